Context: an optimization exercise on an open-source flow, tuned for small area, a short achievable clock period and few clock cycles. The choices shown serve that exercise and are no tape-out recipe. RTL that was checked went through simulation tests only; none was proved equivalent to the original. Order is by start time. A run may have started before the one above it ended, and the first run may already hold edits. Not every run is shown, and edits may drop behaviour that the tests do not exercise. Function not checked in runs 3 to 6, 9, 11 and 12: the RTL went through the layout flow alone. Power is estimated from default activity; no workload was simulated.

==> design/flow/design.v <==
module sha2_k (
    input  wire [5:0]  t,
    output reg  [31:0] k
);
    always @(*) begin
        case (t)
            6'd0:  k = 32'h428a2f98; 6'd1:  k = 32'h71374491; 6'd2:  k = 32'hb5c0fbcf; 6'd3:  k = 32'he9b5dba5;
            6'd4:  k = 32'h3956c25b; 6'd5:  k = 32'h59f111f1; 6'd6:  k = 32'h923f82a4; 6'd7:  k = 32'hab1c5ed5;
            6'd8:  k = 32'hd807aa98; 6'd9:  k = 32'h12835b01; 6'd10: k = 32'h243185be; 6'd11: k = 32'h550c7dc3;
            6'd12: k = 32'h72be5d74; 6'd13: k = 32'h80deb1fe; 6'd14: k = 32'h9bdc06a7; 6'd15: k = 32'hc19bf174;
            6'd16: k = 32'he49b69c1; 6'd17: k = 32'hefbe4786; 6'd18: k = 32'h0fc19dc6; 6'd19: k = 32'h240ca1cc;
            6'd20: k = 32'h2de92c6f; 6'd21: k = 32'h4a7484aa; 6'd22: k = 32'h5cb0a9dc; 6'd23: k = 32'h76f988da;
            6'd24: k = 32'h983e5152; 6'd25: k = 32'ha831c66d; 6'd26: k = 32'hb00327c8; 6'd27: k = 32'hbf597fc7;
            6'd28: k = 32'hc6e00bf3; 6'd29: k = 32'hd5a79147; 6'd30: k = 32'h06ca6351; 6'd31: k = 32'h14292967;
            6'd32: k = 32'h27b70a85; 6'd33: k = 32'h2e1b2138; 6'd34: k = 32'h4d2c6dfc; 6'd35: k = 32'h53380d13;
            6'd36: k = 32'h650a7354; 6'd37: k = 32'h766a0abb; 6'd38: k = 32'h81c2c92e; 6'd39: k = 32'h92722c85;
            6'd40: k = 32'ha2bfe8a1; 6'd41: k = 32'ha81a664b; 6'd42: k = 32'hc24b8b70; 6'd43: k = 32'hc76c51a3;
            6'd44: k = 32'hd192e819; 6'd45: k = 32'hd6990624; 6'd46: k = 32'hf40e3585; 6'd47: k = 32'h106aa070;
            6'd48: k = 32'h19a4c116; 6'd49: k = 32'h1e376c08; 6'd50: k = 32'h2748774c; 6'd51: k = 32'h34b0bcb5;
            6'd52: k = 32'h391c0cb3; 6'd53: k = 32'h4ed8aa4a; 6'd54: k = 32'h5b9cca4f; 6'd55: k = 32'h682e6ff3;
            6'd56: k = 32'h748f82ee; 6'd57: k = 32'h78a5636f; 6'd58: k = 32'h84c87814; 6'd59: k = 32'h8cc70208;
            6'd60: k = 32'h90befffa; 6'd61: k = 32'ha4506ceb; 6'd62: k = 32'hbef9a3f7; default: k = 32'hc67178f2;
        endcase
    end
endmodule
module sha2_round (
    input  wire [255:0] st_in,    
    input  wire [31:0]  k,
    input  wire [31:0]  w,
    output wire [255:0] st_out,
    input  wire [31:0]  w_m16,
    input  wire [31:0]  w_m15,
    input  wire [31:0]  w_m7,
    input  wire [31:0]  w_m2,
    output wire [31:0]  w_new
);
    wire [31:0] a = st_in[255:224];
    wire [31:0] b = st_in[223:192];
    wire [31:0] c = st_in[191:160];
    wire [31:0] d = st_in[159:128];
    wire [31:0] e = st_in[127:96];
    wire [31:0] f = st_in[95:64];
    wire [31:0] g = st_in[63:32];
    wire [31:0] h = st_in[31:0];
    wire [31:0] big_s0 = {a[1:0], a[31:2]} ^ {a[12:0], a[31:13]} ^ {a[21:0], a[31:22]};
    wire [31:0] big_s1 = {e[5:0], e[31:6]} ^ {e[10:0], e[31:11]} ^ {e[24:0], e[31:25]};
    wire [31:0] ch     = (e & f) ^ (~e & g);
    wire [31:0] maj    = (a & b) ^ (a & c) ^ (b & c);
    wire [31:0] t1     = h + big_s1 + ch + k + w;
    wire [31:0] t2     = big_s0 + maj;
    assign st_out = {t1 + t2, a, b, c, d + t1, e, f, g};
    wire [31:0] sm_s0 = {w_m15[6:0], w_m15[31:7]} ^ {w_m15[17:0], w_m15[31:18]} ^ (w_m15 >> 3);
    wire [31:0] sm_s1 = {w_m2[16:0], w_m2[31:17]} ^ {w_m2[18:0], w_m2[31:19]} ^ (w_m2 >> 10);
    assign w_new = sm_s1 + w_m7 + sm_s0 + w_m16;
endmodule
module sha2_stream (
    input  wire         clk,
    input  wire         rst,           
    input  wire         in_valid,
    output wire         in_ready,
    input  wire [31:0]  in_data,
    input  wire [2:0]   in_nbytes,     
    input  wire         in_last,
    input  wire         in_sha224,     
    output wire         out_valid,
    input  wire         out_ready,
    output wire [255:0] out_digest
);
    localparam [2:0] S_FILL   = 3'd0,
                     S_PAD    = 3'd1,
                     S_ROUND  = 3'd2,
                     S_UPDATE = 3'd3,
                     S_OUT    = 3'd4;
    localparam [255:0] IV_256 = {32'h6a09e667, 32'hbb67ae85, 32'h3c6ef372, 32'ha54ff53a,
                                 32'h510e527f, 32'h9b05688c, 32'h1f83d9ab, 32'h5be0cd19};
    localparam [255:0] IV_224 = {32'hc1059ed8, 32'h367cd507, 32'h3070dd17, 32'hf70e5939,
                                 32'hffc00b31, 32'h68581511, 32'h64f98fa7, 32'hbefa4fa4};
    reg [2:0]   state;
    reg [511:0] blk;           
    reg [6:0]   fill;          
    reg [23:0]  carry;         
    reg [1:0]   carry_n;
    reg [19:0]  msg_len;       
    reg         in_msg;        
    reg         last_seen;     
    reg         pad80_done;    
    reg         final_blk;     
    reg         sha224;
    reg [255:0] hv;            
    reg [255:0] st;            
    reg [5:0]   rnd;
    wire        accept = in_valid && in_ready;
    wire [2:0]  nb     = (in_nbytes > 3'd4) ? 3'd4 : in_nbytes;
    wire [7:0]  new_fill = {1'b0, fill} + {5'b0, nb};
    function [7:0] in_byte(input [31:0] d, input integer k);
        in_byte = d[31 - 8*k -: 8];
    endfunction
    wire [31:0]  k_t;
    wire [255:0] st_next;
    wire [31:0]  w_new;
    sha2_k u_k (.t(rnd), .k(k_t));
    sha2_round u_round (
        .st_in (st),
        .k     (k_t),
        .w     (blk[511:480]),
        .st_out(st_next),
        .w_m16 (blk[511:480]),
        .w_m15 (blk[479:448]),
        .w_m7  (blk[511-32*9 -: 32]),
        .w_m2  (blk[511-32*14 -: 32]),
        .w_new (w_new)
    );
    wire [255:0] hv_sum;
    genvar gi;
    generate
        for (gi = 0; gi < 8; gi = gi + 1) begin : g_add
            assign hv_sum[255-32*gi -: 32] = hv[255-32*gi -: 32] + st[255-32*gi -: 32];
        end
    endgenerate
    wire [63:0] bit_len = {41'b0, msg_len, 3'b0};
    integer p, k;
    always @(posedge clk) begin
        if (rst) begin
            state      <= S_FILL;
            fill       <= 7'd0;
            carry_n    <= 2'd0;
            in_msg     <= 1'b0;
            last_seen  <= 1'b0;
            pad80_done <= 1'b0;
            final_blk  <= 1'b0;
        end else begin
            case (state)
            S_FILL: if (accept) begin
                if (!in_msg) begin
                    in_msg  <= 1'b1;
                    sha224  <= in_sha224;
                    hv      <= in_sha224 ? IV_224 : IV_256;
                    msg_len <= {17'b0, nb};
                end else begin
                    msg_len <= msg_len + {17'b0, nb};
                end
                for (p = 0; p < 64; p = p + 1)
                    for (k = 0; k < 4; k = k + 1)
                        if (k < nb && fill + k == p)
                            blk[511 - 8*p -: 8] <= in_byte(in_data, k);
                for (p = 0; p < 3; p = p + 1)
                    for (k = 0; k < 4; k = k + 1)
                        if (k < nb && fill + k == 64 + p)
                            carry[23 - 8*p -: 8] <= in_byte(in_data, k);
                if (in_last)
                    last_seen <= 1'b1;
                if (new_fill >= 8'd64) begin
                    carry_n <= new_fill[1:0];
                    fill    <= 7'd64;
                    st      <= hv;
                    rnd     <= 6'd0;
                    state   <= S_ROUND;
                end else begin
                    fill <= new_fill[6:0];
                    if (in_last)
                        state <= S_PAD;
                end
            end
            S_PAD: begin
                for (p = 0; p < 64; p = p + 1) begin
                    if (pad80_done || p > fill)
                        blk[511 - 8*p -: 8] <= 8'h00;
                    else if (p == fill)
                        blk[511 - 8*p -: 8] <= 8'h80;
                end
                if (pad80_done || fill < 7'd56) begin
                    blk[63:0] <= bit_len;
                    final_blk <= 1'b1;
                end
                pad80_done <= 1'b1;
                st    <= hv;
                rnd   <= 6'd0;
                state <= S_ROUND;
            end
            S_ROUND: begin
                st  <= st_next;
                blk <= {blk[479:0], w_new};
                rnd <= rnd + 6'd1;
                if (rnd == 6'd63)
                    state <= S_UPDATE;
            end
            S_UPDATE: begin
                hv <= hv_sum;
                if (final_blk) begin
                    state <= S_OUT;
                end else begin
                    blk[511:488] <= carry;
                    fill    <= {5'b0, carry_n};
                    carry_n <= 2'd0;
                    state   <= last_seen ? S_PAD : S_FILL;
                end
            end
            S_OUT: if (out_ready) begin
                in_msg     <= 1'b0;
                last_seen  <= 1'b0;
                pad80_done <= 1'b0;
                final_blk  <= 1'b0;
                fill       <= 7'd0;
                state      <= S_FILL;
            end
            default: state <= S_FILL;
            endcase
        end
    end
    assign in_ready   = (state == S_FILL);
    assign out_valid  = (state == S_OUT);
    assign out_digest = {hv[255:32], sha224 ? 32'h0 : hv[31:0]};
endmodule
==> design/flow/run.sh <==
#!/bin/bash
# synth_recipe.tcl (not shown) runs the flow's synth.tcl, then flattens the netlist and writes it again
# the make line also repeats each setting of config.mk as NAME=value (left out here)
make -C /OpenROAD-flow-scripts/flow DESIGN_CONFIG=/design/flow/config.mk WORK_HOME=/design/flow/orfs CLKGATE_MAP_FILE= SYNTH_SCRIPT=/design/flow/synth_recipe.tcl finish
==> design/flow/config.mk <==
export PLATFORM = sky130hd
export DESIGN_NAME = sha2_stream
export DESIGN_NICKNAME = sha2_stream
export VERILOG_FILES = /design/flow/design.v
export SDC_FILE = /design/flow/constraint.sdc
export NUM_CORES = 4
export LEC_CHECK = 0
export CAP_MARGIN = 20
export CORE_MARGIN = 2
export CORE_UTILIZATION = 25
export PLACE_DENSITY = 0.45
export SLEW_MARGIN = 20
==> design/flow/constraint.sdc <==
create_clock -name core_clock -period 10.0 [get_ports {clk}]
set_input_delay 2.0000 -clock core_clock [delete_from_list [all_inputs] [get_ports {clk}]]
set_output_delay 2.0000 -clock core_clock [all_outputs]
set_load 0.01 [all_outputs]
==> results of run 1 <==
[power groups by stage]
stage / clock, uW / combinational, uW / sequential (uW)
final: 5780 / 16600 / 6030
after global routing: 6030 / 18000 / 6040
after CTS: 5870 / 16500 / 6020
after detailed placement: 0 / 16400 / 6110
after global placement: 0 / 16600 / 6110
after floorplan: 0 / 11000 / 5870
[cells in the mapped netlist (24+ instances only)]
library cell | instances | share of area (%)
a22oi_1 | 41 | 0.32
a311oi_1 | 28 | 0.26
nand2b_1 | 83 | 0.54
o21ai_1 | 28 | 0.15
a21o_1 | 156 | 1.2
mux2_2 | 28 | 0.33
a21oi_1 | 1003 | 5.2
nand4_1 | 38 | 0.25
fa_1 | 197 | 4.1
xnor2_1 | 390 | 3.6
o21bai_1 | 46 | 0.36
o21ai_0 | 993 | 5.2
edfxtp_1 | 1075 | 34
and2_1 | 38 | 0.25
a211oi_1 | 421 | 3.3
and3_1 | 40 | 0.26
a31oi_1 | 69 | 0.45
a221oi_1 | 24 | 0.22
buf_1 | 37 | 0.15
dfxtp_1 | 48 | 1.0
nor2_1 | 850 | 3.3
maj3_1 | 30 | 0.31
o221ai_1 | 33 | 0.30
mux2i_1 | 621 | 6.5
inv_1 | 414 | 1.6
buf_2 | 101 | 0.53
o31ai_1 | 42 | 0.33
buf_4 | 240 | 1.9
nand2_1 | 1700 | 6.7
nor2b_1 | 83 | 0.54
o22ai_1 | 45 | 0.29
nor3_1 | 165 | 0.86
a22o_1 | 71 | 0.65
or3_1 | 47 | 0.31
o211ai_1 | 54 | 0.42
xor2_1 | 177 | 1.6
clkbuf_1 | 676 | 2.7
ha_1 | 401 | 5.2
o21a_1 | 62 | 0.49
nand3_1 | 170 | 0.89
[metrics by stage]
stage | power (uW) | hold slack [ns] | std cells | setup slack [ns] | util [%]
after floorplan | 16900 | 0.441 | 11100 | 1.39 | -
after global placement | 22700 | 0.453 | 15700 | 1.78 | 26.7
after detailed placement | 22500 | 0.463 | 15700 | 1.79 | 26.7
after CTS | 28400 | 0.477 | 15900 | 1.77 | 28.0
after global routing | 30000 | 0.506 | 16000 | 1.18 | 28.1
final | 28400 | 0.480 | 16000 | 1.60 | 28.1
[logic make-up (layout without fill, tap and decap cells)]
group                      count (synthesis)  after routing
other                                      0             10
and+or+nand+nor                         3377           3377
adders and majority gates                628            628
AOI/OAI and AO/OA                       3323           3323
xor gates and xnor gates                 567            567
muxes                                    652            652
DFF                                     1123           1123
buffers and inverters                   1477           1244
[sequential cells by signal, summed over array words and instances (netlist names)]
signal / cells
hv: 256
pad80_done: 1
fill: 7
last_seen: 1
u_round.k: 32
sha224: 1
final_blk: 1
carry_n: 2
rnd: 6
in_msg: 1
blk: 512
carry: 24
st: 256
msg_len: 20
state: 3
[layout make-up]
type,instances,area share [%]
flip-flops and latches,1123,31.0
inverters,422,1.48
diodes,10,0.0233
multi-input cells,8547,52.4
clock inverters,89,0.852
repair buffers,544,4.54
clock buffers,189,3.82
well taps,5038,5.88
[worst max-delay path by stage]
stage                     cells after the start  slack, ns     start       to
after floorplan                               2       1.39  in_valid    hv[0]
after global placement                       26       1.78    st[97]  st[254]
after detailed placement                     26       1.79    st[97]  st[254]
after CTS                                    26       1.77    st[97]  st[254]
after global routing                         26       1.18    st[97]  st[255]
final                                        26       1.60    st[97]  st[254]
[metal layers]
layer  vias to the layer above  wire length [um]  share of wire [%]
met4                        26             20500                4.4
met1                     43100            205000                 44
met5                         -               182              0.039
li1                      39100                 -                  -
met2                      4365            206000                 44
met3                       963             38400                8.2
==> run_results.csv, run 1 <==
group,metric,value,unit
outcome,status,"no timing/DRC/antenna violations",
pwr,leakage,0.0406,uW
critical_path,max_stage_delay,0.75,ns
timing,min_period,8.40,ns
clocking,postCtsSetupBuffers,0,
synthesis,syn_inst,11100,
critical_path,reg2reg_from,"st[97]",
synthesis,synth_ff_type,"edfxtp_1",
worst_hold_path,min_to,"last_seen",
synthesis,synth_xor_area_share,5.19,%
synthesis,synthesis.nets,11800,
clocking,clockRootBuffer,"clkbuf_16",
layout,nFillCells,41100,
timing,rsz0062_at_grt,"no",
pwr,pwr-share-clk,20.3,%
worst_hold_path,hold_start,"last_seen",
clocking,path_clk_slew,0.07,ns
timing,tns,0,ns
floorplan,dieArea,388000,sq um
clocking,clock_path_buffers,4,
critical_path,cp_num_buf_inv,1,
floorplan,dieHeight,623,um
clocking,clock_latency,0.90,ns
routing,firstDrtPassIters,6,
global_routing,use_met1,32.1,%
pwr,internal_power,14800,uW
layout,register_area,33200,sq um
layout,layout_common_cells,"nand2_1, edfxtp_1, a21oi_1, o21ai_0, nor2_1",
timing,finalHoldViolCount,0,
global_routing,grt-ovfl-total,0,
routing,drc,0,
routing,viasPerCell,5.48,
layout,multi_input_area,56200,sq um
layout,layout-drive-gt1-share,6.73,%
critical_path,cp-end-kind,"flip-flop",
floorplan,chipWidth,623,um
global_routing,antenna_found_initial,34,
worst_hold_path,whs_path_depth,1,
placement,io_buffers,298,
pwr,netSwitchingPower,13600,uW
floorplan,pin_count,299,
layout,final_common_cell,"nand2_1",
critical_path,ff2ff_path_depth,26,
timing,worstMarginPinSlew,1.21,ns
floorplan,start_util,25.1,%
synthesis,synth_compound_area_share,21.3,%
timing,fmax,119,MHz
timing,post-route-period-util,84.0,%
clocking,htreeDepth,4,
layout,layout.nets,11400,
critical_path,r2r_slack,1.60,ns
synthesis,synth.mux.area_fraction,6.89,%
floorplan,core-area,382000,sq um
routing,routedWlPerCell,29.5,um
routing,ant_nets,0,
placement,dpl-instance-area,102000,sq um
synthesis,synth_edf_count,1075,
synthesis,synth_area_per_cell,8.58,sq um
layout,final_cell_area,107000,sq um
timing,slew_headroom,18.9,%
floorplan,rows,227,
worst_hold_path,hold_class,"reg2reg",
timing,drv_slew,0,
global_routing,gr-usage-met3,4.15,%
pwr,switching_share,47.9,%
synthesis,synth_area,95700,sq um
synthesis,synth_comb_area_leader,"compound AO/OA/AOI/OAI gates",
synthesis,async_flop_share,0,%
pwr,ir_worst_vdd,509,uV
synthesis,synth-simple-area-share,15.3,%
placement,place_congestion,1.03,
clocking,tritoncts,"done",
placement,dpl.hpwl,340,mm
global_routing,track_usage,23.2,%
pwr,p_comb_share,58.5,%
global_routing,grt_pass1_wl,657,mm
critical_path,crit_arrival,8.97,ns
synthesis,seq_area_frac_synth,34.7,%
global_routing,grt_util_met2,36.0,%
synthesis,synth-seq-cells,1123,
clocking,cts_num_sinks,1123,
clocking,post_cts_resized,0,
global_routing,grt_pass1_vias,81900,
flow_run,drv_cap,0,
critical_path,cp-start-kind,"flip-flop",
routing,num_vias,87500,
critical_path,critPathKind,"reg2reg",
pwr,p_seq_share,21.2,%
routing,drtIter0Drc,10800,
synthesis,synth.distinct_cells,106,
critical_path,worst-path-max-fanout,6,
clocking,numCtsBuffers,155,
global_routing,grt_busiest_layer,"met2",
routing,wirelength,470,mm
critical_path,cp.required,10.57,ns
synthesis,synth_fa_ha_area_share,9.68,%
critical_path,crit_top_cell,"fa_1",
clocking,hold_buffers,0,
global_routing,grt_max_degree,193,
critical_path,crit_path_top_delay_cell,"a2111oi_0",
layout,syn_to_final_growth,12.0,%
timing,finalSetupViolCount,0,
pwr,power.density,265,nW/um^2
critical_path,cp_top_family,"adder cells",
critical_path,r2r_end,"st[254]",
timing,finClkSkew,0.0738,ns
synthesis,yosysWarningCount,2,
Testbench counts, summed over its fixed seeds: cycles 158,849.
==> inputs of run 2 (changes only) <==
==> design/flow/design.v (replaced) <==
module sha2_k (
    input  wire [5:0]  t,
    output reg  [31:0] k
);
    always @(*) begin
        case (t)
            6'd0:  k = 32'h428a2f98; 6'd1:  k = 32'h71374491; 6'd2:  k = 32'hb5c0fbcf; 6'd3:  k = 32'he9b5dba5;
            6'd4:  k = 32'h3956c25b; 6'd5:  k = 32'h59f111f1; 6'd6:  k = 32'h923f82a4; 6'd7:  k = 32'hab1c5ed5;
            6'd8:  k = 32'hd807aa98; 6'd9:  k = 32'h12835b01; 6'd10: k = 32'h243185be; 6'd11: k = 32'h550c7dc3;
            6'd12: k = 32'h72be5d74; 6'd13: k = 32'h80deb1fe; 6'd14: k = 32'h9bdc06a7; 6'd15: k = 32'hc19bf174;
            6'd16: k = 32'he49b69c1; 6'd17: k = 32'hefbe4786; 6'd18: k = 32'h0fc19dc6; 6'd19: k = 32'h240ca1cc;
            6'd20: k = 32'h2de92c6f; 6'd21: k = 32'h4a7484aa; 6'd22: k = 32'h5cb0a9dc; 6'd23: k = 32'h76f988da;
            6'd24: k = 32'h983e5152; 6'd25: k = 32'ha831c66d; 6'd26: k = 32'hb00327c8; 6'd27: k = 32'hbf597fc7;
            6'd28: k = 32'hc6e00bf3; 6'd29: k = 32'hd5a79147; 6'd30: k = 32'h06ca6351; 6'd31: k = 32'h14292967;
            6'd32: k = 32'h27b70a85; 6'd33: k = 32'h2e1b2138; 6'd34: k = 32'h4d2c6dfc; 6'd35: k = 32'h53380d13;
            6'd36: k = 32'h650a7354; 6'd37: k = 32'h766a0abb; 6'd38: k = 32'h81c2c92e; 6'd39: k = 32'h92722c85;
            6'd40: k = 32'ha2bfe8a1; 6'd41: k = 32'ha81a664b; 6'd42: k = 32'hc24b8b70; 6'd43: k = 32'hc76c51a3;
            6'd44: k = 32'hd192e819; 6'd45: k = 32'hd6990624; 6'd46: k = 32'hf40e3585; 6'd47: k = 32'h106aa070;
            6'd48: k = 32'h19a4c116; 6'd49: k = 32'h1e376c08; 6'd50: k = 32'h2748774c; 6'd51: k = 32'h34b0bcb5;
            6'd52: k = 32'h391c0cb3; 6'd53: k = 32'h4ed8aa4a; 6'd54: k = 32'h5b9cca4f; 6'd55: k = 32'h682e6ff3;
            6'd56: k = 32'h748f82ee; 6'd57: k = 32'h78a5636f; 6'd58: k = 32'h84c87814; 6'd59: k = 32'h8cc70208;
            6'd60: k = 32'h90befffa; 6'd61: k = 32'ha4506ceb; 6'd62: k = 32'hbef9a3f7; default: k = 32'hc67178f2;
        endcase
    end
endmodule
module sha2_round (
    input  wire [255:0] st_in,    
    input  wire [31:0]  p,
    input  wire [31:0]  q,
    output wire [255:0] st_out
);
    wire [31:0] a = st_in[255:224];
    wire [31:0] b = st_in[223:192];
    wire [31:0] c = st_in[191:160];
    wire [31:0] e = st_in[127:96];
    wire [31:0] f = st_in[95:64];
    wire [31:0] g = st_in[63:32];
    wire [31:0] big_s0 = {a[1:0], a[31:2]} ^ {a[12:0], a[31:13]} ^ {a[21:0], a[31:22]};
    wire [31:0] big_s1 = {e[5:0], e[31:6]} ^ {e[10:0], e[31:11]} ^ {e[24:0], e[31:25]};
    wire [31:0] ch     = (e & f) ^ (~e & g);
    wire [31:0] maj    = (a & b) ^ (a & c) ^ (b & c);
    wire [31:0] a_new = big_s1 + ch + p + big_s0 + maj;
    wire [31:0] e_new = big_s1 + ch + q;
    assign st_out = {a_new, st_in[255:160], e_new, st_in[127:32]};
endmodule
module sha2_stream (
    input  wire         clk,
    input  wire         rst,           
    input  wire         in_valid,
    output wire         in_ready,
    input  wire [31:0]  in_data,
    input  wire [2:0]   in_nbytes,     
    input  wire         in_last,
    input  wire         in_sha224,     
    output wire         out_valid,
    input  wire         out_ready,
    output wire [255:0] out_digest
);
    localparam integer FB = 16;        
    localparam [2:0] S_IDLE = 3'd0,    
                     S_P1   = 3'd1,    
                     S_P2   = 3'd2,    
                     S_RND  = 3'd3,
                     S_UPD  = 3'd4,
                     S_OUT  = 3'd5;
    localparam [255:0] IV_256 = {32'h6a09e667, 32'hbb67ae85, 32'h3c6ef372, 32'ha54ff53a,
                                 32'h510e527f, 32'h9b05688c, 32'h1f83d9ab, 32'h5be0cd19};
    localparam [255:0] IV_224 = {32'hc1059ed8, 32'h367cd507, 32'h3070dd17, 32'hf70e5939,
                                 32'hffc00b31, 32'h68581511, 32'h64f98fa7, 32'hbefa4fa4};
    reg [8*FB-1:0] fb;         
    reg [4:0]   cnt;           
    reg         lastin;        
    reg         first;         
    reg         nxt224;        
    reg         padz;          
    reg         lenblk;        
    reg [3:0]   widx;          
    reg [19:0]  mlen;          
    wire        data_av = (cnt >= 5'd4);
    wire        w_av    = padz | data_av | lastin;
    wire [31:0] fhead   = fb[8*FB-1 -: 32];
    reg  [31:0] padw;
    always @(*) begin
        case (cnt[1:0])
            2'd0: padw = 32'h80000000;
            2'd1: padw = {fhead[31:24], 24'h800000};
            2'd2: padw = {fhead[31:16], 16'h8000};
            default: padw = {fhead[31:8], 8'h80};
        endcase
    end
    wire        len_w  = padz & lenblk & (widx == 4'd15);
    wire [31:0] word   = padz ? (len_w ? {9'b0, mlen, 3'b0} : 32'h0)
                       : (data_av ? fhead : padw);
    reg [2:0]   state;
    reg [5:0]   t;
    reg         fin;           
    reg         got0;          
    reg         cur224;
    reg [31:0]  a, b, c, d, e, f, g, h;
    reg [31:0]  p, q;
    reg [31:0]  x [0:15];      
    reg [31:0]  ha [0:3];      
    reg [31:0]  he [0:3];
    wire in_rnd = (state == S_RND);
    wire want_s = (state == S_IDLE) | (state == S_P1) | (state == S_P2) |
                  (in_rnd & ((t <= 6'd13) | ((t == 6'd63) & ~fin))) |
                  ((state == S_UPD) & got0 & ~fin);
    wire want   = want_s | ((state == S_OUT) & out_ready);
    wire take   = want & w_av;
    wire adv    = ~(in_rnd & (t <= 6'd13) & ~w_av);    
    assign in_ready = ~lastin & ((cnt <= FB - 4) | (want_s & data_av & ~padz));
    wire        accept = in_valid & in_ready;
    wire [2:0]  nb     = (in_nbytes > 3'd4) ? 3'd4 : in_nbytes;
    wire        popd   = take & ~padz & data_av;
    wire        popz   = take & ~padz & ~data_av;    
    wire [4:0]  base   = popd ? cnt - 5'd4 : (popz ? 5'd0 : cnt);
    wire [8*FB-1:0] fsh = popd ? {fb[8*FB-33:0], 32'b0} : fb;
    reg  [8*FB-1:0] fnext;
    integer i, k;
    always @(*) begin
        fnext = fsh;
        if (accept)
            for (i = 0; i < FB; i = i + 1)
                for (k = 0; k < 4; k = k + 1)
                    if (k < nb && base + k == i)
                        fnext[8*FB-1-8*i -: 8] = in_data[31-8*k -: 8];
    end
    always @(posedge clk) begin
        fb <= fnext;
        if (rst) begin
            cnt    <= 5'd0;
            lastin <= 1'b0;
            first  <= 1'b1;
            padz   <= 1'b0;
            lenblk <= 1'b0;
            widx   <= 4'd0;
            mlen   <= 20'd0;
        end else begin
            cnt <= base + (accept ? {2'b0, nb} : 5'd0);
            if (accept) begin
                first <= in_last;
                if (first) nxt224 <= in_sha224;
                if (in_last) lastin <= 1'b1;
            end
            if (take) begin
                widx <= widx + 4'd1;
                if (padz) begin
                    if (widx == 4'd15) begin
                        if (lenblk) begin
                            padz   <= 1'b0;
                            lenblk <= 1'b0;
                            mlen   <= 20'd0;
                        end else
                            lenblk <= 1'b1;
                    end
                end else if (data_av) begin
                    mlen <= mlen + 20'd4;
                end else begin
                    mlen   <= mlen + {18'b0, cnt[1:0]};
                    padz   <= 1'b1;
                    lenblk <= (widx != 4'd14);
                    lastin <= 1'b0;
                end
            end
        end
    end
    wire [255:0] st_next;
    sha2_round u_round (
        .st_in ({a, b, c, d, e, f, g, h}),
        .p     (p),
        .q     (q),
        .st_out(st_next)
    );
    wire [5:0]  kidx = in_rnd ? t + 6'd1 : 6'd0;
    wire [31:0] k_t;
    sha2_k u_k (.t(kidx), .k(k_t));
    wire [31:0] sm_s0 = {x[1][6:0], x[1][31:7]} ^ {x[1][17:0], x[1][31:18]} ^ (x[1] >> 3);
    wire [31:0] sm_s1 = {x[14][16:0], x[14][31:17]} ^ {x[14][18:0], x[14][31:19]} ^ (x[14] >> 10);
    wire [31:0] w_sch = sm_s1 + x[9] + sm_s0 + x[0];
    wire        use_w = ~in_rnd | (t <= 6'd13) | (t == 6'd63);
    wire [31:0] x_in  = use_w ? word : w_sch;
    wire [31:0] ph = in_rnd ? g : ((state == S_UPD) ? he[2] : h);
    wire [31:0] pd = in_rnd ? c : ((state == S_UPD) ? ha[2] : d);
    wire [31:0] kw = k_t + x[15];
    wire [31:0] p_next = ph + kw;
    wire [31:0] q_next = pd + ph + kw;
    wire [31:0] sum_a = ha[3] + a;
    wire [31:0] sum_e = he[3] + e;
    wire        ring  = (in_rnd & (t >= 6'd61)) | (state == S_UPD);
    wire        start_msg = ((state == S_IDLE) | (state == S_OUT)) & take;
    wire        x_en = (in_rnd & adv) | take;
    always @(posedge clk) begin
        if (x_en) begin
            for (i = 0; i < 15; i = i + 1)
                x[i] <= x[i + 1];
            x[15] <= x_in;
        end
        if (in_rnd & adv) begin
            {a, b, c, d, e, f, g, h} <= st_next;
        end else if (state == S_UPD) begin
            {a, b, c, d} <= {sum_a, ha[0], ha[1], ha[2]};
            {e, f, g, h} <= {sum_e, he[0], he[1], he[2]};
        end else if (start_msg) begin
            {a, b, c, d, e, f, g, h} <= nxt224 ? IV_224 : IV_256;
        end
        if (ring) begin
            ha[0] <= sum_a; ha[1] <= ha[0]; ha[2] <= ha[1]; ha[3] <= ha[2];
            he[0] <= sum_e; he[1] <= he[0]; he[2] <= he[1]; he[3] <= he[2];
        end else if (start_msg) begin
            {ha[0], ha[1], ha[2], ha[3], he[0], he[1], he[2], he[3]} <= nxt224 ? IV_224 : IV_256;
        end
        if ((in_rnd & adv) | (((state == S_P2) | (state == S_UPD)) & take)) begin
            p <= p_next;
            q <= q_next;
        end
        if (start_msg)
            cur224 <= nxt224;
        if (rst) begin
            state <= S_IDLE;
            t     <= 6'd0;
            fin   <= 1'b0;
            got0  <= 1'b0;
        end else begin
            case (state)
            S_IDLE: if (take) state <= S_P2;
            S_P1:   if (take) state <= S_P2;
            S_P2:   if (take) state <= S_RND;
            S_RND: if (adv) begin
                t <= t + 6'd1;
                if (take & padz & len_w)
                    fin <= 1'b1;
                if (t == 6'd63) begin
                    got0  <= take;
                    state <= S_UPD;
                end
            end
            S_UPD: begin
                if (fin) begin
                    fin   <= 1'b0;
                    state <= S_OUT;
                end else if (!got0)
                    state <= S_P1;
                else if (take)
                    state <= S_RND;
                else
                    state <= S_P2;
            end
            S_OUT: if (out_ready) state <= take ? S_P2 : S_IDLE;
            default: state <= S_IDLE;
            endcase
        end
    end
    assign out_valid  = (state == S_OUT);
    assign out_digest = {ha[0], ha[1], ha[2], ha[3], he[0], he[1], he[2],
                         cur224 ? 32'h0 : he[3]};
endmodule
==> run_results.csv, run 2 <==
group,metric,value,unit
outcome,status,"no timing/DRC/antenna violations",
routing,firstDrtPassIters,6,
placement,dpl.hpwl,216,mm
floorplan,pin_count,299,
clocking,tritoncts,"done",
timing,post-route-period-util,90.4,%
global_routing,grt_pass1_vias,57200,
clocking,cts_num_sinks,1262,
flow_run,drv_cap,0,
placement,place_congestion,0.915,
synthesis,synth-seq-cells,1262,
clocking,postCtsSetupBuffers,0,
floorplan,dieArea,306000,sq um
synthesis,synth.distinct_cells,114,
floorplan,chipWidth,553,um
global_routing,track_usage,18.8,%
worst_hold_path,hold_class,"reg2reg",
synthesis,synth-simple-area-share,11.7,%
critical_path,cp-end-kind,"flip-flop",
clocking,path_clk_slew,0.06,ns
critical_path,max_stage_delay,0.48,ns
timing,worstMarginPinSlew,1.33,ns
synthesis,async_flop_share,0,%
critical_path,worst-path-max-fanout,12,
synthesis,synth_xor_area_share,6.21,%
layout,layout_common_cells,"edfxtp_1, nand2_1, a21oi_1, nor2_1, xnor2_1",
timing,slew_headroom,11.1,%
routing,drtIter0Drc,5880,
layout,layout-drive-gt1-share,7.23,%
synthesis,synthesis.nets,7703,
timing,worst_slack,0.962,ns
layout,final-instance-count-excl-fill,11400,
timing,finalHoldViolCount,0,
timing,finalSetupViolCount,0,
layout,regMostFlops,"x",
critical_path,cp-start-kind,"flip-flop",
timing,fmax,111,MHz
synthesis,synth_comb_area_leader,"compound AO/OA/AOI/OAI gates",
routing,num_vias,58700,
synthesis,seq_area_frac_synth,47.9,%
synthesis,syn_inst,7186,
timing,tns,0,ns
clocking,clockRootBuffer,"clkbuf_16",
global_routing,grt_max_degree,185,
global_routing,grt_pass1_wl,425,mm
synthesis,ys_top_cells_by_count,"edfxtp_1, nand2_1, a21oi_1, nor2_1, xnor2_1",
global_routing,grt-ovfl-total,0,
synthesis,yosysWarningCount,5,
placement,pre_cts_ws,0.975,ns
synthesis,synthTopCellsByArea,"edfxtp_1, ha_1, xnor2_1",
critical_path,cp.required,10.60,ns
floorplan,core-area,300000,sq um
synthesis,synth_ff_type,"edfxtp_1",
layout,utilization,29.4,%
synthesis,synth.mux.area_fraction,2.95,%
synthesis,yosysTopAreaCellShare,43.4,%
layout,largest_register_ffs,512,
clocking,numCtsBuffers,163,
placement,io_buffers,298,
layout,final_common_cell,"edfxtp_1",
clocking,hold_buffers,0,
floorplan,rows,201,
clocking,clock_path_buffers,4,
critical_path,critPathKind,"reg2reg",
critical_path,crit_arrival,9.64,ns
synthesis,synth_top_area_cell,"edfxtp_1",
synthesis,synth_most_common_cell,"edfxtp_1",
floorplan,start_util,25.2,%
synthesis,synth_edf_count,1090,
timing,drv_slew,0,
clocking,htreeDepth,4,
synthesis,synth_area,75500,sq um
synthesis,synth_area_per_cell,10.5,sq um
routing,wirelength,298,mm
clocking,post_cts_resized,0,
placement,dp.cells,11100,
layout,syn_to_final_growth,16.8,%
critical_path,crit_path_top_delay_cell,"a2111oi_0",
routing,drc,0,
timing,finClkSkew,0.0589,ns
global_routing,antenna_found_initial,16,
layout,layout.nets,7845,
clocking,clock_latency,0.86,ns
synthesis,synth_fa_ha_area_share,9.93,%
synthesis,synth_compound_area_share,17.2,%
floorplan,dieHeight,553,um
routing,routedWlPerCell,26.1,um
timing,min_period,9.04,ns
routing,ant_nets,0,
timing,rsz0062_at_grt,"no",
routing,viasPerCell,5.15,
==> run 2: changes by cell type after synthesis, sizes merged, moves of 85 or more <==
cell    before  now
clkbuf     676  376
nand2     1735  887
dfxtp       48  172
mux2i      623  148
a211oi     421   52
inv        419  334
o21ai     1024  358
nor3       176   86
ha         401  312
buf        379   79
nor2       873  431
a21oi     1007  550
==> run 2: layer usage <==
metal	up-vias	GRT usage (%)	routed length, um
met1	29800	27.6	142000
met4	12	4.65	7190
met3	356	2.70	17800
met5	-	0	75
li1	26500	-	-
met2	2012	28.8	131000
==> run 2: through the flow <==
step                instance area (sq um)  hold slack [ns]
floorplan                           75500            0.400
global placement                    82900            0.400
detailed placement                  82900            0.405
CTS                                 88100            0.379
global route                        88100            0.388
finish                              88100            0.386
==> run 2: worst paths after layout <==
| check | startpoint | end | slack, ns | cells past startpoint |
|---|---|---|---|---|
| worst min-delay path | x[10][1] | x[9][1] | 0.39 | 0 |
| worst max-delay path | t[0] | q[31] | 0.96 | 38 |
| worst min register to register | x[10][1] | x[9][1] | 0.39 | 0 |
| worst max register to register | t[0] | q[31] | 0.96 | 38 |
==> run 2: logic make-up (layout without fill, tap and decap cells) <==
kind of cell / Yosys count / in the layout
AOI/OAI and AO/OA: 1940 / 1940
xor gates and xnor gates: 533 / 533
adders and majority gates: 507 / 507
buffers and inverters: 791 / 1049
DFF: 1262 / 1262
muxes: 213 / 213
other: 0 / 2
and+or+nand+nor: 1940 / 1940
==> run 2: worst max-delay path, delay by kind of cell, from the launching register on <==
kind | cells | cell delay, ns
AOI/OAI and AO/OA | 15 | 3.60
adders and majority gates | 5 | 2.02
buffers and inverters | 8 | 1.28
and+or+nand+nor | 8 | 1.03
xor gates and xnor gates | 2 | 0.51
DFF | 1 | 0.35
==> run 2: area by class of cell <==
cell class / count / area (sq um)
Inverter: 336 / 1260
Multi-Input combinational cell: 5133 / 36500
Fill cell: 31000 / 212000
Sequential cell: 1262 / 36200
Timing Repair Buffer: 432 / 4120
Antenna cell: 2 / 5.00
Clock buffer: 204 / 4340
Tap cell: 3958 / 4950
Clock inverter: 77 / 817
Testbench counts for the RTL of run 2, summed over its fixed seeds: cycles 128,822.
Power of run 2 is not shown: default switching activity piles up to over one toggle a cycle in this logic, so the estimate is an artifact.
==> inputs of run 3 (changes only) <==
--- a/design/flow/design.v
+++ b/design/flow/design.v
@@ -25,23 +25,34 @@
 endmodule
 module sha2_round (
     input  wire [255:0] st_in,    
-    input  wire [31:0]  p,
-    input  wire [31:0]  q,
+    input  wire [31:0]  kw,
     output wire [255:0] st_out
 );
     wire [31:0] a = st_in[255:224];
     wire [31:0] b = st_in[223:192];
     wire [31:0] c = st_in[191:160];
+    wire [31:0] d = st_in[159:128];
     wire [31:0] e = st_in[127:96];
     wire [31:0] f = st_in[95:64];
     wire [31:0] g = st_in[63:32];
+    wire [31:0] h = st_in[31:0];
     wire [31:0] big_s0 = {a[1:0], a[31:2]} ^ {a[12:0], a[31:13]} ^ {a[21:0], a[31:22]};
     wire [31:0] big_s1 = {e[5:0], e[31:6]} ^ {e[10:0], e[31:11]} ^ {e[24:0], e[31:25]};
     wire [31:0] ch     = (e & f) ^ (~e & g);
     wire [31:0] maj    = (a & b) ^ (a & c) ^ (b & c);
-    wire [31:0] a_new = big_s1 + ch + p + big_s0 + maj;
-    wire [31:0] e_new = big_s1 + ch + q;
-    assign st_out = {a_new, st_in[255:160], e_new, st_in[127:32]};
+    function [63:0] csa(input [31:0] x, input [31:0] y, input [31:0] z);
+        csa = {x ^ y ^ z, ((x & y) | (x & z) | (y & z)) << 1};
+    endfunction
+    wire [63:0] a1 = csa(h, kw, ch);
+    wire [63:0] a2 = csa(big_s0, big_s1, maj);
+    wire [63:0] a3 = csa(a1[63:32], a1[31:0], a2[63:32]);
+    wire [63:0] a4 = csa(a3[63:32], a3[31:0], a2[31:0]);
+    wire [31:0] a_new = a4[63:32] + a4[31:0];
+    wire [63:0] e1 = csa(d, h, kw);
+    wire [63:0] e2 = csa(e1[63:32], e1[31:0], ch);
+    wire [63:0] e3 = csa(e2[63:32], e2[31:0], big_s1);
+    wire [31:0] e_new = e3[63:32] + e3[31:0];
+    assign st_out = {a_new, a, b, c, e_new, e, f, g};
 endmodule
 module sha2_stream (
     input  wire         clk,
@@ -56,7 +67,7 @@
     input  wire         out_ready,
     output wire [255:0] out_digest
 );
-    localparam integer FB = 16;        
+    localparam integer FB = 7;         
     localparam [2:0] S_IDLE = 3'd0,    
                      S_P1   = 3'd1,    
                      S_P2   = 3'd2,    
@@ -68,7 +79,7 @@
     localparam [255:0] IV_224 = {32'hc1059ed8, 32'h367cd507, 32'h3070dd17, 32'hf70e5939,
                                  32'hffc00b31, 32'h68581511, 32'h64f98fa7, 32'hbefa4fa4};
     reg [8*FB-1:0] fb;         
-    reg [4:0]   cnt;           
+    reg [2:0]   cnt;           
     reg         lastin;        
     reg         first;         
     reg         nxt224;        
@@ -76,7 +87,7 @@
     reg         lenblk;        
     reg [3:0]   widx;          
     reg [19:0]  mlen;          
-    wire        data_av = (cnt >= 5'd4);
+    wire        data_av = (cnt >= 3'd4);
     wire        w_av    = padz | data_av | lastin;
     wire [31:0] fhead   = fb[8*FB-1 -: 32];
     reg  [31:0] padw;
@@ -93,27 +104,30 @@
                        : (data_av ? fhead : padw);
     reg [2:0]   state;
     reg [5:0]   t;
+    reg [5:0]   kn;            
     reg         fin;           
     reg         got0;          
-    reg         cur224;
+    reg         newmsg;        
+    reg         m224;          
+    reg         cur224;        
     reg [31:0]  a, b, c, d, e, f, g, h;
-    reg [31:0]  p, q;
+    reg [31:0]  kw;            
     reg [31:0]  x [0:15];      
     reg [31:0]  ha [0:3];      
     reg [31:0]  he [0:3];
     wire in_rnd = (state == S_RND);
     wire want_s = (state == S_IDLE) | (state == S_P1) | (state == S_P2) |
                   (in_rnd & ((t <= 6'd13) | ((t == 6'd63) & ~fin))) |
-                  ((state == S_UPD) & got0 & ~fin);
-    wire want   = want_s | ((state == S_OUT) & out_ready);
+                  ((state == S_UPD) & got0 & ~fin) | ((state == S_OUT) & ~got0);
+    wire want   = want_s;
     wire take   = want & w_av;
     wire adv    = ~(in_rnd & (t <= 6'd13) & ~w_av);    
-    assign in_ready = ~lastin & ((cnt <= FB - 4) | (want_s & data_av & ~padz));
+    assign in_ready = ~lastin & ((cnt <= 3'd3) | (want_s & data_av & ~padz));
     wire        accept = in_valid & in_ready;
     wire [2:0]  nb     = (in_nbytes > 3'd4) ? 3'd4 : in_nbytes;
     wire        popd   = take & ~padz & data_av;
     wire        popz   = take & ~padz & ~data_av;    
-    wire [4:0]  base   = popd ? cnt - 5'd4 : (popz ? 5'd0 : cnt);
+    wire [2:0]  base   = popd ? cnt - 3'd4 : (popz ? 3'd0 : cnt);
     wire [8*FB-1:0] fsh = popd ? {fb[8*FB-33:0], 32'b0} : fb;
     reg  [8*FB-1:0] fnext;
     integer i, k;
@@ -128,7 +142,7 @@
     always @(posedge clk) begin
         fb <= fnext;
         if (rst) begin
-            cnt    <= 5'd0;
+            cnt    <= 3'd0;
             lastin <= 1'b0;
             first  <= 1'b1;
             padz   <= 1'b0;
@@ -136,7 +150,7 @@
             widx   <= 4'd0;
             mlen   <= 20'd0;
         end else begin
-            cnt <= base + (accept ? {2'b0, nb} : 5'd0);
+            cnt <= base + (accept ? nb : 3'd0);
             if (accept) begin
                 first <= in_last;
                 if (first) nxt224 <= in_sha224;
@@ -167,27 +181,22 @@
     wire [255:0] st_next;
     sha2_round u_round (
         .st_in ({a, b, c, d, e, f, g, h}),
-        .p     (p),
-        .q     (q),
+        .kw    (kw),
         .st_out(st_next)
     );
-    wire [5:0]  kidx = in_rnd ? t + 6'd1 : 6'd0;
     wire [31:0] k_t;
-    sha2_k u_k (.t(kidx), .k(k_t));
+    sha2_k u_k (.t(kn), .k(k_t));
     wire [31:0] sm_s0 = {x[1][6:0], x[1][31:7]} ^ {x[1][17:0], x[1][31:18]} ^ (x[1] >> 3);
     wire [31:0] sm_s1 = {x[14][16:0], x[14][31:17]} ^ {x[14][18:0], x[14][31:19]} ^ (x[14] >> 10);
     wire [31:0] w_sch = sm_s1 + x[9] + sm_s0 + x[0];
     wire        use_w = ~in_rnd | (t <= 6'd13) | (t == 6'd63);
     wire [31:0] x_in  = use_w ? word : w_sch;
-    wire [31:0] ph = in_rnd ? g : ((state == S_UPD) ? he[2] : h);
-    wire [31:0] pd = in_rnd ? c : ((state == S_UPD) ? ha[2] : d);
-    wire [31:0] kw = k_t + x[15];
-    wire [31:0] p_next = ph + kw;
-    wire [31:0] q_next = pd + ph + kw;
+    wire [31:0] kw_next = k_t + x[15];
     wire [31:0] sum_a = ha[3] + a;
     wire [31:0] sum_e = he[3] + e;
     wire        ring  = (in_rnd & (t >= 6'd61)) | (state == S_UPD);
     wire        start_msg = ((state == S_IDLE) | (state == S_OUT)) & take;
+    wire        ring_iv   = (state == S_P2) & newmsg;
     wire        x_en = (in_rnd & adv) | take;
     always @(posedge clk) begin
         if (x_en) begin
@@ -206,25 +215,35 @@
         if (ring) begin
             ha[0] <= sum_a; ha[1] <= ha[0]; ha[2] <= ha[1]; ha[3] <= ha[2];
             he[0] <= sum_e; he[1] <= he[0]; he[2] <= he[1]; he[3] <= he[2];
-        end else if (start_msg) begin
-            {ha[0], ha[1], ha[2], ha[3], he[0], he[1], he[2], he[3]} <= nxt224 ? IV_224 : IV_256;
+        end else if (ring_iv) begin
+            {ha[0], ha[1], ha[2], ha[3], he[0], he[1], he[2], he[3]} <= m224 ? IV_224 : IV_256;
         end
         if ((in_rnd & adv) | (((state == S_P2) | (state == S_UPD)) & take)) begin
-            p <= p_next;
-            q <= q_next;
+            kw <= kw_next;
+            kn <= (in_rnd && kn == 6'd0) ? 6'd0 : kn + 6'd1;
         end
         if (start_msg)
-            cur224 <= nxt224;
+            m224 <= nxt224;
+        if (ring_iv)
+            cur224 <= m224;
         if (rst) begin
             state <= S_IDLE;
             t     <= 6'd0;
+            kn    <= 6'd0;
             fin   <= 1'b0;
             got0  <= 1'b0;
+            newmsg <= 1'b0;
         end else begin
             case (state)
-            S_IDLE: if (take) state <= S_P2;
+            S_IDLE: if (take) begin
+                newmsg <= 1'b1;
+                state  <= S_P2;
+            end
             S_P1:   if (take) state <= S_P2;
-            S_P2:   if (take) state <= S_RND;
+            S_P2:   if (take) begin
+                newmsg <= 1'b0;
+                state  <= S_RND;
+            end
             S_RND: if (adv) begin
                 t <= t + 6'd1;
                 if (take & padz & len_w)
@@ -245,7 +264,16 @@
                 else
                     state <= S_P2;
             end
-            S_OUT: if (out_ready) state <= take ? S_P2 : S_IDLE;
+            S_OUT: begin
+                if (take) begin
+                    got0   <= 1'b1;
+                    newmsg <= 1'b1;
+                end
+                if (out_ready) begin
+                    got0  <= 1'b0;
+                    state <= (got0 | take) ? S_P2 : S_IDLE;
+                end
+            end
             default: state <= S_IDLE;
             endcase
         end
==> run_results.csv, run 3 <==
group,metric,value,unit
synthesis,synth-seq-cells,1196,
flow_run,drv_cap,0,
clocking,tritoncts,"done",
synthesis,yosysTopAreaCellShare,47.9,%
global_routing,track_usage,17.7,%
clocking,clock_latency,0.84,ns
floorplan,dieArea,270000,sq um
critical_path,crit_arrival,4.78,ns
synthesis,synth_ff_type,"edfxtp_1",
global_routing,grt_max_degree,174,
synthesis,synth.distinct_cells,100,
timing,worstMarginPinSlew,1.29,ns
critical_path,cp-start-kind,"flip-flop",
timing,tns,0,ns
floorplan,chipWidth,519,um
synthesis,synthTopCellsByArea,"edfxtp_1, fa_1, dfxtp_1",
routing,wirelength,245,mm
clocking,numCtsBuffers,143,
critical_path,critPathKind,"reg2out",
layout,regMostFlops,"x",
clocking,htreeDepth,4,
timing,drv_slew,0,
synthesis,synth_most_common_cell,"edfxtp_1",
routing,routedWlPerCell,25.8,um
timing,slew_headroom,14.2,%
routing,num_vias,46500,
floorplan,dieHeight,519,um
synthesis,syn_inst,5624,
routing,drtIter0Drc,5009,
clocking,post_cts_resized,0,
timing,finalHoldViolCount,0,
layout,layout_common_cells,"edfxtp_1, inv_1, nor2_1, nand2_1, clkdlybuf4s50_1",
synthesis,synth_edf_count,1059,
critical_path,ff2ff_path_depth,18,
layout,nFillCells,26900,
synthesis,seq_area_frac_synth,52.0,%
critical_path,cp.required,8.00,ns
clocking,hold_buffers,0,
global_routing,grt-ovfl-total,0,
critical_path,cp-end-kind,"output pin",
timing,rsz0062_at_grt,"no",
global_routing,antenna_found_initial,15,
critical_path,worst-path-max-fanout,25,
synthesis,synth_area,66400,sq um
clocking,postCtsSetupBuffers,0,
worst_hold_path,min_to,"x[6][1]",
synthesis,synth_top_area_cell,"edfxtp_1",
global_routing,grt_pass1_vias,45100,
clocking,clockRootBuffer,"clkbuf_16",
clocking,clock_path_buffers,3,
timing,fmax,147,MHz
floorplan,core-area,265000,sq um
layout,largest_register_ffs,512,
synthesis,ys_top_cells_by_count,"edfxtp_1, inv_1, nor2_1, nand2_1, fa_1",
routing,ant_nets,0,
placement,dpl.hpwl,180,mm
critical_path,reg2reg_from,"e[27]",
synthesis,synth_area_per_cell,11.8,sq um
routing,drc,0,
outcome,status,"no timing/DRC/antenna violations",
timing,post-route-period-util,67.8,%
floorplan,rows,189,
layout,utilization,29.5,%
floorplan,pin_count,299,
critical_path,r2r_end,"a[28]",
routing,viasPerCell,4.91,
placement,io_buffers,298,
layout,layout-drive-gt1-share,6.45,%
timing,finClkSkew,0.0518,ns
worst_hold_path,whs_path_depth,0,
routing,firstDrtPassIters,10,
worst_hold_path,hold_class,"reg2reg",
worst_hold_path,hold_start,"x[7][1]",
clocking,cts_num_sinks,1196,
synthesis,synthesis.nets,6165,
timing,min_period,6.78,ns
clocking,path_clk_slew,0.06,ns
critical_path,r2r_slack,3.89,ns
floorplan,start_util,25.1,%
global_routing,grt_pass1_wl,345,mm
timing,finalSetupViolCount,0,
layout,syn_to_final_growth,17.6,%
layout,layout.nets,6358,
layout,final_common_cell,"edfxtp_1",
synthesis,yosysWarningCount,6,
placement,place_congestion,0.906,
synthesis,async_flop_share,0,%
[run 3: through the flow]
step,instance area [sq um],hold WS (ns),worst slack (ns),std cells
after floorplan,66400,0.400,0.0425,5624
after global placement,73200,0.400,3.94,9205
after detailed placement,73200,0.405,3.87,9205
after CTS,78100,0.397,3.16,9470
after global routing,78100,0.409,2.86,9473
final,78100,0.403,3.22,9478
[run 3: worst max-delay path, stage by stage, from the launching register on]
cell	delay, ns
dfxtp_1	0.85
and3b_1	0.72
a211oi_2	0.28
nor2_2	0.60
nand2_2	0.30
nand2_2	0.22
inv_2	0.15
nor2_1	0.25
clkdlybuf4s50_1	0.59
[run 3: worst max path at each step]
stage             start        to  slack, ns  depth (start not counted)
3_3_place_gp      e[27]     a[28]       3.94                         18
3_5_place_dp      e[27]     a[28]       3.87                         18
5_1_grt        state[0]  in_ready       2.86                          8
4_1_cts        state[0]  in_ready       3.16                          8
2_1_floorplan      t[0]   x[0][0]       0.04                          5
6_report       state[0]  in_ready       3.22                          8
[run 3: final cells by class]
class	count	area (sq um)	share of cell area, %
clock inverter	98	1160	1.48
timing repair buffer	360	3520	4.50
sequential	1196	34500	44.2
multi-input combinational	3689	29100	37.3
clock buffer	167	3710	4.75
inverter	427	1610	2.06
tap	3533	4420	5.66
antenna	8	20.0	0.0256
[run 3: logic make-up after synthesis]
group	Yosys count	share of synthesized area, %
adder cells (fa/ha/maj)	501	12.6
buffers and inverters	739	4.34
flip-flops	1196	52.0
XOR/XNOR	429	5.66
AND/OR/NAND/NOR	1252	8.98
multiplexers	100	1.56
AO/OA/AOI/OAI	1407	14.8
[run 3: metal layers]
metal,up-vias,track usage [%],wire length [um]
met5,-,0,28
met4,4,4.61,6070
met3,272,3.11,16000
met2,1695,25.0,102000
met1,23700,27.3,121000
li1,20900,-,-
Power of run 3 is left out for the same reason.
==> inputs of run 4 (changes only) <==
--- a/design/flow/config.mk
+++ b/design/flow/config.mk
@@ -5,8 +5,9 @@
 export SDC_FILE = /design/flow/constraint.sdc
 export NUM_CORES = 4
 export LEC_CHECK = 0
+export ABC_AREA = 1
 export CAP_MARGIN = 20
 export CORE_MARGIN = 2
-export CORE_UTILIZATION = 25
-export PLACE_DENSITY = 0.45
+export CORE_UTILIZATION = 45
+export PLACE_DENSITY = 0.6
 export SLEW_MARGIN = 20
==> run_results.csv, run 4 <==
group,metric,value,unit
outcome,status,"no timing/DRC/antenna violations",
global_routing,grt-ovfl-total,0,
global_routing,grt_pass1_vias,51800,
critical_path,cp-start-kind,"flip-flop",
critical_path,cp.required,8.00,ns
timing,worst_slack,4.09,ns
critical_path,crit_path_top_delay_cell,"nor2_1",
floorplan,dieHeight,396,um
routing,routedWlPerCell,26.1,um
floorplan,pin_count,299,
synthesis,synth_ff_type,"edfxtp_1",
clocking,post_cts_resized,0,
placement,dpl.hpwl,190,mm
synthesis,synth_edf_count,1059,
placement,dpl-instance-area,74100,sq um
timing,slew_headroom,25.1,%
timing,fmax,169,MHz
synthesis,synthesis.nets,7877,
timing,post-route-period-util,59.1,%
layout,regMostFlops,"x",
timing,tns,0,ns
timing,finalSetupViolCount,0,
synthesis,syn_inst,7336,
synthesis,seq_area_frac_synth,49.9,%
layout,layout-drive-gt1-share,4.69,%
synthesis,synth-seq-cells,1196,
critical_path,worst-path-max-fanout,30,
timing,holdWs,0.387,ns
clocking,path_clk_slew,0.06,ns
synthesis,yosysTopAreaCellShare,45.9,%
global_routing,track_usage,31.9,%
placement,place_congestion,0.964,
floorplan,chipWidth,396,um
global_routing,grt_max_degree,197,
routing,drc,0,
timing,rsz0062_at_grt,"no",
routing,firstDrtPassIters,6,
layout,syn_to_final_growth,13.9,%
synthesis,yosysWarningCount,6,
routing,wirelength,253,mm
placement,pre_cts_ws,4.18,ns
layout,layout_common_cells,"nand2_1, edfxtp_1, inv_1, o21ai_0, nand3_1",
synthesis,async_flop_share,0,%
timing,min_period,5.91,ns
layout,final_common_cell,"nand2_1",
clocking,hold_buffers,0,
layout,layout.nets,8104,
timing,worstMarginPinSlew,1.11,ns
synthesis,synth_area_per_cell,9.44,sq um
clocking,cts_num_sinks,1196,
timing,finClkSkew,0.0777,ns
critical_path,critPathKind,"reg2out",
critical_path,crit_arrival,3.91,ns
synthesis,synth.distinct_cells,66,
clocking,htreeDepth,4,
synthesis,synthTopCellsByArea,"edfxtp_1, nand2_1, fa_1",
critical_path,cp-end-kind,"output pin",
routing,viasPerCell,5.64,
routing,drtIter0Drc,6712,
critical_path,max_stage_delay,0.65,ns
synthesis,ys_top_cells_by_count,"nand2_1, edfxtp_1, inv_1, o21ai_0, nand3_1",
floorplan,rows,143,
synthesis,synth_area,69200,sq um
flow_run,drv_cap,0,
clocking,clock_latency,0.80,ns
routing,ant_nets,0,
layout,nFillCells,14200,
clocking,numCtsBuffers,139,
global_routing,grt_pass1_wl,364,mm
placement,io_buffers,298,
floorplan,start_util,45.4,%
synthesis,synth_most_common_cell,"nand2_1",
layout,largest_register_ffs,512,
timing,drv_slew,0,
clocking,postCtsSetupBuffers,0,
synthesis,synth_top_area_cell,"edfxtp_1",
layout,final_cell_area,78900,sq um
timing,finalHoldViolCount,0,
routing,num_vias,54700,
floorplan,dieArea,157000,sq um
clocking,clockRootBuffer,"clkbuf_16",
floorplan,core-area,152000,sq um
clocking,tritoncts,"done",
clocking,clock_path_buffers,3,
worst_hold_path,hold_class,"reg2reg",
global_routing,antenna_found_initial,8,
critical_path,cp_cell_sequence,"inv_2, nor2_1, nand2_2, nand2_2, inv_2, nor2_1, clkdlybuf4s50_1",
## run 4: changes by cell type in the layout (fill, tap and decap cells not counted), sizes merged, moves of 82 or more
cell    change
xnor2     -117
a211oi     -82
nand2b     -93
inv       +611
a21o       -84
o21ai     +248
nand3     +402
a221o      -93
nand2    +1445
## run 4: path summary, 6_finish.rpt
kind	start	end	slack, ns	depth (start not counted)
worst max register to register	e[1]	e[23]	4.34	17
worst min-delay path	x[8][1]	x[7][1]	0.39	0
worst max-delay path	cnt[2]	in_ready	4.09	7
worst min register to register	x[8][1]	x[7][1]	0.39	0
## run 4: metal layers
layer | vias to the layer above | part of all wire (%) | track usage [%]
met3 | 355 | 10 | 6.34
met5 | - | 0.023 | 0
li1 | 24700 | - | -
met2 | 2704 | 41 | 44.2
met1 | 26900 | 46 | 50.0
met4 | 8 | 2.8 | 8.96
## run 4: critical path, delay by kind of cell, from the launching register on
kind	cells	cell delay [ns]
AND/OR/NAND/NOR	4	1.83
flip-flops	1	0.47
buffers and inverters	3	0.83
## run 4: per-stage QoR
| stage | utilization (%) | cells |
|---|---|---|
| after CTS | 51.7 | 9706 |
| after global routing | 51.7 | 9706 |
| after floorplan | - | 7336 |
| final | 51.7 | 9710 |
| after global placement | 48.6 | 9451 |
| after detailed placement | 48.6 | 9452 |
## run 4: cells by family after synthesis
| logic type | Yosys count | synth area share, % |
|---|---|---|
| mux | 1 | 0.0145 |
| xor+xnor | 369 | 4.67 |
| compound gates | 1146 | 9.21 |
| fa+ha+maj | 500 | 12.1 |
| flops | 1196 | 49.9 |
| buf+inv | 1298 | 7.26 |
| simple gates | 2826 | 16.9 |
## run 4: cell type report
type / count / area, sq um / area share, %
inverter: 1036 / 3900 / 4.94
sequential: 1196 / 34500 / 43.8
multi-input combinational: 4842 / 29800 / 37.7
timing repair buffer: 348 / 3410 / 4.32
tap: 2030 / 2540 / 3.22
clock inverter: 87 / 1030 / 1.31
antenna: 4 / 10.0 / 0.0127
clock buffer: 167 / 3660 / 4.65
Power of run 4 is left out for the same reason.
==> inputs of run 5 (changes only) <==
--- a/design/flow/design.v
+++ b/design/flow/design.v
@@ -129,15 +129,15 @@
     wire        popz   = take & ~padz & ~data_av;    
     wire [2:0]  base   = popd ? cnt - 3'd4 : (popz ? 3'd0 : cnt);
     wire [8*FB-1:0] fsh = popd ? {fb[8*FB-33:0], 32'b0} : fb;
+    wire [3:0]  nbm = (nb == 3'd0) ? 4'b0000 : (nb == 3'd1) ? 4'b1000 :
+                      (nb == 3'd2) ? 4'b1100 : (nb == 3'd3) ? 4'b1110 : 4'b1111;
+    wire [8*FB-1:0] ins = {in_data, 24'b0} >> (8 * base[1:0]);
+    wire [FB-1:0]   wm  = accept ? ({nbm, 3'b0} >> base[1:0]) : {FB{1'b0}};
     reg  [8*FB-1:0] fnext;
     integer i, k;
     always @(*) begin
-        fnext = fsh;
-        if (accept)
-            for (i = 0; i < FB; i = i + 1)
-                for (k = 0; k < 4; k = k + 1)
-                    if (k < nb && base + k == i)
-                        fnext[8*FB-1-8*i -: 8] = in_data[31-8*k -: 8];
+        for (i = 0; i < FB; i = i + 1)
+            fnext[8*FB-1-8*i -: 8] = wm[FB-1-i] ? ins[8*FB-1-8*i -: 8] : fsh[8*FB-1-8*i -: 8];
     end
     always @(posedge clk) begin
         fb <= fnext;
--- a/design/flow/config.mk
+++ b/design/flow/config.mk
@@ -8,6 +8,7 @@
 export ABC_AREA = 1
 export CAP_MARGIN = 20
 export CORE_MARGIN = 2
-export CORE_UTILIZATION = 45
-export PLACE_DENSITY = 0.6
+export CORE_UTILIZATION = 60
+export CTS_BUF_LIST = sky130_fd_sc_hd__clkbuf_8 sky130_fd_sc_hd__clkbuf_4
+export PLACE_DENSITY = 0.7
 export SLEW_MARGIN = 20
==> run_results.csv, run 5 <==
group,metric,value,unit
timing,min_period,5.48,ns
critical_path,critPathKind,"reg2reg",
timing,finalSetupViolCount,0,
critical_path,cp_cell_sequence,"o21ai_0, inv_1, fa_1, inv_1, fa_1, inv_1, ha_1, inv_1, fa_1, nor2_1, a21oi_1, o21ai_0, a21oi_1, o21ai_0, nand2_1, nand2_1, a21oi_1, o21ai_0, nand2_1",
critical_path,max_stage_delay,0.57,ns
synthesis,synth_area,67200,sq um
global_routing,track_usage,37.8,%
routing,firstDrtPassIters,10,
routing,viasPerCell,6.01,
timing,worstMarginPinSlew,1.13,ns
synthesis,syn_inst,6730,
timing,finalHoldViolCount,0,
timing,fmax,182,MHz
routing,drtIter0Drc,7970,
routing,ant_nets,0,
routing,wirelength,219,mm
clocking,hold_buffers,0,
synthesis,yosysTopAreaCellShare,49.8,%
synthesis,synthesis.nets,7268,
synthesis,synth_top_area_cell,"edfxtp_1",
clocking,clock_latency,0.99,ns
synthesis,synth-seq-cells,1196,
clocking,htreeDepth,4,
placement,dpl.hpwl,163,mm
clocking,post_cts_resized,0,
global_routing,antenna_found_initial,5,
routing,drc,0,
critical_path,cp-start-kind,"flip-flop",
synthesis,seq_area_frac_synth,52.2,%
critical_path,crit_path_top_delay_cell,"edfxtp_1",
floorplan,core-area,111000,sq um
timing,finClkSkew,0.0838,ns
worst_hold_path,hold_class,"reg2reg",
synthesis,async_flop_share,0,%
clocking,clock_path_buffers,3,
synthesis,synth_area_per_cell,9.99,sq um
synthesis,synth_most_common_cell,"nand2_1",
synthesis,synthTopCellsByArea,"edfxtp_1, fa_1, nand2_1",
floorplan,chipWidth,339,um
critical_path,crit_arrival,6.19,ns
clocking,postCtsSetupBuffers,0,
floorplan,pin_count,299,
placement,pre_cts_ws,4.47,ns
critical_path,cp.required,10.71,ns
clocking,path_clk_slew,0.06,ns
global_routing,grt_pass1_wl,320,mm
layout,layout_common_cells,"nand2_1, edfxtp_1, inv_1, o21ai_0, nor2_1",
flow_run,drv_cap,0,
clocking,cts_num_sinks,1196,
layout,largest_register_ffs,512,
critical_path,worst-path-max-fanout,7,
synthesis,yosysWarningCount,6,
layout,syn_to_final_growth,12.4,%
global_routing,grt_max_degree,161,
layout,final_cell_area,75600,sq um
outcome,status,"no timing/DRC/antenna violations",
synthesis,synth_ff_type,"edfxtp_1",
timing,rsz0062_at_grt,"no",
layout,regMostFlops,"x",
floorplan,dieHeight,339,um
synthesis,synth.distinct_cells,57,
timing,tns,0,ns
critical_path,cp-end-kind,"flip-flop",
routing,num_vias,52100,
global_routing,grt_pass1_vias,49700,
synthesis,synth_edf_count,1115,
layout,layout-drive-gt1-share,6.08,%
clocking,tritoncts,"done",
clocking,numCtsBuffers,193,
routing,routedWlPerCell,25.3,um
layout,layout.nets,7569,
placement,io_buffers,298,
clocking,clockRootBuffer,"clkbuf_8",
floorplan,rows,122,
floorplan,start_util,60.6,%
placement,dpl-instance-area,71500,sq um
layout,final_common_cell,"nand2_1",
placement,place_congestion,1.02,
timing,post-route-period-util,54.8,%
timing,drv_slew,0,
floorplan,dieArea,115000,sq um
timing,worst_slack,4.52,ns
synthesis,ys_top_cells_by_count,"nand2_1, edfxtp_1, inv_1, o21ai_0, nor2_1",
timing,slew_headroom,24.3,%
global_routing,grt-ovfl-total,0,
==> run 5: cell types whose count changed after synthesis, moves of 20 or more <==
| cell | before | now |
|---|---|---|
| dfxtp_1 | 137 | 81 |
| o21ai_0 | 527 | 485 |
| nand2_1 | 1766 | 1394 |
| nor2_1 | 423 | 393 |
| xnor2_1 | 153 | 182 |
| edfxtp_1 | 1059 | 1115 |
| xor2_1 | 216 | 189 |
| clkbuf_1 | 193 | 173 |
| nand3_1 | 463 | 363 |
==> run 5: logic make-up after synthesis <==
group / Yosys count / synth area share, %
adders and majority gates: 497 / 12.4
xor gates and xnor gates: 371 / 4.83
buffers and inverters: 1253 / 7.13
and+or+nand+nor: 2319 / 14.3
AOI/OAI and AO/OA: 1094 / 9.08
DFF: 1196 / 52.2
==> run 5: worst max-delay path, delay by kind of cell, from the launching register on <==
kind / cells / cell delay (ns)
fa+ha+maj: 4 / 1.58
flops: 1 / 0.57
compound gates: 7 / 2.23
buf+inv: 4 / 0.31
simple gates: 4 / 0.51
==> run 5: final cells by class <==
type	instances	area (sq um)
Antenna cell	2	5.00
Clock buffer	250	3110
Clock inverter	102	908
Fill cell	8414	35400
Inverter	1020	3840
Multi-Input combinational cell	4281	27400
Sequential cell	1196	35100
Tap cell	1488	1860
Timing Repair Buffer	339	3320
==> run 5: per-stage QoR <==
| stage | cells | hold slack [ns] | util, % |
|---|---|---|---|
| finish | 8678 | 0.371 | 68.1 |
| detailed placement | 8323 | 0.405 | 64.5 |
| floorplan | 6730 | 0.400 | - |
| global placement | 8323 | 0.400 | 64.5 |
| CTS | 8675 | 0.372 | 68.1 |
| global route | 8678 | 0.390 | 68.1 |
==> run 5: path summary, 6_finish.rpt <==
kind,start,end,slack (ns),cells after the start
min reg2reg,x[6][0],x[5][0],0.37,0
min,x[6][0],x[5][0],0.37,0
max reg2reg,e[1],e[17],4.52,19
max,e[1],e[17],4.52,19
==> run 5: per-layer routing <==
| metal | global-route usage [%] | up-vias | share of wire [%] |
|---|---|---|---|
| met5 | 0 | - | 0 |
| met4 | 12.9 | 0 | 3.7 |
| met3 | 12.0 | 498 | 14 |
| met2 | 53.4 | 3538 | 42 |
| met1 | 55.4 | 25100 | 40 |
| li1 | - | 23000 | - |
Power of run 5 is left out for the same reason.
==> inputs of run 6 (changes only) <==
--- a/design/flow/design.v
+++ b/design/flow/design.v
@@ -78,6 +78,7 @@
                                  32'h510e527f, 32'h9b05688c, 32'h1f83d9ab, 32'h5be0cd19};
     localparam [255:0] IV_224 = {32'hc1059ed8, 32'h367cd507, 32'h3070dd17, 32'hf70e5939,
                                  32'hffc00b31, 32'h68581511, 32'h64f98fa7, 32'hbefa4fa4};
+    integer i;
     reg [8*FB-1:0] fb;         
     reg [2:0]   cnt;           
     reg         lastin;        
@@ -87,7 +88,22 @@
     reg         lenblk;        
     reg [3:0]   widx;          
     reg [19:0]  mlen;          
-    wire        data_av = (cnt >= 3'd4);
+    reg [2:0]   state;
+    reg [5:0]   t;
+    reg [5:0]   kn;            
+    reg         fin;           
+    reg         got0;          
+    reg         newmsg;        
+    reg         m224;          
+    reg         cur224;        
+    reg         rdy_q;         
+    reg         outv_q;        
+    reg [31:0]  a, b, c, d, e, f, g, h;
+    reg [31:0]  kw;            
+    reg [31:0]  x [0:15];      
+    reg [31:0]  ha [0:3];      
+    reg [31:0]  he [0:3];
+    wire        data_av = cnt[2];                  
     wire        w_av    = padz | data_av | lastin;
     wire [31:0] fhead   = fb[8*FB-1 -: 32];
     reg  [31:0] padw;
@@ -102,28 +118,17 @@
     wire        len_w  = padz & lenblk & (widx == 4'd15);
     wire [31:0] word   = padz ? (len_w ? {9'b0, mlen, 3'b0} : 32'h0)
                        : (data_av ? fhead : padw);
-    reg [2:0]   state;
-    reg [5:0]   t;
-    reg [5:0]   kn;            
-    reg         fin;           
-    reg         got0;          
-    reg         newmsg;        
-    reg         m224;          
-    reg         cur224;        
-    reg [31:0]  a, b, c, d, e, f, g, h;
-    reg [31:0]  kw;            
-    reg [31:0]  x [0:15];      
-    reg [31:0]  ha [0:3];      
-    reg [31:0]  he [0:3];
+    function want_of(input [2:0] s, input [5:0] tt, input fn, input g0);
+        want_of = (s == S_IDLE) | (s == S_P1) | (s == S_P2) |
+                  ((s == S_RND) & ((tt <= 6'd13) | ((tt == 6'd63) & ~fn))) |
+                  ((s == S_UPD) & g0 & ~fn) | ((s == S_OUT) & ~g0);
+    endfunction
     wire in_rnd = (state == S_RND);
-    wire want_s = (state == S_IDLE) | (state == S_P1) | (state == S_P2) |
-                  (in_rnd & ((t <= 6'd13) | ((t == 6'd63) & ~fin))) |
-                  ((state == S_UPD) & got0 & ~fin) | ((state == S_OUT) & ~got0);
-    wire want   = want_s;
+    wire want   = want_of(state, t, fin, got0);
     wire take   = want & w_av;
     wire adv    = ~(in_rnd & (t <= 6'd13) & ~w_av);    
-    assign in_ready = ~lastin & ((cnt <= 3'd3) | (want_s & data_av & ~padz));
-    wire        accept = in_valid & in_ready;
+    assign in_ready = rdy_q;
+    wire        accept = in_valid & rdy_q;
     wire [2:0]  nb     = (in_nbytes > 3'd4) ? 3'd4 : in_nbytes;
     wire        popd   = take & ~padz & data_av;
     wire        popz   = take & ~padz & ~data_av;    
@@ -134,47 +139,131 @@
     wire [8*FB-1:0] ins = {in_data, 24'b0} >> (8 * base[1:0]);
     wire [FB-1:0]   wm  = accept ? ({nbm, 3'b0} >> base[1:0]) : {FB{1'b0}};
     reg  [8*FB-1:0] fnext;
-    integer i, k;
     always @(*) begin
         for (i = 0; i < FB; i = i + 1)
             fnext[8*FB-1-8*i -: 8] = wm[FB-1-i] ? ins[8*FB-1-8*i -: 8] : fsh[8*FB-1-8*i -: 8];
     end
+    reg [2:0]  cnt_n;
+    reg        lastin_n, padz_n, lenblk_n;
+    always @(*) begin
+        cnt_n    = base + (accept ? nb : 3'd0);
+        lastin_n = lastin;
+        padz_n   = padz;
+        lenblk_n = lenblk;
+        if (accept & in_last)
+            lastin_n = 1'b1;
+        if (take) begin
+            if (padz) begin
+                if (widx == 4'd15) begin
+                    if (lenblk) begin
+                        padz_n   = 1'b0;
+                        lenblk_n = 1'b0;
+                    end else
+                        lenblk_n = 1'b1;
+                end
+            end else if (!data_av) begin
+                padz_n   = 1'b1;
+                lenblk_n = (widx != 4'd14);
+                lastin_n = 1'b0;
+            end
+        end
+        if (rst) begin
+            cnt_n    = 3'd0;
+            lastin_n = 1'b0;
+            padz_n   = 1'b0;
+            lenblk_n = 1'b0;
+        end
+    end
+    reg [2:0]  state_n;
+    reg [5:0]  t_n;
+    reg        fin_n, got0_n, newmsg_n;
+    always @(*) begin
+        state_n  = state;
+        t_n      = t;
+        fin_n    = fin;
+        got0_n   = got0;
+        newmsg_n = newmsg;
+        case (state)
+        S_IDLE: if (take) begin
+            newmsg_n = 1'b1;
+            state_n  = S_P2;
+        end
+        S_P1: if (take) state_n = S_P2;
+        S_P2: if (take) begin
+            newmsg_n = 1'b0;
+            state_n  = S_RND;
+        end
+        S_RND: if (adv) begin
+            t_n = t + 6'd1;
+            if (take & len_w)
+                fin_n = 1'b1;
+            if (t == 6'd63) begin
+                got0_n  = take;
+                state_n = S_UPD;
+            end
+        end
+        S_UPD: begin
+            if (fin) begin
+                fin_n   = 1'b0;
+                state_n = S_OUT;
+            end else if (!got0)
+                state_n = S_P1;
+            else if (take)
+                state_n = S_RND;
+            else
+                state_n = S_P2;
+        end
+        S_OUT: begin
+            if (take) begin
+                got0_n   = 1'b1;
+                newmsg_n = 1'b1;
+            end
+            if (out_ready) begin
+                got0_n  = 1'b0;
+                state_n = (got0 | take) ? S_P2 : S_IDLE;
+            end
+        end
+        default: state_n = S_IDLE;
+        endcase
+        if (rst) begin
+            state_n  = S_IDLE;
+            t_n      = 6'd0;
+            fin_n    = 1'b0;
+            got0_n   = 1'b0;
+            newmsg_n = 1'b0;
+        end
+    end
     always @(posedge clk) begin
-        fb <= fnext;
+        fb     <= fnext;
+        cnt    <= cnt_n;
+        lastin <= lastin_n;
+        padz   <= padz_n;
+        lenblk <= lenblk_n;
+        state  <= state_n;
+        t      <= t_n;
+        fin    <= fin_n;
+        got0   <= got0_n;
+        newmsg <= newmsg_n;
+        rdy_q  <= ~lastin_n & (~cnt_n[2] | (want_of(state_n, t_n, fin_n, got0_n) & ~padz_n));
+        outv_q <= (state_n == S_OUT);
         if (rst) begin
-            cnt    <= 3'd0;
-            lastin <= 1'b0;
-            first  <= 1'b1;
-            padz   <= 1'b0;
-            lenblk <= 1'b0;
-            widx   <= 4'd0;
-            mlen   <= 20'd0;
+            first <= 1'b1;
+            widx  <= 4'd0;
+            mlen  <= 20'd0;
         end else begin
-            cnt <= base + (accept ? nb : 3'd0);
             if (accept) begin
                 first <= in_last;
                 if (first) nxt224 <= in_sha224;
-                if (in_last) lastin <= 1'b1;
             end
             if (take) begin
                 widx <= widx + 4'd1;
                 if (padz) begin
-                    if (widx == 4'd15) begin
-                        if (lenblk) begin
-                            padz   <= 1'b0;
-                            lenblk <= 1'b0;
-                            mlen   <= 20'd0;
-                        end else
-                            lenblk <= 1'b1;
-                    end
-                end else if (data_av) begin
+                    if (len_w)
+                        mlen <= 20'd0;
+                end else if (data_av)
                     mlen <= mlen + 20'd4;
-                end else begin
-                    mlen   <= mlen + {18'b0, cnt[1:0]};
-                    padz   <= 1'b1;
-                    lenblk <= (widx != 4'd14);
-                    lastin <= 1'b0;
-                end
+                else
+                    mlen <= mlen + {18'b0, cnt[1:0]};
             end
         end
     end
@@ -197,7 +286,7 @@
     wire        ring  = (in_rnd & (t >= 6'd61)) | (state == S_UPD);
     wire        start_msg = ((state == S_IDLE) | (state == S_OUT)) & take;
     wire        ring_iv   = (state == S_P2) & newmsg;
-    wire        x_en = (in_rnd & adv) | take;
+    wire        x_en      = (in_rnd & adv) | take;
     always @(posedge clk) begin
         if (x_en) begin
             for (i = 0; i < 15; i = i + 1)
@@ -226,59 +315,10 @@
             m224 <= nxt224;
         if (ring_iv)
             cur224 <= m224;
-        if (rst) begin
-            state <= S_IDLE;
-            t     <= 6'd0;
-            kn    <= 6'd0;
-            fin   <= 1'b0;
-            got0  <= 1'b0;
-            newmsg <= 1'b0;
-        end else begin
-            case (state)
-            S_IDLE: if (take) begin
-                newmsg <= 1'b1;
-                state  <= S_P2;
-            end
-            S_P1:   if (take) state <= S_P2;
-            S_P2:   if (take) begin
-                newmsg <= 1'b0;
-                state  <= S_RND;
-            end
-            S_RND: if (adv) begin
-                t <= t + 6'd1;
-                if (take & padz & len_w)
-                    fin <= 1'b1;
-                if (t == 6'd63) begin
-                    got0  <= take;
-                    state <= S_UPD;
-                end
-            end
-            S_UPD: begin
-                if (fin) begin
-                    fin   <= 1'b0;
-                    state <= S_OUT;
-                end else if (!got0)
-                    state <= S_P1;
-                else if (take)
-                    state <= S_RND;
-                else
-                    state <= S_P2;
-            end
-            S_OUT: begin
-                if (take) begin
-                    got0   <= 1'b1;
-                    newmsg <= 1'b1;
-                end
-                if (out_ready) begin
-                    got0  <= 1'b0;
-                    state <= (got0 | take) ? S_P2 : S_IDLE;
-                end
-            end
-            default: state <= S_IDLE;
-            endcase
-        end
+        if (rst)
+            kn <= 6'd0;
     end
-    assign out_valid  = (state == S_OUT);
+    assign out_valid  = outv_q;
     assign out_digest = {ha[0], ha[1], ha[2], ha[3], he[0], he[1], he[2],
                          cur224 ? 32'h0 : he[3]};
 endmodule
--- a/design/flow/config.mk
+++ b/design/flow/config.mk
@@ -8,7 +8,7 @@
 export ABC_AREA = 1
 export CAP_MARGIN = 20
 export CORE_MARGIN = 2
-export CORE_UTILIZATION = 60
-export CTS_BUF_LIST = sky130_fd_sc_hd__clkbuf_8 sky130_fd_sc_hd__clkbuf_4
-export PLACE_DENSITY = 0.7
+export CORE_UTILIZATION = 55
+export PLACE_DENSITY = 0.65
+export SETUP_SLACK_MARGIN = 5
 export SLEW_MARGIN = 20
==> run_results.csv, run 6 <==
group,metric,value,unit
outcome,status,"no timing/DRC/antenna violations",
synthesis,synth_most_common_cell,"nand2_1",
global_routing,grt_util_met2,53.0,%
routing,drc,0,
global_routing,gr-usage-met3,8.82,%
routing,viasPerCell,5.91,
timing,min_period,4.99,ns
timing,finalSetupViolCount,0,
clocking,tritoncts,"done",
synthesis,syn_inst,6735,
routing,ant_nets,0,
synthesis,synth_top_area_cell,"edfxtp_1",
timing,finClkSkew,0.0592,ns
floorplan,dieArea,125000,sq um
synthesis,ys_top_cells_by_count,"nand2_1, edfxtp_1, inv_1, o21ai_0, nor2_1",
synthesis,synth_ff_type,"edfxtp_1",
critical_path,crit_top_cell,"fa_1",
clocking,hold_buffers,0,
global_routing,grt_max_degree,211,
layout,final_common_cell,"nand2_1",
synthesis,synth-seq-cells,1198,
floorplan,start_util,55.3,%
layout,layout-drive-gt1-share,6.91,%
clocking,htreeDepth,4,
layout,syn_to_final_growth,15.3,%
critical_path,crit_arrival,5.54,ns
synthesis,synth_area_per_cell,9.99,sq um
synthesis,async_flop_share,0,%
flow_run,drv_cap,0,
routing,routedWlPerCell,26.3,um
clocking,path_clk_slew,0.06,ns
routing,firstDrtPassIters,8,
global_routing,antenna_found_initial,9,
synthesis,yosysWarningCount,6,
clocking,clockRootBuffer,"clkbuf_16",
synthesis,seq_area_frac_synth,52.2,%
synthesis,synth.distinct_cells,64,
timing,slew_headroom,20.4,%
critical_path,critPathKind,"reg2reg",
synthesis,synth_edf_count,1115,
floorplan,rows,128,
floorplan,dieHeight,354,um
timing,tns,0,ns
placement,place_congestion,1.01,
floorplan,pin_count,299,
floorplan,core-area,122000,sq um
critical_path,max_stage_delay,0.59,ns
layout,largest_register_ffs,512,
synthesis,synthesis.nets,7274,
routing,drtIter0Drc,7583,
critical_path,cp-start-kind,"flip-flop",
placement,pre_cts_ws,4.09,ns
placement,io_buffers,298,
synthesis,yosysTopAreaCellShare,49.8,%
timing,post-route-period-util,49.9,%
timing,rsz0062_at_grt,"yes",
global_routing,track_usage,36.5,%
global_routing,grt-ovfl-total,0,
global_routing,grt_pass1_wl,332,mm
critical_path,crit_path_top_delay_cell,"edfxtp_1",
clocking,clock_path_buffers,3,
global_routing,grt_pass1_vias,49300,
timing,finalHoldViolCount,0,
timing,worstMarginPinSlew,1.19,ns
layout,layout.nets,7605,
critical_path,r2r_slack,5.01,ns
worst_hold_path,hold_class,"reg2reg",
global_routing,grt_busiest_layer,"met1",
synthesis,synth_area,67300,sq um
critical_path,cp-end-kind,"flip-flop",
clocking,cts_num_sinks,1198,
critical_path,cp_cell_sequence,"xor2_1, xor2_1, fa_1, fa_1, inv_1, fa_1, ha_1, inv_1, nor3_1, nand4_1, or2_2, nand2_1, a21oi_1, o21ai_1, nand2_1",
floorplan,chipWidth,354,um
global_routing,use_met1,53.8,%
critical_path,cp.required,10.54,ns
timing,worst_slack,5.01,ns
clocking,numCtsBuffers,131,
timing,fmax,200,MHz
routing,num_vias,52000,
placement,dpl.hpwl,170,mm
layout,layout_common_cells,"nand2_1, edfxtp_1, inv_1, nor2_1, o21ai_0",
layout,regMostFlops,"x",
synthesis,synthTopCellsByArea,"edfxtp_1, fa_1, nand2_1",
routing,wirelength,231,mm
timing,drv_slew,0,
layout,nFillCells,9704,
critical_path,worst-path-max-fanout,6,
clocking,clock_latency,0.79,ns
## run 6: changes by cell type after synthesis, moves of 8 or more
cell / change
clkbuf_1: -15
o21ai_0: +8
nand3_1: -34
inv_1: -31
a221oi_1: -8
nor2_1: +65
nor3_1: +11
o21ai_1: +12
xor2_1: +31
buf_2: +8
xnor2_1: -32
a21o_1: -8
or2_2: -13
## run 6: layer usage
metal / vias up / share of wire [%]
met5: - / 0.011
met4: 4 / 3.9
met3: 480 / 12
met2: 3150 / 43
met1: 25400 / 41
li1: 23000 / -
## run 6: cell families after synthesis
kind of cell	after synthesis	share of synthesized area (%)
and+or+nand+nor	2353	14.5
adders and majority gates	498	12.4
xor gates and xnor gates	370	4.82
DFF	1198	52.2
buffers and inverters	1223	7.00
AOI/OAI and AO/OA	1093	9.00
## run 6: worst max-delay path, delay by kind of cell, from the launching register on
kind            cells  cell delay [ns]
flops               1             0.59
fa+ha+maj           4             2.00
simple gates        5             0.94
compound gates      2             0.23
xor+xnor            2             0.82
buf+inv             2             0.18
## run 6: path summary, 6_finish.rpt
kind	cells after the start	end	startpoint
setup reg to reg	15	a[30]	e[3]
hold / removal	0	x[10][30]	x[11][30]
setup / recovery	15	a[30]	e[3]
hold reg to reg	0	x[10][30]	x[11][30]
## run 6: metrics by stage
step | hold WS, ns | instances | utilization, % | cell area, sq um
2_1_floorplan | 0.400 | 6735 | - | 67300
3_3_place_gp | 0.400 | 8477 | 59.1 | 71800
3_5_place_dp | 0.405 | 8477 | 59.1 | 71800
4_1_cts | 0.397 | 8741 | 63.2 | 76800
5_1_grt | 0.411 | 8791 | 63.8 | 77500
6_report | 0.395 | 8792 | 63.8 | 77500
## run 6: cell type report
cell class / instances / area, sq um / share of cell area, %
clock buffer: 153 / 3380 / 4.36
timing repair buffer: 425 / 4070 / 5.25
clock inverter: 80 / 1090 / 1.41
antenna: 1 / 2.50 / 0.00323
inverter: 996 / 3760 / 4.85
sequential: 1198 / 35100 / 45.3
tap: 1625 / 2030 / 2.62
multi-input combinational: 4314 / 28000 / 36.2
## run 6: timing repair
action                     CTS  global route
setup endpoints to repair   32            43
cloned                       0             0
setup buffers               31            49
resized for setup           58            90
pin swaps                    3            10
Power of run 6 is left out for the same reason.
==> inputs of run 7 (changes only) <==
--- a/design/flow/design.v
+++ b/design/flow/design.v
@@ -25,7 +25,7 @@
 endmodule
 module sha2_round (
     input  wire [255:0] st_in,    
-    input  wire [31:0]  kw,
+    input  wire [31:0]  p,
     output wire [255:0] st_out
 );
     wire [31:0] a = st_in[255:224];
@@ -35,7 +35,6 @@
     wire [31:0] e = st_in[127:96];
     wire [31:0] f = st_in[95:64];
     wire [31:0] g = st_in[63:32];
-    wire [31:0] h = st_in[31:0];
     wire [31:0] big_s0 = {a[1:0], a[31:2]} ^ {a[12:0], a[31:13]} ^ {a[21:0], a[31:22]};
     wire [31:0] big_s1 = {e[5:0], e[31:6]} ^ {e[10:0], e[31:11]} ^ {e[24:0], e[31:25]};
     wire [31:0] ch     = (e & f) ^ (~e & g);
@@ -43,15 +42,13 @@
     function [63:0] csa(input [31:0] x, input [31:0] y, input [31:0] z);
         csa = {x ^ y ^ z, ((x & y) | (x & z) | (y & z)) << 1};
     endfunction
-    wire [63:0] a1 = csa(h, kw, ch);
-    wire [63:0] a2 = csa(big_s0, big_s1, maj);
-    wire [63:0] a3 = csa(a1[63:32], a1[31:0], a2[63:32]);
-    wire [63:0] a4 = csa(a3[63:32], a3[31:0], a2[31:0]);
-    wire [31:0] a_new = a4[63:32] + a4[31:0];
-    wire [63:0] e1 = csa(d, h, kw);
-    wire [63:0] e2 = csa(e1[63:32], e1[31:0], ch);
-    wire [63:0] e3 = csa(e2[63:32], e2[31:0], big_s1);
-    wire [31:0] e_new = e3[63:32] + e3[31:0];
+    wire [63:0] a1 = csa(p, ch, maj);
+    wire [63:0] a2 = csa(big_s0, big_s1, a1[63:32]);
+    wire [63:0] a3 = csa(a2[63:32], a2[31:0], a1[31:0]);
+    wire [31:0] a_new = a3[63:32] + a3[31:0];
+    wire [63:0] e1 = csa(p, ch, d);
+    wire [63:0] e2 = csa(e1[63:32], e1[31:0], big_s1);
+    wire [31:0] e_new = e2[63:32] + e2[31:0];
     assign st_out = {a_new, a, b, c, e_new, e, f, g};
 endmodule
 module sha2_stream (
@@ -91,6 +88,7 @@
     reg [2:0]   state;
     reg [5:0]   t;
     reg [5:0]   kn;            
+    reg [31:0]  kr;            
     reg         fin;           
     reg         got0;          
     reg         newmsg;        
@@ -99,7 +97,7 @@
     reg         rdy_q;         
     reg         outv_q;        
     reg [31:0]  a, b, c, d, e, f, g, h;
-    reg [31:0]  kw;            
+    reg [31:0]  p;             
     reg [31:0]  x [0:15];      
     reg [31:0]  ha [0:3];      
     reg [31:0]  he [0:3];
@@ -270,17 +268,20 @@
     wire [255:0] st_next;
     sha2_round u_round (
         .st_in ({a, b, c, d, e, f, g, h}),
-        .kw    (kw),
+        .p     (p),
         .st_out(st_next)
     );
+    wire        p_ld = (in_rnd & adv) | (((state == S_P2) | (state == S_UPD)) & take);
+    wire [5:0]  kn_n = rst ? 6'd0 : (p_ld ? ((in_rnd && kn == 6'd0) ? 6'd0 : kn + 6'd1) : kn);
     wire [31:0] k_t;
-    sha2_k u_k (.t(kn), .k(k_t));
+    sha2_k u_k (.t(kn_n), .k(k_t));
     wire [31:0] sm_s0 = {x[1][6:0], x[1][31:7]} ^ {x[1][17:0], x[1][31:18]} ^ (x[1] >> 3);
     wire [31:0] sm_s1 = {x[14][16:0], x[14][31:17]} ^ {x[14][18:0], x[14][31:19]} ^ (x[14] >> 10);
     wire [31:0] w_sch = sm_s1 + x[9] + sm_s0 + x[0];
     wire        use_w = ~in_rnd | (t <= 6'd13) | (t == 6'd63);
     wire [31:0] x_in  = use_w ? word : w_sch;
-    wire [31:0] kw_next = k_t + x[15];
+    wire [31:0] ph     = in_rnd ? g : ((state == S_UPD) ? he[2] : h);
+    wire [31:0] p_next = ph + kr + x[15];
     wire [31:0] sum_a = ha[3] + a;
     wire [31:0] sum_e = he[3] + e;
     wire        ring  = (in_rnd & (t >= 6'd61)) | (state == S_UPD);
@@ -307,16 +308,14 @@
         end else if (ring_iv) begin
             {ha[0], ha[1], ha[2], ha[3], he[0], he[1], he[2], he[3]} <= m224 ? IV_224 : IV_256;
         end
-        if ((in_rnd & adv) | (((state == S_P2) | (state == S_UPD)) & take)) begin
-            kw <= kw_next;
-            kn <= (in_rnd && kn == 6'd0) ? 6'd0 : kn + 6'd1;
-        end
+        if (p_ld)
+            p <= p_next;
+        kn <= kn_n;
+        kr <= k_t;
         if (start_msg)
             m224 <= nxt224;
         if (ring_iv)
             cur224 <= m224;
-        if (rst)
-            kn <= 6'd0;
     end
     assign out_valid  = outv_q;
     assign out_digest = {ha[0], ha[1], ha[2], ha[3], he[0], he[1], he[2],
--- a/design/flow/config.mk
+++ b/design/flow/config.mk
@@ -8,7 +8,6 @@
 export ABC_AREA = 1
 export CAP_MARGIN = 20
 export CORE_MARGIN = 2
-export CORE_UTILIZATION = 55
-export PLACE_DENSITY = 0.65
-export SETUP_SLACK_MARGIN = 5
+export CORE_UTILIZATION = 45
+export PLACE_DENSITY = 0.6
 export SLEW_MARGIN = 20
==> run_results.csv, run 7 <==
group,metric,value,unit
critical_path,crit_path_top_delay_cell,"edfxtp_1",
critical_path,cp.required,10.48,ns
floorplan,start_util,45.5,%
critical_path,crit_top_cell,"inv_1",
synthesis,synth_most_common_cell,"nand2_1",
clocking,path_clk_slew,0.06,ns
critical_path,r2r_end,"a[28]",
synthesis,synth_top_area_cell,"edfxtp_1",
clocking,htreeDepth,4,
synthesis,async_flop_share,0,%
clocking,post_cts_resized,0,
clocking,cts_num_sinks,1198,
worst_hold_path,hold_class,"reg2reg",
timing,drv_slew,0,
global_routing,grt_max_degree,188,
clocking,clockRootBuffer,"clkbuf_16",
clocking,clock_latency,0.79,ns
synthesis,synth-seq-cells,1198,
critical_path,cp_top_family,"adder cells",
critical_path,reg2reg_from,"a[1]",
routing,firstDrtPassIters,6,
synthesis,seq_area_frac_synth,52.2,%
timing,finClkSkew,0.0382,ns
synthesis,syn_inst,6859,
layout,regMostFlops,"x",
routing,num_vias,50700,
timing,slew_headroom,16.8,%
critical_path,worst-path-max-fanout,7,
timing,post-route-period-util,54.4,%
floorplan,pin_count,299,
routing,drc,0,
critical_path,crit_arrival,5.92,ns
critical_path,cp_cell_sequence,"nand2_1, nand2_1, o21ai_0, fa_1, inv_1, fa_1, inv_1, fa_1, inv_1, ha_1, inv_1, fa_1, inv_1, nand3_1, nand2_1, a21oi_1, nor2_1, nor2_1, o21ai_0, nand3_1, nand3_1, a21oi_1, o21ai_0, o21ai_0",
placement,dpl.hpwl,180,mm
timing,fmax,184,MHz
global_routing,grt_pass1_wl,343,mm
synthesis,yosysWarningCount,6,
global_routing,grt-ovfl-total,0,
floorplan,dieArea,153000,sq um
timing,worst_slack,4.56,ns
global_routing,track_usage,31.0,%
synthesis,ys_top_cells_by_count,"nand2_1, edfxtp_1, inv_1, o21ai_0, nor2_1",
timing,rsz0062_at_grt,"no",
critical_path,r2r_slack,4.56,ns
clocking,postCtsSetupBuffers,0,
clocking,clock_path_buffers,3,
synthesis,synth_area_per_cell,9.81,sq um
routing,routedWlPerCell,26.0,um
critical_path,cp-start-kind,"flip-flop",
timing,finalHoldViolCount,0,
critical_path,critPathKind,"reg2reg",
synthesis,synth_area,67300,sq um
synthesis,yosysTopAreaCellShare,49.8,%
synthesis,synth_edf_count,1115,
timing,tns,0,ns
floorplan,chipWidth,391,um
layout,layout.nets,7606,
synthesis,synth.distinct_cells,59,
synthesis,synthTopCellsByArea,"edfxtp_1, nand2_1, fa_1",
synthesis,synthesis.nets,7366,
floorplan,dieHeight,391,um
layout,layout-drive-gt1-share,4.84,%
routing,drtIter0Drc,5759,
critical_path,cp-end-kind,"flip-flop",
routing,wirelength,238,mm
global_routing,antenna_found_initial,5,
placement,io_buffers,298,
timing,finalSetupViolCount,0,
clocking,numCtsBuffers,137,
worst_hold_path,whs_path_depth,0,
clocking,tritoncts,"done",
floorplan,core-area,148000,sq um
routing,viasPerCell,5.55,
timing,min_period,5.44,ns
layout,syn_to_final_growth,14.1,%
clocking,hold_buffers,0,
floorplan,rows,141,
routing,ant_nets,0,
synthesis,synth_ff_type,"edfxtp_1",
critical_path,cp_num_buf_inv,5,
global_routing,grt_pass1_vias,49300,
layout,largest_register_ffs,512,
layout,layout_common_cells,"nand2_1, edfxtp_1, inv_1, o21ai_0, nor2_1",
flow_run,drv_cap,0,
timing,worstMarginPinSlew,1.24,ns
outcome,status,"no timing/DRC/antenna violations",
layout,final_common_cell,"nand2_1",
worst_hold_path,min_to,"x[12][30]",
placement,pre_cts_ws,4.16,ns
worst_hold_path,hold_start,"x[13][30]",
critical_path,max_stage_delay,0.72,ns
critical_path,ff2ff_path_depth,24,
placement,place_congestion,0.962,
==> run 7: cell types whose count changed in the layout (fill, tap and decap cells not counted), moves of 28 or more <==
cell     before   now
buf_4       116    55
fa_1        281   253
nand2_1    1381  1437
inv_1       969  1005
xnor2_1     143   171
o21ai_1      67    33
xor2_2       34     0
o21ai_0     435   535
==> run 7: final cells by class <==
type	instances	area, sq um
Fill cell	13500	71300
Sequential cell	1198	35100
Multi-Input combinational cell	4380	27300
Inverter	1026	3860
Clock buffer	164	3570
Timing Repair Buffer	356	3460
Tap cell	1930	2410
Clock inverter	82	1010
Antenna cell	1	2.50
==> run 7: worst max path at each step <==
stage,cells after the start,endpoint,slack [ns],start
after floorplan,10,x[0][0],1.49,t[0]
after global placement,13,kr[25],4.10,rst
after detailed placement,13,kr[22],4.16,rst
after CTS,22,a[28],4.68,a[2]
after global routing,24,a[28],4.23,a[1]
final,24,a[28],4.56,a[1]
==> run 7: cell families after synthesis <==
logic type      after synthesis  share of synthesized area (%)
compound gates             1149                           9.43
xor+xnor                    378                           4.92
fa+ha+maj                   466                           11.5
buf+inv                    1281                           7.32
flops                      1198                           52.2
simple gates               2387                           14.6
==> run 7: metrics by stage <==
stage / area, sq um / hold WS, ns / utilization (%) / cells
5_1_grt: 76700 / 0.412 / 51.8 / 9136
3_3_place_gp: 72200 / 0.400 / 48.7 / 8890
2_1_floorplan: 67300 / 0.400 / - / 6859
4_1_cts: 76700 / 0.396 / 51.8 / 9136
6_report: 76700 / 0.402 / 51.8 / 9137
3_5_place_dp: 72200 / 0.405 / 48.7 / 8890
==> run 7: routing by layer <==
layer / part of all wire (%) / GRT usage (%) / wire [um]
met5: 0.011 / 0 / 27
met4: 2.8 / 8.58 / 6680
met3: 7.0 / 4.70 / 16600
met2: 46 / 49.3 / 110000
met1: 44 / 44.2 / 104000
Testbench counts for the RTL of run 7, summed over its fixed seeds: cycles 132,635.
Power of run 7 is left out for the same reason.
==> inputs of run 8 (changes only) <==
--- a/design/flow/design.v
+++ b/design/flow/design.v
@@ -121,10 +121,11 @@
                   ((s == S_RND) & ((tt <= 6'd13) | ((tt == 6'd63) & ~fn))) |
                   ((s == S_UPD) & g0 & ~fn) | ((s == S_OUT) & ~g0);
     endfunction
-    wire in_rnd = (state == S_RND);
-    wire want   = want_of(state, t, fin, got0);
+    reg  f_rnd, f_upd, f_p2, f_early, f_usew, f_ring, f_want;
+    wire in_rnd = f_rnd;
+    wire want   = f_want;
     wire take   = want & w_av;
-    wire adv    = ~(in_rnd & (t <= 6'd13) & ~w_av);    
+    wire adv    = ~(f_early & ~w_av);                  
     assign in_ready = rdy_q;
     wire        accept = in_valid & rdy_q;
     wire [2:0]  nb     = (in_nbytes > 3'd4) ? 3'd4 : in_nbytes;
@@ -243,6 +244,13 @@
         got0   <= got0_n;
         newmsg <= newmsg_n;
         rdy_q  <= ~lastin_n & (~cnt_n[2] | (want_of(state_n, t_n, fin_n, got0_n) & ~padz_n));
+        f_want  <= want_of(state_n, t_n, fin_n, got0_n);
+        f_rnd   <= (state_n == S_RND);
+        f_upd   <= (state_n == S_UPD);
+        f_p2    <= (state_n == S_P2);
+        f_early <= (state_n == S_RND) & (t_n <= 6'd13);
+        f_usew  <= (state_n != S_RND) | (t_n <= 6'd13) | (t_n == 6'd63);
+        f_ring  <= ((state_n == S_RND) & (t_n >= 6'd61)) | (state_n == S_UPD);
         outv_q <= (state_n == S_OUT);
         if (rst) begin
             first <= 1'b1;
@@ -271,22 +279,22 @@
         .p     (p),
         .st_out(st_next)
     );
-    wire        p_ld = (in_rnd & adv) | (((state == S_P2) | (state == S_UPD)) & take);
+    wire        p_ld = (in_rnd & adv) | ((f_p2 | f_upd) & take);
     wire [5:0]  kn_n = rst ? 6'd0 : (p_ld ? ((in_rnd && kn == 6'd0) ? 6'd0 : kn + 6'd1) : kn);
     wire [31:0] k_t;
     sha2_k u_k (.t(kn_n), .k(k_t));
     wire [31:0] sm_s0 = {x[1][6:0], x[1][31:7]} ^ {x[1][17:0], x[1][31:18]} ^ (x[1] >> 3);
     wire [31:0] sm_s1 = {x[14][16:0], x[14][31:17]} ^ {x[14][18:0], x[14][31:19]} ^ (x[14] >> 10);
     wire [31:0] w_sch = sm_s1 + x[9] + sm_s0 + x[0];
-    wire        use_w = ~in_rnd | (t <= 6'd13) | (t == 6'd63);
+    wire        use_w = f_usew;
     wire [31:0] x_in  = use_w ? word : w_sch;
-    wire [31:0] ph     = in_rnd ? g : ((state == S_UPD) ? he[2] : h);
+    wire [31:0] ph     = in_rnd ? g : (f_upd ? he[2] : h);
     wire [31:0] p_next = ph + kr + x[15];
     wire [31:0] sum_a = ha[3] + a;
     wire [31:0] sum_e = he[3] + e;
-    wire        ring  = (in_rnd & (t >= 6'd61)) | (state == S_UPD);
+    wire        ring  = f_ring;
     wire        start_msg = ((state == S_IDLE) | (state == S_OUT)) & take;
-    wire        ring_iv   = (state == S_P2) & newmsg;
+    wire        ring_iv   = f_p2 & newmsg;
     wire        x_en      = (in_rnd & adv) | take;
     always @(posedge clk) begin
         if (x_en) begin
@@ -296,7 +304,7 @@
         end
         if (in_rnd & adv) begin
             {a, b, c, d, e, f, g, h} <= st_next;
-        end else if (state == S_UPD) begin
+        end else if (f_upd) begin
             {a, b, c, d} <= {sum_a, ha[0], ha[1], ha[2]};
             {e, f, g, h} <= {sum_e, he[0], he[1], he[2]};
         end else if (start_msg) begin
--- a/design/flow/config.mk
+++ b/design/flow/config.mk
@@ -8,6 +8,8 @@
 export ABC_AREA = 1
 export CAP_MARGIN = 20
 export CORE_MARGIN = 2
-export CORE_UTILIZATION = 45
-export PLACE_DENSITY = 0.6
+export CORE_UTILIZATION = 60
+export CTS_BUF_LIST = sky130_fd_sc_hd__clkbuf_8 sky130_fd_sc_hd__clkbuf_4
+export PLACE_DENSITY = 0.7
+export SETUP_SLACK_MARGIN = 5
 export SLEW_MARGIN = 20
==> run_results.csv, run 8 <==
group,metric,value,unit
global_routing,grt-ovfl-total,0,
layout,final_common_cell,"nand2_1",
layout,syn_to_final_growth,13.9,%
synthesis,async_flop_share,0,%
floorplan,dieArea,114000,sq um
critical_path,cp-end-kind,"flip-flop",
routing,routedWlPerCell,29.0,um
critical_path,cp.required,10.67,ns
clocking,cts_num_sinks,1205,
clocking,path_clk_slew,0.07,ns
flow_run,drv_cap,0,
timing,post-route-period-util,51.0,%
synthesis,synth-seq-cells,1205,
synthesis,synthesis.nets,7244,
synthesis,yosysWarningCount,6,
placement,io_buffers,298,
timing,finalHoldViolCount,0,
clocking,numCtsBuffers,193,
synthesis,synth_area_per_cell,9.94,sq um
routing,viasPerCell,6.26,
global_routing,grt_pass1_wl,359,mm
synthesis,synth_area,67000,sq um
routing,drtIter0Drc,8933,
layout,multi_input_area,27200,sq um
worst_hold_path,hold_class,"reg2reg",
clocking,clock_latency,1.01,ns
global_routing,antenna_found_initial,12,
clocking,hold_buffers,0,
critical_path,cp-start-kind,"flip-flop",
global_routing,grt_pass1_vias,52700,
timing,fmax,196,MHz
synthesis,syn_inst,6739,
layout,nFillCells,7872,
synthesis,seq_area_frac_synth,52.7,%
critical_path,cp_cell_sequence,"o21ai_0, fa_1, inv_1, fa_1, fa_1, ha_1, nand3_1, nand2_1, inv_1, nor2_1, nor2_1, o21ai_1, inv_1, o21ai_2, nand3_1, a21oi_1, o21ai_0",
synthesis,yosysTopAreaCellShare,50.0,%
synthesis,synthTopCellsByArea,"edfxtp_1, fa_1, nand2_1",
timing,slew_headroom,13.4,%
floorplan,core-area,111000,sq um
outcome,status,"no timing/DRC/antenna violations",
layout,regMostFlops,"x",
global_routing,track_usage,43.6,%
timing,finClkSkew,0.0887,ns
critical_path,max_stage_delay,0.57,ns
layout,largest_register_ffs,512,
floorplan,rows,122,
synthesis,synth_ff_type,"edfxtp_1",
layout,layout_common_cells,"nand2_1, edfxtp_1, inv_1, nor2_1, o21ai_0",
clocking,clockRootBuffer,"clkbuf_8",
critical_path,crit_path_top_delay_cell,"o21ai_0",
floorplan,dieHeight,338,um
layout,register_area,35300,sq um
global_routing,grt_max_degree,186,
floorplan,pin_count,299,
layout,layout-drive-gt1-share,7.53,%
synthesis,synth_edf_count,1115,
critical_path,crit_arrival,5.77,ns
timing,tns,0,ns
synthesis,ys_top_cells_by_count,"nand2_1, edfxtp_1, inv_1, nor2_1, o21ai_0",
clocking,clock_path_buffers,3,
timing,worstMarginPinSlew,1.29,ns
routing,firstDrtPassIters,11,
placement,place_congestion,1.06,
timing,finalSetupViolCount,0,
critical_path,critPathKind,"reg2reg",
clocking,tritoncts,"done",
synthesis,synth_top_area_cell,"edfxtp_1",
synthesis,synth.distinct_cells,61,
floorplan,chipWidth,338,um
timing,rsz0062_at_grt,"yes",
layout,utilization,68.9,%
timing,drv_slew,0,
routing,wirelength,254,mm
critical_path,worst-path-max-fanout,5,
placement,dpl.hpwl,188,mm
floorplan,start_util,60.5,%
layout,layout.nets,7609,
clocking,htreeDepth,4,
synthesis,synth_most_common_cell,"nand2_1",
timing,min_period,5.10,ns
routing,ant_nets,0,
routing,drc,0,
routing,num_vias,54800,
## run 8: cell count changes after synthesis, sizes merged, moves of 23 or more
cell | before | now
a21oi | 324 | 350
o211ai | 19 | 44
xor2 | 207 | 159
buf | 76 | 44
xnor2 | 171 | 194
nor2 | 480 | 541
nand3 | 313 | 268
inv | 1022 | 998
nand2 | 1465 | 1308
## run 8: layout make-up
type                    count  area share (%)
flip-flops and latches   1205            46.3
multi-input cells        4288            35.6
repair buffers            414            5.13
inverters                1002            4.95
clock buffers             253            4.10
well taps                1488            2.44
clock inverters           104            1.48
diodes                      4          0.0131
## run 8: timing repair
action	in CTS	in global routing
resized for setup	25	55
setup endpoints to repair	51	80
setup buffers	9	57
pin swaps	0	1
cloned	0	0
## run 8: critical path, delay by kind of cell (launching register included)
kind | cells | cell delay [ns]
buffers and inverters | 3 | 0.34
and+or+nand+nor | 5 | 0.61
adders and majority gates | 4 | 1.74
DFF | 1 | 0.49
AOI/OAI and AO/OA | 5 | 1.62
## run 8: kinds of logic (layout without fill, tap and decap cells)
family / count (synthesis) / count (layout) / synth area share, %
adder cells (fa/ha/maj): 464 / 464 / 11.5
buffers and inverters: 1246 / 1773 / 7.10
flip-flops: 1205 / 1205 / 52.7
multiplexers: 8 / 8 / 0.120
AO/OA/AOI/OAI: 1219 / 1219 / 10.3
AND/OR/NAND/NOR: 2244 / 2244 / 13.7
XOR/XNOR: 353 / 353 / 4.62
other: 0 / 4 / 0
## run 8: stage by stage
step | hold slack (ns) | cells | instance area [sq um] | setup WS [ns]
after global placement | 0.401 | 8329 | 71300 | 4.07
after CTS | 0.367 | 8696 | 75700 | 4.94
final | 0.361 | 8758 | 76300 | 4.90
after floorplan | 0.400 | 6739 | 67000 | 5.33
after global routing | 0.379 | 8755 | 76300 | 4.88
after detailed placement | 0.405 | 8330 | 71400 | 4.00
## run 8: worst paths after layout
kind / end / slack (ns) / cells past startpoint / startpoint
worst max register to register: a[29] / 4.90 / 17 / a[4]
worst max-delay path: a[29] / 4.90 / 17 / a[4]
worst min-delay path: x[11][30] / 0.36 / 0 / x[12][30]
worst min register to register: x[11][30] / 0.36 / 0 / x[12][30]
## run 8: per-layer routing
layer | global-route usage (%) | wire length [um]
met3 | 12.1 | 32400
met1 | 55.8 | 89800
met5 | 0 | 54
met4 | 28.6 | 21100
met2 | 65.5 | 111000
Testbench counts for the RTL of run 8, summed over its fixed seeds: cycles 132,635.
Power of run 8 is left out for the same reason.
==> inputs of run 9 (changes only) <==
--- a/design/flow/design.v
+++ b/design/flow/design.v
@@ -296,19 +296,32 @@
     wire        start_msg = ((state == S_IDLE) | (state == S_OUT)) & take;
     wire        ring_iv   = f_p2 & newmsg;
     wire        x_en      = (in_rnd & adv) | take;
+    wire        ld_rnd  = in_rnd & adv;
+    wire        ld_upd  = f_upd;
+    wire        ld_iv   = start_msg;
+    wire        ld_hold = ~(ld_rnd | ld_upd | ld_iv);
+    wire [31:0] iv_a    = nxt224 ? IV_224[255:224] : IV_256[255:224];
+    wire [31:0] iv_e    = nxt224 ? IV_224[127:96]  : IV_256[127:96];
+    wire [31:0] a_n = ({32{ld_rnd}} & st_next[255:224]) | ({32{ld_upd}} & sum_a) |
+                      ({32{ld_iv}} & iv_a) | ({32{ld_hold}} & a);
+    wire [31:0] e_n = ({32{ld_rnd}} & st_next[127:96]) | ({32{ld_upd}} & sum_e) |
+                      ({32{ld_iv}} & iv_e) | ({32{ld_hold}} & e);
     always @(posedge clk) begin
         if (x_en) begin
             for (i = 0; i < 15; i = i + 1)
                 x[i] <= x[i + 1];
             x[15] <= x_in;
         end
+        a <= a_n;
+        e <= e_n;
         if (in_rnd & adv) begin
-            {a, b, c, d, e, f, g, h} <= st_next;
+            {b, c, d, f, g, h} <= {st_next[223:128], st_next[95:0]};
         end else if (f_upd) begin
-            {a, b, c, d} <= {sum_a, ha[0], ha[1], ha[2]};
-            {e, f, g, h} <= {sum_e, he[0], he[1], he[2]};
+            {b, c, d} <= {ha[0], ha[1], ha[2]};
+            {f, g, h} <= {he[0], he[1], he[2]};
         end else if (start_msg) begin
-            {a, b, c, d, e, f, g, h} <= nxt224 ? IV_224 : IV_256;
+            {b, c, d, f, g, h} <= nxt224 ? {IV_224[223:128], IV_224[95:0]}
+                                         : {IV_256[223:128], IV_256[95:0]};
         end
         if (ring) begin
             ha[0] <= sum_a; ha[1] <= ha[0]; ha[2] <= ha[1]; ha[3] <= ha[2];
==> design/flow/flow/run.sh (new file) <==
#!/bin/bash
# Layout flow: the standard flow (standard.sh, unchanged synthesis,
# floorplan, power grid and tap cells) with these changes:
#  - repair_timing aims at a larger setup margin (SETUP_SLACK_MARGIN), so it
#    upsizes the cells of the round's critical paths further;
#  - the port buffers are buf_2 cells instead of the default pick;
#  - clock tree: clkbuf_8/clkbuf_4 buffers and no dummy loads.
# Every tool's output goes to logs in this folder (make's to flow_make.log;
# ORFS keeps its per-step logs under orfs/logs/).
set -euo pipefail
export SETUP_SLACK_MARGIN=6
export BUFFER_PORTS_ARGS="-buffer_cell sky130_fd_sc_hd__buf_2"
export CTS_ARGS="-sink_clustering_enable -repair_clock_nets -dont_use_dummy_load -buf_list {sky130_fd_sc_hd__clkbuf_8 sky130_fd_sc_hd__clkbuf_4}"
bash standard.sh finish > flow_make.log 2>&1
==> design/flow/standard.sh (new file) <==
#!/bin/bash
# synth_recipe.tcl (not shown) runs the flow's synth.tcl, then flattens the netlist and writes it again
# the make line also repeats each setting of config.mk as NAME=value (left out here)
make -C /OpenROAD-flow-scripts/flow DESIGN_CONFIG=/design/flow/config.mk WORK_HOME=/design/flow/orfs CLKGATE_MAP_FILE= SYNTH_SCRIPT=/design/flow/synth_recipe.tcl "${@:-finish}"
--- a/design/flow/config.mk
+++ b/design/flow/config.mk
@@ -9,7 +9,5 @@
 export CAP_MARGIN = 20
 export CORE_MARGIN = 2
 export CORE_UTILIZATION = 60
-export CTS_BUF_LIST = sky130_fd_sc_hd__clkbuf_8 sky130_fd_sc_hd__clkbuf_4
 export PLACE_DENSITY = 0.7
-export SETUP_SLACK_MARGIN = 5
 export SLEW_MARGIN = 20
removed: design/flow/run.sh
==> run_results.csv, run 9 <==
group,metric,value,unit
outcome,status,"no timing/DRC/antenna violations",
synthesis,synth_area,67000,sq um
global_routing,grt-ovfl-total,0,
placement,dp.cells,8410,
placement,place_congestion,1.09,
routing,wirelength,237,mm
floorplan,chipWidth,338,um
clocking,clock_latency,0.99,ns
critical_path,cp-start-kind,"flip-flop",
layout,multi_input_area,29900,sq um
floorplan,core-area,111000,sq um
routing,viasPerCell,6.25,
layout,utilization,68.7,%
critical_path,cp_top_family,"adder cells",
floorplan,pin_count,299,
layout,layout-drive-gt1-share,16.4,%
layout,regMostFlops,"x",
floorplan,start_util,60.6,%
placement,dpl-instance-area,69700,sq um
routing,num_vias,54800,
critical_path,cp_num_buf_inv,3,
critical_path,critical_path_cell_count,14,
timing,finClkSkew,0.139,ns
global_routing,grt_pass1_wl,339,mm
timing,rsz0062_at_grt,"yes",
critical_path,worstSetupEndpoint,"x[15][15]",
critical_path,ff2ff_path_depth,14,
layout,nFillCells,8240,
placement,io_buffers,298,
synthesis,synth_most_common_cell,"nand2_1",
global_routing,grt_pass1_vias,51500,
layout,layout.nets,7776,
placement,dpl.hpwl,170,mm
timing,fmax,240,MHz
synthesis,async_flop_share,0,%
clocking,cts_num_sinks,1205,
critical_path,r2r_slack,5.83,ns
clocking,path_clk_slew,0.06,ns
synthesis,synth_area_per_cell,9.80,sq um
critical_path,max_stage_delay,0.55,ns
timing,drv_slew,0,
layout,final-instance-count-excl-fill,8762,
synthesis,yosysTopAreaCellShare,47.1,%
global_routing,track_usage,40.2,%
worst_hold_path,whs_path_depth,0,
clocking,clockRootBuffer,"clkbuf_8",
critical_path,cp-end-kind,"flip-flop",
layout,final_cell_area,76000,sq um
synthesis,yosysWarningCount,6,
routing,drc,0,
synthesis,synthTopCellsByArea,"edfxtp_1, nand2_1, fa_1",
layout,syn_to_final_growth,13.4,%
critical_path,reg2reg_from,"x[1][28]",
critical_path,crit_path_top_delay_cell,"edfxtp_1",
critical_path,cp-startpoint,"x[1][28]",
layout,largest_register_ffs,512,
synthesis,syn_inst,6841,
clocking,numCtsBuffers,195,
floorplan,dieHeight,338,um
synthesis,synth_top_area_cell,"edfxtp_1",
timing,post-route-period-util,41.7,%
timing,finalHoldViolCount,0,
global_routing,antenna_found_initial,7,
floorplan,dieArea,114000,sq um
synthesis,synth-seq-cells,1205,
synthesis,synthesis.nets,7346,
routing,drtIter0Drc,8131,
routing,routedWlPerCell,27.0,um
timing,slew_headroom,25.0,%
synthesis,ys_top_cells_by_count,"nand2_1, edfxtp_1, inv_1, o21ai_0, nor2_1",
critical_path,worst-path-max-fanout,4,
synthesis,seq_area_frac_synth,51.7,%
clocking,htreeDepth,4,
timing,finalSetupViolCount,0,
clocking,clock_path_buffers,3,
floorplan,rows,122,
critical_path,r2r_end,"x[15][15]",
critical_path,crit_arrival,4.88,ns
synthesis,synth.distinct_cells,62,
timing,tns,0,ns
timing,min_period,4.17,ns
global_routing,grt_max_degree,99,
layout,register_area,34800,sq um
synthesis,synth_edf_count,1051,
routing,firstDrtPassIters,9,
layout,layout_common_cells,"nand2_1, edfxtp_1, inv_1, nor2_1, o21ai_0",
clocking,tritoncts,"done",
critical_path,cp_cell_sequence,"xnor2_1, xor2_1, inv_1, fa_1, fa_1, ha_2, inv_1, o21bai_2, o21bai_1, a21oi_2, o21ai_4, buf_4, or2_2, a32oi_1",
critical_path,critPathKind,"reg2reg",
timing,worstMarginPinSlew,1.12,ns
synthesis,synth_ff_type,"edfxtp_1",
critical_path,cp.required,10.71,ns
flow_run,drv_cap,0,
routing,ant_nets,0,
layout,final_common_cell,"nand2_1",
worst_hold_path,hold_class,"reg2reg",
-- run 9: cell types whose count changed after synthesis, sizes merged, moves of 22 or more --
cell,delta
a22o,-22
a22oi,+54
dfxtp,+64
edfxtp,-64
inv,-77
nand2,+200
nand3,+38
nand4,+25
nor2,-115
o21ai,-74
or2,+51
xnor2,-41
xor2,+30
-- run 9: worst reg2reg max path, stage by stage, from the launching register on --
cell and delay (ns):
edfxtp_1 0.55, xnor2_1 0.28, xor2_1 0.22, inv_1 0.08, fa_1 0.48, fa_1 0.52, ha_2 0.32, inv_1 0.12
o21bai_2 0.12, o21bai_1 0.19, a21oi_2 0.20, o21ai_4 0.12, buf_4 0.15, or2_2 0.29, a32oi_1 0.27
-- run 9: layout make-up --
class,count,share of cell area (%)
diodes,5,0.0165
clock buffers,195,3.53
inverters,924,4.62
multi-input cells,4458,39.4
flip-flops and latches,1205,45.8
well taps,1488,2.45
repair buffers,487,4.19
-- run 9: what timing repair did --
action | in CTS | in global routing
gates resized for setup | 366 | 279
cloned | 3 | 4
endpoints found under the setup margin | 507 | 160
pin swaps | 45 | 78
hold buffers | 0 | 0
setup buffers | 76 | 69
-- run 9: per-layer routing --
layer	track usage (%)	vias up	share of wire, %
li1	-	23600	-
met1	58.4	26300	39
met2	57.4	4120	42
met3	11.0	703	14
met4	15.8	8	4.7
met5	0	-	0.052
-- run 9: worst min path at each step --
stage	from	endpoint
global route	x[13][8]	x[12][8]
CTS	x[13][8]	x[12][8]
detailed placement	x[11][20]	x[10][20]
floorplan	x[11][0]	x[10][0]
finish	x[13][8]	x[12][8]
global placement	x[5][23]	x[4][23]
-- run 9: stage by stage --
step / hold slack, ns / setup WS, ns
after floorplan: 0.400 / 5.97
after global placement: 0.400 / 4.94
after detailed placement: 0.405 / 5.02
after CTS: 0.329 / 5.93
after global routing: 0.327 / 5.71
final: 0.332 / 5.83
-- run 9: cell families (layout without fill, tap and decap cells) --
kind of cell | after synthesis | after routing | share of synthesized area (%)
mux | 8 | 8 | 0.119
buf+inv | 1183 | 1606 | 6.76
flops | 1205 | 1205 | 51.7
simple gates | 2456 | 2461 | 15.3
other cells | 0 | 5 | 0
fa+ha+maj | 464 | 464 | 11.5
xor+xnor | 342 | 342 | 4.47
compound gates | 1183 | 1183 | 10.2
Power of run 9 is left out for the same reason.
==> inputs of run 10 (changes only) <==
--- a/design/flow/design.v
+++ b/design/flow/design.v
@@ -296,32 +296,19 @@
     wire        start_msg = ((state == S_IDLE) | (state == S_OUT)) & take;
     wire        ring_iv   = f_p2 & newmsg;
     wire        x_en      = (in_rnd & adv) | take;
-    wire        ld_rnd  = in_rnd & adv;
-    wire        ld_upd  = f_upd;
-    wire        ld_iv   = start_msg;
-    wire        ld_hold = ~(ld_rnd | ld_upd | ld_iv);
-    wire [31:0] iv_a    = nxt224 ? IV_224[255:224] : IV_256[255:224];
-    wire [31:0] iv_e    = nxt224 ? IV_224[127:96]  : IV_256[127:96];
-    wire [31:0] a_n = ({32{ld_rnd}} & st_next[255:224]) | ({32{ld_upd}} & sum_a) |
-                      ({32{ld_iv}} & iv_a) | ({32{ld_hold}} & a);
-    wire [31:0] e_n = ({32{ld_rnd}} & st_next[127:96]) | ({32{ld_upd}} & sum_e) |
-                      ({32{ld_iv}} & iv_e) | ({32{ld_hold}} & e);
     always @(posedge clk) begin
         if (x_en) begin
             for (i = 0; i < 15; i = i + 1)
                 x[i] <= x[i + 1];
             x[15] <= x_in;
         end
-        a <= a_n;
-        e <= e_n;
         if (in_rnd & adv) begin
-            {b, c, d, f, g, h} <= {st_next[223:128], st_next[95:0]};
+            {a, b, c, d, e, f, g, h} <= st_next;
         end else if (f_upd) begin
-            {b, c, d} <= {ha[0], ha[1], ha[2]};
-            {f, g, h} <= {he[0], he[1], he[2]};
+            {a, b, c, d} <= {sum_a, ha[0], ha[1], ha[2]};
+            {e, f, g, h} <= {sum_e, he[0], he[1], he[2]};
         end else if (start_msg) begin
-            {b, c, d, f, g, h} <= nxt224 ? {IV_224[223:128], IV_224[95:0]}
-                                         : {IV_256[223:128], IV_256[95:0]};
+            {a, b, c, d, e, f, g, h} <= nxt224 ? IV_224 : IV_256;
         end
         if (ring) begin
             ha[0] <= sum_a; ha[1] <= ha[0]; ha[2] <= ha[1]; ha[3] <= ha[2];
==> run_results.csv, run 10 <==
group,metric,value,unit
floorplan,core-area,111000,sq um
placement,io_buffers,298,
synthesis,synth_ff_type,"edfxtp_1",
routing,viasPerCell,6.37,
layout,layout.nets,7857,
routing,wirelength,263,mm
layout,multi_input_area,30100,sq um
critical_path,cp.required,10.67,ns
layout,layout-drive-gt1-share,19.3,%
synthesis,async_flop_share,0,%
critical_path,cp_cell_sequence,"xnor2_2, xnor2_2, fa_1, inv_1, fa_1, inv_1, ha_4, a21oi_4, o21ai_4, a21oi_4, o21ai_2, buf_4, a21oi_4, o21bai_1, or2_4, nand3_4, nand2_1",
clocking,clock_path_buffers,3,
critical_path,cp-start-kind,"flip-flop",
routing,ant_nets,0,
worst_hold_path,min_to,"x[10][16]",
worst_hold_path,whs_path_depth,0,
worst_hold_path,hold_start,"x[11][16]",
critical_path,critPathKind,"reg2reg",
timing,rsz0062_at_grt,"yes",
routing,routedWlPerCell,29.7,um
timing,tns,0,ns
layout,final_cell_area,78200,sq um
critical_path,crit_arrival,5.23,ns
timing,finalHoldViolCount,0,
critical_path,worst-path-max-fanout,3,
global_routing,track_usage,43.2,%
global_routing,grt-ovfl-total,0,
synthesis,yosysTopAreaCellShare,50.0,%
critical_path,cp_num_buf_inv,3,
synthesis,yosysWarningCount,6,
clocking,numCtsBuffers,194,
placement,place_congestion,1.07,
outcome,status,"no timing/DRC/antenna violations",
routing,drc,0,
clocking,htreeDepth,4,
critical_path,max_stage_delay,0.57,ns
synthesis,synth_area,67000,sq um
synthesis,seq_area_frac_synth,52.7,%
timing,min_period,4.56,ns
timing,drv_slew,0,
placement,dpl-instance-area,69800,sq um
synthesis,synth-seq-cells,1205,
synthesis,synth_most_common_cell,"nand2_1",
layout,final_common_cell,"nand2_1",
timing,worst_slack,5.44,ns
critical_path,r2r_end,"x[15][25]",
layout,largest_register_ffs,512,
timing,finalSetupViolCount,0,
worst_hold_path,hold_class,"reg2reg",
timing,fmax,219,MHz
global_routing,antenna_found_initial,16,
layout,register_area,35300,sq um
timing,post-route-period-util,45.6,%
critical_path,r2r_slack,5.44,ns
floorplan,chipWidth,338,um
global_routing,grt_pass1_vias,53300,
critical_path,cp-end-kind,"flip-flop",
critical_path,crit_path_top_delay_cell,"fa_1",
routing,drtIter0Drc,9086,
floorplan,rows,122,
critical_path,ff2ff_path_depth,17,
floorplan,dieArea,114000,sq um
critical_path,reg2reg_from,"x[1][21]",
clocking,path_clk_slew,0.06,ns
critical_path,cp_top_family,"adder cells",
placement,dpl.hpwl,183,mm
routing,num_vias,56400,
clocking,cts_num_sinks,1205,
routing,firstDrtPassIters,19,
global_routing,grt_max_degree,195,
synthesis,synth.distinct_cells,61,
synthesis,synth_top_area_cell,"edfxtp_1",
clocking,clock_latency,0.97,ns
timing,finClkSkew,0.111,ns
layout,syn_to_final_growth,16.7,%
synthesis,synthTopCellsByArea,"edfxtp_1, fa_1, nand2_1",
layout,layout_common_cells,"nand2_1, edfxtp_1, inv_1, nor2_1, o21ai_0",
global_routing,grt_pass1_wl,357,mm
synthesis,synth_edf_count,1115,
timing,worstMarginPinSlew,1.20,ns
timing,holdWs,0.373,ns
synthesis,synth_area_per_cell,9.94,sq um
clocking,tritoncts,"done",
critical_path,crit_top_cell,"a21oi_4",
flow_run,drv_cap,0,
synthesis,syn_inst,6739,
clocking,hold_buffers,0,
synthesis,synthesis.nets,7244,
timing,slew_headroom,19.8,%
floorplan,start_util,60.5,%
placement,pre_cts_ws,4.56,ns
floorplan,pin_count,299,
floorplan,dieHeight,338,um
clocking,clockRootBuffer,"clkbuf_8",
layout,nFillCells,7681,
layout,regMostFlops,"x",
synthesis,ys_top_cells_by_count,"nand2_1, edfxtp_1, inv_1, nor2_1, o21ai_0",
## run 10: cell types whose count changed after synthesis, moves of 37 or more
cell / change
nand2_1: -199
nand3_1: -37
nor2_1: +112
inv_1: +82
or2_2: -51
o21ai_0: +83
xnor2_1: +41
dfxtp_1: -64
edfxtp_1: +64
a22oi_1: -54
## run 10: stage by stage
step                      cells  utilization, %
final                      8844            70.7
after global placement     8318            63.0
after floorplan            6739               -
after CTS                  8729            68.3
after global routing       8841            70.7
after detailed placement   8318            63.0
## run 10: kinds of logic after synthesis
logic type | share of synthesized area [%]
xor gates and xnor gates | 4.62
AOI/OAI and AO/OA | 10.3
muxes | 0.120
buffers and inverters | 7.10
DFF | 52.7
and+or+nand+nor | 13.7
adders and majority gates | 11.5
## run 10: how the worst max path moves through the flow
stage                            to  cells past startpoint  slack, ns  startpoint
final                     x[15][25]                     17       5.44    x[1][21]
after floorplan               a[27]                     21       5.98        e[3]
after CTS                     a[21]                     23       5.79        a[3]
after global placement        kr[7]                     11       4.56         rst
after global routing      x[15][27]                     18       5.40    x[1][21]
after detailed placement     kr[14]                     12       4.56         rst
## run 10: final cells by class
cell class                      count  share of cell area [%]
Timing Repair Buffer              655                    5.69
Timing Repair inverter              1                 0.00640
Clock buffer                      194                    3.41
Tap cell                         1488                    2.38
Sequential cell                  1205                    45.1
Multi-Input combinational cell   4293                    38.5
Antenna cell                        6                  0.0192
Inverter                         1002                    4.86
## run 10: repair_timing
action                     in CTS  in global routing
gates cloned                    4                  3
pin swaps                      68                133
setup buffers                 213                106
setup endpoints to repair     964                274
resized for setup             430                367
## run 10: metal layers
layer	wire, um	GRT usage [%]	part of all wire, %	up-vias
li1	-	-	-	23600
met1	91000	57.2	35	26800
met2	112000	62.6	42	4832
met3	39100	14.1	15	1135
met4	20900	25.4	8.0	22
met5	156	0	0.059	-
Testbench counts for the RTL of run 10, summed over its fixed seeds: cycles 132,635.
Power of run 10 is left out for the same reason.
==> inputs of run 11 (changes only) <==
--- a/design/flow/design.v
+++ b/design/flow/design.v
@@ -99,6 +99,7 @@
     reg [31:0]  a, b, c, d, e, f, g, h;
     reg [31:0]  p;             
     reg [31:0]  x [0:15];      
+    reg [31:0]  xs0;           
     reg [31:0]  ha [0:3];      
     reg [31:0]  he [0:3];
     wire        data_av = cnt[2];                  
@@ -283,9 +284,14 @@
     wire [5:0]  kn_n = rst ? 6'd0 : (p_ld ? ((in_rnd && kn == 6'd0) ? 6'd0 : kn + 6'd1) : kn);
     wire [31:0] k_t;
     sha2_k u_k (.t(kn_n), .k(k_t));
-    wire [31:0] sm_s0 = {x[1][6:0], x[1][31:7]} ^ {x[1][17:0], x[1][31:18]} ^ (x[1] >> 3);
+    function [31:0] sm_s0(input [31:0] v);
+        sm_s0 = {v[6:0], v[31:7]} ^ {v[17:0], v[31:18]} ^ (v >> 3);
+    endfunction
     wire [31:0] sm_s1 = {x[14][16:0], x[14][31:17]} ^ {x[14][18:0], x[14][31:19]} ^ (x[14] >> 10);
-    wire [31:0] w_sch = sm_s1 + x[9] + sm_s0 + x[0];
+    wire [63:0] w1 = {x[9] ^ xs0 ^ x[0], ((x[9] & xs0) | (x[9] & x[0]) | (xs0 & x[0])) << 1};
+    wire [63:0] w2 = {w1[63:32] ^ w1[31:0] ^ sm_s1,
+                      ((w1[63:32] & w1[31:0]) | (w1[63:32] & sm_s1) | (w1[31:0] & sm_s1)) << 1};
+    wire [31:0] w_sch = w2[63:32] + w2[31:0];
     wire        use_w = f_usew;
     wire [31:0] x_in  = use_w ? word : w_sch;
     wire [31:0] ph     = in_rnd ? g : (f_upd ? he[2] : h);
@@ -301,6 +307,7 @@
             for (i = 0; i < 15; i = i + 1)
                 x[i] <= x[i + 1];
             x[15] <= x_in;
+            xs0   <= sm_s0(x[2]);
         end
         if (in_rnd & adv) begin
             {a, b, c, d, e, f, g, h} <= st_next;
==> run_results.csv, run 11 <==
group,metric,value,unit
outcome,status,"no timing/DRC/antenna violations",
timing,fmax,235,MHz
synthesis,synth_top_area_cell,"edfxtp_1",
synthesis,synth_edf_count,1147,
placement,dpl.hpwl,174,mm
global_routing,grt-ovfl-total,0,
synthesis,ys_top_cells_by_count,"nand2_1, edfxtp_1, inv_1, nor2_1, o21ai_0",
floorplan,start_util,60.5,%
critical_path,ff2ff_path_depth,16,
synthesis,yosysTopAreaCellShare,50.6,%
routing,num_vias,53500,
worst_hold_path,whs_path_depth,0,
clocking,cts_num_sinks,1237,
worst_hold_path,hold_class,"reg2reg",
critical_path,cp_cell_sequence,"inv_2, fa_1, inv_2, fa_1, fa_1, ha_4, fa_2, nand2_4, o21ai_4, buf_6, a21oi_4, o21ai_4, a21oi_2, xnor2_1, nand2_1, o21ai_1",
critical_path,cp_top_family,"adder cells",
routing,viasPerCell,6.08,
global_routing,grt_pass1_vias,51700,
synthesis,synth_area,68100,sq um
critical_path,cp_num_buf_inv,3,
routing,firstDrtPassIters,7,
floorplan,chipWidth,341,um
clocking,clock_path_buffers,3,
synthesis,yosysWarningCount,6,
clocking,htreeDepth,4,
clocking,path_clk_slew,0.06,ns
critical_path,crit_path_top_delay_cell,"fa_1",
layout,layout_common_cells,"nand2_1, edfxtp_1, inv_1, nor2_1, o21ai_0",
floorplan,dieArea,116000,sq um
routing,wirelength,238,mm
placement,dp.cells,8393,
critical_path,r2r_end,"a[22]",
routing,drc,0,
global_routing,grt_max_degree,220,
timing,post-route-period-util,42.6,%
layout,layout.nets,7799,
routing,topRoutingLayerUsed,"met5",
routing,ant_nets,0,
timing,finalSetupViolCount,0,
clocking,tritoncts,"done",
layout,layout-drive-gt1-share,14.8,%
critical_path,crit_top_cell,"fa_1",
floorplan,rows,123,
critical_path,cp-start-kind,"flip-flop",
clocking,clockRootBuffer,"clkbuf_8",
routing,wl_met1,86.8,mm
timing,min_period,4.26,ns
global_routing,antenna_found_initial,6,
synthesis,synth.distinct_cells,61,
critical_path,r2r_slack,5.74,ns
global_routing,track_usage,40.2,%
routing,drtIter0Drc,6289,
routing,wl_met2,108,mm
layout,syn_to_final_growth,12.8,%
critical_path,crit_arrival,4.79,ns
synthesis,synthesis.nets,7303,
global_routing,grt_pass1_wl,338,mm
critical_path,cp-end-kind,"flip-flop",
critical_path,critPathKind,"reg2reg",
floorplan,pin_count,299,
synthesis,synth_most_common_cell,"nand2_1",
worst_hold_path,min_to,"x[9][1]",
critical_path,cp.required,10.53,ns
synthesis,synth_area_per_cell,10.0,sq um
timing,finalHoldViolCount,0,
clocking,clock_latency,0.92,ns
critical_path,max_stage_delay,0.56,ns
synthesis,seq_area_frac_synth,53.2,%
synthesis,syn_inst,6798,
clocking,numCtsBuffers,197,
timing,drv_slew,0,
timing,finClkSkew,0.125,ns
layout,final_common_cell,"nand2_1",
timing,worstMarginPinSlew,1.21,ns
critical_path,worst-path-max-fanout,4,
placement,io_buffers,298,
synthesis,synth-seq-cells,1237,
routing,wl_met3,24.2,mm
routing,routedWlPerCell,27.0,um
timing,tns,0,ns
floorplan,core-area,112000,sq um
synthesis,synthTopCellsByArea,"edfxtp_1, fa_1, nand2_1",
layout,regMostFlops,"x",
layout,largest_register_ffs,512,
layout,nFillCells,8511,
worst_hold_path,hold_start,"x[10][1]",
synthesis,synth_ff_type,"edfxtp_1",
timing,slew_headroom,19.0,%
placement,place_congestion,1.03,
flow_run,drv_cap,0,
critical_path,reg2reg_from,"p[2]",
synthesis,async_flop_share,0,%
timing,rsz0062_at_grt,"yes",
layout,final-instance-count-excl-fill,8794,
floorplan,dieHeight,341,um
run 11: worst max path at each step:
| stage | start | end | depth (start not counted) | slack, ns |
|---|---|---|---|---|
| finish | p[2] | a[22] | 16 | 5.74 |
| detailed placement | f_upd | p[30] | 15 | 4.96 |
| global placement | rst | kr[23] | 12 | 4.93 |
| global route | e[7] | a[31] | 16 | 5.69 |
| floorplan | e[3] | a[21] | 23 | 6.00 |
| CTS | e[2] | a[28] | 19 | 5.86 |
run 11: area by class of cell:
class                           count  area (sq um)  share of cell area [%]
Sequential cell                  1237         36300                    47.2
Clock buffer                      197          2710                    3.53
Antenna cell                        2          5.00                 0.00652
Multi-Input combinational cell   4340         28700                    37.3
Tap cell                         1500          1880                    2.44
Inverter                          975          3690                    4.80
Timing Repair Buffer              543          3600                    4.69
run 11: logic make-up after synthesis:
| group | after synthesis | synth area share, % |
|---|---|---|
| adders and majority gates | 464 | 11.3 |
| DFF | 1237 | 53.2 |
| xor gates and xnor gates | 356 | 4.58 |
| muxes | 8 | 0.118 |
| AOI/OAI and AO/OA | 1205 | 9.97 |
| and+or+nand+nor | 2305 | 13.9 |
| buffers and inverters | 1223 | 6.91 |
run 11: stage by stage:
stage                     hold slack (ns)  instance area (sq um)  util (%)  setup slack (ns)
after floorplan                     0.400                  68200         -              6.00
after global placement              0.400                  70900      63.0              4.93
after detailed placement            0.405                  70900      63.0              4.96
after CTS                           0.342                  75900      67.5              5.86
after global routing                0.357                  76800      68.3              5.69
final                               0.349                  76800      68.3              5.74
run 11: worst register-to-register path: cells and delay by family (launching register included):
family / cells / cell delay (ns)
adders and majority gates: 5 / 2.18
DFF: 1 / 0.51
AOI/OAI and AO/OA: 5 / 0.67
xor gates and xnor gates: 1 / 0.11
buffers and inverters: 3 / 0.29
and+or+nand+nor: 2 / 0.17
run 11: timing repair:
action / in CTS / in global routing
pin swaps: 71 / 69
resized for setup: 306 / 156
hold buffers: 0 / 0
setup endpoints to repair: 254 / 330
gates cloned: 2 / 4
setup buffers: 168 / 28
run 11: metal layers:
layer | vias up | global-route usage (%)
met2 | 3311 | 63.0
met4 | 10 | 25.0
met5 | - | 0
met1 | 25700 | 51.1
met3 | 888 | 8.99
li1 | 23600 | -
Power of run 11 is left out for the same reason.
==> inputs of run 12 (changes only) <==
--- a/design/flow/design.v
+++ b/design/flow/design.v
@@ -302,6 +302,20 @@
     wire        start_msg = ((state == S_IDLE) | (state == S_OUT)) & take;
     wire        ring_iv   = f_p2 & newmsg;
     wire        x_en      = (in_rnd & adv) | take;
+    wire        ld_rnd  = in_rnd & adv;
+    wire        ld_upd  = f_upd;
+    wire        ld_iv   = start_msg;
+    wire        ld_hold = ~(ld_rnd | ld_upd | ld_iv);
+    wire [255:0] st_iv  = nxt224 ? IV_224 : IV_256;
+    wire [255:0] st_upd = {sum_a, ha[0], ha[1], ha[2], sum_e, he[0], he[1], he[2]};
+    wire [255:0] st_n   = ({256{ld_rnd}} & st_next) | ({256{ld_upd}} & st_upd) |
+                          ({256{ld_iv}} & st_iv) | ({256{ld_hold}} & {a, b, c, d, e, f, g, h});
+    wire [31:0]  p_n    = ({32{p_ld}} & p_next) | ({32{~p_ld}} & p);
+    wire         r_hold = ~(ring | ring_iv);
+    wire [255:0] ring_q = {ha[0], ha[1], ha[2], ha[3], he[0], he[1], he[2], he[3]};
+    wire [255:0] ring_s = {sum_a, ha[0], ha[1], ha[2], sum_e, he[0], he[1], he[2]};
+    wire [255:0] ring_n = ({256{ring}} & ring_s) | ({256{ring_iv & ~ring}} & (m224 ? IV_224 : IV_256)) |
+                          ({256{r_hold}} & ring_q);
     always @(posedge clk) begin
         if (x_en) begin
             for (i = 0; i < 15; i = i + 1)
@@ -309,22 +323,9 @@
             x[15] <= x_in;
             xs0   <= sm_s0(x[2]);
         end
-        if (in_rnd & adv) begin
-            {a, b, c, d, e, f, g, h} <= st_next;
-        end else if (f_upd) begin
-            {a, b, c, d} <= {sum_a, ha[0], ha[1], ha[2]};
-            {e, f, g, h} <= {sum_e, he[0], he[1], he[2]};
-        end else if (start_msg) begin
-            {a, b, c, d, e, f, g, h} <= nxt224 ? IV_224 : IV_256;
-        end
-        if (ring) begin
-            ha[0] <= sum_a; ha[1] <= ha[0]; ha[2] <= ha[1]; ha[3] <= ha[2];
-            he[0] <= sum_e; he[1] <= he[0]; he[2] <= he[1]; he[3] <= he[2];
-        end else if (ring_iv) begin
-            {ha[0], ha[1], ha[2], ha[3], he[0], he[1], he[2], he[3]} <= m224 ? IV_224 : IV_256;
-        end
-        if (p_ld)
-            p <= p_next;
+        {a, b, c, d, e, f, g, h} <= st_n;
+        p <= p_n;
+        {ha[0], ha[1], ha[2], ha[3], he[0], he[1], he[2], he[3]} <= ring_n;
         kn <= kn_n;
         kr <= k_t;
         if (start_msg)
==> run_results.csv, run 12 <==
group,metric,value,unit
placement,dpl.hpwl,186,mm
layout,layout.nets,8007,
synthesis,synth-seq-cells,1237,
synthesis,ys_top_cells_by_count,"nand2_1, inv_1, edfxtp_1, dfxtp_1, o21ai_0",
synthesis,synth_area_per_cell,9.24,sq um
outcome,status,"complete, but fails checks",
critical_path,max_stage_delay,1.70,ns
critical_path,crit_arrival,5.39,ns
critical_path,cp_num_buf_inv,4,
timing,worstMarginPinSlew,2.07,ns
critical_path,critPathKind,"reg2reg",
clocking,clock_path_buffers,3,
worst_hold_path,whs_path_depth,0,
routing,wl_met1,95.6,mm
layout,syn_to_final_growth,13.9,%
synthesis,seq_area_frac_synth,47.5,%
outcome,so.violations,"max-capacitance violations, max-slew violations",
timing,min_period,4.71,ns
clocking,clock_latency,0.98,ns
routing,viasPerCell,6.53,
timing,slew_headroom,-38.2,%
synthesis,yosysWarningCount,6,
timing,post-route-period-util,47.1,%
timing,rsz0062_at_grt,"yes",
synthesis,synth_top_area_cell,"edfxtp_1",
global_routing,grt_pass1_vias,54400,
global_routing,grt-ovfl-total,0,
synthesis,yosysTopAreaCellShare,29.1,%
clocking,path_clk_slew,0.06,ns
placement,place_congestion,1.07,
routing,ant_nets,0,
clocking,htreeDepth,4,
synthesis,synth_edf_count,635,
clocking,tritoncts,"done",
floorplan,pin_count,299,
routing,drc,0,
timing,finalHoldViolCount,0,
timing,fmax,212,MHz
global_routing,grt_max_degree,204,
floorplan,chipWidth,334,um
worst_hold_path,hold_class,"reg2reg",
synthesis,synthTopCellsByArea,"edfxtp_1, dfxtp_1, nand2_1",
synthesis,syn_inst,7089,
critical_path,cp_top_family,"compound AO/OA/AOI/OAI gates",
critical_path,worst-path-max-fanout,54,
routing,drtIter0Drc,9936,
clocking,cts_num_sinks,1237,
routing,firstDrtPassIters,21,
critical_path,ff2ff_path_depth,9,
timing,finalSetupViolCount,0,
timing,finClkSkew,0.194,ns
placement,io_buffers,298,
synthesis,synth.distinct_cells,63,
routing,topRoutingLayerUsed,"met5",
critical_path,cp-end-kind,"flip-flop",
global_routing,grt_pass1_wl,367,mm
floorplan,dieArea,112000,sq um
critical_path,crit_path_top_delay_cell,"a221oi_1",
synthesis,synth_most_common_cell,"nand2_1",
synthesis,synth_ff_type,"edfxtp_1",
floorplan,dieHeight,334,um
global_routing,track_usage,45.1,%
critical_path,crit_top_cell,"buf_4",
routing,num_vias,58200,
clocking,numCtsBuffers,195,
layout,layout-drive-gt1-share,16.7,%
critical_path,critical_path_cell_count,9,
layout,layout_common_cells,"nand2_1, inv_1, edfxtp_1, dfxtp_1, nor2_1",
clocking,clockRootBuffer,"clkbuf_8",
layout,final_common_cell,"nand2_1",
routing,wl_met3,35.4,mm
global_routing,antenna_found_initial,6,
floorplan,core-area,109000,sq um
synthesis,synth_area,65500,sq um
critical_path,cp_cell_sequence,"nor2_8, nand3_4, nand2_8, buf_4, clkinv_2, buf_4, buf_4, a221oi_1, nand2_1",
routing,wl_met2,108,mm
critical_path,cp.required,10.67,ns
critical_path,cp-start-kind,"flip-flop",
routing,wirelength,262,mm
floorplan,start_util,60.3,%
synthesis,async_flop_share,0,%
flow_run,drv_cap,1,
timing,drv_slew,2,
layout,largest_register_ffs,512,
timing,tns,0,ns
synthesis,synthesis.nets,7594,
floorplan,rows,121,
routing,routedWlPerCell,29.4,um
layout,regMostFlops,"x",
-- run 12: changes by cell type in the layout (fill, tap and decap cells not counted), sizes merged, moves of 75 or more --
cell / change
dfxtp: +512
edfxtp: -512
inv: +75
nor2: -164
o2111ai: +104
o21ai: -79
o221ai: +94
o22ai: +91
-- run 12: per-stage QoR --
| step | cells | worst slack (ns) | instance area, sq um | hold slack (ns) | util (%) |
|---|---|---|---|---|---|
| 6_report | 8916 | 5.29 | 74600 | 0.350 | 68.7 |
| 2_1_floorplan | 7089 | 6.01 | 65500 | 0.400 | - |
| 3_5_place_dp | 8596 | 4.67 | 68200 | 0.405 | 62.8 |
| 5_1_grt | 8915 | 5.36 | 74600 | 0.347 | 68.7 |
| 4_1_cts | 8839 | 5.79 | 72800 | 0.346 | 67.1 |
| 3_3_place_gp | 8596 | 4.72 | 68200 | 0.400 | 62.8 |
-- run 12: cells by family after synthesis --
kind of cell / after synthesis / share of synthesized area [%]
XOR/XNOR: 342 / 4.57
AO/OA/AOI/OAI: 1482 / 14.0
multiplexers: 8 / 0.122
AND/OR/NAND/NOR: 2242 / 14.3
adder cells (fa/ha/maj): 464 / 11.8
buffers and inverters: 1314 / 7.67
flip-flops: 1237 / 47.5
-- run 12: what timing repair did --
item | CTS | global route
endpoints found under the setup margin | 154 | 116
cloned | 5 | 4
resized for setup | 482 | 286
setup buffers | 43 | 70
pin swaps | 64 | 97
hold buffers | 0 | 0
-- run 12: final timing paths --
check	end	slack (ns)	from
min	x[11][10]	0.35	x[12][10]
max reg2reg	d[24]	5.29	padz
min reg2reg	x[11][10]	0.35	x[12][10]
max	d[24]	5.29	padz
-- run 12: layout make-up --
cell class              instances  area (sq um)
flip-flops and latches       1237         31300
well taps                    1414          1770
clock buffers                 195          2680
multi-input cells            4540         31600
repair buffers                471          3150
inverters                    1056          4020
diodes                          2          5.00
repair inverters                1          8.76
fillers                      8018         34000
-- run 12: per-layer routing --
metal	up-vias	global-route usage [%]
met5	-	0.217
met4	8	29.8
met3	1235	11.6
met2	4827	64.8
met1	27500	60.4
li1	24600	-
Power of run 12 is left out for the same reason.
==> inputs of run 13 (changes only) <==
--- a/design/flow/design.v
+++ b/design/flow/design.v
@@ -311,11 +311,6 @@
     wire [255:0] st_n   = ({256{ld_rnd}} & st_next) | ({256{ld_upd}} & st_upd) |
                           ({256{ld_iv}} & st_iv) | ({256{ld_hold}} & {a, b, c, d, e, f, g, h});
     wire [31:0]  p_n    = ({32{p_ld}} & p_next) | ({32{~p_ld}} & p);
-    wire         r_hold = ~(ring | ring_iv);
-    wire [255:0] ring_q = {ha[0], ha[1], ha[2], ha[3], he[0], he[1], he[2], he[3]};
-    wire [255:0] ring_s = {sum_a, ha[0], ha[1], ha[2], sum_e, he[0], he[1], he[2]};
-    wire [255:0] ring_n = ({256{ring}} & ring_s) | ({256{ring_iv & ~ring}} & (m224 ? IV_224 : IV_256)) |
-                          ({256{r_hold}} & ring_q);
     always @(posedge clk) begin
         if (x_en) begin
             for (i = 0; i < 15; i = i + 1)
@@ -325,7 +320,12 @@
         end
         {a, b, c, d, e, f, g, h} <= st_n;
         p <= p_n;
-        {ha[0], ha[1], ha[2], ha[3], he[0], he[1], he[2], he[3]} <= ring_n;
+        if (ring) begin
+            ha[0] <= sum_a; ha[1] <= ha[0]; ha[2] <= ha[1]; ha[3] <= ha[2];
+            he[0] <= sum_e; he[1] <= he[0]; he[2] <= he[1]; he[3] <= he[2];
+        end else if (ring_iv) begin
+            {ha[0], ha[1], ha[2], ha[3], he[0], he[1], he[2], he[3]} <= m224 ? IV_224 : IV_256;
+        end
         kn <= kn_n;
         kr <= k_t;
         if (start_msg)
==> run_results.csv, run 13 <==
group,metric,value,unit
outcome,status,"no timing/DRC/antenna violations",
clocking,htreeDepth,4,
flow_run,drv_cap,0,
routing,drtIter0Drc,7200,
synthesis,async_flop_share,0,%
synthesis,ys_top_cells_by_count,"nand2_1, edfxtp_1, inv_1, o21ai_0, nor2_1",
timing,fmax,240,MHz
timing,post-route-period-util,41.7,%
synthesis,seq_area_frac_synth,49.7,%
synthesis,synth.distinct_cells,62,
timing,finClkSkew,0.143,ns
layout,syn_to_final_growth,10.3,%
clocking,cts_num_sinks,1237,
clocking,path_clk_slew,0.06,ns
layout,layout_common_cells,"nand2_1, edfxtp_1, inv_1, nor2_1, a21oi_1",
timing,min_period,4.17,ns
critical_path,crit_arrival,4.92,ns
global_routing,grt_pass1_vias,49900,
synthesis,yosysWarningCount,6,
floorplan,dieArea,116000,sq um
synthesis,synth-seq-cells,1237,
synthesis,synth_top_area_cell,"edfxtp_1",
routing,routedWlPerCell,26.7,um
timing,slew_headroom,11.7,%
synthesis,synth_area,67700,sq um
clocking,clock_latency,0.97,ns
floorplan,core-area,112000,sq um
layout,regMostFlops,"x",
clocking,clockRootBuffer,"clkbuf_8",
synthesis,synth_ff_type,"edfxtp_1",
layout,final_common_cell,"nand2_1",
critical_path,critPathKind,"reg2reg",
layout,layout.nets,7706,
worst_hold_path,hold_class,"reg2reg",
global_routing,grt_pass1_wl,332,mm
critical_path,crit_path_top_delay_cell,"fa_1",
floorplan,rows,123,
layout,layout-drive-gt1-share,16.4,%
timing,tns,0,ns
timing,finalSetupViolCount,0,
synthesis,synth_most_common_cell,"nand2_1",
global_routing,grt_max_degree,231,
layout,register_area,33900,sq um
critical_path,cp.required,10.75,ns
clocking,tritoncts,"done",
synthesis,synthTopCellsByArea,"edfxtp_1, dfxtp_1, nand2_1",
routing,wirelength,232,mm
routing,firstDrtPassIters,7,
routing,ant_nets,0,
critical_path,max_stage_delay,0.55,ns
routing,viasPerCell,6.14,
layout,final_cell_area,74700,sq um
timing,finalHoldViolCount,0,
floorplan,start_util,60.4,%
global_routing,antenna_found_initial,5,
placement,io_buffers,298,
critical_path,worst-path-max-fanout,3,
global_routing,grt-ovfl-total,0,
synthesis,yosysTopAreaCellShare,39.5,%
clocking,numCtsBuffers,198,
routing,num_vias,53400,
timing,worst_slack,5.83,ns
layout,largest_register_ffs,512,
critical_path,cp-start-kind,"flip-flop",
routing,drc,0,
synthesis,synth_edf_count,891,
global_routing,track_usage,39.3,%
floorplan,pin_count,299,
layout,multi_input_area,30100,sq um
placement,dpl-instance-area,69100,sq um
critical_path,crit_top_cell,"inv_2",
timing,worstMarginPinSlew,1.32,ns
critical_path,cp-end-kind,"flip-flop",
floorplan,chipWidth,340,um
layout,nFillCells,8872,
placement,dpl.hpwl,169,mm
timing,drv_slew,0,
floorplan,dieHeight,340,um
placement,pre_cts_ws,5.05,ns
synthesis,syn_inst,6988,
placement,place_congestion,1.04,
timing,rsz0062_at_grt,"yes",
clocking,clock_path_buffers,3,
clocking,hold_buffers,0,
synthesis,synth_area_per_cell,9.69,sq um
synthesis,synthesis.nets,7493,
[run 13: changes by cell type after synthesis, sizes merged, moves of 29 or more]
cell | before | now
o21ai | 478 | 405
nand3 | 321 | 230
dfxtp | 602 | 346
o22ai | 124 | 21
or2 | 41 | 105
a21oi | 370 | 341
o221ai | 103 | 50
inv | 1053 | 876
edfxtp | 635 | 891
nand2 | 1367 | 1556
buf | 64 | 256
a221oi | 57 | 20
[run 13: repair_timing]
item,in CTS,in global routing
endpoints found under the setup margin,173,157
resized for setup,363,243
pin swaps,45,72
hold endpoints to repair,0,0
cloned,8,2
setup buffers,41,48
[run 13: stage by stage]
| step | hold slack [ns] | instances | util [%] |
|---|---|---|---|
| after detailed placement | 0.405 | 8401 | 61.6 |
| after global routing | 0.323 | 8700 | 66.6 |
| final | 0.330 | 8701 | 66.6 |
| after floorplan | 0.400 | 6988 | - |
| after global placement | 0.400 | 8400 | 61.6 |
| after CTS | 0.326 | 8648 | 65.4 |
[run 13: metal layers]
layer / vias up / share of wire, % / track usage (%)
met5: - / 0.0039 / 0
met4: 2 / 5.5 / 18.5
met3: 652 / 12 / 8.53
met2: 3540 / 43 / 57.1
met1: 25700 / 40 / 56.5
li1: 23600 / - / -
[run 13: final timing paths]
path / endpoint / slack, ns / startpoint / cells after the start
worst min-delay path: x[9][8] / 0.33 / x[10][8] / 0
worst max-delay path: a[30] / 5.83 / c[1] / 25
worst max register to register: a[30] / 5.83 / c[1] / 25
worst min register to register: x[9][8] / 0.33 / x[10][8] / 0
[run 13: cell type report]
cell class              instances  share of cell area [%]
inverters                     878                    4.44
well taps                    1500                    2.51
multi-input cells            4448                    40.2
repair buffers                438                    3.80
flip-flops and latches       1237                    45.4
clock buffers                 198                    3.65
diodes                          2                 0.00670
[run 13: worst max-delay path, delay by kind of cell, from the launching register on]
family | cells | cell delay, ns
flip-flops | 1 | 0.34
buffers and inverters | 7 | 0.44
AO/OA/AOI/OAI | 6 | 0.76
adder cells (fa/ha/maj) | 5 | 1.88
AND/OR/NAND/NOR | 7 | 0.57
[run 13: kinds of logic (layout without fill, tap and decap cells)]
group	Yosys count	after routing	share of synthesized area (%)
AO/OA/AOI/OAI	1199	1199	10.9
XOR/XNOR	348	348	4.50
adder cells (fa/ha/maj)	464	464	11.4
buffers and inverters	1308	1514	8.46
flip-flops	1237	1237	49.7
multiplexers	9	9	0.133
other	0	2	0
AND/OR/NAND/NOR	2423	2428	14.9
Testbench counts for the RTL of run 13, summed over its fixed seeds: cycles 132,635.
Power of run 13 is left out for the same reason.
==> inputs of run 14 (changes only) <==
--- a/design/flow/flow/run.sh
+++ b/design/flow/flow/run.sh
@@ -8,7 +8,7 @@
 # Every tool's output goes to logs in this folder (make's to flow_make.log;
 # ORFS keeps its per-step logs under orfs/logs/).
 set -euo pipefail
-export SETUP_SLACK_MARGIN=6
+export SETUP_SLACK_MARGIN=7
 export BUFFER_PORTS_ARGS="-buffer_cell sky130_fd_sc_hd__buf_2"
 export CTS_ARGS="-sink_clustering_enable -repair_clock_nets -dont_use_dummy_load -buf_list {sky130_fd_sc_hd__clkbuf_8 sky130_fd_sc_hd__clkbuf_4}"
 bash standard.sh finish > flow_make.log 2>&1
==> run_results.csv, run 14 <==
group,metric,value,unit
timing,rsz0062_at_grt,"yes",
clocking,numCtsBuffers,198,
timing,min_period,4.20,ns
synthesis,synth_area,67700,sq um
timing,slew_headroom,19.2,%
critical_path,cp-end-kind,"flip-flop",
synthesis,synthesis.nets,7493,
routing,drtIter0Drc,7977,
global_routing,grt_max_degree,95,
routing,num_vias,57100,
placement,pre_cts_ws,4.60,ns
timing,tns,0,ns
placement,io_buffers,298,
timing,worstMarginPinSlew,1.21,ns
synthesis,synth_ff_type,"edfxtp_1",
floorplan,core-area,112000,sq um
placement,dpl.hpwl,169,mm
clocking,clock_latency,0.98,ns
critical_path,critPathKind,"reg2reg",
global_routing,grt_pass1_vias,53700,
synthesis,synthTopCellsByArea,"edfxtp_1, dfxtp_1, nand2_1",
routing,drc,0,
timing,post-route-period-util,42.0,%
floorplan,pin_count,299,
synthesis,synth_area_per_cell,9.69,sq um
clocking,hold_buffers,0,
timing,finClkSkew,0.128,ns
synthesis,yosysTopAreaCellShare,39.5,%
synthesis,synth_top_area_cell,"edfxtp_1",
timing,finalHoldViolCount,0,
timing,worst_slack,5.80,ns
synthesis,yosysWarningCount,6,
synthesis,async_flop_share,0,%
outcome,status,"no timing/DRC/antenna violations",
layout,layout-drive-gt1-share,29.3,%
clocking,path_clk_slew,0.06,ns
floorplan,chipWidth,340,um
routing,viasPerCell,6.19,
layout,largest_register_ffs,512,
synthesis,ys_top_cells_by_count,"nand2_1, edfxtp_1, inv_1, o21ai_0, nor2_1",
clocking,clock_path_buffers,3,
floorplan,start_util,60.4,%
routing,firstDrtPassIters,7,
layout,utilization,74.6,%
timing,fmax,238,MHz
synthesis,synth_edf_count,891,
critical_path,worst-path-max-fanout,3,
critical_path,cp-start-kind,"flip-flop",
layout,syn_to_final_growth,23.5,%
floorplan,dieHeight,340,um
synthesis,synth-seq-cells,1237,
timing,finalSetupViolCount,0,
global_routing,antenna_found_initial,10,
layout,layout.nets,8228,
flow_run,drv_cap,0,
layout,nFillCells,7625,
global_routing,track_usage,41.6,%
global_routing,grt-ovfl-total,0,
layout,final_common_cell,"nand2_1",
floorplan,rows,123,
critical_path,crit_arrival,4.99,ns
layout,regMostFlops,"x",
placement,place_congestion,1.05,
layout,layout_common_cells,"nand2_1, edfxtp_1, inv_1, buf_4, nor2_1",
synthesis,syn_inst,6988,
routing,routedWlPerCell,27.1,um
global_routing,grt_pass1_wl,352,mm
timing,holdWs,0.336,ns
clocking,cts_num_sinks,1237,
synthesis,synth_most_common_cell,"nand2_1",
timing,drv_slew,0,
floorplan,dieArea,116000,sq um
synthesis,synth.distinct_cells,62,
clocking,htreeDepth,4,
routing,ant_nets,0,
synthesis,seq_area_frac_synth,49.7,%
worst_hold_path,hold_class,"reg2reg",
critical_path,cp.required,10.80,ns
routing,wirelength,250,mm
clocking,clockRootBuffer,"clkbuf_8",
clocking,tritoncts,"done",
## run 14: cell types whose count changed in the layout (fill, tap and decap cells not counted), sizes merged
cell and change:
buf +514, bufbuf +5, clkbuf -1, clkinvlp +1
diode +1, nand2 +3, nand3 +1, nor2 -1
## run 14: layer usage
| layer | GRT usage, % | wire [um] | vias up |
|---|---|---|---|
| li1 | - | - | 24600 |
| met5 | 0 | 39 | - |
| met2 | 59.5 | 104000 | 4077 |
| met1 | 57.3 | 94600 | 27400 |
| met4 | 23.6 | 17900 | 8 |
| met3 | 11.7 | 32800 | 967 |
## run 14: kinds of logic (layout without fill, tap and decap cells)
group | Yosys count | count (layout) | share of synthesized area, %
other | 0 | 3 | 0
AOI/OAI and AO/OA | 1199 | 1199 | 10.9
adders and majority gates | 464 | 464 | 11.4
DFF | 1237 | 1237 | 49.7
and+or+nand+nor | 2423 | 2431 | 14.9
muxes | 9 | 9 | 0.133
xor gates and xnor gates | 348 | 348 | 4.50
buffers and inverters | 1308 | 2033 | 8.46
## run 14: metrics by stage
stage	std cells	instance area [sq um]
after floorplan	6988	67900
after global placement	8396	69100
after detailed placement	8396	69100
after CTS	9038	80200
after global routing	9223	83700
final	9224	83700
## run 14: what timing repair did
action,CTS,global route
resized for setup,1180,501
cloned,23,1
endpoints found under the setup margin,1193,725
setup buffers,421,182
pin swaps,263,263
## run 14: layout make-up
class,instances,area (sq um),area share [%]
inverter,878,3370,4.03
timing repair inverter,1,7.51,0.00897
sequential,1237,34000,40.6
clock buffer,198,2730,3.26
multi-input combinational,4451,33900,40.5
timing repair buffer,956,7840,9.37
tap,1500,1880,2.24
antenna,3,7.51,0.00897
## run 14: path summary, 6_finish.rpt
path,slack (ns),depth (start not counted),endpoint,start
worst max-delay path,5.80,22,a[22],c[2]
worst min-delay path,0.34,0,x[9][24],x[10][24]
worst max register to register,5.80,22,a[22],c[2]
worst min register to register,0.34,0,x[9][24],x[10][24]
## run 14: worst max-delay path, cell delays in order (launching register included)
cell,delay (ns)
dfxtp_2,0.33
inv_2,0.04
o21ai_2,0.15
o21ai_2,0.09
fa_1,0.55
inv_2,0.04
fa_1,0.45
fa_1,0.54
ha_4,0.15
inv_2,0.03
fa_2,0.32
inv_2,0.09
nand3_4,0.07
a21oi_2,0.15
nor2_2,0.07
o21ai_2,0.19
nand2_1,0.10
nand2_2,0.11
nand2_4,0.08
o21ai_2,0.14
a21oi_1,0.09
o21ai_1,0.17
nand3_1,0.12
Power of run 14 is left out for the same reason.
==> inputs of run 15 (changes only) <==
--- a/design/flow/flow/run.sh
+++ b/design/flow/flow/run.sh
@@ -8,7 +8,7 @@
 # Every tool's output goes to logs in this folder (make's to flow_make.log;
 # ORFS keeps its per-step logs under orfs/logs/).
 set -euo pipefail
-export SETUP_SLACK_MARGIN=7
+export SETUP_SLACK_MARGIN=6
 export BUFFER_PORTS_ARGS="-buffer_cell sky130_fd_sc_hd__buf_2"
 export CTS_ARGS="-sink_clustering_enable -repair_clock_nets -dont_use_dummy_load -buf_list {sky130_fd_sc_hd__clkbuf_8 sky130_fd_sc_hd__clkbuf_4}"
 bash standard.sh finish > flow_make.log 2>&1
--- a/design/flow/config.mk
+++ b/design/flow/config.mk
@@ -11,3 +11,4 @@
 export CORE_UTILIZATION = 60
 export PLACE_DENSITY = 0.7
 export SLEW_MARGIN = 20
+export TNS_END_PERCENT = 10
==> run_results.csv, run 15 <==
group,metric,value,unit
outcome,status,"no timing/DRC/antenna violations",
flow_run,drv_cap,0,
routing,firstDrtPassIters,7,
global_routing,grt-ovfl-total,0,
floorplan,start_util,60.4,%
timing,slew_headroom,26.7,%
clocking,clock_latency,0.97,ns
critical_path,cp_top_family,"adder cells",
critical_path,cp-end-kind,"flip-flop",
layout,layout-drive-gt1-share,16.7,%
synthesis,async_flop_share,0,%
synthesis,seq_area_frac_synth,49.7,%
timing,min_period,4.18,ns
worst_hold_path,whs_path_depth,0,
placement,io_buffers,298,
synthesis,synth-seq-cells,1237,
critical_path,reg2reg_from,"b[2]",
global_routing,grt_pass1_vias,51100,
routing,drc,0,
timing,finalSetupViolCount,0,
synthesis,synthesis.nets,7493,
global_routing,grt_max_degree,199,
timing,finClkSkew,0.145,ns
timing,drv_slew,0,
layout,final_common_cell,"nand2_1",
routing,ant_nets,0,
critical_path,worst-path-max-fanout,4,
critical_path,cp_cell_sequence,"inv_2, o21ai_2, o21ai_2, fa_1, inv_2, fa_1, fa_1, ha_2, inv_2, fa_2, inv_2, nand3_4, a21oi_4, nor2_4, o21ai_2, nand2_1, nand2_2, nand2_2, o21ai_2, a21oi_1, o21ai_1, nand3_1",
synthesis,synth_edf_count,891,
clocking,clock_path_buffers,3,
layout,nFillCells,8583,
synthesis,synth_top_area_cell,"edfxtp_1",
worst_hold_path,min_to,"x[12][11]",
global_routing,track_usage,40.0,%
floorplan,chipWidth,340,um
synthesis,yosysTopAreaCellShare,39.5,%
critical_path,cp-start-kind,"flip-flop",
timing,post-route-period-util,41.8,%
synthesis,syn_inst,6988,
layout,regMostFlops,"x",
synthesis,synth_area,67700,sq um
global_routing,grt_pass1_wl,339,mm
clocking,hold_buffers,0,
layout,layout_common_cells,"nand2_1, edfxtp_1, inv_1, nor2_1, a21oi_1",
placement,dpl.hpwl,176,mm
timing,fmax,239,MHz
timing,rsz0062_at_grt,"yes",
clocking,htreeDepth,4,
layout,largest_register_ffs,512,
synthesis,yosysWarningCount,6,
routing,viasPerCell,6.23,
timing,worstMarginPinSlew,1.09,ns
synthesis,synth_area_per_cell,9.69,sq um
synthesis,synth.distinct_cells,62,
critical_path,critPathKind,"reg2reg",
routing,routedWlPerCell,27.3,um
synthesis,synthTopCellsByArea,"edfxtp_1, dfxtp_1, nand2_1",
clocking,numCtsBuffers,196,
floorplan,rows,123,
timing,finalHoldViolCount,0,
layout,layout.nets,7715,
floorplan,dieArea,116000,sq um
layout,syn_to_final_growth,10.5,%
floorplan,dieHeight,340,um
floorplan,core-area,112000,sq um
timing,tns,0,ns
critical_path,crit_path_top_delay_cell,"fa_1",
clocking,clockRootBuffer,"clkbuf_8",
synthesis,synth_ff_type,"edfxtp_1",
clocking,cts_num_sinks,1237,
routing,num_vias,54300,
worst_hold_path,hold_start,"x[13][11]",
clocking,path_clk_slew,0.06,ns
critical_path,r2r_end,"a[22]",
routing,wirelength,238,mm
critical_path,cp_num_buf_inv,4,
critical_path,r2r_slack,5.82,ns
floorplan,pin_count,299,
critical_path,crit_arrival,4.94,ns
critical_path,max_stage_delay,0.53,ns
clocking,tritoncts,"done",
routing,drtIter0Drc,7988,
global_routing,antenna_found_initial,8,
worst_hold_path,hold_class,"reg2reg",
critical_path,cp.required,10.75,ns
critical_path,ff2ff_path_depth,22,
synthesis,ys_top_cells_by_count,"nand2_1, edfxtp_1, inv_1, o21ai_0, nor2_1",
placement,place_congestion,1.02,
synthesis,synth_most_common_cell,"nand2_1",
==> run 15: cells by family (layout without fill, tap and decap cells) <==
logic type | after synthesis | in the layout | share of synthesized area [%]
other cells | 0 | 3 | 0
simple gates | 2423 | 2428 | 14.9
flops | 1237 | 1237 | 49.7
fa+ha+maj | 464 | 464 | 11.4
xor+xnor | 348 | 348 | 4.50
compound gates | 1199 | 1199 | 10.9
mux | 9 | 9 | 0.133
buf+inv | 1308 | 1523 | 8.46
==> run 15: timing repair <==
| item | in CTS | in global routing |
|---|---|---|
| gates cloned | 5 | 4 |
| pin swaps | 30 | 96 |
| setup endpoints to repair | 572 | 506 |
| resized for setup | 293 | 355 |
| setup buffers | 23 | 85 |
==> run 15: stage by stage <==
stage | setup slack [ns] | utilization, % | hold slack (ns) | cells | cell area (sq um)
6_report | 5.82 | 66.7 | 0.332 | 8711 | 74900
3_3_place_gp | 4.32 | 61.6 | 0.400 | 8395 | 69100
4_1_cts | 5.84 | 64.9 | 0.321 | 8619 | 72800
3_5_place_dp | 4.32 | 61.6 | 0.405 | 8395 | 69100
5_1_grt | 5.67 | 66.7 | 0.341 | 8710 | 74900
2_1_floorplan | 5.78 | - | 0.400 | 6988 | 67800
==> run 15: layer usage <==
layer / vias to the layer above / GRT usage [%] / wire length (um)
li1: 23600 / - / -
met1: 26100 / 56.8 / 93400
met2: 3845 / 59.6 / 103000
met3: 733 / 8.06 / 27500
met4: 8 / 18.6 / 13900
met5: - / 0 / 55
==> run 15: worst max path at each step <==
stage / cells after the start / to / slack [ns] / start
after floorplan: 24 / a[22] / 5.78 / a[1]
after global placement: 18 / a[21] / 4.32 / a[4]
after detailed placement: 14 / e[8] / 4.32 / padz
after CTS: 22 / a[22] / 5.84 / c[2]
after global routing: 22 / a[22] / 5.67 / c[2]
final: 22 / a[22] / 5.82 / b[2]
==> run 15: area by class of cell <==
type                    count  area [sq um]  share of cell area [%]
well taps                1500          1880                    2.51
flip-flops and latches   1237         33900                    45.3
inverters                 878          3320                    4.44
clock buffers             196          2700                    3.60
diodes                      3          7.51                  0.0100
multi-input cells        4448         30200                    40.3
repair buffers            449          2880                    3.85
Power of run 15 is left out for the same reason.
==> inputs of run 16 (changes only) <==
--- a/design/flow/design.v
+++ b/design/flow/design.v
@@ -91,6 +91,7 @@
     reg [31:0]  kr;            
     reg         fin;           
     reg         got0;          
+    reg         got1;          
     reg         newmsg;        
     reg         m224;          
     reg         cur224;        
@@ -117,10 +118,10 @@
     wire        len_w  = padz & lenblk & (widx == 4'd15);
     wire [31:0] word   = padz ? (len_w ? {9'b0, mlen, 3'b0} : 32'h0)
                        : (data_av ? fhead : padw);
-    function want_of(input [2:0] s, input [5:0] tt, input fn, input g0);
+    function want_of(input [2:0] s, input [5:0] tt, input fn, input g0, input g1);
         want_of = (s == S_IDLE) | (s == S_P1) | (s == S_P2) |
                   ((s == S_RND) & ((tt <= 6'd13) | ((tt == 6'd63) & ~fn))) |
-                  ((s == S_UPD) & g0 & ~fn) | ((s == S_OUT) & ~g0);
+                  ((s == S_UPD) & (g0 | fn)) | ((s == S_OUT) & ~(g0 & g1));
     endfunction
     reg  f_rnd, f_upd, f_p2, f_early, f_usew, f_ring, f_want;
     wire in_rnd = f_rnd;
@@ -176,12 +177,13 @@
     end
     reg [2:0]  state_n;
     reg [5:0]  t_n;
-    reg        fin_n, got0_n, newmsg_n;
+    reg        fin_n, got0_n, got1_n, newmsg_n;
     always @(*) begin
         state_n  = state;
         t_n      = t;
         fin_n    = fin;
         got0_n   = got0;
+        got1_n   = got1;
         newmsg_n = newmsg;
         case (state)
         S_IDLE: if (take) begin
@@ -189,11 +191,9 @@
             state_n  = S_P2;
         end
         S_P1: if (take) state_n = S_P2;
-        S_P2: if (take) begin
-            newmsg_n = 1'b0;
-            state_n  = S_RND;
-        end
+        S_P2: if (take) state_n = S_RND;
         S_RND: if (adv) begin
+            newmsg_n = 1'b0;
             t_n = t + 6'd1;
             if (take & len_w)
                 fin_n = 1'b1;
@@ -206,6 +206,10 @@
             if (fin) begin
                 fin_n   = 1'b0;
                 state_n = S_OUT;
+                if (take) begin
+                    got0_n   = 1'b1;
+                    newmsg_n = 1'b1;
+                end
             end else if (!got0)
                 state_n = S_P1;
             else if (take)
@@ -215,12 +219,16 @@
         end
         S_OUT: begin
             if (take) begin
-                got0_n   = 1'b1;
-                newmsg_n = 1'b1;
+                if (!got0) begin
+                    got0_n   = 1'b1;
+                    newmsg_n = 1'b1;
+                end else
+                    got1_n   = 1'b1;
             end
             if (out_ready) begin
                 got0_n  = 1'b0;
-                state_n = (got0 | take) ? S_P2 : S_IDLE;
+                got1_n  = 1'b0;
+                state_n = (got1 | (got0 & take)) ? S_RND : ((got0 | take) ? S_P2 : S_IDLE);
             end
         end
         default: state_n = S_IDLE;
@@ -230,6 +238,7 @@
             t_n      = 6'd0;
             fin_n    = 1'b0;
             got0_n   = 1'b0;
+            got1_n   = 1'b0;
             newmsg_n = 1'b0;
         end
     end
@@ -243,9 +252,10 @@
         t      <= t_n;
         fin    <= fin_n;
         got0   <= got0_n;
+        got1   <= got1_n;
         newmsg <= newmsg_n;
-        rdy_q  <= ~lastin_n & (~cnt_n[2] | (want_of(state_n, t_n, fin_n, got0_n) & ~padz_n));
-        f_want  <= want_of(state_n, t_n, fin_n, got0_n);
+        rdy_q  <= ~lastin_n & (~cnt_n[2] | (want_of(state_n, t_n, fin_n, got0_n, got1_n) & ~padz_n));
+        f_want  <= want_of(state_n, t_n, fin_n, got0_n, got1_n);
         f_rnd   <= (state_n == S_RND);
         f_upd   <= (state_n == S_UPD);
         f_p2    <= (state_n == S_P2);
@@ -280,7 +290,7 @@
         .p     (p),
         .st_out(st_next)
     );
-    wire        p_ld = (in_rnd & adv) | ((f_p2 | f_upd) & take);
+    wire        p_ld = (in_rnd & adv) | ((f_p2 | (f_upd & ~fin) | ((state == S_OUT) & got0)) & take);
     wire [5:0]  kn_n = rst ? 6'd0 : (p_ld ? ((in_rnd && kn == 6'd0) ? 6'd0 : kn + 6'd1) : kn);
     wire [31:0] k_t;
     sha2_k u_k (.t(kn_n), .k(k_t));
@@ -299,11 +309,11 @@
     wire [31:0] sum_a = ha[3] + a;
     wire [31:0] sum_e = he[3] + e;
     wire        ring  = f_ring;
-    wire        start_msg = ((state == S_IDLE) | (state == S_OUT)) & take;
-    wire        ring_iv   = f_p2 & newmsg;
+    wire        start_msg = ((state == S_IDLE) | ((state == S_OUT) & ~got0) | (f_upd & fin)) & take;
+    wire        ring_iv   = in_rnd & newmsg;
     wire        x_en      = (in_rnd & adv) | take;
     wire        ld_rnd  = in_rnd & adv;
-    wire        ld_upd  = f_upd;
+    wire        ld_upd  = f_upd & ~start_msg;
     wire        ld_iv   = start_msg;
     wire        ld_hold = ~(ld_rnd | ld_upd | ld_iv);
     wire [255:0] st_iv  = nxt224 ? IV_224 : IV_256;
--- a/design/flow/config.mk
+++ b/design/flow/config.mk
@@ -11,4 +11,3 @@
 export CORE_UTILIZATION = 60
 export PLACE_DENSITY = 0.7
 export SLEW_MARGIN = 20
-export TNS_END_PERCENT = 10
==> run_results.csv, run 16 <==
group,metric,value,unit
synthesis,synth_fa_ha_area_share,11.2,%
floorplan,dieArea,117000,sq um
critical_path,cp-end-kind,"flip-flop",
critical_path,cp_num_buf_inv,1,
routing,ant_nets,0,
layout,final_common_cell,"nand2_1",
layout,layout_common_cells,"nand2_1, edfxtp_1, inv_1, nor2_1, o21ai_0",
layout,register_area,34000,sq um
critical_path,cp_cell_sequence,"buf_12, xnor2_1, xor2_2, fa_1, fa_1, ha_4, nand2_1, nor4_4, nand3_2, nand3_2, a21oi_1, o21ai_1, o211ai_1",
routing,firstDrtPassIters,7,
timing,tns,0,ns
clocking,htreeDepth,4,
placement,io_buffers,298,
clocking,tritoncts,"done",
synthesis,yosysWarningCount,6,
critical_path,cp_top_family,"adder cells",
layout,largest_register_ffs,512,
timing,drv_slew,0,
floorplan,pin_count,299,
placement,place_congestion,1.07,
global_routing,antenna_found_initial,8,
synthesis,synth_comb_area_leader,"simple AND/OR/NAND/NOR gates",
critical_path,crit_arrival,4.81,ns
clocking,clock_latency,1.01,ns
clocking,numCtsBuffers,201,
synthesis,synth_compound_area_share,10.5,%
floorplan,start_util,60.2,%
synthesis,synth_area_per_cell,9.51,sq um
layout,nFillCells,8687,
timing,min_period,4.02,ns
layout,regMostFlops,"x",
layout,layout.nets,7962,
timing,fmax,249,MHz
timing,slew_headroom,15.5,%
global_routing,grt-ovfl-total,0,
synthesis,seq_area_frac_synth,49.2,%
synthesis,synth.mux.area_fraction,0.117,%
synthesis,async_flop_share,0,%
timing,finalSetupViolCount,0,
routing,viasPerCell,6.23,
synthesis,synth_area,68500,sq um
global_routing,grt_pass1_wl,350,mm
routing,wirelength,247,mm
synthesis,synthesis.nets,7716,
timing,rsz0062_at_grt,"yes",
timing,finClkSkew,0.136,ns
synthesis,synth_xor_area_share,4.40,%
routing,routedWlPerCell,27.6,um
clocking,clock_path_buffers,3,
global_routing,grt_max_degree,185,
synthesis,synth-seq-cells,1238,
clocking,cts_num_sinks,1238,
critical_path,critPathKind,"reg2reg",
global_routing,track_usage,41.2,%
flow_run,drv_cap,0,
timing,finalHoldViolCount,0,
routing,drc,0,
synthesis,synth_edf_count,891,
synthesis,synth_top_area_cell,"edfxtp_1",
synthesis,synth_ff_type,"edfxtp_1",
synthesis,ys_top_cells_by_count,"nand2_1, inv_1, edfxtp_1, o21ai_0, a21oi_1",
routing,drtIter0Drc,8450,
floorplan,rows,124,
floorplan,chipWidth,342,um
synthesis,synth_most_common_cell,"nand2_1",
synthesis,syn_inst,7211,
critical_path,worst-path-max-fanout,5,
critical_path,crit_path_top_delay_cell,"fa_1",
layout,final-instance-count-excl-fill,8972,
layout,layout-drive-gt1-share,17.3,%
critical_path,r2r_slack,5.98,ns
critical_path,cp.required,10.79,ns
outcome,status,"no timing/DRC/antenna violations",
synthesis,synth-simple-area-share,15.9,%
placement,dpl.hpwl,180,mm
global_routing,grt_pass1_vias,52500,
critical_path,cp-start-kind,"flip-flop",
clocking,clockRootBuffer,"clkbuf_8",
layout,utilization,67.1,%
routing,num_vias,55900,
clocking,path_clk_slew,0.06,ns
worst_hold_path,hold_class,"reg2reg",
timing,worstMarginPinSlew,1.25,ns
synthesis,yosysTopAreaCellShare,39.0,%
layout,syn_to_final_growth,11.4,%
floorplan,core-area,114000,sq um
layout,multi_input_area,31100,sq um
placement,dp.cells,8632,
synthesis,synthTopCellsByArea,"edfxtp_1, dfxtp_1, nand2_1",
critical_path,max_stage_delay,0.54,ns
floorplan,dieHeight,342,um
synthesis,synth.distinct_cells,62,
timing,post-route-period-util,40.2,%
## run 16: path summary, 6_finish.rpt
check             startpoint        to  cells after the start
setup / recovery       e[17]     a[22]                     13
hold / removal      x[12][2]  x[11][2]                      0
setup reg to reg       e[17]     a[22]                     13
hold reg to reg     x[12][2]  x[11][2]                      0
## run 16: area by class of cell
class,count,area share (%)
Timing Repair Buffer,473,4.01
Clock buffer,201,3.62
Tap cell,1512,2.48
Inverter,923,4.62
Antenna cell,5,0.0164
Multi-Input combinational cell,4620,40.8
Sequential cell,1238,44.5
## run 16: through the flow
step	setup slack, ns	hold WS [ns]	instance area (sq um)
floorplan	6.04	0.400	68600
global placement	3.87	0.400	69900
detailed placement	3.89	0.405	69900
CTS	5.98	0.328	74700
global route	5.90	0.333	76400
finish	5.98	0.345	76400
## run 16: layer usage
| metal | routed length (um) | track usage (%) |
|---|---|---|
| met1 | 95800 | 58.2 |
| met4 | 15100 | 18.7 |
| met5 | 76 | 0 |
| met3 | 30800 | 9.32 |
| met2 | 106000 | 61.0 |
## run 16: cell families (layout without fill, tap and decap cells)
logic type | Yosys count | count (layout)
buf+inv | 1359 | 1597
xor+xnor | 342 | 342
compound gates | 1226 | 1226
simple gates | 2574 | 2580
other cells | 0 | 5
flops | 1238 | 1238
fa+ha+maj | 464 | 464
mux | 8 | 8
## run 16: what timing repair did
| item | in CTS | in global routing |
|---|---|---|
| hold buffers | 0 | 0 |
| cloned | 5 | 5 |
| setup endpoints to repair | 266 | 149 |
| gates resized for setup | 471 | 301 |
| pin swaps | 63 | 144 |
| setup buffers | 60 | 64 |
## run 16: worst register-to-register path: stages, from the launching register on
cell and delay, ns:
dfxtp_4 0.36, buf_12 0.13, xnor2_1 0.43, xor2_2 0.34
fa_1 0.50, fa_1 0.54, ha_4 0.33, nand2_1 0.11
nor4_4 0.33, nand3_2 0.14, nand3_2 0.13, a21oi_1 0.07
o21ai_1 0.23, o211ai_1 0.20
Testbench counts for the RTL of run 16, summed over its fixed seeds: cycles 132,131.
Power of run 16 is left out for the same reason.
==> inputs of run 17 (changes only) <==
--- a/design/flow/flow/run.sh
+++ b/design/flow/flow/run.sh
@@ -8,7 +8,7 @@
 # Every tool's output goes to logs in this folder (make's to flow_make.log;
 # ORFS keeps its per-step logs under orfs/logs/).
 set -euo pipefail
-export SETUP_SLACK_MARGIN=6
+export SETUP_SLACK_MARGIN=5.5
 export BUFFER_PORTS_ARGS="-buffer_cell sky130_fd_sc_hd__buf_2"
 export CTS_ARGS="-sink_clustering_enable -repair_clock_nets -dont_use_dummy_load -buf_list {sky130_fd_sc_hd__clkbuf_8 sky130_fd_sc_hd__clkbuf_4}"
 bash standard.sh finish > flow_make.log 2>&1
==> run_results.csv, run 17 <==
group,metric,value,unit
floorplan,rows,124,
synthesis,synth_area_per_cell,9.51,sq um
critical_path,cp_cell_sequence,"inv_2, or2_2, o21ai_0, buf_4, fa_1, fa_1, inv_1, fa_1, ha_1, a21o_1, a21oi_1, nor2_1, nor4_2, nand2_1, nand2_1, nand3_1, nand3b_1",
routing,routedWlPerCell,27.9,um
global_routing,grt_max_degree,178,
layout,largest_register_ffs,512,
synthesis,yosysWarningCount,6,
floorplan,start_util,60.2,%
layout,utilization,64.4,%
clocking,path_clk_slew,0.06,ns
synthesis,synthTopCellsByArea,"edfxtp_1, dfxtp_1, nand2_1",
clocking,cts_num_sinks,1238,
synthesis,synth_edf_count,891,
critical_path,cp-end-kind,"flip-flop",
floorplan,dieArea,117000,sq um
clocking,clock_latency,0.93,ns
critical_path,cp.required,10.79,ns
placement,io_buffers,298,
synthesis,synth_area,68500,sq um
timing,finClkSkew,0.119,ns
timing,slew_headroom,26.9,%
critical_path,cp-start-kind,"flip-flop",
global_routing,track_usage,41.5,%
critical_path,max_stage_delay,0.54,ns
timing,post-route-period-util,45.0,%
layout,final_common_cell,"nand2_1",
clocking,numCtsBuffers,197,
clocking,hold_buffers,0,
synthesis,synth_fa_ha_area_share,11.2,%
synthesis,synth_compound_area_share,10.5,%
layout,syn_to_final_growth,7.07,%
synthesis,ys_top_cells_by_count,"nand2_1, inv_1, edfxtp_1, o21ai_0, a21oi_1",
timing,rsz0062_at_grt,"yes",
floorplan,core-area,114000,sq um
timing,finalSetupViolCount,0,
synthesis,synth.mux.area_fraction,0.117,%
routing,num_vias,55300,
timing,drv_slew,0,
synthesis,synth_most_common_cell,"nand2_1",
routing,viasPerCell,6.25,
timing,fmax,222,MHz
routing,drtIter0Drc,8369,
layout,regMostFlops,"x",
clocking,clockRootBuffer,"clkbuf_8",
floorplan,pin_count,299,
synthesis,synth_xor_area_share,4.40,%
floorplan,chipWidth,342,um
synthesis,seq_area_frac_synth,49.2,%
synthesis,synth-simple-area-share,15.9,%
routing,ant_nets,0,
global_routing,grt_pass1_vias,52400,
layout,nFillCells,9110,
clocking,clock_path_buffers,3,
flow_run,drv_cap,0,
timing,finalHoldViolCount,0,
synthesis,synth_ff_type,"edfxtp_1",
clocking,htreeDepth,4,
placement,dpl.hpwl,185,mm
synthesis,synth_comb_area_leader,"simple AND/OR/NAND/NOR gates",
critical_path,crit_arrival,5.29,ns
layout,layout-drive-gt1-share,11.9,%
synthesis,synth-seq-cells,1238,
routing,drc,0,
layout,layout.nets,7850,
synthesis,async_flop_share,0,%
placement,place_congestion,1.03,
clocking,tritoncts,"done",
routing,wirelength,247,mm
timing,worstMarginPinSlew,1.10,ns
critical_path,crit_path_top_delay_cell,"fa_1",
timing,tns,0,ns
routing,firstDrtPassIters,7,
layout,layout_common_cells,"nand2_1, inv_1, edfxtp_1, o21ai_0",
synthesis,synth_top_area_cell,"edfxtp_1",
floorplan,dieHeight,342,um
critical_path,crit_top_cell,"fa_1",
synthesis,synth.distinct_cells,62,
worst_hold_path,hold_class,"reg2reg",
critical_path,worst-path-max-fanout,7,
synthesis,syn_inst,7211,
outcome,status,"no timing/DRC/antenna violations",
synthesis,yosysTopAreaCellShare,39.0,%
global_routing,grt_pass1_wl,353,mm
critical_path,critPathKind,"reg2reg",
synthesis,synthesis.nets,7716,
timing,min_period,4.50,ns
global_routing,antenna_found_initial,3,
global_routing,grt-ovfl-total,0,
run 17: cell count changes in the layout (fill, tap and decap cells not counted), moves of 25 or more:
cell     delta
inv_1      +34
ha_4       -26
buf_4      -93
a21oi_1    +35
nand2_1    +37
o21ai_0    +38
dfxtp_4    -48
nand2_2    -28
inv_2      -25
o21ai_4    -30
dfxtp_1    +40
run 17: cell families after synthesis:
logic type	after synthesis
XOR/XNOR	342
buffers and inverters	1359
multiplexers	8
adder cells (fa/ha/maj)	464
AND/OR/NAND/NOR	2574
flip-flops	1238
AO/OA/AOI/OAI	1226
run 17: area by class of cell:
class                   count  area (sq um)  area share [%]
well taps                1512          1890            2.58
flip-flops and latches   1238         33800            46.1
clock buffers             197          2710            3.69
inverters                 923          3480            4.75
multi-input cells        4615         29400            40.0
diodes                      2          5.00         0.00682
repair buffers            370          2120            2.88
run 17: critical path, delay by kind of cell (launching register included):
family	cells	cell delay (ns)
fa+ha+maj	4	1.76
simple gates	7	1.27
flops	1	0.48
buf+inv	3	0.46
compound gates	3	0.42
run 17: path summary, 6_finish.rpt:
| path | from | endpoint | slack, ns | depth (start not counted) |
|---|---|---|---|---|
| setup / recovery | e[26] | a[30] | 5.50 | 17 |
| setup reg to reg | e[26] | a[30] | 5.50 | 17 |
| hold reg to reg | x[3][5] | x[2][5] | 0.35 | 0 |
| hold / removal | x[3][5] | x[2][5] | 0.35 | 0 |
run 17: routing by layer:
metal | track usage [%] | routed length (um)
met3 | 10.2 | 31200
met2 | 61.7 | 107000
met1 | 57.2 | 94200
met5 | 0 | 12
met4 | 20.6 | 14900
run 17: repair_timing:
action / in CTS / in global routing
endpoints found under the hold margin: 0 / 0
gates resized for setup: 131 / 130
pin swaps: 1 / 15
cloned: 0 / 2
setup endpoints to repair: 95 / 149
setup buffers: 6 / 13
run 17: metrics by stage:
stage / instances / worst slack, ns / area (sq um) / hold WS (ns)
floorplan: 7211 / 5.69 / 68600 / 0.400
global placement: 8637 / 4.15 / 69900 / 0.400
detailed placement: 8637 / 4.09 / 69900 / 0.405
CTS: 8840 / 5.47 / 72900 / 0.352
global route: 8856 / 5.37 / 73400 / 0.357
finish: 8857 / 5.50 / 73400 / 0.353
Power of run 17 is left out for the same reason.

==> port drivers added, routing unchanged <==
In the flow no input, the clock included, has a driving cell. The finished layouts below were timed again as built, in two steps. Step 1 assumes that a clkbuf_16 drives the clock port and a buf_2 every other input. Step 2, shift: input delay + t, output delay - t, t = (earliest + latest rising clock arrival at the registers) / 2. This alone moves slack from input paths to output paths. Slacks: no drivers / after step 1 / after step 2; pairs: no drivers / after step 1.
| run | t (ns) | setup slack, ns | worst setup path at the end | worst data-port slew with drivers (ns) | cell pins on the clock port's net |
|---|---|---|---|---|---|
| run 1 | 0.957 | 1.601 / 1.601 / 1.601 | register to register | 0.19 | 1 |
| run 2 | 0.919 | 0.962 / 0.962 / 0.962 | register to register | 0.15 | 1 |
| run 3 | 0.898 | 3.220 / 3.131 / 3.893 | register to register | 0.13 | 1 |
| run 4 | 0.842 | 4.095 / 4.009 / 4.066 | input to register | 0.04 | 1 |
| run 5 | 1.021 | 4.519 / 4.519 / 4.406 | input to register | 0.04 | 1 |
| run 6 | 0.845 | 5.006 / 5.006 / 4.423 | input to register | 0.05 | 1 |
| run 7 | 0.865 | 4.556 / 4.556 / 4.113 | input to register | 0.07 | 1 |
| run 8 | 1.046 | 4.899 / 4.899 / 4.297 | input to register | 0.11 | 1 |
| run 9 | 0.994 | 5.830 / 5.830 / 5.295 | input to register | 0.04 | 1 |
| run 10 | 0.994 | 5.435 / 5.435 / 5.274 | input to register | 0.04 | 1 |
| run 11 | 0.953 | 5.742 / 5.742 / 5.313 | input to register | 0.05 | 1 |
| run 12 | 0.957 | 5.286 / 5.286 / 5.286 | register to register | 0.06 | 1 |
| run 13 | 0.970 | 5.829 / 5.829 / 5.265 | input to register | 0.05 | 1 |
| run 14 | 0.991 | 5.801 / 5.801 / 5.801 | register to register | 0.08 | 1 |
| run 15 | 0.965 | 5.816 / 5.816 / 5.182 | input to register | 0.05 | 1 |
| run 16 | 1.010 | 5.979 / 5.979 / 5.147 | input to register | 0.06 | 1 |
| run 17 | 0.939 | 5.500 / 5.500 / 4.898 | input to register | 0.05 | 1 |
The setup slack of run 16, which loses most, moves by 0.000 ns with the drivers and by -0.832 ns with both steps.
